What follows belongs to an exercise in optimizing a design on an open flow for small area, a short achievable clock period and few clock cycles; a production flow would make more cautious choices.
At most, simulation tests tie the RTL to the original design; equivalence was not proved.
The runs stand in the order in which they began. Some may have run side by side, so a run need not build on the results above it, and the first need not be the original design.
The series may have gaps, and a smaller design here may also do less where the tests do not look.
The RTL of runs 2 to 8 was laid out without a check of its function.
Power is estimated from default activity; no workload was simulated.

--- flow/config.mk ---
export PLATFORM = sky130hd
export DESIGN_NAME = huff_tree
export DESIGN_NICKNAME = huff_tree
export VERILOG_FILES = /design/flow/design.v
export SDC_FILE = /design/flow/constraint.sdc
export NUM_CORES = 4
export LEC_CHECK = 0
export CAP_MARGIN = 30
export CORE_MARGIN = 2
export CORE_UTILIZATION = 40
export SLEW_MARGIN = 40
--- flow/constraint.sdc ---
create_clock -name core_clock -period 10.0 [get_ports {clk}]
set_input_delay 2.0000 -clock core_clock [delete_from_list [all_inputs] [get_ports {clk}]]
set_output_delay 2.0000 -clock core_clock [all_outputs]
set_load 0.01 [all_outputs]
--- flow/design.v ---
module huff_tree #(
    parameter K  = 16,   
    parameter FW = 12,   
    parameter SW = 16    
) (
    input  wire           clk,
    input  wire           rst,
    input  wire           cmd_valid,
    output wire           cmd_ready,
    input  wire [4:0]     k_cnt,
    input  wire [K*FW-1:0] freqs,
    output wire           out_valid,
    input  wire           out_ready,
    output wire           out_end,
    output wire [4:0]     out_left,
    output wire [4:0]     out_right,
    output wire [SW-1:0]  out_freq
);
    localparam NN = 2*K - 1;    
    localparam S_IDLE = 3'd0;
    localparam S_POP1 = 3'd1;
    localparam S_POP2 = 3'd2;
    localparam S_EMIT = 3'd3;
    localparam S_END  = 3'd4;
    reg [2:0]    state;
    reg [SW-1:0] nf  [0:NN-1];    
    reg [NN-1:0] inq;             
    reg [4:0]    cnt;             
    reg [4:0]    qn;              
    reg [4:0]    s;               
    reg          found;
    reg [4:0]    best;
    reg [SW-1:0] bestf;
    reg [4:0]    x, y;            
    integer      q;
    wire [SW-1:0] sf = nf[s];
    wire          take = inq[s] && (!found || sf < bestf);
    wire [4:0]    pick = take ? s : best;      
    wire          scan_done = (s == cnt - 5'd1);
    assign cmd_ready = (state == S_IDLE);
    assign out_valid = (state == S_EMIT) || (state == S_END);
    assign out_end   = (state == S_END);
    assign out_left  = (state == S_END) ? cnt - 5'd1 : x;
    assign out_right = y;
    assign out_freq  = (state == S_END) ? nf[cnt - 5'd1] : nf[x] + nf[y];
    always @(posedge clk) begin
        if (rst) begin
            state <= S_IDLE;
            inq   <= {NN{1'b0}};
            cnt   <= 5'd0;
            qn    <= 5'd0;
            s     <= 5'd0;
            found <= 1'b0;
            best  <= 5'd0;
            bestf <= {SW{1'b0}};
            x     <= 5'd0;
            y     <= 5'd0;
        end else begin
            case (state)
            S_IDLE: begin
                if (cmd_valid) begin
                    for (q = 0; q < K; q = q + 1)
                        nf[q] <= {{(SW-FW){1'b0}}, freqs[q*FW +: FW]};
                    for (q = 0; q < NN; q = q + 1)
                        inq[q] <= (q < k_cnt);
                    cnt   <= k_cnt;
                    qn    <= k_cnt;
                    s     <= 5'd0;
                    found <= 1'b0;
                    state <= (k_cnt > 5'd1) ? S_POP1 : S_END;
                end
            end
            S_POP1, S_POP2: begin
                if (take) begin
                    found <= 1'b1;
                    best  <= s;
                    bestf <= sf;
                end
                if (scan_done) begin
                    inq[pick] <= 1'b0;
                    s         <= 5'd0;
                    found     <= 1'b0;
                    if (state == S_POP1) begin
                        x     <= pick;
                        state <= S_POP2;
                    end else begin
                        y     <= pick;
                        state <= S_EMIT;
                    end
                end else begin
                    s <= s + 5'd1;
                end
            end
            S_EMIT: begin
                if (out_ready) begin
                    nf[cnt]  <= nf[x] + nf[y];
                    inq[cnt] <= 1'b1;
                    cnt      <= cnt + 5'd1;
                    qn       <= qn - 5'd1;
                    state    <= (qn == 5'd2) ? S_END : S_POP1;
                end
            end
            S_END: begin
                if (out_ready)
                    state <= S_IDLE;
            end
            default: state <= S_IDLE;
            endcase
        end
    end
endmodule
--- flow/run.sh ---
#!/bin/bash
# synth_recipe.tcl (not shown) runs the flow's synth.tcl, then flattens the netlist and writes it again
# the make line also repeats each setting of config.mk as NAME=value (left out here)
make -C /OpenROAD-flow-scripts/flow DESIGN_CONFIG=/design/flow/config.mk WORK_HOME=/design/flow/orfs CLKGATE_MAP_FILE= SYNTH_SCRIPT=/design/flow/synth_recipe.tcl finish
==> flow_summary.ini, run 1 <==
[worst_setup_path]
critPathSlowestCell = dfxtp_4
cp-end-kind = output pin
path_delay_family = compound AO/OA/AOI/OAI gates
cp_max_fo = 38
crit_path_start_kind = flip-flop
required_ns = 8.00
cp.arrival_ns = 6.66
crit_chain = buf_12, buf_4, mux4_2, mux4_2, mux2_2, ha_1, o21a_1, nor2_1, nor3_1, o31ai_1, o21ai_0, a21o_1, o21ai_0, clkdlybuf4s50_1
max_stage_delay_ns = 0.70
path_buf_inv = 3
critPathKind = flip-flop to output pin

[detailed_routing]
remaining_drc_errors = 0
via_per_inst = 7.07
vias = 31555
ant_nets = 0
wl_per_cell_um = 36.4
finalWirelength_um = 163000
met2_length_um = 73500
drt_iter0_drc = 4396
routed.top_layer = met4
wl_met3_um = 18300
dr.pass1.iters = 5
m1WireLength_um = 57100

[clock_tree]
clk_pin_slew_ns = 0.06
numCtsBuffers = 73
numClockSinks = 608
htreeDepth = 3
cts_resized = 0
post-cts-setup-buffers = 0
insertion_delay_ns = 0.67
clock_path_buffers = 3
tritoncts = built
root_buffer = clkbuf_16
cts_hold_buf = 0

[final_layout]
n_antenna_cell = 0
nets = 3284
multi_input_area_sq_mm = 0.0224
nFillCells = 8669
layout_common_cells = mux4_2, edfxtp_1, nand2_1, o21ai_0, clkdlybuf4s50_1
final_common_cell = mux4_2
register_area_sq_mm = 0.0173
drive_above_1_share_pct = 32.9
area_growth_pct = 16.8

[global_route]
grt_max_degree = 85
grt_first_pass_wirelength_um = 231000
grt_pass1_vias = 31212
grt_use_total_pct = 31.2
antenna_found_initial = 2
overflow = 0

[logic_synthesis]
yosys.area_share.simple_pct = 6.76
synth_edf_count = 512
syn_avg_cell_area_sq_um = 14.1
async_flop_share_pct = 0
synth-compound-area-share_pct = 6.91
ys_types = 79
synth_warnings = 1
synth-xor-area-share_pct = 0.789
synth_cells = 2899
synthFlopType = edfxtp_1
synth_seq_cells = 608
syn-cell-area_sq_mm = 0.0407
synthMuxAreaShare_pct = 38.5
synth-adder-area-share_pct = 1.28
synth_comb_area_leader = multiplexers
yosysSeqAreaShare_pct = 42.5
syn-num-nets = 3141

[sta]
period_minus_slack_ns = 8.66
worst_pin_slew_ns = 0.909
max_freq_mhz = 115
period_share_pct = 86.6
whs_ns = 0.470
finClkSkew_ns = 0.0332
final-max-slew-violation-count = 0
max_slew_margin_pct = 39.4
final.setup.worst_slack_ns = 1.34
rsz0062_at_grt = false
finalSetupViolCount = 0
finalHoldViolCount = 0
tns_ns = 0

[floorplanning]
core-area_sq_mm = 0.101
io_pins = 230
initial_utilization_pct = 40.2
die-area_sq_mm = 0.104
rows = 117
die_y_um = 323
die_x_um = 323

[power]
powerDensity_mw_per_mm2 = 158
intPower_mw = 5.22
p_leak_nw = 15.1
ir_drop_mv = 0.106
comb_power_share_pct = 23.8
netSwitchingFraction_pct = 30.9
power_frac_seq_pct = 40.3
p_sw_mw = 2.33
clockPowerShare_pct = 35.9

[worst_hold_path]
hold_class = flip-flop to flip-flop

[placement]
pre_cts_ws_ns = 2.16
hpwlAfterDp_um = 112000
place_congestion = 0.978
port_buffers = 229

[flow_run]
max_cap_violations = 0

[outcome]
outcome = finished clean
-- cell type report --
type | count | area share (%)
Clock buffer | 90 | 3.97
Clock inverter | 41 | 1.02
Inverter | 55 | 0.434
Multi-Input combinational cell | 1965 | 47.1
Sequential cell | 608 | 36.4
Tap cell | 1368 | 3.60
Timing Repair Buffer | 339 | 7.51
-- registers in the layout, summed over array words and instances (netlist names), named ones only --
name,count
qn,5
cnt,5
inq,31
bestf,16
y,5
state,3
x,5
s,5
found,1
best,5
nf,512
-- layer usage --
metal / up-vias / track usage [%]
met5: - / 0
met4: 0 / 22.6
met3: 554 / 7.42
met2: 2710 / 47.4
met1: 16176 / 39.3
li1: 12115 / -
-- cell families (layout without fill, tap and decap cells) --
family,after synthesis,after routing
fa+ha+maj,41,41
simple gates,656,656
buf+inv,326,525
flops,608,608
compound gates,476,476
mux,761,761
xor+xnor,31,31
-- cell usage after synthesis, types with 8 or more instances --
cell type	count	area share (%)
clkbuf_1	193	1.8
nor2_1	184	1.7
a21o_1	9	0.17
inv_1	54	0.50
a21oi_1	90	1.1
mux4_2	635	35
and2_1	14	0.21
a22oi_1	13	0.24
o21ai_0	235	2.9
buf_2	51	0.63
nand4_1	13	0.20
nor3_1	29	0.36
a211oi_1	25	0.46
mux2_2	86	2.4
nand2_1	338	3.1
and3_1	10	0.15
o31ai_1	8	0.15
buf_1	22	0.20
xor2_1	12	0.26
edfxtp_1	512	38
dfxtp_1	96	4.7
a31oi_1	20	0.31
nand3_1	27	0.33
xnor2_1	15	0.32
o211ai_1	12	0.22
ha_1	40	1.2
mux2i_1	38	0.93
-- path summary, 6_finish.rpt --
kind	from	endpoint	slack [ns]	cells after the start
setup / recovery	flip-flop	out_freq[13]	1.34	14
hold / removal	inq[11]	inq[11]	0.47	2
setup reg to reg	flip-flop	inq[28]	2.46	20
hold reg to reg	inq[11]	inq[11]	0.47	2
-- stage by stage --
stage,instances,power [mW],instance area (sq um),util (%)
after CTS,4465,7.53,47600,46.9
after floorplan,2899,4.11,40700,-
final,4466,7.54,47600,46.9
after detailed placement,4334,4.85,45200,44.5
after global placement,4309,4.80,44600,44.0
after global routing,4466,7.74,47600,46.9
-- worst reg2reg max path, stage by stage (launching register included) --
cell,delay (ns)
dfxtp_4,0.64
buf_12,0.30
buf_4,0.41
mux4_2,0.57
mux4_2,0.63
mux2_2,0.36
ha_1,0.31
nand4_1,0.25
a221oi_1,0.47
o21ai_0,0.41
o21ai_4,0.59
mux2_2,0.36
inv_1,0.06
ha_1,0.34
nor2_1,0.18
a21boi_0,0.19
a31oi_1,0.06
mux2i_1,0.60
nor2b_1,0.33
a21oi_1,0.10
a211o_1,0.28
-- power by group through the flow --
stage	logic [mW]	registers, mW	clock network [mW]
floorplan	1.11	3.01	0
global placement	1.71	3.09	0
detailed placement	1.76	3.09	0
CTS	1.77	3.03	2.73
global route	1.88	3.04	2.82
finish	1.79	3.04	2.71
Testbench counts, summed over its fixed seeds: cycles 107,124.
==> run 2, diff against run 1 <==
==> flow/design.v (replaced) <==
module huff_tree #(
    parameter K  = 16,   
    parameter FW = 12,   
    parameter SW = 16    
) (
    input  wire           clk,
    input  wire           rst,
    input  wire           cmd_valid,
    output wire           cmd_ready,
    input  wire [4:0]     k_cnt,
    input  wire [K*FW-1:0] freqs,
    output wire           out_valid,
    input  wire           out_ready,
    output wire           out_end,
    output wire [4:0]     out_left,
    output wire [4:0]     out_right,
    output wire [SW-1:0]  out_freq
);
    localparam LD = 4;      
    localparam LA = 2;      
    localparam ID = 8;      
    localparam IA = 3;
    integer q;
    reg [FW-1:0] rf [0:K-1];
    reg [K-1:0]  lv;              
    reg          et;              
    reg          pv;
    reg [4:0]    pk;
    reg          pt;
    reg          act;
    reg [4:0]    mk;
    reg          mt;
    reg [FW-1:0] lq_f [0:LD-1];
    reg [3:0]    lq_i [0:LD-1];
    reg [LD-1:0] lq_t;
    reg [LA-1:0] lq_rp, lq_wp;
    reg [LA:0]   lq_n;
    reg [FW:0]   tk [0:2*K-2];    
    reg [3:0]    ti [0:2*K-2];
    always @(*) begin
        for (q = 0; q < K; q = q + 1) begin
            tk[K-1+q] = {~lv[q], rf[q]};
            ti[K-1+q] = q;
        end
        for (q = K-2; q >= 0; q = q - 1) begin
            if (tk[2*q+2] < tk[2*q+1]) begin
                tk[q] = tk[2*q+2];
                ti[q] = ti[2*q+2];
            end else begin
                tk[q] = tk[2*q+1];
                ti[q] = ti[2*q+1];
            end
        end
    end
    wire         any_lv = |lv;
    wire         lq_full = lq_n[LA];
    wire         ext = any_lv && !lq_full;
    assign cmd_ready = !any_lv && !pv;
    wire   acc = cmd_valid && cmd_ready;
    reg [SW-1:0] iq [0:ID-1];
    reg [IA-1:0] iq_rp, iq_wp;
    reg [IA:0]   iq_n;
    reg [4:0]    lrem;            
    reg [4:0]    ih;              
    reg          o_v, o_e;
    reg [4:0]    o_l, o_r;
    reg [SW-1:0] o_f;
    wire [LA-1:0] lq_rp1 = lq_rp + 1'b1;
    wire [IA-1:0] iq_rp1 = iq_rp + 1'b1;
    wire        vl0 = (lq_n != 0) && (lq_t[lq_rp]  == mt);
    wire        vl1 = (lq_n >= 2) && (lq_t[lq_rp1] == mt);
    wire        vi0 = (iq_n != 0);
    wire        vi1 = (iq_n >= 2);
    wire [SW-1:0] l0 = {{(SW-FW){1'b0}}, lq_f[lq_rp]};
    wire [SW-1:0] l1 = {{(SW-FW){1'b0}}, lq_f[lq_rp1]};
    wire [3:0]    l0i = lq_i[lq_rp];
    wire [3:0]    l1i = lq_i[lq_rp1];
    wire [SW-1:0] i0 = iq[iq_rp];
    wire [SW-1:0] i1 = iq[iq_rp1];
    wire        last  = (lrem == 5'd1 && iq_n == 0) || (lrem == 5'd0 && iq_n == 1);
    wire        known = vl1 || (vl0 && lrem == 5'd1) || (lrem == 5'd0);
    wire        oslot = !o_v || out_ready;
    wire        go_end   = act && oslot && last && (vl0 || lrem == 5'd0);
    wire        go_merge = act && oslot && !last && known;
    wire        ca = vl0 && (!vi0 || l0 <= i0);           
    wire        cb = vl1 && (!vi0 || l1 <= i0);           
    wire        cc = vl0 && (!vi1 || l0 <= i1);           
    wire [SW-1:0] fx = ca ? l0 : i0;
    wire [4:0]    xi = ca ? {1'b0, l0i} : ih;
    wire [SW-1:0] fy = ca ? (cb ? l1 : i0) : (cc ? l0 : i1);
    wire [4:0]    yi = ca ? (cb ? {1'b0, l1i} : ih) : (cc ? {1'b0, l0i} : ih + 5'd1);
    wire [1:0]    lpop = go_merge ? (ca ? (cb ? 2'd2 : 2'd1) : (cc ? 2'd1 : 2'd0))
                                  : (go_end && lrem == 5'd1) ? 2'd1 : 2'd0;
    wire [1:0]    ipop = go_merge ? 2'd2 - lpop : (go_end && lrem == 5'd0) ? 2'd1 : 2'd0;
    wire [SW-1:0] sum = fx + fy;
    assign out_valid = o_v;
    assign out_end   = o_e;
    assign out_left  = o_l;
    assign out_right = o_r;
    assign out_freq  = o_f;
    always @(posedge clk) begin
        if (acc)
            for (q = 0; q < K; q = q + 1)
                rf[q] <= freqs[q*FW +: FW];
        if (ext) begin
            lq_f[lq_wp] <= tk[0][FW-1:0];
            lq_i[lq_wp] <= ti[0];
            lq_t[lq_wp] <= et;
        end
        if (go_merge)
            iq[iq_wp] <= sum;
        if (go_merge || go_end) begin
            o_e <= go_end;
            o_l <= go_end ? (lrem == 5'd1 ? {1'b0, l0i} : ih) : xi;
            o_r <= yi;
            o_f <= go_end ? (lrem == 5'd1 ? l0 : i0) : sum;
        end
        if (rst) begin
            lv    <= {K{1'b0}};
            et    <= 1'b0;
            pv    <= 1'b0;
            act   <= 1'b0;
            lq_rp <= 0;
            lq_wp <= 0;
            lq_n  <= 0;
            iq_rp <= 0;
            iq_wp <= 0;
            iq_n  <= 0;
            o_v   <= 1'b0;
        end else begin
            if (acc) begin
                for (q = 0; q < K; q = q + 1)
                    lv[q] <= (q < k_cnt);
                et <= ~et;
            end else if (ext) begin
                lv[ti[0]] <= 1'b0;
            end
            if (ext) lq_wp <= lq_wp + 1'b1;
            lq_rp <= lq_rp + lpop;
            lq_n  <= lq_n + ext - lpop;
            if (go_merge) iq_wp <= iq_wp + 1'b1;
            iq_rp <= iq_rp + ipop;
            iq_n  <= iq_n + go_merge - ipop;
            if (go_merge) begin
                lrem <= lrem - lpop;
                ih   <= ih + ipop;
            end
            if (go_merge || go_end)
                o_v <= 1'b1;
            else if (out_ready)
                o_v <= 1'b0;
            if (acc) begin
                pk <= k_cnt;
                pt <= ~et;
            end
            if ((!act || go_end) && (pv || acc)) begin
                act  <= 1'b1;
                mk   <= pv ? pk : k_cnt;
                mt   <= pv ? pt : ~et;
                lrem <= pv ? pk : k_cnt;
                ih   <= pv ? pk : k_cnt;
                pv   <= pv && acc;
            end else begin
                if (go_end) act <= 1'b0;
                if (acc) pv <= 1'b1;
            end
        end
    end
endmodule
==> flow_summary.ini, run 2 <==
[floorplanning]
die_y_um = 269
io_pins = 230
rows = 97
initial_utilization_pct = 40.3
die_x_um = 269
die-area_sq_mm = 0.0725
core-area_sq_mm = 0.0698

[logic_synthesis]
synth_warnings = 4
ys_types = 89
synth_common_cells = edfxtp_1, ha_1, inv_1
async_flop_share_pct = 0
yosysSeqAreaShare_pct = 48.7
syn_avg_cell_area_sq_um = 12.1
synth_cells = 2333
syn-num-nets = 2809
synthFlopType = edfxtp_1
synth_seq_cells = 469
yosysTopAreaCell = edfxtp_1
synth.most_common_cell = edfxtp_1
synth_edf_count = 432
synthTopCellsByArea = edfxtp_1, ha_1, mux4_2
synth.top_cell.area_share_pct = 46.1
syn-cell-area_sq_mm = 0.0281

[worst_setup_path]
cp_max_fo = 14
reg2reg_slack_ns = 0.65
r2r_cells = 45
critical_path.endpoint = lv[1]
critPathSlowestCell = or4_4
max_stage_delay_ns = 0.44
critPathLaunch = lv[3]
cp.arrival_ns = 9.82
critPathKind = flip-flop to flip-flop
required_ns = 10.47
rr_startpoint = lv[3]
crit_path_start_kind = flip-flop
r2r_end = lv[1]
cp-end-kind = flip-flop

[final_layout]
largest_register = rf
final_common_cell = edfxtp_1
largestRegisters = rf (192), iq (128), lq_f (48)
nFillCells = 6185
nets = 3071
area_growth_pct = 20.3
largest_reg_flops = 192
drive_above_1_share_pct = 14.2
layout_common_cells = edfxtp_1, ha_1, clkdlybuf4s50_1, inv_1, a21oi_1

[clock_tree]
numClockSinks = 469
tritoncts = built
clk_pin_slew_ns = 0.06
clock_path_buffers = 3
insertion_delay_ns = 0.61
cts_hold_buf = 0
numCtsBuffers = 52
root_buffer = clkbuf_16
htreeDepth = 2

[sta]
period_share_pct = 93.5
final-max-slew-violation-count = 0
finClkSkew_ns = 0.0282
finalSetupViolCount = 0
max_slew_margin_pct = 43.4
finalHoldViolCount = 0
worst_pin_slew_ns = 0.844
rsz0062_at_grt = false
tns_ns = 0
period_minus_slack_ns = 9.35
max_freq_mhz = 107

[detailed_routing]
m1WireLength_um = 30500
vias = 19428
drt_iter0_drc = 1369
via_per_inst = 5.43
met2_length_um = 35700
ant_nets = 0
routed.top_layer = met5
dr.pass1.iters = 6
wl_met3_um = 3540
finalWirelength_um = 72400
wl_per_cell_um = 20.2
remaining_drc_errors = 0

[flow_run]
max_cap_violations = 0

[global_route]
grt_use_total_pct = 19.6
grt_max_degree = 128
grt_pass1_vias = 20069
overflow = 0
grt_first_pass_wirelength_um = 112000
antenna_found_initial = 2

[placement]
place_congestion = 0.872
hpwlAfterDp_um = 55700
port_buffers = 229

[worst_hold_path]
hold_class = flip-flop to flip-flop

[outcome]
outcome = finished clean
==> run 2: cell types whose count changed after synthesis, sizes merged, moves of 43 or more <==
| cell | before | now |
|---|---|---|
| o21ai | 246 | 102 |
| buf | 78 | 29 |
| dfxtp | 96 | 37 |
| a21oi | 91 | 172 |
| ha | 40 | 269 |
| a21o | 9 | 52 |
| inv | 55 | 223 |
| mux4 | 637 | 94 |
| mux2 | 86 | 16 |
| mux2i | 38 | 140 |
| clkbuf | 193 | 61 |
| nand2 | 338 | 127 |
| edfxtp | 512 | 432 |
==> run 2: logic make-up after synthesis <==
| family | count (synthesis) | share of synthesized area [%] |
|---|---|---|
| AOI/OAI and AO/OA | 514 | 12.2 |
| and+or+nand+nor | 475 | 8.13 |
| DFF | 469 | 48.7 |
| buffers and inverters | 313 | 4.26 |
| adders and majority gates | 275 | 12.4 |
| muxes | 250 | 13.2 |
| xor gates and xnor gates | 37 | 1.15 |
==> run 2: cell type report <==
class | instances | area [sq um] | area share [%]
sequential | 469 | 13700 | 40.5
antenna | 2 | 5.00 | 0.0148
multi-input combinational | 1551 | 13500 | 39.9
clock buffer | 64 | 1390 | 4.10
timing repair buffer | 298 | 2860 | 8.44
tap | 940 | 1180 | 3.47
inverter | 223 | 855 | 2.52
clock inverter | 33 | 348 | 1.03
==> run 2: how the worst min path moves through the flow <==
stage / cells after the start / slack, ns / end / from
2_1_floorplan: 2 / 0.46 / lv[3] / lv[3]
6_report: 2 / 0.54 / lv[3] / lv[3]
3_5_place_dp: 2 / 0.52 / pv / act
4_1_cts: 2 / 0.54 / pv / act
3_3_place_gp: 2 / 0.52 / pv / act
5_1_grt: 2 / 0.56 / pv / act
==> run 2: timing repair <==
item,in CTS,in global routing
resized for setup,8,44
endpoints found under the setup margin,15,24
pin swaps,0,4
setup buffers,0,7
==> run 2: routing by layer <==
metal  up-vias  global-route usage [%]
met2       525                    34.0
li1       9328                       -
met4         2                    6.95
met1      9441                    24.9
met5         -                       0
met3       132                    3.10
==> run 2: stage by stage <==
step / utilization [%] / hold WS (ns) / setup slack (ns) / cell area, sq um / std cells
global route: 48.5 / 0.555 / 0.00792 / 33900 / 3579
global placement: 45.5 / 0.515 / -0.385 / 31800 / 3467
floorplan: - / 0.464 / 0.0290 / 28100 / 2333
finish: 48.5 / 0.537 / 0.648 / 33900 / 3580
detailed placement: 45.6 / 0.519 / -0.263 / 31900 / 3473
CTS: 48.1 / 0.535 / 0.0459 / 33600 / 3570
==> run 2: worst max-delay path, delay by kind of cell (launching register included) <==
family	cells	cell delay (ns)
AOI/OAI and AO/OA	24	4.84
and+or+nand+nor	7	1.24
buffers and inverters	7	0.76
adders and majority gates	5	1.47
muxes	2	0.52
DFF	1	0.38
Power of run 2 is not shown: default switching activity piles up to over one toggle a cycle in this logic, so the estimate is an artifact.
==> run 3, diff against run 2 <==
==> flow/design.v (replaced) <==
module huff_tree #(
    parameter K  = 16,   
    parameter FW = 12,   
    parameter SW = 16    
) (
    input  wire           clk,
    input  wire           rst,
    input  wire           cmd_valid,
    output wire           cmd_ready,
    input  wire [4:0]     k_cnt,
    input  wire [K*FW-1:0] freqs,
    output wire           out_valid,
    input  wire           out_ready,
    output wire           out_end,
    output wire [4:0]     out_left,
    output wire [4:0]     out_right,
    output wire [SW-1:0]  out_freq
);
    localparam ID = K/2;    
    integer j;
    reg  [3:0]    prk [0:K-1];    
    reg  [3:0]    pt;             
    reg           pdone;          
    wire [FW-1:0] ft = freqs[pt*FW +: FW];
    reg  [K-1:0]  lt;             
    always @(*)
        for (j = 0; j < K; j = j + 1)
            lt[j] = (j >= k_cnt) ||
                    (ft < freqs[j*FW +: FW]) ||
                    (ft == freqs[j*FW +: FW] && pt < j);
    reg  [FW-1:0] rf [0:K-1];
    reg  [3:0]    rk [0:K-1];
    reg  [4:0]    rk_k;           
    reg  [4:0]    s;              
    reg           rfb;            
    assign cmd_ready = pdone && !rfb;
    wire   acc = cmd_valid && cmd_ready;
    reg           act;            
    reg           mrf;            
    reg           pend;           
    reg  [4:0]    ih;             
    reg  [SW-1:0] iq [0:ID-1];
    reg  [3:0]    n;              
    reg           o_v, o_e;
    reg  [4:0]    o_l, o_r;
    reg  [SW-1:0] o_f;
    wire [4:0]    lrem = mrf ? rk_k - s : 5'd0;
    wire          vl0 = (lrem != 5'd0);
    wire          vl1 = (lrem[4:1] != 4'd0);
    wire          vi0 = (n != 4'd0);
    wire          vi1 = (n[3:1] != 3'd0);
    wire [3:0]    s1 = s[3:0] + 4'd1;
    reg  [FW-1:0] l0f, l1f;
    reg  [3:0]    l0i, l1i;
    always @(*) begin
        l0f = 0; l1f = 0; l0i = 0; l1i = 0;
        for (j = 0; j < K; j = j + 1) begin
            if (rk[j] == s[3:0]) begin
                l0f = l0f | rf[j];
                l0i = l0i | j;
            end
            if (rk[j] == s1) begin
                l1f = l1f | rf[j];
                l1i = l1i | j;
            end
        end
    end
    wire [SW-1:0] l0 = {{(SW-FW){1'b0}}, l0f};
    wire [SW-1:0] l1 = {{(SW-FW){1'b0}}, l1f};
    wire [SW-1:0] i0 = iq[0];
    wire [SW-1:0] i1 = iq[1];
    wire          last  = (lrem == 5'd1 && n == 4'd0) || (lrem == 5'd0 && n == 4'd1);
    wire          oslot = !o_v || out_ready;
    wire          go_end   = act && oslot && last;
    wire          go_merge = act && oslot && !last;
    wire          ca = vl0 && (!vi0 || l0 <= i0);    
    wire          cb = vl1 && (!vi0 || l1 <= i0);    
    wire          cc = vl0 && (!vi1 || l0 <= i1);    
    wire [SW-1:0] s_ll = l0 + l1;
    wire [SW-1:0] s_li = l0 + i0;
    wire [SW-1:0] s_ii = i0 + i1;
    wire [SW-1:0] sum = ca ? (cb ? s_ll : s_li) : (cc ? s_li : s_ii);
    wire [4:0]    xi = ca ? {1'b0, l0i} : ih;
    wire [4:0]    yi = ca ? (cb ? {1'b0, l1i} : ih) : (cc ? {1'b0, l0i} : ih + 5'd1);
    wire [1:0]    lpop = ca ? (cb ? 2'd2 : 2'd1) : (cc ? 2'd1 : 2'd0);
    wire [1:0]    ipop = 2'd2 - lpop;
    wire [3:0]    wpos = n - ipop;    
    wire [1:0]    lp = go_merge ? lpop : (go_end && vl0) ? 2'd1 : 2'd0;
    wire          lfree = mrf && (s + lp == rk_k);
    wire          start = (!act || go_end) && (pend || acc);
    assign out_valid = o_v;
    assign out_end   = o_e;
    assign out_left  = o_l;
    assign out_right = o_r;
    assign out_freq  = o_f;
    always @(posedge clk) begin
        if (acc)
            for (j = 0; j < K; j = j + 1) begin
                rf[j] <= freqs[j*FW +: FW];
                rk[j] <= prk[j];
            end
        if (cmd_valid && !pdone)
            for (j = 0; j < K; j = j + 1)
                prk[j] <= (pt == 4'd0 ? 4'd0 : prk[j]) + lt[j];
        if (go_merge)
            for (j = 0; j < ID; j = j + 1)
                iq[j] <= (j == wpos) ? sum :
                         (ipop == 2'd0) ? iq[j] :
                         (ipop == 2'd1) ? iq[(j+1) % ID] : iq[(j+2) % ID];
        if (go_merge || go_end) begin
            o_e <= go_end;
            o_l <= go_end ? (vl0 ? {1'b0, l0i} : ih) : xi;
            o_r <= yi;
            o_f <= go_end ? (vl0 ? l0 : i0) : sum;
        end
        if (acc)
            rk_k <= k_cnt;
        if (acc)
            s <= 5'd0;
        else if (mrf)
            s <= s + lp;
        if (rst) begin
            pt    <= 4'd0;
            pdone <= 1'b0;
            rfb   <= 1'b0;
            act   <= 1'b0;
            mrf   <= 1'b0;
            pend  <= 1'b0;
            n     <= 4'd0;
            o_v   <= 1'b0;
        end else begin
            if (acc || !cmd_valid) begin
                pt    <= 4'd0;
                pdone <= 1'b0;
            end else if (!pdone) begin
                if ({1'b0, pt} == k_cnt - 5'd1)
                    pdone <= 1'b1;
                else
                    pt <= pt + 4'd1;
            end
            if (acc)
                rfb <= 1'b1;
            else if (lfree)
                rfb <= 1'b0;
            if (go_merge)
                n <= wpos + 4'd1;
            else if (go_end)
                n <= 4'd0;
            if (go_merge || go_end)
                o_v <= 1'b1;
            else if (out_ready)
                o_v <= 1'b0;
            if (go_merge)
                ih <= ih + ipop;
            if (start) begin
                act  <= 1'b1;
                mrf  <= 1'b1;
                pend <= 1'b0;
                ih   <= pend ? rk_k : k_cnt;
            end else begin
                if (go_end)
                    act <= 1'b0;
                if (acc) begin
                    mrf  <= 1'b0;
                    pend <= 1'b1;
                end else if (go_end) begin
                    mrf  <= 1'b0;
                end
            end
        end
    end
endmodule
==> flow_summary.ini, run 3 <==
[outcome]
outcome = finished clean

[floorplanning]
core-area_sq_mm = 0.0838
die_y_um = 295
die_x_um = 295
io_pins = 230
die-area_sq_mm = 0.0872
initial_utilization_pct = 40.5
rows = 106

[worst_setup_path]
r2r_end = iq[7][7]
cp-end-kind = flip-flop
cp_max_fo = 48
path_buf_inv = 5
cp.depth = 25
cpMostUsedCell = buf_4
path_delay_family = simple AND/OR/NAND/NOR gates
reg2reg_slack_ns = 1.98
cp.arrival_ns = 8.32
critPathSlowestCell = nor4_1
rr_startpoint = s[2]
max_stage_delay_ns = 0.75
required_ns = 10.31
critical_path.endpoint = iq[7][7]
r2r_cells = 25
crit_path_start_kind = flip-flop
critPathKind = flip-flop to flip-flop
critPathLaunch = s[2]

[global_route]
global_route.usage.met3_pct = 4.67
grt_pass1_vias = 26628
grt_use_total_pct = 28.8
grt_first_pass_wirelength_um = 183000
overflow = 0
grtUsageMet2_pct = 46.3
use_met1_pct = 39.3
grt-busiest-layer = met2
grt_max_degree = 153
antenna_found_initial = 2

[final_layout]
area_growth_pct = 16.8
register_area_sq_mm = 0.0149
nFillCells = 7590
largest_register = rf
multi_input_area_sq_mm = 0.0177
layout_common_cells = edfxtp_1, ha_1, mux2i_1, inv_1, clkdlybuf4s50_1
drive_above_1_share_pct = 8.99
largestRegisters = rf (192), iq (128)
largest_reg_flops = 192
final_common_cell = edfxtp_1
final_area_sq_mm = 0.0397
post-route-util_pct = 47.3
nets = 3677

[logic_synthesis]
syn_avg_cell_area_sq_um = 11.6
synth_common_cells = edfxtp_1, ha_1, mux2i_1
synthTopCellsByArea = edfxtp_1, ha_1, mux2i_1
synth_seq_cells = 504
async_flop_share_pct = 0
synth_cells = 2928
syn-num-nets = 3459
synthFlopType = edfxtp_1
synth_edf_count = 485
yosysTopAreaCell = edfxtp_1
synth_warnings = 5
yosysSeqAreaShare_pct = 44.0
synth.top_cell.area_share_pct = 42.9
synth.most_common_cell = edfxtp_1
ys_types = 85
syn-cell-area_sq_mm = 0.0339

[clock_tree]
cts_hold_buf = 0
root_buffer = clkbuf_16
tritoncts = built
clock_path_buffers = 3
numClockSinks = 504
cts_resized = 0
numCtsBuffers = 54
insertion_delay_ns = 0.63
post-cts-setup-buffers = 0
htreeDepth = 2
clk_pin_slew_ns = 0.07

[detailed_routing]
finalWirelength_um = 127000
via_per_inst = 6.19
remaining_drc_errors = 0
ant_nets = 0
dr.pass1.iters = 6
vias = 26765
drt_iter0_drc = 3011
wl_per_cell_um = 29.3

[sta]
finClkSkew_ns = 0.0203
finalHoldViolCount = 0
final-max-slew-violation-count = 0
finalSetupViolCount = 0
tns_ns = 0
max_slew_margin_pct = 38.2
worst_pin_slew_ns = 0.924
whs_ns = 0.443
max_freq_mhz = 125
period_minus_slack_ns = 8.02
period_share_pct = 80.2
rsz0062_at_grt = false

[placement]
place_congestion = 1.00
placed_cell_area_sq_mm = 0.0378
hpwlAfterDp_um = 98000
port_buffers = 229

[worst_hold_path]
holdCritStartpoint = prk[10][0]
hold_class = flip-flop to flip-flop

[power]
ir_drop_mv = 0.129
p_leak_nw = 15.9
powerDensity_mw_per_mm2 = 159

[flow_run]
max_cap_violations = 0
-- run 3: how the worst min path moves through the flow --
stage	to	slack [ns]	cells after the start
2_1_floorplan	rk[0][0]	0.42	0
3_3_place_gp	rk[14][0]	0.42	0
3_5_place_dp	rk[6][0]	0.43	0
4_1_cts	rk[6][0]	0.44	0
5_1_grt	rk[13][0]	0.46	0
6_report	rk[10][0]	0.44	0
-- run 3: where the power goes --
| part | switching (mW) | total, mW | internal [mW] |
|---|---|---|---|
| sequential | 0.0390 | 2.41 | 2.37 |
| clock | 0.884 | 2.07 | 1.18 |
| combinational | 1.12 | 1.85 | 0.728 |
| total | 2.04 | 6.32 | 4.28 |
-- run 3: kinds of logic (layout without fill, tap and decap cells) --
logic type / count (synthesis) / after routing / share of synthesized area (%)
AOI/OAI and AO/OA: 638 / 638 / 13.7
and+or+nand+nor: 556 / 556 / 8.44
DFF: 504 / 504 / 44.0
buffers and inverters: 379 / 642 / 4.56
adders and majority gates: 330 / 330 / 12.3
muxes: 324 / 324 / 11.8
xor gates and xnor gates: 197 / 197 / 5.15
other: 0 / 1 / 0
-- run 3: area by class of cell --
| class | count | share of cell area [%] |
|---|---|---|
| clock buffers | 73 | 3.77 |
| well taps | 1134 | 3.58 |
| inverters | 249 | 2.36 |
| multi-input cells | 2045 | 44.7 |
| clock inverters | 28 | 0.760 |
| diodes | 1 | 0.00631 |
| flip-flops and latches | 504 | 37.7 |
| repair buffers | 292 | 7.09 |
-- run 3: metrics by stage --
stage                     cells  setup slack, ns  total power, mW
after floorplan            2928             2.59             3.60
after global placement     4222             1.57             4.21
after detailed placement   4222             1.50             4.26
after CTS                  4323             1.48             6.31
after global routing       4325             1.53             6.58
final                      4326             1.98             6.32
-- run 3: metal layers --
layer,routed length (um),part of all wire (%),vias up
li1,-,-,11638
met1,52600,42,13270
met2,57900,46,1553
met3,11000,8.7,302
met4,5150,4.1,2
met5,13,0.010,-
==> run 4, diff against run 3 <==
==> flow/design.v: back to that of run 2 <==
--- a/flow/config.mk
+++ b/flow/config.mk
@@ -7,2 +7,3 @@
 export LEC_CHECK = 0
+export ABC_CLOCK_PERIOD_IN_PS = 4000
 export CAP_MARGIN = 30
@@ -10,2 +11,3 @@
 export CORE_UTILIZATION = 40
+export SETUP_SLACK_MARGIN = 5
 export SLEW_MARGIN = 40
==> flow_summary.ini, run 4 <==
[logic_synthesis]
syn-num-nets = 2809
synth.most_common_cell = edfxtp_1
synthTopCellsByArea = edfxtp_1, ha_1, mux4_2
synthFlopType = edfxtp_1
yosysSeqAreaShare_pct = 48.7
syn-cell-area_sq_mm = 0.0281
synth.top_cell.area_share_pct = 46.1
ys_types = 89
synth_cells = 2333
synth_edf_count = 432
async_flop_share_pct = 0
synth_warnings = 4
synth_seq_cells = 469
syn_avg_cell_area_sq_um = 12.1
synth_common_cells = edfxtp_1, ha_1, inv_1
yosysTopAreaCell = edfxtp_1

[clock_tree]
numCtsBuffers = 51
numClockSinks = 469
tritoncts = built
clk_pin_slew_ns = 0.06
root_buffer = clkbuf_16
htreeDepth = 2
clock_path_buffers = 3
insertion_delay_ns = 0.61
cts_hold_buf = 0

[final_layout]
largestRegisters = rf (192), iq (128), lq_f (48)
largest_reg_flops = 192
post-route-util_pct = 55.9
nets = 3302
layout_common_cells = edfxtp_1, clkdlybuf4s50_1, ha_1, inv_1, buf_4
area_growth_pct = 38.6
drive_above_1_share_pct = 32.8
final_common_cell = edfxtp_1
largest_register = rf

[worst_setup_path]
cp.arrival_ns = 9.13
critPathSlowestCell = or4_4
rr_startpoint = rf[15][6]
required_ns = 10.34
cpMostUsedCell = buf_6
crit_path_start_kind = flip-flop
cp_max_fo = 8
cp-end-kind = flip-flop
max_stage_delay_ns = 0.56
critPathLaunch = rf[15][6]
r2r_cells = 48
critPathKind = flip-flop to flip-flop

[floorplanning]
initial_utilization_pct = 40.3
die-area_sq_mm = 0.0725
rows = 97
core-area_sq_mm = 0.0698
io_pins = 230
die_y_um = 269
die_x_um = 269

[sta]
worst_pin_slew_ns = 0.886
period_minus_slack_ns = 8.79
period_share_pct = 87.9
whs_ns = 0.519
finalSetupViolCount = 0
max_freq_mhz = 114
final.setup.worst_slack_ns = 1.21
rsz0062_at_grt = true
tns_ns = 0
final-max-slew-violation-count = 0
max_slew_margin_pct = 40.9
finalHoldViolCount = 0
finClkSkew_ns = 0.0246

[global_route]
overflow = 0
grt_pass1_vias = 21539
antenna_found_initial = 4
grt_max_degree = 79
grt_first_pass_wirelength_um = 119000
grt_use_total_pct = 20.9

[detailed_routing]
wl_per_cell_um = 20.6
ant_nets = 0
dr.pass1.iters = 5
drt_iter0_drc = 1250
via_per_inst = 5.47
remaining_drc_errors = 0
finalWirelength_um = 78600
vias = 20865

[outcome]
outcome = finished clean

[placement]
pre_cts_ws_ns = 0.0977
hpwlAfterDp_um = 55600
port_buffers = 229
place_congestion = 0.855

[worst_hold_path]
hold_class = flip-flop to flip-flop
holdCritStartpoint = act
holdPathStages = 2

[flow_run]
max_cap_violations = 0
[run 4: cell count changes after synthesis, sizes merged, moves of 29 or more]
cell | before | now
mux2i | 258 | 140
a221oi | 101 | 4
a22o | 88 | 0
xor2 | 101 | 16
xnor2 | 95 | 21
ha | 323 | 269
edfxtp | 485 | 432
nor2 | 109 | 162
a21oi | 124 | 172
nand4 | 68 | 27
mux4 | 61 | 94
nor3 | 51 | 22
[run 4: stage by stage]
stage                     instance area, sq um  std cells
after floorplan                          28700       2333
after CTS                                37400       3739
after global routing                     39000       3811
after detailed placement                 32100       3461
final                                    39000       3811
after global placement                   32000       3453
[run 4: kinds of logic after synthesis]
| family | Yosys count | synth area share, % |
|---|---|---|
| buffers and inverters | 313 | 4.26 |
| multiplexers | 250 | 13.2 |
| flip-flops | 469 | 48.7 |
| adder cells (fa/ha/maj) | 275 | 12.4 |
| AO/OA/AOI/OAI | 514 | 12.2 |
| XOR/XNOR | 37 | 1.15 |
| AND/OR/NAND/NOR | 475 | 8.13 |
[run 4: layer usage]
metal	global-route usage, %	wire, um
met1	25.8	32100
met2	36.3	40000
met3	3.25	3450
met4	9.14	3140
met5	0	13
[run 4: layout make-up]
type,count,area [sq um]
clock buffers,62,1340
repair buffers,525,5160
flip-flops and latches,469,13700
inverters,223,857
diodes,3,7.51
well taps,940,1180
fillers,5607,30800
clock inverters,33,348
multi-input cells,1556,16400
[run 4: critical path: cells and delay by family, from the launching register on]
| kind | cells | cell delay, ns |
|---|---|---|
| fa+ha+maj | 4 | 0.98 |
| compound gates | 14 | 2.44 |
| flops | 1 | 0.44 |
| mux | 2 | 0.69 |
| buf+inv | 17 | 2.27 |
| simple gates | 11 | 1.65 |
[run 4: what timing repair did]
action / 4_1_cts / 5_1_grt
pin swaps: 117 / 85
resized for setup: 436 / 183
gates cloned: 13 / 0
endpoints found under the hold margin: 0 / 0
endpoints found under the setup margin: 291 / 270
setup buffers: 170 / 68
[run 4: final timing paths]
check / end / slack, ns
worst max-delay path: lq_f[2][6] / 1.21
worst min-delay path: pv / 0.52
worst max register to register: lq_f[2][6] / 1.21
worst min register to register: pv / 0.52
Power of run 4 is not shown: default switching activity piles up to over one toggle a cycle in this logic, so the estimate is an artifact.
==> run 5, diff against run 4 <==
==> flow/design.v: back to that of run 3 <==
==> flow_summary.ini, run 5 <==
[outcome]
outcome = finished clean

[worst_setup_path]
path_buf_inv = 10
critPathSlowestCell = dfxtp_4
crit_path_start_kind = flip-flop
cpMostUsedCell = buf_4
critPathKind = flip-flop to flip-flop
cp_max_fo = 13
cp-end-kind = flip-flop
required_ns = 10.35
path_delay_family = compound AO/OA/AOI/OAI gates
max_stage_delay_ns = 0.38
cp.arrival_ns = 6.37

[clock_tree]
htreeDepth = 2
numClockSinks = 504
cts_hold_buf = 0
insertion_delay_ns = 0.63
clk_pin_slew_ns = 0.06
clock_path_buffers = 3
numCtsBuffers = 56
root_buffer = clkbuf_16
tritoncts = built

[final_layout]
final_common_cell = edfxtp_1
n_antenna_cell = 0
fin_cells = 4659
nets = 4010
final_area_sq_mm = 0.0462
largestRegisters = rf (192), iq (128)
drive_above_1_share_pct = 30.7
area_growth_pct = 36.2
largest_reg_flops = 192
layout_common_cells = edfxtp_1, mux2i_1, inv_1, ha_1, buf_4
nFillCells = 7020
largest_register = rf
post-route-util_pct = 55.1

[logic_synthesis]
synth_comb_area_leader = compound AO/OA/AOI/OAI gates
yosys.area_share.simple_pct = 8.44
synth.most_common_cell = edfxtp_1
synth_common_cells = edfxtp_1, ha_1, mux2i_1
ys_types = 85
synth.top_cell.area_share_pct = 42.9
syn-cell-area_sq_mm = 0.0339
yosysTopAreaCell = edfxtp_1
synth_seq_cells = 504
yosysSeqAreaShare_pct = 44.0
synth-compound-area-share_pct = 13.7
syn_avg_cell_area_sq_um = 11.6
syn-num-nets = 3459
synth-adder-area-share_pct = 12.3
synthFlopType = edfxtp_1
synth_cells = 2928
synthTopCellsByArea = edfxtp_1, ha_1, mux2i_1
synth_warnings = 5
async_flop_share_pct = 0
synth_edf_count = 485
synth-xor-area-share_pct = 5.15
synthMuxAreaShare_pct = 11.8

[global_route]
grt_use_total_pct = 31.5
overflow = 0
antenna_found_initial = 2
grt_first_pass_wirelength_um = 199000
grt_max_degree = 106
grt_pass1_vias = 28647

[power]
powerDensity_mw_per_mm2 = 155
p_leak_nw = 18.6
p_total_mw = 7.18
ir_drop_mv = 0.122

[sta]
finalSetupViolCount = 0
max_freq_mhz = 166
tns_ns = 0
finalHoldViolCount = 0
finClkSkew_ns = 0.0176
period_share_pct = 60.2
final-max-slew-violation-count = 0
period_minus_slack_ns = 6.02
rsz0062_at_grt = true
final.setup.worst_slack_ns = 3.98
whs_ns = 0.438
max_slew_margin_pct = 39.5
worst_pin_slew_ns = 0.904

[placement]
pre_cts_ws_ns = 2.35
place_congestion = 1.01
post-place-cells = 4217
port_buffers = 229
placed_cell_area_sq_mm = 0.0384
hpwlAfterDp_um = 101000

[floorplanning]
initial_utilization_pct = 40.5
die_x_um = 295
rows = 106
die-area_sq_mm = 0.0872
core-area_sq_mm = 0.0838
die_y_um = 295
io_pins = 230

[detailed_routing]
finalWirelength_um = 143000
drt_iter0_drc = 3263
vias = 29048
dr.pass1.iters = 7
ant_nets = 0
wl_per_cell_um = 30.7
via_per_inst = 6.23
remaining_drc_errors = 0

[worst_hold_path]
hold_class = flip-flop to flip-flop

[flow_run]
max_cap_violations = 0
==> run 5: report_power, final <==
part / switching (mW) / internal [mW] / leakage (nW)
clock: 0.895 / 1.21 / 0.882
sequential: 0.0453 / 2.37 / 4.59
combinational: 1.46 / 1.20 / 13.2
==> run 5: per-layer routing <==
| layer | part of all wire [%] | vias to the layer above | track usage [%] |
|---|---|---|---|
| li1 | - | 12356 | - |
| met1 | 40 | 14533 | 41.9 |
| met2 | 46 | 1754 | 51.6 |
| met3 | 8.7 | 403 | 5.38 |
| met4 | 5.2 | 2 | 11.7 |
| met5 | 0.0077 | - | 0 |
==> run 5: layout make-up <==
cell class                      count  area (sq um)  area share [%]
Clock buffer                       68          1510            3.27
Tap cell                         1134          1420            3.07
Sequential cell                   504         15000            32.4
Inverter                          249           946            2.05
Multi-Input combinational cell   2052         20700            44.9
Clock inverter                     36           340           0.736
Timing Repair Buffer              616          6280            13.6
==> run 5: cells by family (layout without fill, tap and decap cells) <==
| kind of cell | after synthesis | in the layout |
|---|---|---|
| flops | 504 | 504 |
| xor+xnor | 197 | 197 |
| mux | 324 | 326 |
| buf+inv | 379 | 969 |
| simple gates | 556 | 556 |
| fa+ha+maj | 330 | 330 |
| compound gates | 638 | 643 |
==> run 5: final timing paths <==
check	startpoint	to	slack (ns)	depth (start not counted)
setup reg to reg	s[3]	iq[7][15]	3.98	27
hold / removal	prk[1][0]	rk[1][0]	0.44	0
hold reg to reg	prk[1][0]	rk[1][0]	0.44	0
setup / recovery	s[3]	iq[7][15]	3.98	27
==> run 5: what timing repair did <==
item	in CTS	in global routing
setup buffers	242	75
pin swaps	186	177
hold endpoints to repair	0	0
endpoints found under the setup margin	359	343
cloned	13	8
resized for setup	963	208
==> run 6, diff against run 5 <==
--- a/flow/design.v
+++ b/flow/design.v
@@ -22,10 +22,29 @@
     reg  [3:0]    pt;             
+    reg  [FW-1:0] ft;             
+    reg           ftv;            
+    reg           plast;          
     reg           pdone;          
-    wire [FW-1:0] ft = freqs[pt*FW +: FW];
+    wire [FW-1:0] fte = ftv ? ft : freqs[FW-1:0];
     reg  [K-1:0]  lt;             
+    reg  [3:0]    prk_n [0:K-1];  
+    reg  [K-1:0]  ohp0, ohp1;     
     always @(*)
-        for (j = 0; j < K; j = j + 1)
+        for (j = 0; j < K; j = j + 1) begin
             lt[j] = (j >= k_cnt) ||
-                    (ft < freqs[j*FW +: FW]) ||
-                    (ft == freqs[j*FW +: FW] && pt < j);
+                    (fte < freqs[j*FW +: FW]) ||
+                    (fte == freqs[j*FW +: FW] && pt < j);
+            if (pdone) begin
+                prk_n[j] = prk[j];
+                ohp0[j]  = (prk[j] == 4'd0);
+                ohp1[j]  = (prk[j] == 4'd1);
+            end else if (!ftv) begin
+                prk_n[j] = {3'd0, lt[j]};
+                ohp0[j]  = !lt[j];
+                ohp1[j]  = lt[j];
+            end else begin
+                prk_n[j] = prk[j] + lt[j];
+                ohp0[j]  = (prk[j] == 4'd0) && !lt[j];
+                ohp1[j]  = (prk[j] == 4'd1) ? !lt[j] : (prk[j] == 4'd0) && lt[j];
+            end
+        end
     reg  [FW-1:0] rf [0:K-1];
@@ -34,4 +53,5 @@
     reg  [4:0]    s;              
+    reg  [K-1:0]  oh0, oh1;       
     reg           rfb;            
-    assign cmd_ready = pdone && !rfb;
+    assign cmd_ready = (pdone || plast) && !rfb;
     wire   acc = cmd_valid && cmd_ready;
@@ -51,5 +71,7 @@
     wire          vi1 = (n[3:1] != 3'd0);
-    wire [3:0]    s1 = s[3:0] + 4'd1;
+    wire [3:0]    s2 = s[3:0] + 4'd2;
+    wire [3:0]    s3 = s[3:0] + 4'd3;
     reg  [FW-1:0] l0f, l1f;
     reg  [3:0]    l0i, l1i;
+    reg  [K-1:0]  oh2, oh3;
     always @(*) begin
@@ -57,3 +79,3 @@
         for (j = 0; j < K; j = j + 1) begin
-            if (rk[j] == s[3:0]) begin
+            if (oh0[j]) begin
                 l0f = l0f | rf[j];
@@ -61,3 +83,3 @@
             end
-            if (rk[j] == s1) begin
+            if (oh1[j]) begin
                 l1f = l1f | rf[j];
@@ -65,2 +87,4 @@
             end
+            oh2[j]  = (rk[j] == s2);
+            oh3[j]  = (rk[j] == s3);
         end
@@ -96,10 +120,10 @@
     always @(posedge clk) begin
-        if (acc)
+        if (cmd_ready)
             for (j = 0; j < K; j = j + 1) begin
                 rf[j] <= freqs[j*FW +: FW];
-                rk[j] <= prk[j];
-            end
-        if (cmd_valid && !pdone)
-            for (j = 0; j < K; j = j + 1)
-                prk[j] <= (pt == 4'd0 ? 4'd0 : prk[j]) + lt[j];
+                rk[j] <= prk_n[j];
+            end
+        for (j = 0; j < K; j = j + 1)
+            prk[j] <= prk_n[j];
+        ft <= freqs[(pt + 4'd1)*FW +: FW];
         if (go_merge)
@@ -117,8 +141,18 @@
             rk_k <= k_cnt;
-        if (acc)
-            s <= 5'd0;
-        else if (mrf)
-            s <= s + lp;
+        if (cmd_ready) begin
+            oh0 <= ohp0;
+            oh1 <= ohp1;
+        end else if (mrf) begin
+            oh0 <= (lp == 2'd0) ? oh0 : (lp == 2'd1) ? oh1 : oh2;
+            oh1 <= (lp == 2'd0) ? oh1 : (lp == 2'd1) ? oh2 : oh3;
+        end
+        if (acc) begin
+            s   <= 5'd0;
+        end else if (mrf) begin
+            s   <= s + lp;
+        end
         if (rst) begin
             pt    <= 4'd0;
+            ftv   <= 1'b0;
+            plast <= 1'b0;
             pdone <= 1'b0;
@@ -133,8 +167,10 @@
                 pt    <= 4'd0;
+                ftv   <= 1'b0;
+                plast <= 1'b0;
                 pdone <= 1'b0;
             end else if (!pdone) begin
-                if ({1'b0, pt} == k_cnt - 5'd1)
-                    pdone <= 1'b1;
-                else
-                    pt <= pt + 4'd1;
+                pt    <= pt + 4'd1;
+                ftv   <= 1'b1;
+                plast <= ({1'b0, pt} + 5'd2 == k_cnt);
+                pdone <= ({1'b0, pt} + 5'd1 == k_cnt);
             end
==> flow_summary.ini, run 6 <==
[outcome]
outcome = finished clean

[logic_synthesis]
syn_avg_cell_area_sq_um = 10.4
async_flop_share_pct = 0
synth_warnings = 6
synthTopCellsByArea = edfxtp_1, ha_1, mux2i_1
synth.top_cell.area_share_pct = 37.0
synth_edf_count = 453
synthFlopType = edfxtp_1
ys_types = 97
synth.most_common_cell = edfxtp_1
syn-cell-area_sq_mm = 0.0367
synth_common_cells = edfxtp_1, ha_1, mux2i_1
synth_cells = 3520
yosysSeqAreaShare_pct = 42.3
synth_seq_cells = 550
syn-num-nets = 4047
yosysTopAreaCell = edfxtp_1

[power]
powerDensity_mw_per_mm2 = 135
p_leak_nw = 18.7
clockPowerShare_pct = 39.1
p_sw_mw = 1.78
netSwitchingFraction_pct = 28.4
intPower_mw = 4.48
comb_power_share_pct = 19.4
power_frac_seq_pct = 41.6
ir_drop_mv = 0.136

[sta]
finalHoldViolCount = 0
worst_pin_slew_ns = 0.849
max_freq_mhz = 196
period_share_pct = 51.0
finClkSkew_ns = 0.0435
period_minus_slack_ns = 5.10
tns_ns = 0
finalSetupViolCount = 0
rsz0062_at_grt = true
max_slew_margin_pct = 42.9
final-max-slew-violation-count = 0

[placement]
place_congestion = 1.01
hpwlAfterDp_um = 106000
port_buffers = 229

[flow_run]
max_cap_violations = 0

[floorplanning]
initial_utilization_pct = 40.2
io_pins = 230
rows = 111
core-area_sq_mm = 0.0914
die_y_um = 307
die_x_um = 307
die-area_sq_mm = 0.0943

[clock_tree]
clk_pin_slew_ns = 0.06
insertion_delay_ns = 0.63
htreeDepth = 3
cts_hold_buf = 0
clock_path_buffers = 3
numCtsBuffers = 66
tritoncts = built
root_buffer = clkbuf_16
numClockSinks = 550

[detailed_routing]
dr.pass1.iters = 6
wl_per_cell_um = 28.9
via_per_inst = 6.36
finalWirelength_um = 150000
ant_nets = 0
vias = 33091
drt_iter0_drc = 4512
remaining_drc_errors = 0

[worst_setup_path]
crit_path_start_kind = flip-flop
cp.arrival_ns = 5.41
critPathKind = flip-flop to flip-flop
cp_max_fo = 8
required_ns = 10.31
cp-end-kind = flip-flop

[global_route]
grt_use_total_pct = 30.6
grtUsageMet2_pct = 46.5
grt_first_pass_wirelength_um = 211000
antenna_found_initial = 8
global_route.usage.met3_pct = 6.41
grt_max_degree = 150
grt-busiest-layer = met2
use_met1_pct = 40.8
grt_pass1_vias = 30548
overflow = 0

[final_layout]
area_growth_pct = 26.3
layout_common_cells = edfxtp_1, ha_1, mux2i_1, inv_1, clkdlybuf4s50_1
drive_above_1_share_pct = 15.6
largestRegisters = rf (192), iq (128)
largest_register = rf
largest_reg_flops = 192
nets = 4489
post-route-util_pct = 50.8
final_common_cell = edfxtp_1

[worst_hold_path]
hold_class = flip-flop to flip-flop
## run 6: power by group through the flow
stage	clock network, mW	registers (mW)	logic, mW
6_report	2.45	2.60	1.21
5_1_grt	2.54	2.61	1.30
4_1_cts	2.46	2.60	1.16
3_5_place_dp	0	2.65	1.08
3_3_place_gp	0	2.65	1.05
2_1_floorplan	0	2.63	0.650
## run 6: path summary, 6_finish.rpt
path	end	slack [ns]	start	depth (start not counted)
max	iq[3][14]	4.90	oh1[1]	23
min	plast	0.48	plast	2
max reg2reg	iq[3][14]	4.90	oh1[1]	23
min reg2reg	plast	0.48	plast	2
## run 6: area by class of cell
class,count,area [sq um]
Fill cell,8171,45000
Multi-Input combinational cell,2515,20500
Sequential cell,550,15600
Timing Repair Buffer,556,5650
Clock buffer,82,1760
Tap cell,1186,1480
Inverter,268,1070
Clock inverter,36,374
Timing Repair inverter,5,43.8
Antenna cell,1,2.50
## run 6: metrics by stage
step | setup slack [ns] | std cells | instance area, sq um | hold slack (ns) | power [mW]
detailed placement | 2.48 | 4817 | 40600 | 0.469 | 3.74
global placement | 2.35 | 4808 | 40400 | 0.450 | 3.71
finish | 4.90 | 5199 | 46400 | 0.482 | 6.26
floorplan | 4.90 | 3520 | 37300 | 0.441 | 3.28
CTS | 4.91 | 5131 | 45200 | 0.475 | 6.22
global route | 4.73 | 5198 | 46400 | 0.499 | 6.45
## run 6: worst max-delay path, cell delays in order, from the launching register on
cell and delay [ns]:
edfxtp_1 0.38, buf_6 0.16, buf_8 0.16, a22o_1 0.24, a221oi_2 0.18, nand4_1 0.25
ha_1 0.41, nand2_1 0.08, nor2_1 0.04, a2111o_1 0.42, o211ai_1 0.29, nand3_2 0.15
buf_12 0.18, nand2_8 0.09, clkinv_16 0.06, ha_4 0.16, fa_2 0.54, inv_2 0.11
ha_4 0.19, buf_6 0.14, nand2_8 0.07, a21oi_4 0.23, buf_6 0.14, buf_12 0.11
## run 6: kinds of logic after synthesis
kind of cell             Yosys count  synth area share, %
buffers and inverters            459                 5.28
XOR/XNOR                         175                 4.17
AND/OR/NAND/NOR                  776                 10.4
flip-flops                       550                 42.3
adder cells (fa/ha/maj)          326                 11.2
multiplexers                     281                 7.87
AO/OA/AOI/OAI                    953                 18.7
## run 6: what timing repair did
action                     in CTS  in global routing
setup buffers                 182                 59
cloned                         14                  7
gates resized for setup       123                121
pin swaps                      53                 55
setup endpoints to repair     471                345
## run 6: per-layer routing
metal / share of wire [%] / up-vias / wire length (um)
met5: 0.0080 / - / 12
met4: 6.6 / 2 / 9900
met3: 11 / 542 / 16600
met2: 43 / 2271 / 65300
met1: 39 / 15922 / 58600
li1: - / 14354 / -
==> run 7, diff against run 6 <==
--- a/flow/config.mk
+++ b/flow/config.mk
@@ -8,6 +8,6 @@
 export ABC_CLOCK_PERIOD_IN_PS = 4000
-export CAP_MARGIN = 30
+export CAP_MARGIN = 20
 export CORE_MARGIN = 2
-export CORE_UTILIZATION = 40
+export CORE_UTILIZATION = 60
 export SETUP_SLACK_MARGIN = 5
-export SLEW_MARGIN = 40
+export SLEW_MARGIN = 20
==> flow_summary.ini, run 7 <==
[sta]
whs_ns = 0.469
max_slew_margin_pct = 21.3
rsz0062_at_grt = true
max_freq_mhz = 197
finClkSkew_ns = 0.0466
worst_pin_slew_ns = 1.18
finalSetupViolCount = 0
final-max-slew-violation-count = 0
period_minus_slack_ns = 5.08
period_share_pct = 50.8
finalHoldViolCount = 0
tns_ns = 0

[clock_tree]
clock_path_buffers = 3
root_buffer = clkbuf_16
clk_pin_slew_ns = 0.07
numClockSinks = 550
tritoncts = built
insertion_delay_ns = 0.67
htreeDepth = 2
numCtsBuffers = 57

[worst_hold_path]
hold_class = flip-flop to flip-flop
holdCritStartpoint = plast
holdPathStages = 2
hold_end = plast

[logic_synthesis]
synth_warnings = 6
ys_types = 97
async_flop_share_pct = 0
synth.top_cell.area_share_pct = 37.0
syn-cell-area_sq_mm = 0.0367
synth_seq_cells = 550
yosys.area_share.simple_pct = 10.4
syn_avg_cell_area_sq_um = 10.4
synth-adder-area-share_pct = 11.2
synth_cells = 3520
synthFlopType = edfxtp_1
synthTopCellsByArea = edfxtp_1, ha_1, mux2i_1
synth.most_common_cell = edfxtp_1
yosysTopAreaCell = edfxtp_1
synth_comb_area_leader = compound AO/OA/AOI/OAI gates
synth_common_cells = edfxtp_1, ha_1, mux2i_1
synth_edf_count = 453
synth-xor-area-share_pct = 4.17
synthMuxAreaShare_pct = 7.87
syn-num-nets = 4047
synth-compound-area-share_pct = 18.7
yosysSeqAreaShare_pct = 42.3

[worst_setup_path]
reg2reg_slack_ns = 4.92
rr_startpoint = oh0[2]
required_ns = 10.39
cp_max_fo = 6
max_stage_delay_ns = 0.54
r2r_end = iq[4][0]
cp-end-kind = flip-flop
crit_path_start_kind = flip-flop
r2r_cells = 24
critPathKind = flip-flop to flip-flop
cp.depth = 24
path_delay_family = compound AO/OA/AOI/OAI gates
cp.arrival_ns = 5.47
critPathSlowestCell = edfxtp_1
crit_chain = buf_4, buf_4, a221oi_1, nand4_1, buf_6, ha_4, nor2b_1, o211ai_1, a21oi_2, o31a_2, a21o_4, inv_16, nand2_8, inv_16, ha_4, inv_1, a21oi_4, xnor2_2, nand2_2, o22ai_4, buf_12, nand2_8, a21oi_4, clkbuf_16
path_buf_inv = 8

[floorplanning]
core-area_sq_mm = 0.0605
initial_utilization_pct = 60.8
die_y_um = 251
die-area_sq_mm = 0.0632
rows = 90
io_pins = 230
die_x_um = 251

[final_layout]
drive_above_1_share_pct = 14.0
layout_common_cells = edfxtp_1, ha_1, mux2i_1, inv_1, buf_4
area_growth_pct = 22.3
largest_reg_flops = 192
post-route-util_pct = 74.3
largestRegisters = rf (192), iq (128)
largest_register = rf
fin_cells = 4740
final_common_cell = edfxtp_1
nets = 4433

[detailed_routing]
remaining_drc_errors = 0
dr.pass1.iters = 12
vias = 34865
finalWirelength_um = 158000
wl_per_cell_um = 33.4
drt_iter0_drc = 6054
ant_nets = 0
via_per_inst = 7.36

[power]
powerDensity_mw_per_mm2 = 137
p_total_mw = 6.14
p_leak_nw = 18.2
ir_drop_mv = 0.152

[global_route]
antenna_found_initial = 10
grt_pass1_vias = 33316
grt_max_degree = 97
grt_use_total_pct = 48.2
grt_first_pass_wirelength_um = 221000
overflow = 0

[outcome]
outcome = finished clean

[placement]
port_buffers = 229
post-place-cells = 4395
hpwlAfterDp_um = 110000
place_congestion = 1.12

[flow_run]
max_cap_violations = 0
[run 7: cell counts after synthesis]
No cell type changed its count.
[run 7: through the flow]
step | area [sq um] | setup WS (ns)
floorplan | 37300 | 4.90
global placement | 39800 | 2.64
detailed placement | 39800 | 2.45
CTS | 43800 | 4.94
global route | 44900 | 4.84
finish | 44900 | 4.92
[run 7: layer usage]
metal / track usage (%) / wire, um / up-vias / share of wire (%)
met5: 0 / 111 / - / 0.070
met4: 34.4 / 14800 / 12 / 9.4
met3: 18.3 / 24500 / 956 / 15
met2: 72.7 / 67400 / 3308 / 43
met1: 56.6 / 51500 / 16339 / 33
li1: - / - / 14250 / -
[run 7: cells by family after synthesis]
logic type | count (synthesis)
XOR/XNOR | 175
adder cells (fa/ha/maj) | 326
flip-flops | 550
buffers and inverters | 459
AO/OA/AOI/OAI | 953
multiplexers | 281
AND/OR/NAND/NOR | 776
[run 7: worst max path at each step]
| stage | from | endpoint | slack (ns) |
|---|---|---|---|
| floorplan | oh0[2] | iq[7][0] | 4.90 |
| global placement | oh0[11] | iq[0][5] | 2.64 |
| detailed placement | oh0[11] | iq[0][5] | 2.45 |
| CTS | freqs[7] | rk[4][2] | 4.94 |
| global route | oh0[1] | iq[4][11] | 4.84 |
| finish | oh0[2] | iq[4][0] | 4.92 |
[run 7: area by class of cell]
type,instances,area (sq um)
repair inverters,4,35.0
repair buffers,510,4960
flip-flops and latches,550,15600
well taps,782,978
multi-input cells,2515,20300
clock buffers,61,1440
diodes,7,17.5
fillers,4000,15500
clock inverters,43,578
inverters,268,1070
[run 7: timing repair]
| action | CTS | global route |
|---|---|---|
| gates resized for setup | 73 | 101 |
| pin swaps | 46 | 53 |
| endpoints found under the setup margin | 479 | 363 |
| setup buffers | 160 | 59 |
| gates cloned | 10 | 5 |
| hold buffers | 0 | 0 |
[run 7: tightest hold or removal path, stage by stage (launching register included)]
cell     delay [ns]
dfxtp_1        0.31
nand2_1        0.06
a21oi_1        0.05
[run 7: power breakdown]
group	switching (mW)	internal, mW	total, mW	leakage [nW]
registers	0.0668	2.54	2.61	4.93
logic	0.730	0.487	1.22	12.3
clock network	0.980	1.34	2.32	0.961
total	1.78	4.36	6.14	18.2
==> run 8, diff against run 7 <==
--- a/flow/config.mk
+++ b/flow/config.mk
@@ -7,3 +7,3 @@
 export LEC_CHECK = 0
-export ABC_CLOCK_PERIOD_IN_PS = 4000
+export ABC_CLOCK_PERIOD_IN_PS = 2500
 export CAP_MARGIN = 20
==> flow_summary.ini, run 8 <==
[detailed_routing]
dr.pass1.iters = 12
remaining_drc_errors = 0
wl_per_cell_um = 33.4
ant_nets = 0
finalWirelength_um = 158000
via_per_inst = 7.36
vias = 34865
drt_iter0_drc = 6054

[worst_setup_path]
critPathSlowestCell = edfxtp_1
cp_max_fo = 6
path_buf_inv = 8
r2r_end = iq[4][0]
max_stage_delay_ns = 0.54
cp.arrival_ns = 5.47
reg2reg_slack_ns = 4.92
crit_path_start_kind = flip-flop
crit_chain = buf_4, buf_4, a221oi_1, nand4_1, buf_6, ha_4, nor2b_1, o211ai_1, a21oi_2, o31a_2, a21o_4, inv_16, nand2_8, inv_16, ha_4, inv_1, a21oi_4, xnor2_2, nand2_2, o22ai_4, buf_12, nand2_8, a21oi_4, clkbuf_16
rr_startpoint = oh0[2]
r2r_cells = 24
cp-end-kind = flip-flop
path_delay_family = compound AO/OA/AOI/OAI gates
critPathKind = flip-flop to flip-flop
required_ns = 10.39

[sta]
max_freq_mhz = 197
final-max-slew-violation-count = 0
finClkSkew_ns = 0.0466
tns_ns = 0
period_minus_slack_ns = 5.08
worst_pin_slew_ns = 1.18
whs_ns = 0.469
period_share_pct = 50.8
max_slew_margin_pct = 21.3
final.setup.worst_slack_ns = 4.92
rsz0062_at_grt = true
finalSetupViolCount = 0
finalHoldViolCount = 0

[logic_synthesis]
yosysTopAreaCell = edfxtp_1
synth_warnings = 6
syn-cell-area_sq_mm = 0.0367
syn_avg_cell_area_sq_um = 10.4
async_flop_share_pct = 0
yosysSeqAreaShare_pct = 42.3
synth.top_cell.area_share_pct = 37.0
ys_types = 97
synthFlopType = edfxtp_1
synthTopCellsByArea = edfxtp_1, ha_1, mux2i_1
synth_seq_cells = 550
synth_cells = 3520
synth.most_common_cell = edfxtp_1
synth_edf_count = 453
synth_common_cells = edfxtp_1, ha_1, mux2i_1
syn-num-nets = 4047

[global_route]
grt_use_total_pct = 48.2
grt_max_degree = 97
overflow = 0
grt_first_pass_wirelength_um = 221000
grt_pass1_vias = 33316
antenna_found_initial = 10

[clock_tree]
root_buffer = clkbuf_16
clk_pin_slew_ns = 0.07
clock_path_buffers = 3
tritoncts = built
numCtsBuffers = 57
htreeDepth = 2
insertion_delay_ns = 0.67
numClockSinks = 550

[final_layout]
area_growth_pct = 22.3
final_area_sq_mm = 0.0449
nets = 4433
final_common_cell = edfxtp_1
largestRegisters = rf (192), iq (128)
largest_reg_flops = 192
nFillCells = 4000
largest_register = rf
layout_common_cells = edfxtp_1, ha_1, mux2i_1, inv_1, buf_4
drive_above_1_share_pct = 14.0

[placement]
port_buffers = 229
hpwlAfterDp_um = 110000
place_congestion = 1.12
pre_cts_ws_ns = 2.45
placed_cell_area_sq_mm = 0.0398

[worst_hold_path]
hold_class = flip-flop to flip-flop
hold_end = plast
holdPathStages = 2
holdCritStartpoint = plast

[floorplanning]
die-area_sq_mm = 0.0632
die_y_um = 251
core-area_sq_mm = 0.0605
initial_utilization_pct = 60.8
die_x_um = 251
rows = 90
io_pins = 230

[power]
ir_drop_mv = 0.152
powerDensity_mw_per_mm2 = 137
p_leak_nw = 18.2

[flow_run]
max_cap_violations = 0

[outcome]
outcome = finished clean
-- run 8: per-layer routing --
metal  routed length (um)  global-route usage, %  vias up
li1                     -                      -    14250
met1                51500                   56.6    16339
met2                67400                   72.7     3308
met3                24500                   18.3      956
met4                14800                   34.4       12
met5                  111                      0        -
-- run 8: tightest hold or removal path: cells and delay by family (launching register included) --
kind / cells / cell delay [ns]
compound gates: 1 / 0.05
flops: 1 / 0.31
simple gates: 1 / 0.06
-- run 8: worst max-delay path by stage --
| stage | cells past startpoint | endpoint | from |
|---|---|---|---|
| 6_report | 24 | iq[4][0] | oh0[2] |
| 5_1_grt | 21 | iq[4][11] | oh0[1] |
| 4_1_cts | 16 | rk[4][2] | freqs[7] |
| 3_5_place_dp | 19 | iq[0][5] | oh0[11] |
| 3_3_place_gp | 18 | iq[0][5] | oh0[11] |
| 2_1_floorplan | 24 | iq[7][0] | oh0[2] |
-- run 8: where the power goes --
| group | internal [mW] | switching (mW) |
|---|---|---|
| Combinational | 0.487 | 0.730 |
| Sequential | 2.54 | 0.0668 |
| Clock | 1.34 | 0.980 |
| Total | 4.36 | 1.78 |
-- run 8: cell type report --
class / instances / area [sq um] / share of cell area [%]
Timing Repair inverter: 4 / 35.0 / 0.0780
Tap cell: 782 / 978 / 2.18
Sequential cell: 550 / 15600 / 34.6
Antenna cell: 7 / 17.5 / 0.0390
Timing Repair Buffer: 510 / 4960 / 11.0
Clock buffer: 61 / 1440 / 3.21
Clock inverter: 43 / 578 / 1.29
Multi-Input combinational cell: 2515 / 20300 / 45.2
Inverter: 268 / 1070 / 2.37
-- run 8: logic make-up after synthesis --
logic type | count (synthesis) | share of synthesized area [%]
XOR/XNOR | 175 | 4.17
adder cells (fa/ha/maj) | 326 | 11.2
AO/OA/AOI/OAI | 953 | 18.7
multiplexers | 281 | 7.87
buffers and inverters | 459 | 5.28
flip-flops | 550 | 42.3
AND/OR/NAND/NOR | 776 | 10.4
-- run 8: timing repair --
action	4_1_cts	5_1_grt
cloned	10	5
endpoints found under the setup margin	479	363
hold buffers	0	0
setup buffers	160	59
resized for setup	73	101
pin swaps	46	53
-- run 8: through the flow --
stage / total power [mW] / utilization [%] / cells
floorplan: 3.28 / - / 3520
global placement: 3.67 / 65.9 / 4395
detailed placement: 3.72 / 65.9 / 4395
CTS: 6.03 / 72.4 / 4669
global route: 6.28 / 74.3 / 4734
finish: 6.14 / 74.3 / 4740
==> run 9, diff against run 8 <==
==> flow/design.v (replaced) <==
module huff_tree #(
    parameter K  = 16,   
    parameter FW = 12,   
    parameter SW = 16    
) (
    input  wire           clk,
    input  wire           rst,
    input  wire           cmd_valid,
    output wire           cmd_ready,
    input  wire [4:0]     k_cnt,
    input  wire [K*FW-1:0] freqs,
    output wire           out_valid,
    input  wire           out_ready,
    output wire           out_end,
    output wire [4:0]     out_left,
    output wire [4:0]     out_right,
    output wire [SW-1:0]  out_freq
);
    localparam ID = K/2;    
    integer j;
    function automatic lt_f(input [SW-1:0] a, input [SW-1:0] b);
        reg [SW-1:0] g, e;
        integer i, w;
        begin
            g = ~a & b;
            e = ~(a ^ b);
            for (w = 1; w < SW; w = w * 2)
                for (i = 0; i + w < SW; i = i + 2 * w) begin
                    g[i] = g[i+w] | (e[i+w] & g[i]);
                    e[i] = e[i+w] & e[i];
                end
            lt_f = g[0];
        end
    endfunction
    function automatic [SW-1:0] add_f(input [SW-1:0] a, input [SW-1:0] b);
        reg [SW-1:0] p, g, gn, pn;
        integer i, w;
        begin
            p = a ^ b;
            g = a & b;
            for (w = 1; w < SW; w = w * 2) begin
                gn = g; pn = p;
                for (i = w; i < SW; i = i + 1) begin
                    gn[i] = g[i] | (p[i] & g[i-w]);
                    pn[i] = p[i] & p[i-w];
                end
                g = gn; p = pn;
            end
            add_f = (a ^ b) ^ {g[SW-2:0], 1'b0};
        end
    endfunction
    reg  [3:0]    prk [0:K-1];    
    reg  [3:0]    pt;             
    reg  [FW-1:0] ft;             
    reg           ftv;            
    reg           plast;          
    reg           pdone;          
    reg  [FW-1:0] ma, mb;         
    reg  [3:0]    mai, mbi;
    reg           mbv;
    wire [FW-1:0] fte = ftv ? ft : freqs[FW-1:0];
    reg  [K-1:0]  lt;             
    reg  [3:0]    prk_n [0:K-1];  
    always @(*)
        for (j = 0; j < K; j = j + 1) begin
            lt[j] = (j >= k_cnt) ||
                    lt_f({{(SW-FW-1){1'b0}}, fte, 1'b0},
                         {{(SW-FW-1){1'b0}}, freqs[j*FW +: FW], pt < j});
            if (pdone)
                prk_n[j] = prk[j];
            else if (!ftv)
                prk_n[j] = {3'd0, lt[j]};
            else
                prk_n[j] = prk[j] ^ {lt[j] & (&prk[j][2:0]), lt[j] & (&prk[j][1:0]),
                                     lt[j] & prk[j][0], lt[j]};
        end
    wire          ta = lt_f({{(SW-FW){1'b0}}, fte}, {{(SW-FW){1'b0}}, ma});
    wire          tb = !mbv || lt_f({{(SW-FW){1'b0}}, fte}, {{(SW-FW){1'b0}}, mb});
    reg  [FW-1:0] ma_n, mb_n;
    reg  [3:0]    mai_n, mbi_n;
    reg           mbv_n;
    always @(*) begin
        ma_n = ma; mai_n = mai; mb_n = mb; mbi_n = mbi; mbv_n = mbv;
        if (!pdone) begin
            if (!ftv) begin
                ma_n = fte; mai_n = pt; mbv_n = 1'b0;
            end else if (ta) begin
                ma_n = fte; mai_n = pt;
                mb_n = ma;  mbi_n = mai; mbv_n = 1'b1;
            end else if (tb) begin
                mb_n = fte; mbi_n = pt; mbv_n = 1'b1;
            end
        end
    end
    reg  [FW-1:0] rf [0:K-1];
    reg  [3:0]    rk [0:K-1];
    reg  [4:0]    rk_k;           
    reg  [4:0]    s;              
    reg  [4:0]    lrem;           
    reg  [FW-1:0] l0f, l1f;       
    reg  [3:0]    l0i, l1i;
    reg           rfb;            
    assign cmd_ready = (pdone || plast) && !rfb;
    wire   acc = cmd_valid && cmd_ready;
    wire [3:0]    s2 = s[3:0] + 4'd2;
    wire [3:0]    s3 = s[3:0] + 4'd3;
    reg  [FW-1:0] l2f, l3f;
    reg  [3:0]    l2i, l3i;
    always @(*) begin
        l2f = 0; l3f = 0; l2i = 0; l3i = 0;
        for (j = 0; j < K; j = j + 1) begin
            if (rk[j] == s2) begin
                l2f = l2f | rf[j];
                l2i = l2i | j;
            end
            if (rk[j] == s3) begin
                l3f = l3f | rf[j];
                l3i = l3i | j;
            end
        end
    end
    reg           act;            
    reg           mrf;            
    reg           pend;           
    reg  [4:0]    ih;             
    reg  [SW-1:0] iq [0:ID-1];
    reg  [3:0]    n;              
    reg           o_v, o_e;
    reg  [4:0]    o_l, o_r;
    reg  [SW-1:0] o_f;
    wire          vl0 = (lrem != 5'd0);
    wire          vl1 = (lrem[4:1] != 4'd0);
    wire          vi0 = (n != 4'd0);
    wire          vi1 = (n[3:1] != 3'd0);
    wire [SW-1:0] l0 = {{(SW-FW){1'b0}}, l0f};
    wire [SW-1:0] l1 = {{(SW-FW){1'b0}}, l1f};
    wire [SW-1:0] i0 = iq[0];
    wire [SW-1:0] i1 = iq[1];
    wire          last  = (lrem == 5'd1 && n == 4'd0) || (lrem == 5'd0 && n == 4'd1);
    wire          oslot = !o_v || out_ready;
    wire          go_end   = act && oslot && last;
    wire          go_merge = act && oslot && !last;
    wire          ca = vl0 && (!vi0 || !lt_f(i0, l0));    
    wire          cb = vl1 && (!vi0 || !lt_f(i0, l1));    
    wire          cc = vl0 && (!vi1 || !lt_f(i1, l0));    
    wire          k_ll = ca && cb;
    wire          k_la = ca && !cb;
    wire          k_lb = !ca && cc;
    wire          k_ii = !ca && !cc;
    wire          k_l1 = k_la || k_lb;                
    wire [SW-1:0] s_ll = add_f(l0, l1);
    wire [SW-1:0] s_li = add_f(l0, i0);
    wire [SW-1:0] s_ii = add_f(i0, i1);
    wire [SW-1:0] sum = ({SW{k_ll}} & s_ll) | ({SW{k_l1}} & s_li) | ({SW{k_ii}} & s_ii);
    wire [4:0]    ih1 = ih + 5'd1;
    wire [4:0]    ih2 = ih + 5'd2;
    wire [4:0]    xi = (k_ll || k_la) ? {1'b0, l0i} : ih;
    wire [4:0]    yi = k_ll ? {1'b0, l1i} : k_la ? ih : k_lb ? {1'b0, l0i} : ih1;
    wire [3:0]    n_p1 = n + 4'd1;
    wire [3:0]    n_m1 = n - 4'd1;
    wire [4:0]    lrem1 = lrem - 5'd1;
    wire [4:0]    lrem2 = lrem - 5'd2;
    wire [4:0]    s_1 = s + 5'd1;
    wire [4:0]    s_2 = s + 5'd2;
    wire          z0 = (lrem == 5'd0);
    wire          z1 = (lrem == 5'd1);
    wire          z2 = (lrem == 5'd2);
    reg  [ID-1:0] e0, e1, e2;
    always @(*)
        for (j = 0; j < ID; j = j + 1) begin
            e0[j] = (n == j);
            e1[j] = (n == j + 1);
            e2[j] = (n == j + 2);
        end
    wire          lfree = mrf && (go_merge ? (k_ll ? z2 : k_l1 ? z1 : z0)
                                           : (go_end ? (z1 || z0) : z0));
    wire          start = (!act || go_end) && (pend || acc);
    assign out_valid = o_v;
    assign out_end   = o_e;
    assign out_left  = o_l;
    assign out_right = o_r;
    assign out_freq  = o_f;
    always @(posedge clk) begin
        for (j = 0; j < K; j = j + 1)
            prk[j] <= prk_n[j];
        ft  <= freqs[(pt + 4'd1)*FW +: FW];
        ma  <= ma_n;
        mai <= mai_n;
        mb  <= mb_n;
        mbi <= mbi_n;
        mbv <= mbv_n;
        if (cmd_ready) begin
            for (j = 0; j < K; j = j + 1) begin
                rf[j] <= freqs[j*FW +: FW];
                rk[j] <= prk_n[j];
            end
            l0f <= ma_n;
            l0i <= mai_n;
            l1f <= mb_n;
            l1i <= mbi_n;
        end else if (go_merge && mrf) begin
            l0f <= k_ll ? l2f : k_l1 ? l1f : l0f;
            l0i <= k_ll ? l2i : k_l1 ? l1i : l0i;
            l1f <= k_ll ? l3f : k_l1 ? l2f : l1f;
            l1i <= k_ll ? l3i : k_l1 ? l2i : l1i;
        end
        if (acc) begin
            rk_k <= k_cnt;
            s    <= 5'd0;
        end else if (go_merge && mrf) begin
            s    <= k_ll ? s_2 : k_l1 ? s_1 : s;
        end
        if (go_merge)
            for (j = 0; j < ID; j = j + 1)
                iq[j] <= ((k_ll && e0[j]) || (k_l1 && e1[j]) || (k_ii && e2[j])) ? sum :
                         k_ll ? iq[j] : k_ii ? iq[(j+2) % ID] : iq[(j+1) % ID];
        if (go_merge || go_end) begin
            o_e <= go_end;
            o_l <= go_end ? (vl0 ? {1'b0, l0i} : ih) : xi;
            o_r <= yi;
            o_f <= go_end ? (vl0 ? l0 : i0) : sum;
        end
        if (rst) begin
            pt    <= 4'd0;
            ftv   <= 1'b0;
            plast <= 1'b0;
            pdone <= 1'b0;
            rfb   <= 1'b0;
            act   <= 1'b0;
            mrf   <= 1'b0;
            lrem  <= 5'd0;
            pend  <= 1'b0;
            n     <= 4'd0;
            o_v   <= 1'b0;
        end else begin
            if (acc || !cmd_valid) begin
                pt    <= 4'd0;
                ftv   <= 1'b0;
                plast <= 1'b0;
                pdone <= 1'b0;
            end else if (!pdone) begin
                pt    <= pt + 4'd1;
                ftv   <= 1'b1;
                plast <= ({1'b0, pt} + 5'd2 == k_cnt);
                pdone <= ({1'b0, pt} + 5'd1 == k_cnt);
            end
            if (acc)
                rfb <= 1'b1;
            else if (lfree)
                rfb <= 1'b0;
            if (go_merge)
                n <= k_ll ? n_p1 : k_ii ? n_m1 : n;
            else if (go_end)
                n <= 4'd0;
            if (go_merge || go_end)
                o_v <= 1'b1;
            else if (out_ready)
                o_v <= 1'b0;
            if (start) begin
                act  <= 1'b1;
                mrf  <= 1'b1;
                pend <= 1'b0;
                ih   <= pend ? rk_k : k_cnt;
                lrem <= pend ? rk_k : k_cnt;
            end else begin
                if (go_merge) begin
                    ih   <= k_ll ? ih : k_ii ? ih2 : ih1;
                    lrem <= k_ll ? lrem2 : k_l1 ? lrem1 : lrem;
                end else if (go_end) begin
                    lrem <= 5'd0;
                end
                if (go_end)
                    act <= 1'b0;
                if (acc) begin
                    mrf  <= 1'b0;
                    pend <= 1'b1;
                end else if (go_end) begin
                    mrf  <= 1'b0;
                end
            end
        end
    end
endmodule
--- a/flow/config.mk
+++ b/flow/config.mk
@@ -7,3 +7,2 @@
 export LEC_CHECK = 0
-export ABC_CLOCK_PERIOD_IN_PS = 2500
 export CAP_MARGIN = 20
==> flow_summary.ini, run 9 <==
[sta]
final-max-slew-violation-count = 0
finClkSkew_ns = 0.0232
period_share_pct = 50.0
worst_pin_slew_ns = 1.17
max_freq_mhz = 200
whs_ns = 0.489
period_minus_slack_ns = 5.00
final.setup.worst_slack_ns = 5.00
tns_ns = 0
rsz0062_at_grt = true
finalSetupViolCount = 0
finalHoldViolCount = 0
max_slew_margin_pct = 21.7

[power]
p_total_mw = 7.29
power_frac_seq_pct = 38.8
comb_power_share_pct = 26.6
p_sw_mw = 2.31
p_leak_nw = 16.4
ir_drop_mv = 0.147
powerDensity_mw_per_mm2 = 166
intPower_mw = 4.98
netSwitchingFraction_pct = 31.7
clockPowerShare_pct = 34.6

[logic_synthesis]
synth.top_cell.area_share_pct = 36.2
synth_common_cells = edfxtp_1, ha_1, mux2i_1
yosysTopAreaCell = edfxtp_1
synth_warnings = 6
synth_seq_cells = 587
yosysSeqAreaShare_pct = 43.3
synth.most_common_cell = edfxtp_1
syn-cell-area_sq_mm = 0.0377
async_flop_share_pct = 0
synth_cells = 3357
synthTopCellsByArea = edfxtp_1, ha_1, mux2i_1
synth_edf_count = 454
synthFlopType = edfxtp_1
syn_avg_cell_area_sq_um = 11.2
syn-num-nets = 3882
ys_types = 85

[global_route]
grt_pass1_vias = 31132
grt_max_degree = 171
overflow = 0
grt_first_pass_wirelength_um = 204000
grt_use_total_pct = 43.5
antenna_found_initial = 4

[clock_tree]
numClockSinks = 587
htreeDepth = 3
tritoncts = built
numCtsBuffers = 66
clock_path_buffers = 3
root_buffer = clkbuf_16
insertion_delay_ns = 0.64
clk_pin_slew_ns = 0.06
cts_hold_buf = 0

[floorplanning]
die-area_sq_mm = 0.0648
die_y_um = 255
core-area_sq_mm = 0.0619
io_pins = 230
initial_utilization_pct = 60.8
die_x_um = 255
rows = 91

[final_layout]
largestRegisters = rf (192), iq (128)
drive_above_1_share_pct = 10.5
largest_reg_flops = 192
final_common_cell = edfxtp_1
area_growth_pct = 16.4
layout_common_cells = edfxtp_1, ha_1, mux2i_1, nand2_1, clkdlybuf4s50_1
largest_register = rf
nFillCells = 4422
final_area_sq_mm = 0.0438
nets = 4096

[outcome]
outcome = finished clean

[worst_setup_path]
rr_startpoint = iq[1][14]
critPathKind = input pin to flip-flop
r2r_cells = 10
cp-end-kind = flip-flop
reg2reg_slack_ns = 5.15
critical_path.endpoint = rk[10][1]
r2r_end = iq[3][1]
required_ns = 10.45
cp_max_fo = 20
critPathLaunch = freqs[4]
cp.arrival_ns = 5.44
crit_path_start_kind = input pin

[detailed_routing]
ant_nets = 0
remaining_drc_errors = 0
wl_per_cell_um = 31.9
dr.pass1.iters = 7
finalWirelength_um = 142000
via_per_inst = 7.09
drt_iter0_drc = 4078
vias = 31676

[placement]
port_buffers = 229
hpwlAfterDp_um = 102000
placed_cell_area_sq_mm = 0.0410
place_congestion = 1.05
pre_cts_ws_ns = 3.63

[worst_hold_path]
hold_class = flip-flop to flip-flop
holdCritStartpoint = mbi[2]

[flow_run]
max_cap_violations = 0
==> run 9: changes by cell type in the layout (fill, tap and decap cells not counted), sizes merged, moves of 26 or more <==
cell,delta
nor2,+59
a22oi,+48
mux2i,+44
xor2,-39
dfxtp,+36
buf,-174
a221oi,-66
nand4,-36
nor3,-56
a21oi,-57
xor3,+26
mux4,+42
inv,-178
a22o,-53
==> run 9: worst min-delay path by stage <==
| stage | endpoint | slack, ns | cells after the start |
|---|---|---|---|
| 2_1_floorplan | mbi[0] | 0.44 | 2 |
| 3_3_place_gp | mbi[1] | 0.45 | 2 |
| 3_5_place_dp | mbi[2] | 0.47 | 2 |
| 4_1_cts | mbi[2] | 0.48 | 2 |
| 5_1_grt | mbi[2] | 0.50 | 2 |
| 6_report | mbi[2] | 0.49 | 2 |
==> run 9: layout make-up <==
type                            instances  area [sq um]  area share [%]
Clock buffer                           90          1830            4.18
Tap cell                              837          1050            2.39
Multi-Input combinational cell       2491         20700            47.3
Timing Repair Buffer                  329          3160            7.20
Clock inverter                         32           387           0.882
Inverter                               96           390           0.890
Sequential cell                       587         16300            37.2
Antenna cell                            4          10.0          0.0228
==> run 9: cell families after synthesis <==
| kind of cell | after synthesis | share of synthesized area [%] |
|---|---|---|
| AO/OA/AOI/OAI | 832 | 15.6 |
| XOR/XNOR | 161 | 5.33 |
| adder cells (fa/ha/maj) | 324 | 10.8 |
| buffers and inverters | 280 | 3.04 |
| flip-flops | 587 | 43.3 |
| multiplexers | 377 | 11.7 |
| AND/OR/NAND/NOR | 796 | 10.3 |
==> run 9: power by group through the flow <==
stage	Sequential, mW	Clock, mW	Combinational [mW]
floorplan	2.84	0	1.14
global placement	2.88	0	1.74
detailed placement	2.88	0	1.79
CTS	2.83	2.52	1.83
global route	2.84	2.61	2.03
finish	2.83	2.52	1.94
==> run 9: per-stage QoR <==
step,util (%),cells
after CTS,70.4,4451
after floorplan,-,3357
after global routing,70.8,4463
final,70.8,4466
after global placement,66.2,4313
after detailed placement,66.2,4313
==> run 9: worst max-delay path, stage by stage <==
cell             delay, ns
clkdlybuf4s50_1       0.73
mux2i_2               0.12
buf_4                 0.26
ha_1                  0.35
o21ai_0               0.19
a211oi_1              0.78
a21o_1                0.21
a211o_1               0.15
ha_1                  0.14
inv_1                 0.05
nor3_1                0.17
a21oi_1               0.06
o21ai_0               0.21
==> run 9: metal layers <==
metal	up-vias	global-route usage (%)	wire, um	part of all wire [%]
met5	-	0	44	0.031
met3	612	12.9	17700	12
met1	15208	52.2	49700	35
met4	6	29.6	11400	8.0
li1	13494	-	-	-
met2	2356	67.6	63500	45
==> run 9: repair_timing <==
item / in CTS / in global routing
gates cloned: 0 / 1
resized for setup: 42 / 42
endpoints found under the setup margin: 301 / 156
setup buffers: 16 / 9
pin swaps: 5 / 7
Testbench counts for the RTL of run 9, summed over its fixed seeds: cycles 3,521.
==> run 10, diff against run 9 <==
==> flow/design.v (replaced) <==
module huff_tree #(
    parameter K  = 16,   
    parameter FW = 12,   
    parameter SW = 16    
) (
    input  wire           clk,
    input  wire           rst,
    input  wire           cmd_valid,
    output wire           cmd_ready,
    input  wire [4:0]     k_cnt,
    input  wire [K*FW-1:0] freqs,
    output wire           out_valid,
    input  wire           out_ready,
    output wire           out_end,
    output wire [4:0]     out_left,
    output wire [4:0]     out_right,
    output wire [SW-1:0]  out_freq
);
    localparam ID = K/2;    
    integer j;
    function automatic lt_f(input [SW-1:0] a, input [SW-1:0] b);
        reg [SW-1:0] g, e;
        integer i, w;
        begin
            g = ~a & b;
            e = ~(a ^ b);
            for (w = 1; w < SW; w = w * 2)
                for (i = 0; i + w < SW; i = i + 2 * w) begin
                    g[i] = g[i+w] | (e[i+w] & g[i]);
                    e[i] = e[i+w] & e[i];
                end
            lt_f = g[0];
        end
    endfunction
    function automatic [SW-1:0] add_f(input [SW-1:0] a, input [SW-1:0] b);
        reg [SW-1:0] p, g, gn, pn;
        integer i, w;
        begin
            p = a ^ b;
            g = a & b;
            for (w = 1; w < SW; w = w * 2) begin
                gn = g; pn = p;
                for (i = w; i < SW; i = i + 1) begin
                    gn[i] = g[i] | (p[i] & g[i-w]);
                    pn[i] = p[i] & p[i-w];
                end
                g = gn; p = pn;
            end
            add_f = (a ^ b) ^ {g[SW-2:0], 1'b0};
        end
    endfunction
    localparam EW = FW + 6;       
    reg  [FW-1:0] ef [0:K-1];     
    reg  [3:0]    ei [0:K-1];     
    reg  [K-1:0]  ev;             
    reg  [K-1:0]  et;             
    reg  [3:0]    pt;             
    reg  [FW-1:0] ft;             
    reg           ilast;          
    reg           idone;          
    reg           itag;           
    reg           act;            
    reg           mt;             
    reg           pend;           
    reg  [4:0]    pk;             
    reg  [4:0]    ih;             
    reg  [SW-1:0] iq [0:ID-1];
    reg  [3:0]    n;              
    reg           o_v, o_e;
    reg  [4:0]    o_l, o_r;
    reg  [SW-1:0] o_f;
    reg           q_v, q_e;
    reg  [4:0]    q_l, q_r;
    reg  [SW-1:0] q_f;
    wire          room = !ev[K-1];
    assign cmd_ready = idone || (ilast && room && !pend);
    wire          acc  = cmd_valid && cmd_ready;
    wire          ins  = !idone && !pend && room;
    wire          purge = !cmd_valid && !pend;
    wire [FW-1:0] nf = (pt == 4'd0) ? freqs[FW-1:0] : ft;
    reg  [K+1:0]  c;
    always @(*) begin
        for (j = 0; j < K; j = j + 1)
            c[j] = ins && (!ev[j] ||
                           (et[j] == itag && (pt != 4'd0) &&
                            lt_f({{(SW-FW){1'b0}}, ft}, {{(SW-FW){1'b0}}, ef[j]})));
        c[K]   = ins;
        c[K+1] = ins;
    end
    wire          vl0 = ev[0] && (et[0] == mt);
    wire          vl1 = ev[1] && (et[1] == mt);
    wire          vi0 = (n != 4'd0);
    wire          vi1 = (n[3:1] != 3'd0);
    wire [SW-1:0] l0 = {{(SW-FW){1'b0}}, ef[0]};
    wire [SW-1:0] l1 = {{(SW-FW){1'b0}}, ef[1]};
    wire [SW-1:0] i0 = iq[0];
    wire [SW-1:0] i1 = iq[1];
    wire          last  = (vl0 && !vl1 && n == 4'd0) || (!vl0 && n == 4'd1);
    wire          go_end   = act && !q_v && last;
    wire          go_merge = act && !q_v && !last;
    wire          ca = vl0 && (!vi0 || !lt_f(i0, l0));    
    wire          cb = vl1 && (!vi0 || !lt_f(i0, l1));    
    wire          cc = vl0 && (!vi1 || !lt_f(i1, l0));    
    wire          k_ll = ca && cb;
    wire          k_la = ca && !cb;
    wire          k_lb = !ca && cc;
    wire          k_ii = !ca && !cc;
    wire          k_l1 = k_la || k_lb;                
    wire [SW-1:0] s_ll = add_f(l0, l1);
    wire [SW-1:0] s_li = add_f(l0, i0);
    wire [SW-1:0] s_ii = add_f(i0, i1);
    wire [SW-1:0] sum = ({SW{k_ll}} & s_ll) | ({SW{k_l1}} & s_li) | ({SW{k_ii}} & s_ii);
    wire [4:0]    ih1 = ih + 5'd1;
    wire [4:0]    ih2 = ih + 5'd2;
    wire [4:0]    xi = (k_ll || k_la) ? {1'b0, ei[0]} : ih;
    wire [4:0]    yi = k_ll ? {1'b0, ei[1]} : k_la ? ih : k_lb ? {1'b0, ei[0]} : ih1;
    wire [3:0]    n_p1 = n + 4'd1;
    wire [3:0]    n_m1 = n - 4'd1;
    wire          p1 = (go_merge && k_l1) || (go_end && vl0);
    wire          p2 = go_merge && k_ll;
    reg  [ID-1:0] e0, e1, e2;
    always @(*)
        for (j = 0; j < ID; j = j + 1) begin
            e0[j] = (n == j);
            e1[j] = (n == j + 1);
            e2[j] = (n == j + 2);
        end
    wire          start = (!act || go_end) && (pend || acc);
    wire          r_e = go_end;
    wire [4:0]    r_l = go_end ? (vl0 ? {1'b0, ei[0]} : ih) : xi;
    wire [4:0]    r_r = yi;
    wire [SW-1:0] r_f = go_end ? (vl0 ? l0 : i0) : sum;
    wire [EW-1:0] ent [0:K+1];
    wire [EW-1:0] ent_new = {itag, 1'b1, pt, nf};
    wire [EW-1:0] ent_n [0:K-1];
    genvar g, h;
    generate
        for (g = 0; g < K; g = g + 1) begin : g_ent
            assign ent[g] = {et[g], ev[g], ei[g], ef[g]};
        end
        assign ent[K]   = {EW{1'b0}};
        assign ent[K+1] = {EW{1'b0}};
        for (g = 0; g < K; g = g + 1) begin : g_next
            wire [EW-1:0] v [0:2];    
            for (h = 0; h < 3; h = h + 1) begin : g_shift
                if (g + h == 0)
                    assign v[h] = c[0] ? ent_new : ent[0];
                else
                    assign v[h] = !c[g+h] ? ent[g+h] : !c[g+h-1] ? ent_new : ent[g+h-1];
            end
            assign ent_n[g] = p2 ? v[2] : p1 ? v[1] : v[0];
        end
    endgenerate
    assign out_valid = o_v;
    assign out_end   = o_e;
    assign out_left  = o_l;
    assign out_right = o_r;
    assign out_freq  = o_f;
    always @(posedge clk) begin
        for (j = 0; j < K; j = j + 1) begin
            ef[j] <= ent_n[j][FW-1:0];
            ei[j] <= ent_n[j][FW+3:FW];
            et[j] <= ent_n[j][FW+5];
        end
        if (ins)
            ft <= freqs[(pt + 4'd1)*FW +: FW];
        if (go_merge)
            for (j = 0; j < ID; j = j + 1)
                iq[j] <= ((k_ll && e0[j]) || (k_l1 && e1[j]) || (k_ii && e2[j])) ? sum :
                         k_ll ? iq[j] : k_ii ? iq[(j+2) % ID] : iq[(j+1) % ID];
        if (!o_v || out_ready) begin
            o_e <= q_v ? q_e : r_e;
            o_l <= q_v ? q_l : r_l;
            o_r <= q_v ? q_r : r_r;
            o_f <= q_v ? q_f : r_f;
        end else if (!q_v) begin
            q_e <= r_e;
            q_l <= r_l;
            q_r <= r_r;
            q_f <= r_f;
        end
        if (acc)
            pk <= k_cnt;
        if (rst) begin
            ev    <= {K{1'b0}};
            pt    <= 4'd0;
            ilast <= 1'b0;
            idone <= 1'b0;
            itag  <= 1'b0;
            act   <= 1'b0;
            pend  <= 1'b0;
            n     <= 4'd0;
            o_v   <= 1'b0;
            q_v   <= 1'b0;
        end else begin
            for (j = 0; j < K; j = j + 1)
                ev[j] <= ent_n[j][FW+4] && !(purge && ent_n[j][FW+5] == itag);
            if (acc) begin
                pt    <= 4'd0;
                ilast <= 1'b0;
                idone <= 1'b0;
                itag  <= ~itag;
            end else if (!cmd_valid) begin
                pt    <= 4'd0;
                ilast <= 1'b0;
                idone <= 1'b0;
            end else if (ins) begin
                pt    <= pt + 4'd1;
                ilast <= ({1'b0, pt} + 5'd2 == k_cnt);
                idone <= ({1'b0, pt} + 5'd1 == k_cnt);
            end
            if (go_merge)
                n <= k_ll ? n_p1 : k_ii ? n_m1 : n;
            else if (go_end)
                n <= 4'd0;
            if (!o_v || out_ready) begin
                o_v <= q_v || go_merge || go_end;
                q_v <= 1'b0;
            end else if (go_merge || go_end) begin
                q_v <= 1'b1;
            end
            if (go_merge)
                ih <= k_ll ? ih : k_ii ? ih2 : ih1;
            if (start) begin
                act  <= 1'b1;
                mt   <= pend ? ~itag : itag;
                pend <= 1'b0;
                ih   <= pend ? pk : k_cnt;
            end else begin
                if (go_end)
                    act <= 1'b0;
                if (acc)
                    pend <= 1'b1;
            end
        end
    end
endmodule
==> flow/flow/run.sh (new file) <==
#!/bin/bash
# The standard layout (standard.sh, standard synthesis included), with
# timing repair aiming at a setup slack of 6.5 ns: the clock and its constraints
# are unchanged, repair just works towards a shorter achieved period.
set -euo pipefail
export SETUP_SLACK_MARGIN=6.5
bash standard.sh > standard.log 2>&1
==> flow/standard.sh (new file) <==
#!/bin/bash
# synth_recipe.tcl (not shown) runs the flow's synth.tcl, then flattens the netlist and writes it again
# the make line also repeats each setting of config.mk as NAME=value (left out here)
make -C /OpenROAD-flow-scripts/flow DESIGN_CONFIG=/design/flow/config.mk WORK_HOME=/design/flow/orfs CLKGATE_MAP_FILE= SYNTH_SCRIPT=/design/flow/synth_recipe.tcl "${@:-finish}"
--- a/flow/config.mk
+++ b/flow/config.mk
@@ -10,3 +10,2 @@
 export CORE_UTILIZATION = 60
-export SETUP_SLACK_MARGIN = 5
 export SLEW_MARGIN = 20
removed: flow/run.sh
==> flow_summary.ini, run 10 <==
[outcome]
outcome = finished clean

[global_route]
antenna_found_initial = 5
grt_first_pass_wirelength_um = 203000
overflow = 0
grt_max_degree = 109
grt_pass1_vias = 33837
grt_use_total_pct = 42.8

[clock_tree]
clk_pin_slew_ns = 0.07
tritoncts = built
insertion_delay_ns = 0.66
htreeDepth = 2
numClockSinks = 508
root_buffer = clkbuf_16
numCtsBuffers = 55
clock_path_buffers = 3
cts_hold_buf = 0

[final_layout]
nets = 4721
largest_register = ef
largestRegisters = ef (192), iq (128), ei (64)
drive_above_1_share_pct = 17.1
final_common_cell = nor2_1
largest_reg_flops = 192
final_area_sq_mm = 0.0443
nFillCells = 3945
layout_common_cells = nor2_1, a21oi_1, nand2_1, mux2i_1, dfxtp_1
area_growth_pct = 23.9

[sta]
period_share_pct = 36.7
period_minus_slack_ns = 3.67
tns_ns = 0
final-max-slew-violation-count = 0
worst_pin_slew_ns = 1.04
max_freq_mhz = 272
finalHoldViolCount = 0
finClkSkew_ns = 0.0371
max_slew_margin_pct = 30.4
finalSetupViolCount = 0
rsz0062_at_grt = true

[placement]
place_congestion = 0.987
placed_cell_area_sq_mm = 0.0385
hpwlAfterDp_um = 88000
port_buffers = 229

[logic_synthesis]
synthMuxAreaShare_pct = 14.5
synthTopCellsByArea = edfxtp_1, dfxtp_1, mux2i_1
syn-num-nets = 4457
synth_comb_area_leader = compound AO/OA/AOI/OAI gates
synthFlopType = dfxtp_1
synth_common_cells = nor2_1, a21oi_1, nand2_1
synth_cells = 4005
synth-compound-area-share_pct = 23.4
synth-xor-area-share_pct = 1.62
ys_types = 91
yosysTopAreaCell = edfxtp_1
yosys.area_share.simple_pct = 12.7
synth.most_common_cell = nor2_1
yosysSeqAreaShare_pct = 34.6
synth-adder-area-share_pct = 8.84
async_flop_share_pct = 0
synth_edf_count = 221
syn_avg_cell_area_sq_um = 8.93
syn-cell-area_sq_mm = 0.0358
synth_warnings = 4
synth.top_cell.area_share_pct = 18.6
synth_seq_cells = 508

[worst_setup_path]
crit_path_start_kind = flip-flop
rr_startpoint = ft[4]
cp-end-kind = flip-flop
cp.arrival_ns = 4.19
required_ns = 10.52
critPathKind = flip-flop to flip-flop
critPathLaunch = ft[4]
cp_max_fo = 7

[floorplanning]
die_y_um = 248
io_pins = 230
die_x_um = 248
core-area_sq_mm = 0.0590
initial_utilization_pct = 60.6
rows = 89
die-area_sq_mm = 0.0616

[detailed_routing]
dr.pass1.iters = 14
via_per_inst = 7.23
drt_iter0_drc = 5905
remaining_drc_errors = 0
finalWirelength_um = 144000
vias = 36790
ant_nets = 0
wl_per_cell_um = 28.2

[power]
ir_drop_mv = 0.178
powerDensity_mw_per_mm2 = 194
p_leak_nw = 17.9

[worst_hold_path]
hold_class = flip-flop to flip-flop
holdCritStartpoint = ilast

[flow_run]
max_cap_violations = 0
==> run 10: logic make-up (layout without fill, tap and decap cells) <==
logic type,Yosys count,after routing
and+or+nand+nor,1075,1084
xor gates and xnor gates,66,66
other,0,2
muxes,451,451
adders and majority gates,251,251
DFF,508,508
AOI/OAI and AO/OA,1280,1287
buffers and inverters,374,665
==> run 10: report_power, final <==
| group | total [mW] | internal (mW) | switching [mW] |
|---|---|---|---|
| Sequential | 3.07 | 2.64 | 0.435 |
| Combinational | 3.38 | 1.43 | 1.95 |
| Clock | 2.13 | 1.18 | 0.942 |
==> run 10: final cells by class <==
| cell class | count | area (sq um) | share of cell area (%) |
|---|---|---|---|
| Timing Repair Buffer | 492 | 5130 | 11.6 |
| Antenna cell | 2 | 5.00 | 0.0113 |
| Inverter | 73 | 328 | 0.740 |
| Multi-Input combinational cell | 3139 | 23700 | 53.5 |
| Sequential cell | 508 | 12400 | 28.0 |
| Clock inverter | 24 | 245 | 0.553 |
| Clock buffer | 76 | 1550 | 3.49 |
| Tap cell | 773 | 967 | 2.18 |
==> run 10: path summary, 6_finish.rpt <==
path                            cells after the start  slack (ns)  endpoint
worst min-delay path                                2        0.48     ilast
worst max-delay path                               13        6.33  ef[8][8]
worst max register to register                     13        6.33  ef[8][8]
worst min register to register                      2        0.48     ilast
==> run 10: routing by layer <==
layer	up-vias	wire [um]	GRT usage [%]
met5	-	39	0
met4	6	5900	14.1
met3	574	22100	12.8
met2	3002	58900	61.4
met1	17578	56600	61.2
li1	15630	-	-
==> run 10: repair_timing <==
action,CTS,global route
resized for setup,245,265
endpoints found under the setup margin,669,476
gates cloned,18,16
pin swaps,32,52
setup buffers,76,96
==> run 10: worst max-delay path: stages, from the launching register on <==
cell and delay, ns:
edfxtp_1 0.48, clkinvlp_4 0.27, ha_1 0.35, nand4_1 0.22
a211oi_4 0.41, o311ai_4 0.19, a31oi_4 0.31, buf_12 0.18
buf_4 0.15, mux2i_1 0.29, nor2_1 0.11, a21oi_1 0.29
a22o_1 0.21, a21oi_1 0.05
==> run 10: through the flow <==
stage	std cells	power, mW	setup WS, ns	utilization (%)	hold slack (ns)
6_report	5087	8.58	6.33	75.1	0.478
5_1_grt	5085	8.96	6.36	75.1	0.492
4_1_cts	4973	8.13	6.40	71.4	0.486
3_5_place_dp	4779	5.90	4.75	65.3	0.468
3_3_place_gp	4778	5.72	4.55	65.2	0.454
2_1_floorplan	4005	5.02	6.40	-	0.437
Testbench counts for the RTL of run 10, summed over its fixed seeds: cycles 3,590.
==> run 11, diff against run 10 <==
--- a/flow/design.v
+++ b/flow/design.v
@@ -51,7 +51,8 @@
     endfunction
-    localparam EW = FW + 6;       
+    localparam EW = FW + 4;       
     reg  [FW-1:0] ef [0:K-1];     
     reg  [3:0]    ei [0:K-1];     
-    reg  [K-1:0]  ev;             
-    reg  [K-1:0]  et;             
+    reg  [4:0]    occ;            
+    reg  [4:0]    lrem;           
+    reg  [4:0]    ibase;          
     reg  [3:0]    pt;             
@@ -60,5 +61,3 @@
     reg           idone;          
-    reg           itag;           
     reg           act;            
-    reg           mt;             
     reg           pend;           
@@ -74,7 +73,7 @@
     reg  [SW-1:0] q_f;
-    wire          room = !ev[K-1];
-    assign cmd_ready = idone || (ilast && room && !pend);
+    wire          room = !occ[4];
+    assign cmd_ready = (idone || (ilast && room)) && !pend;
     wire          acc  = cmd_valid && cmd_ready;
-    wire          ins  = !idone && !pend && room;
-    wire          purge = !cmd_valid && !pend;
+    wire          ins  = !idone && room;
+    wire          purge = !cmd_valid;
     wire [FW-1:0] nf = (pt == 4'd0) ? freqs[FW-1:0] : ft;
@@ -83,4 +82,4 @@
         for (j = 0; j < K; j = j + 1)
-            c[j] = ins && (!ev[j] ||
-                           (et[j] == itag && (pt != 4'd0) &&
+            c[j] = ins && (j >= occ ||
+                           (j >= ibase && (pt != 4'd0) &&
                             lt_f({{(SW-FW){1'b0}}, ft}, {{(SW-FW){1'b0}}, ef[j]})));
@@ -89,4 +88,4 @@
     end
-    wire          vl0 = ev[0] && (et[0] == mt);
-    wire          vl1 = ev[1] && (et[1] == mt);
+    wire          vl0 = (lrem != 5'd0);
+    wire          vl1 = (lrem[4:1] != 4'd0);
     wire          vi0 = (n != 4'd0);
@@ -97,3 +96,3 @@
     wire [SW-1:0] i1 = iq[1];
-    wire          last  = (vl0 && !vl1 && n == 4'd0) || (!vl0 && n == 4'd1);
+    wire          last  = (lrem == 5'd1 && n == 4'd0) || (lrem == 5'd0 && n == 4'd1);
     wire          go_end   = act && !q_v && last;
@@ -120,2 +119,4 @@
     wire          p2 = go_merge && k_ll;
+    wire [4:0]    lp = {3'd0, p2, p1};
+    wire [4:0]    occ_n = purge ? ibase - lp : occ - lp + (ins && cmd_valid);
     reg  [ID-1:0] e0, e1, e2;
@@ -133,8 +134,9 @@
     wire [EW-1:0] ent [0:K+1];
-    wire [EW-1:0] ent_new = {itag, 1'b1, pt, nf};
+    wire [EW-1:0] ent_new = {pt, nf};
     wire [EW-1:0] ent_n [0:K-1];
-    genvar g, h;
+    wire          q0 = !p1 && !p2;
+    genvar g;
     generate
         for (g = 0; g < K; g = g + 1) begin : g_ent
-            assign ent[g] = {et[g], ev[g], ei[g], ef[g]};
+            assign ent[g] = {ei[g], ef[g]};
         end
@@ -143,12 +145,26 @@
         for (g = 0; g < K; g = g + 1) begin : g_next
-            wire [EW-1:0] v [0:2];    
-            for (h = 0; h < 3; h = h + 1) begin : g_shift
-                if (g + h == 0)
-                    assign v[h] = c[0] ? ent_new : ent[0];
-                else
-                    assign v[h] = !c[g+h] ? ent[g+h] : !c[g+h-1] ? ent_new : ent[g+h-1];
-            end
-            assign ent_n[g] = p2 ? v[2] : p1 ? v[1] : v[0];
+            wire cm = (g == 0) ? 1'b0 : c[g-1];
+            wire sm1 = q0 && c[g] && cm;
+            wire s0  = (q0 && !c[g]) || (p1 && c[g+1] && c[g]);
+            wire sp1 = (p1 && !c[g+1]) || (p2 && c[g+2] && c[g+1]);
+            wire sp2 = p2 && !c[g+2];
+            wire sn  = (q0 && c[g] && !cm) || (p1 && c[g+1] && !c[g]) ||
+                       (p2 && c[g+2] && !c[g+1]);
+            wire [EW-1:0] em1 = (g == 0) ? {EW{1'b0}} : ent[(g == 0) ? 0 : g-1];
+            assign ent_n[g] = ({EW{sm1}} & em1) | ({EW{s0}} & ent[g]) |
+                              ({EW{sp1}} & ent[g+1]) | ({EW{sp2}} & ent[g+2]) |
+                              ({EW{sn}} & ent_new);
         end
     endgenerate
+    reg  [SW-1:0] iq_n [0:ID-1];
+    reg           w_s, w_h, w_1, w_2;
+    always @(*)
+        for (j = 0; j < ID; j = j + 1) begin
+            w_s = go_merge && ((k_ll && e0[j]) || (k_l1 && e1[j]) || (k_ii && e2[j]));
+            w_h = !go_merge || (k_ll && !e0[j]);
+            w_1 = go_merge && k_l1 && !e1[j];
+            w_2 = go_merge && k_ii && !e2[j];
+            iq_n[j] = ({SW{w_h}} & iq[j]) | ({SW{w_1}} & iq[(j+1) % ID]) |
+                      ({SW{w_2}} & iq[(j+2) % ID]) | ({SW{w_s}} & sum);
+        end
     assign out_valid = o_v;
@@ -162,3 +178,2 @@
             ei[j] <= ent_n[j][FW+3:FW];
-            et[j] <= ent_n[j][FW+5];
         end
@@ -166,6 +181,4 @@
             ft <= freqs[(pt + 4'd1)*FW +: FW];
-        if (go_merge)
-            for (j = 0; j < ID; j = j + 1)
-                iq[j] <= ((k_ll && e0[j]) || (k_l1 && e1[j]) || (k_ii && e2[j])) ? sum :
-                         k_ll ? iq[j] : k_ii ? iq[(j+2) % ID] : iq[(j+1) % ID];
+        for (j = 0; j < ID; j = j + 1)
+            iq[j] <= iq_n[j];
         if (!o_v || out_ready) begin
@@ -184,3 +197,5 @@
         if (rst) begin
-            ev    <= {K{1'b0}};
+            occ   <= 5'd0;
+            lrem  <= 5'd0;
+            ibase <= 5'd0;
             pt    <= 4'd0;
@@ -188,3 +203,2 @@
             idone <= 1'b0;
-            itag  <= 1'b0;
             act   <= 1'b0;
@@ -195,4 +209,4 @@
         end else begin
-            for (j = 0; j < K; j = j + 1)
-                ev[j] <= ent_n[j][FW+4] && !(purge && ent_n[j][FW+5] == itag);
+            occ   <= occ_n;
+            ibase <= (purge || acc) ? occ_n : ibase - lp;
             if (acc) begin
@@ -201,3 +215,2 @@
                 idone <= 1'b0;
-                itag  <= ~itag;
             end else if (!cmd_valid) begin
@@ -225,6 +238,7 @@
                 act  <= 1'b1;
-                mt   <= pend ? ~itag : itag;
-                pend <= 1'b0;
+                pend <= pend && acc;
                 ih   <= pend ? pk : k_cnt;
+                lrem <= pend ? pk : k_cnt;
             end else begin
+                lrem <= lrem - lp;
                 if (go_end)
==> flow_summary.ini, run 11 <==
[logic_synthesis]
yosysTopAreaCell = dfxtp_1
syn_avg_cell_area_sq_um = 8.97
synth_cells = 3512
synthTopCellsByArea = dfxtp_1, ha_1, edfxtp_1
synth_seq_cells = 489
synth_warnings = 5
yosysSeqAreaShare_pct = 33.5
syn-num-nets = 3982
synth.top_cell.area_share_pct = 26.3
synthFlopType = dfxtp_1
synth_edf_count = 76
synth.most_common_cell = nand2_1
synth_common_cells = nand2_1, dfxtp_1, ha_1
async_flop_share_pct = 0
ys_types = 89
syn-cell-area_sq_mm = 0.0315

[final_layout]
final_common_cell = nand2_1
nets = 4268
drive_above_1_share_pct = 16.9
layout_common_cells = nand2_1, dfxtp_1, ha_1, clkdlybuf4s50_1, a222oi_1
largest_reg_flops = 192
area_growth_pct = 25.7
largest_register = ef
largestRegisters = ef (192), iq (128), ei (64)

[sta]
finClkSkew_ns = 0.0267
period_minus_slack_ns = 3.79
tns_ns = 0
rsz0062_at_grt = true
max_freq_mhz = 264
finalHoldViolCount = 0
worst_pin_slew_ns = 1.05
final-max-slew-violation-count = 0
max_slew_margin_pct = 30.3
period_share_pct = 37.9
finalSetupViolCount = 0

[floorplanning]
initial_utilization_pct = 61.0
core-area_sq_mm = 0.0516
die_x_um = 233
rows = 83
die_y_um = 233
io_pins = 230
die-area_sq_mm = 0.0543

[global_route]
grt_first_pass_wirelength_um = 205000
overflow = 0
antenna_found_initial = 7
grt_pass1_vias = 33517
grt_use_total_pct = 49.7
grt_max_degree = 53

[worst_setup_path]
cpMostUsedCell = inv_2
max_stage_delay_ns = 0.39
path_buf_inv = 5
required_ns = 10.57
cp_max_fo = 5
critPathKind = flip-flop to flip-flop
path_delay_family = compound AO/OA/AOI/OAI gates
cp.arrival_ns = 4.36
r2r_end = ibase[4]
crit_path_start_kind = flip-flop
crit_chain = inv_1, ha_1, nand4b_1, a211o_1, a21oi_2, o21ai_2, o21a_4, a21oi_4, clkinv_4, ha_4, inv_2, ha_4, inv_2, fa_2, inv_2, a21oi_2, nor2_1, or3_1, a311oi_2, o22a_1
cp.depth = 20
rr_startpoint = iq[1][2]
r2r_cells = 20
reg2reg_slack_ns = 6.21
cp-end-kind = flip-flop
critical_path.endpoint = ibase[4]
critPathSlowestCell = a211o_1
critPathLaunch = iq[1][2]

[power]
ir_drop_mv = 0.136
netSwitchingFraction_pct = 43.5
p_leak_nw = 15.2
p_total_mw = 9.73
clockPowerShare_pct = 21.0
power_frac_seq_pct = 35.7
powerDensity_mw_per_mm2 = 246
intPower_mw = 5.50
p_sw_mw = 4.24
comb_power_share_pct = 43.3

[clock_tree]
htreeDepth = 2
clk_pin_slew_ns = 0.07
numClockSinks = 489
insertion_delay_ns = 0.64
root_buffer = clkbuf_16
clock_path_buffers = 3
tritoncts = built
numCtsBuffers = 53
cts_hold_buf = 0

[detailed_routing]
m1WireLength_um = 49800
drt_iter0_drc = 7721
vias = 35399
wl_met3_um = 25600
via_per_inst = 7.82
wl_per_cell_um = 31.1
routed.top_layer = met5
dr.pass1.iters = 17
ant_nets = 0
finalWirelength_um = 141000
met2_length_um = 55100
remaining_drc_errors = 0

[placement]
port_buffers = 229
hpwlAfterDp_um = 95400
place_congestion = 1.03

[worst_hold_path]
hold_class = flip-flop to flip-flop

[outcome]
outcome = finished clean

[flow_run]
max_cap_violations = 0
[run 11: routing by layer]
layer | up-vias | global-route usage (%)
met5 | - | 0
li1 | 14493 | -
met1 | 16647 | 63.4
met3 | 868 | 22.9
met4 | 6 | 28.1
met2 | 3385 | 68.7
[run 11: metrics by stage]
| step | area [sq um] | instances | utilization [%] | worst slack [ns] | hold slack [ns] |
|---|---|---|---|---|---|
| detailed placement | 34700 | 4289 | 67.3 | 4.21 | 0.470 |
| global route | 39600 | 4525 | 76.7 | 6.03 | 0.502 |
| finish | 39600 | 4527 | 76.7 | 6.21 | 0.485 |
| global placement | 34700 | 4289 | 67.2 | 4.42 | 0.458 |
| CTS | 38600 | 4479 | 74.8 | 6.24 | 0.483 |
| floorplan | 31600 | 3512 | - | 6.08 | 0.445 |
[run 11: worst min path at each step]
| stage | startpoint | end | slack, ns | cells past startpoint |
|---|---|---|---|---|
| 2_1_floorplan | ef[15][0] | ef[15][0] | 0.44 | 1 |
| 3_3_place_gp | ef[15][6] | ef[15][6] | 0.46 | 1 |
| 3_5_place_dp | ef[15][7] | ef[15][7] | 0.47 | 1 |
| 4_1_cts | ei[15][2] | ei[15][2] | 0.48 | 1 |
| 5_1_grt | ef[15][3] | ef[15][3] | 0.50 | 1 |
| 6_report | ei[15][2] | ei[15][2] | 0.49 | 1 |
[run 11: power groups by stage]
stage                     combinational [mW]  clock (mW)  sequential [mW]
after floorplan                         2.43           0             2.99
after global placement                  3.30           0             3.37
after detailed placement                3.45           0             3.40
after CTS                               3.83        2.02             3.36
after global routing                    4.47        2.10             3.46
final                                   4.21        2.04             3.47
[run 11: timing repair]
item | in CTS | in global routing
gates resized for setup | 279 | 116
cloned | 7 | 2
setup endpoints to repair | 498 | 432
endpoints found under the hold margin | 0 | 0
setup buffers | 83 | 41
pin swaps | 54 | 54
[run 11: area by class of cell]
| type | count | area, sq um |
|---|---|---|
| inverters | 119 | 493 |
| clock inverters | 29 | 250 |
| repair buffers | 443 | 4560 |
| flip-flops and latches | 489 | 10700 |
| clock buffers | 71 | 1510 |
| repair inverters | 1 | 7.51 |
| fillers | 3501 | 12000 |
| well taps | 680 | 851 |
| multi-input cells | 2691 | 21200 |
| diodes | 4 | 10.0 |
[run 11: kinds of logic (layout without fill, tap and decap cells)]
logic type,Yosys count,after routing,share of synthesized area [%]
multiplexers,95,96,4.96
adder cells (fa/ha/maj),269,269,10.8
buffers and inverters,334,663,4.14
XOR/XNOR,58,58,1.61
AO/OA/AOI/OAI,1263,1264,30.3
AND/OR/NAND/NOR,1004,1004,14.6
flip-flops,489,489,33.5
other,0,4,0
[run 11: worst reg2reg max path: stages (launching register included)]
cell      delay [ns]
dfxtp_4         0.37
inv_1           0.05
ha_1            0.31
nand4b_1        0.15
a211o_1         0.39
a21oi_2         0.16
o21ai_2         0.09
o21a_4          0.24
a21oi_4         0.19
clkinv_4        0.09
ha_4            0.27
inv_2           0.04
ha_4            0.15
inv_2           0.05
fa_2            0.20
inv_2           0.04
a21oi_2         0.11
nor2_1          0.06
or3_1           0.32
a311oi_2        0.29
o22a_1          0.18
Testbench counts for the RTL of run 11, summed over its fixed seeds: cycles 3,279.
==> run 12, diff against run 11 <==
--- a/flow/design.v
+++ b/flow/design.v
@@ -70,5 +70,2 @@
     reg  [SW-1:0] o_f;
-    reg           q_v, q_e;
-    reg  [4:0]    q_l, q_r;
-    reg  [SW-1:0] q_f;
     wire          room = !occ[4];
@@ -97,4 +94,5 @@
     wire          last  = (lrem == 5'd1 && n == 4'd0) || (lrem == 5'd0 && n == 4'd1);
-    wire          go_end   = act && !q_v && last;
-    wire          go_merge = act && !q_v && !last;
+    wire          oslot = !o_v || out_ready;
+    wire          go_end   = act && oslot && last;
+    wire          go_merge = act && oslot && !last;
     wire          ca = vl0 && (!vi0 || !lt_f(i0, l0));    
@@ -120,3 +118,16 @@
     wire [4:0]    lp = {3'd0, p2, p1};
-    wire [4:0]    occ_n = purge ? ibase - lp : occ - lp + (ins && cmd_valid);
+    wire [4:0]    occ_p1 = occ + 5'd1;
+    wire [4:0]    occ_m1 = occ - 5'd1;
+    wire [4:0]    occ_m2 = occ - 5'd2;
+    wire [4:0]    ib_m1  = ibase - 5'd1;
+    wire [4:0]    ib_m2  = ibase - 5'd2;
+    wire [4:0]    lr_m1  = lrem - 5'd1;
+    wire [4:0]    lr_m2  = lrem - 5'd2;
+    wire          insv   = ins && cmd_valid;
+    wire [4:0]    occ_0  = purge ? ibase : insv ? occ_p1 : occ;
+    wire [4:0]    occ_1  = purge ? ib_m1 : insv ? occ    : occ_m1;
+    wire [4:0]    occ_2  = purge ? ib_m2 : insv ? occ_m1 : occ_m2;
+    wire [4:0]    occ_n  = p2 ? occ_2 : p1 ? occ_1 : occ_0;
+    wire [4:0]    ib_n   = p2 ? ib_m2 : p1 ? ib_m1 : ibase;
+    wire [4:0]    lr_n   = p2 ? lr_m2 : p1 ? lr_m1 : lrem;
     reg  [ID-1:0] e0, e1, e2;
@@ -183,12 +194,7 @@
             iq[j] <= iq_n[j];
-        if (!o_v || out_ready) begin
-            o_e <= q_v ? q_e : r_e;
-            o_l <= q_v ? q_l : r_l;
-            o_r <= q_v ? q_r : r_r;
-            o_f <= q_v ? q_f : r_f;
-        end else if (!q_v) begin
-            q_e <= r_e;
-            q_l <= r_l;
-            q_r <= r_r;
-            q_f <= r_f;
+        if (go_merge || go_end) begin
+            o_e <= r_e;
+            o_l <= r_l;
+            o_r <= r_r;
+            o_f <= r_f;
         end
@@ -207,6 +213,5 @@
             o_v   <= 1'b0;
-            q_v   <= 1'b0;
         end else begin
             occ   <= occ_n;
-            ibase <= (purge || acc) ? occ_n : ibase - lp;
+            ibase <= (purge || acc) ? occ_n : ib_n;
             if (acc) begin
@@ -228,8 +233,6 @@
                 n <= 4'd0;
-            if (!o_v || out_ready) begin
-                o_v <= q_v || go_merge || go_end;
-                q_v <= 1'b0;
-            end else if (go_merge || go_end) begin
-                q_v <= 1'b1;
-            end
+            if (go_merge || go_end)
+                o_v <= 1'b1;
+            else if (out_ready)
+                o_v <= 1'b0;
             if (go_merge)
@@ -242,3 +245,3 @@
             end else begin
-                lrem <= lrem - lp;
+                lrem <= lr_n;
                 if (go_end)
==> flow_summary.ini, run 12 <==
[clock_tree]
insertion_delay_ns = 0.69
root_buffer = clkbuf_16
clock_path_buffers = 3
numCtsBuffers = 51
clk_pin_slew_ns = 0.07
htreeDepth = 2
tritoncts = built
cts_hold_buf = 0
numClockSinks = 461

[worst_setup_path]
crit_path_start_kind = flip-flop
cp-end-kind = flip-flop
critPathKind = flip-flop to flip-flop
cp_max_fo = 8
cp.arrival_ns = 5.26
required_ns = 10.53

[sta]
final-max-slew-violation-count = 0
finalHoldViolCount = 0
tns_ns = 0
whs_ns = 0.490
max_slew_margin_pct = 6.30
worst_pin_slew_ns = 1.41
finClkSkew_ns = 0.0570
rsz0062_at_grt = true
period_share_pct = 47.4
max_freq_mhz = 211
finalSetupViolCount = 0
period_minus_slack_ns = 4.74

[final_layout]
fin_cells = 4544
largest_register = ef
area_growth_pct = 34.7
largestRegisters = ef (192), iq (128), ei (64)
final_common_cell = dfxtp_1
layout_common_cells = dfxtp_1, nand2_1, a222oi_1, ha_1, buf_4
nFillCells = 2885
drive_above_1_share_pct = 25.1
nets = 4301
largest_reg_flops = 192

[logic_synthesis]
synthFlopType = dfxtp_1
synth_edf_count = 49
synth_seq_cells = 461
synth_cells = 3395
synth_common_cells = dfxtp_1, nand2_1, a222oi_1
syn_avg_cell_area_sq_um = 9.03
synth_warnings = 5
yosysTopAreaCell = dfxtp_1
synth.top_cell.area_share_pct = 26.9
yosysSeqAreaShare_pct = 31.7
async_flop_share_pct = 0
synth.most_common_cell = dfxtp_1
ys_types = 106
syn-cell-area_sq_mm = 0.0307
synthTopCellsByArea = dfxtp_1, ha_1, a222oi_1
syn-num-nets = 3872

[floorplanning]
initial_utilization_pct = 61.0
die-area_sq_mm = 0.0529
die_y_um = 230
rows = 82
die_x_um = 230
core-area_sq_mm = 0.0503
io_pins = 230

[detailed_routing]
ant_nets = 0
remaining_drc_errors = 0
drt_iter0_drc = 9045
dr.pass1.iters = 23
via_per_inst = 8.21
finalWirelength_um = 159000
wl_per_cell_um = 34.9
vias = 37327

[global_route]
grt_pass1_vias = 33091
overflow = 0
grt_first_pass_wirelength_um = 200000
grt_max_degree = 65
grt_use_total_pct = 48.6
antenna_found_initial = 11

[placement]
place_congestion = 0.995
post-place-cells = 4158
hpwlAfterDp_um = 88400
port_buffers = 229

[power]
powerDensity_mw_per_mm2 = 208
p_total_mw = 8.57
p_leak_nw = 16.1
ir_drop_mv = 0.209

[outcome]
outcome = finished clean

[flow_run]
max_cap_violations = 0

[worst_hold_path]
hold_class = flip-flop to flip-flop
==> run 12: changes by cell type after synthesis, sizes merged, moves of 33 or more <==
| cell | change |
|---|---|
| a21oi | +41 |
| inv | +33 |
| a222oi | +122 |
| o2111ai | -39 |
| nand2 | -162 |
| buf | +40 |
| o211ai | -88 |
| a22oi | +33 |
| a221oi | -52 |
| o21ai | +70 |
==> run 12: layout make-up <==
cell class	instances	area, sq um	share of cell area [%]
repair buffers	587	6290	15.2
flip-flops and latches	461	9840	23.8
clock buffers	72	1510	3.65
well taps	672	841	2.04
multi-input cells	2570	22000	53.3
repair inverters	1	5.00	0.0121
diodes	7	17.5	0.0424
inverters	152	613	1.48
clock inverters	22	148	0.358
==> run 12: worst paths after layout <==
check / cells after the start / end / startpoint / slack [ns]
max: 15 / ei[1][0] / ft[9] / 5.26
min reg2reg: 1 / ef[15][2] / ef[15][2] / 0.49
max reg2reg: 15 / ei[1][0] / ft[9] / 5.26
min: 1 / ef[15][2] / ef[15][2] / 0.49
==> run 12: critical path, cell delays in order (launching register included) <==
cell,delay (ns)
edfxtp_1,0.61
clkinvlp_4,0.26
buf_8,0.19
buf_8,0.14
ha_4,0.21
a21o_1,0.18
a211o_1,0.32
nor3_2,0.25
a21oi_2,0.11
buf_4,0.16
a221oi_2,0.50
nand2_1,0.45
o221ai_4,0.50
clkbuf_16,0.26
nand2_1,0.07
nand3_1,0.39
==> run 12: where the power goes <==
part	switching, mW	leakage [nW]	internal, mW	total [mW]
Sequential	0.834	3.89	2.28	3.12
Clock	0.880	0.834	1.06	1.94
Combinational	2.01	11.4	1.51	3.52
==> run 12: cell families (layout without fill, tap and decap cells) <==
family	after synthesis	after routing	synth area share [%]
compound gates	1360	1364	33.5
mux	82	83	4.69
other cells	0	7	0
xor+xnor	71	71	2.03
simple gates	768	776	11.7
flops	461	461	31.7
fa+ha+maj	276	276	11.3
buf+inv	377	834	5.02
==> run 12: repair_timing <==
action                     CTS  global route
gates resized for setup    300           378
gates cloned                18            23
hold endpoints to repair     0             0
setup buffers               91           152
pin swaps                   63           166
setup endpoints to repair  454           417
==> run 12: routing by layer <==
metal / track usage, % / wire length [um] / up-vias
li1: - / - / 14520
met1: 54.4 / 47300 / 17148
met2: 77.6 / 64900 / 3967
met3: 12.3 / 25100 / 1684
met4: 41.0 / 21100 / 8
met5: 0 / 155 / -
==> run 12: through the flow <==
step / util, % / instance area [sq um] / worst slack (ns)
after floorplan: - / 31300 / 5.81
after detailed placement: 67.5 / 33900 / 3.83
after global placement: 67.5 / 33900 / 3.91
after global routing: 82.1 / 41300 / 5.24
final: 82.1 / 41300 / 5.26
after CTS: 75.8 / 38100 / 6.39
Testbench counts for the RTL of run 12, summed over its fixed seeds: cycles 3,279.
==> run 13, diff against run 12 <==
--- a/flow/config.mk
+++ b/flow/config.mk
@@ -9,3 +9,3 @@
 export CORE_MARGIN = 2
-export CORE_UTILIZATION = 60
+export CORE_UTILIZATION = 50
 export SLEW_MARGIN = 20
==> flow_summary.ini, run 13 <==
[logic_synthesis]
yosysTopAreaCell = dfxtp_1
synthFlopType = dfxtp_1
ys_types = 106
async_flop_share_pct = 0
syn_avg_cell_area_sq_um = 9.03
synth_cells = 3395
synth_edf_count = 49
synth_warnings = 5
synth.most_common_cell = dfxtp_1
synthTopCellsByArea = dfxtp_1, ha_1, a222oi_1
synth_seq_cells = 461
yosysSeqAreaShare_pct = 31.7
syn-cell-area_sq_mm = 0.0307
synth.top_cell.area_share_pct = 26.9
synth_common_cells = dfxtp_1, nand2_1, a222oi_1
syn-num-nets = 3872

[sta]
period_minus_slack_ns = 3.70
final-max-slew-violation-count = 0
max_slew_margin_pct = 28.3
worst_pin_slew_ns = 1.08
rsz0062_at_grt = true
tns_ns = 0
max_freq_mhz = 271
finalHoldViolCount = 0
finalSetupViolCount = 0
finClkSkew_ns = 0.0344
period_share_pct = 37.0

[detailed_routing]
via_per_inst = 7.38
dr.pass1.iters = 14
ant_nets = 0
drt_iter0_drc = 6162
vias = 33672
wl_per_cell_um = 31.1
remaining_drc_errors = 0
finalWirelength_um = 142000

[final_layout]
largestRegisters = ef (192), iq (128), ei (64)
area_growth_pct = 30.4
fin_cells = 4561
layout_common_cells = dfxtp_1, nand2_1, a222oi_1, ha_1, o21ai_0
drive_above_1_share_pct = 20.3
final_area_sq_mm = 0.0400
largest_register = ef
nets = 4213
n_antenna_cell = 0
final_common_cell = dfxtp_1
largest_reg_flops = 192

[clock_tree]
numCtsBuffers = 52
clock_path_buffers = 3
tritoncts = built
root_buffer = clkbuf_16
numClockSinks = 461
clk_pin_slew_ns = 0.06
insertion_delay_ns = 0.64
htreeDepth = 2

[floorplanning]
io_pins = 230
die_x_um = 252
core-area_sq_mm = 0.0605
rows = 90
die-area_sq_mm = 0.0633
die_y_um = 252
initial_utilization_pct = 50.7

[power]
powerDensity_mw_per_mm2 = 205
ir_drop_mv = 0.175
p_leak_nw = 15.4
p_total_mw = 8.18

[global_route]
grt_first_pass_wirelength_um = 202000
antenna_found_initial = 1
grt_use_total_pct = 41.6
grt_max_degree = 60
overflow = 0
grt_pass1_vias = 32292

[placement]
placed_cell_area_sq_mm = 0.0342
hpwlAfterDp_um = 94900
port_buffers = 229
place_congestion = 0.974
post-place-cells = 4272

[worst_setup_path]
required_ns = 10.58
critPathSlowestCell = nor4_1
cpMostUsedCell = buf_12
cp.arrival_ns = 4.27
cp_max_fo = 16
crit_path_start_kind = flip-flop
path_delay_family = compound AO/OA/AOI/OAI gates
crit_chain = inv_1, buf_12, ha_1, a21o_1, a22o_1, a2111oi_4, buf_4, buf_6, buf_12, a21oi_4, nor4_1, a41oi_1, o21ai_2, buf_12, a222oi_1, nand2_1
max_stage_delay_ns = 0.55
critPathKind = flip-flop to flip-flop
path_buf_inv = 6
cp-end-kind = flip-flop

[worst_hold_path]
hold_class = flip-flop to flip-flop

[flow_run]
max_cap_violations = 0

[outcome]
outcome = finished clean
## run 13: cell counts after synthesis
No cell type changed its count.
## run 13: layer usage
layer / global-route usage (%) / vias up / routed length, um
met2: 69.8 / 2530 / 65000
met3: 7.16 / 753 / 14800
met4: 29.4 / 2 / 13700
li1: - / 14333 / -
met1: 48.3 / 16054 / 48500
met5: 0 / - / 17
## run 13: worst paths after layout
check              end  depth (start not counted)  slack, ns       from
max          ef[13][8]                         16       6.30      ft[9]
min          ef[15][4]                          1       0.49  ef[15][4]
max reg2reg  ef[13][8]                         16       6.30      ft[9]
min reg2reg  ef[15][4]                          1       0.49  ef[15][4]
## run 13: what timing repair did
item                       in CTS  in global routing
resized for setup             263                213
gates cloned                   10                 14
setup buffers                 101                 67
setup endpoints to repair     465                414
pin swaps                      34                 78
hold buffers                    0                  0
## run 13: power breakdown
group / internal, mW / switching, mW / leakage (nW)
registers: 2.28 / 0.795 / 3.88
logic: 1.38 / 1.73 / 10.7
clock network: 1.13 / 0.861 / 0.875
## run 13: kinds of logic (layout without fill, tap and decap cells)
kind of cell / Yosys count / count (layout) / synth area share (%)
AO/OA/AOI/OAI: 1360 / 1360 / 33.5
AND/OR/NAND/NOR: 768 / 775 / 11.7
flip-flops: 461 / 461 / 31.7
buffers and inverters: 377 / 754 / 5.02
adder cells (fa/ha/maj): 276 / 276 / 11.3
multiplexers: 82 / 82 / 4.69
XOR/XNOR: 71 / 71 / 2.03
## run 13: area by class of cell
cell class                 instances  area (sq um)
clock buffer                      81          1640
clock inverter                    16           110
timing repair inverter             1          5.00
sequential                       461          9810
multi-input combinational       2564         21300
timing repair buffer             504          5520
inverter                         152           598
fill                            4759         20500
tap                              782           978
## run 13: metrics by stage
step	worst slack [ns]	util [%]	hold slack, ns
2_1_floorplan	5.81	-	0.453
3_3_place_gp	3.84	56.4	0.471
3_5_place_dp	3.73	56.5	0.474
4_1_cts	6.36	63.3	0.485
5_1_grt	6.24	66.1	0.502
6_report	6.30	66.1	0.485
## run 13: worst register-to-register path, delay by kind of cell (launching register included)
kind,cells,cell delay (ns)
fa+ha+maj,1,0.25
flops,1,0.44
compound gates,7,1.44
simple gates,2,0.63
buf+inv,6,0.90
==> run 14, diff against run 13 <==
--- a/flow/design.v
+++ b/flow/design.v
@@ -54,6 +54,7 @@
     reg  [3:0]    ei [0:K-1];     
-    reg  [4:0]    occ;            
+    reg  [K-1:0]  t_occ;          
     reg  [4:0]    lrem;           
-    reg  [4:0]    ibase;          
+    reg  [K-1:0]  t_ib;           
     reg  [3:0]    pt;             
+    reg           ptnz;           
     reg  [FW-1:0] ft;             
@@ -70,3 +71,3 @@
     reg  [SW-1:0] o_f;
-    wire          room = !occ[4];
+    wire          room = t_occ[K-1];
     assign cmd_ready = (idone || (ilast && room)) && !pend;
@@ -75,3 +76,3 @@
     wire          purge = !cmd_valid;
-    wire [FW-1:0] nf = (pt == 4'd0) ? freqs[FW-1:0] : ft;
+    wire [FW-1:0] nf = ptnz ? ft : freqs[FW-1:0];
     reg  [K+1:0]  c;
@@ -79,4 +80,4 @@
         for (j = 0; j < K; j = j + 1)
-            c[j] = ins && (j >= occ ||
-                           (j >= ibase && (pt != 4'd0) &&
+            c[j] = ins && (t_occ[j] ||
+                           (t_ib[j] && ptnz &&
                             lt_f({{(SW-FW){1'b0}}, ft}, {{(SW-FW){1'b0}}, ef[j]})));
@@ -118,7 +119,9 @@
     wire [4:0]    lp = {3'd0, p2, p1};
-    wire [4:0]    occ_p1 = occ + 5'd1;
-    wire [4:0]    occ_m1 = occ - 5'd1;
-    wire [4:0]    occ_m2 = occ - 5'd2;
-    wire [4:0]    ib_m1  = ibase - 5'd1;
-    wire [4:0]    ib_m2  = ibase - 5'd2;
+    wire [K-1:0]  occ_p1 = {t_occ[K-2:0], 1'b0};
+    wire [K-1:0]  occ_m1 = {1'b1, t_occ[K-1:1]};
+    wire [K-1:0]  occ_m2 = {2'b11, t_occ[K-1:2]};
+    wire [K-1:0]  ibase  = t_ib;
+    wire [K-1:0]  ib_m1  = {1'b1, t_ib[K-1:1]};
+    wire [K-1:0]  ib_m2  = {2'b11, t_ib[K-1:2]};
+    wire [K-1:0]  occ    = t_occ;
     wire [4:0]    lr_m1  = lrem - 5'd1;
@@ -126,7 +129,7 @@
     wire          insv   = ins && cmd_valid;
-    wire [4:0]    occ_0  = purge ? ibase : insv ? occ_p1 : occ;
-    wire [4:0]    occ_1  = purge ? ib_m1 : insv ? occ    : occ_m1;
-    wire [4:0]    occ_2  = purge ? ib_m2 : insv ? occ_m1 : occ_m2;
-    wire [4:0]    occ_n  = p2 ? occ_2 : p1 ? occ_1 : occ_0;
-    wire [4:0]    ib_n   = p2 ? ib_m2 : p1 ? ib_m1 : ibase;
+    wire [K-1:0]  occ_0  = purge ? ibase : insv ? occ_p1 : occ;
+    wire [K-1:0]  occ_1  = purge ? ib_m1 : insv ? occ    : occ_m1;
+    wire [K-1:0]  occ_2  = purge ? ib_m2 : insv ? occ_m1 : occ_m2;
+    wire [K-1:0]  occ_n  = p2 ? occ_2 : p1 ? occ_1 : occ_0;
+    wire [K-1:0]  ib_n   = p2 ? ib_m2 : p1 ? ib_m1 : ibase;
     wire [4:0]    lr_n   = p2 ? lr_m2 : p1 ? lr_m1 : lrem;
@@ -203,6 +206,7 @@
         if (rst) begin
-            occ   <= 5'd0;
+            t_occ <= {K{1'b1}};
             lrem  <= 5'd0;
-            ibase <= 5'd0;
+            t_ib  <= {K{1'b1}};
             pt    <= 4'd0;
+            ptnz  <= 1'b0;
             ilast <= 1'b0;
@@ -214,6 +218,7 @@
         end else begin
-            occ   <= occ_n;
-            ibase <= (purge || acc) ? occ_n : ib_n;
+            t_occ <= occ_n;
+            t_ib  <= (purge || acc) ? occ_n : ib_n;
             if (acc) begin
                 pt    <= 4'd0;
+                ptnz  <= 1'b0;
                 ilast <= 1'b0;
@@ -222,2 +227,3 @@
                 pt    <= 4'd0;
+                ptnz  <= 1'b0;
                 ilast <= 1'b0;
@@ -226,2 +232,3 @@
                 pt    <= pt + 4'd1;
+                ptnz  <= 1'b1;
                 ilast <= ({1'b0, pt} + 5'd2 == k_cnt);
--- a/flow/config.mk
+++ b/flow/config.mk
@@ -9,3 +9,3 @@
 export CORE_MARGIN = 2
-export CORE_UTILIZATION = 50
+export CORE_UTILIZATION = 40
 export SLEW_MARGIN = 20
==> flow_summary.ini, run 14 <==
[outcome]
outcome = finished clean

[detailed_routing]
finalWirelength_um = 138000
wl_per_cell_um = 28.3
vias = 33366
remaining_drc_errors = 0
ant_nets = 0
via_per_inst = 6.83
drt_iter0_drc = 5528
dr.pass1.iters = 14

[logic_synthesis]
yosysTopAreaCell = dfxtp_1
synth_seq_cells = 484
synthTopCellsByArea = dfxtp_1, ha_1, a222oi_1
syn_avg_cell_area_sq_um = 9.17
synth_cells = 3406
synth.most_common_cell = dfxtp_1
syn-cell-area_sq_mm = 0.0312
syn-num-nets = 3861
yosysSeqAreaShare_pct = 32.6
ys_types = 101
synth_warnings = 5
synth.top_cell.area_share_pct = 27.9
synth_common_cells = dfxtp_1, nand2_1, a222oi_1
synthFlopType = dfxtp_1
synth_edf_count = 49
async_flop_share_pct = 0

[sta]
rsz0062_at_grt = true
max_freq_mhz = 267
final-max-slew-violation-count = 0
period_share_pct = 37.5
period_minus_slack_ns = 3.75
finalSetupViolCount = 0
finalHoldViolCount = 0
tns_ns = 0
worst_pin_slew_ns = 0.898
finClkSkew_ns = 0.0480
max_slew_margin_pct = 40.1

[worst_setup_path]
path_buf_inv = 6
rr_startpoint = ft[7]
cpMostUsedCell = buf_6
r2r_end = ef[3][11]
cp-end-kind = flip-flop
cp.depth = 15
critPathSlowestCell = a222oi_1
cp_max_fo = 8
max_stage_delay_ns = 0.35
path_delay_family = compound AO/OA/AOI/OAI gates
required_ns = 10.47
critPathKind = input pin to flip-flop
crit_chain = buf_6, nand2b_4, nand2_8, nor2_4, buf_8, nand2_8, a221oi_4, buf_12, buf_6, buf_6, nor4_4, buf_6, a31o_4, a222oi_1, o211ai_1
reg2reg_slack_ns = 6.28
cp.arrival_ns = 4.22
crit_path_start_kind = input pin
r2r_cells = 12

[power]
ir_drop_mv = 0.149
p_leak_nw = 15.6
powerDensity_mw_per_mm2 = 207

[floorplanning]
initial_utilization_pct = 40.4
die_x_um = 284
io_pins = 230
core-area_sq_mm = 0.0773
rows = 102
die-area_sq_mm = 0.0804
die_y_um = 284

[final_layout]
largest_reg_flops = 192
largestRegisters = ef (192), iq (128), ei (64)
register_area_sq_mm = 0.0102
drive_above_1_share_pct = 21.6
post-route-util_pct = 53.9
largest_register = ef
area_growth_pct = 33.3
nets = 4247
final_common_cell = dfxtp_1
multi_input_area_sq_mm = 0.0217
nFillCells = 6851
layout_common_cells = dfxtp_1, nand2_1, a222oi_1, ha_1, o21ai_0

[global_route]
grt_pass1_vias = 31200
overflow = 0
antenna_found_initial = 3
grt_use_total_pct = 31.6
grt_first_pass_wirelength_um = 199000
grt_max_degree = 63

[clock_tree]
htreeDepth = 2
cts_hold_buf = 0
insertion_delay_ns = 0.66
clock_path_buffers = 3
numClockSinks = 484
root_buffer = clkbuf_16
numCtsBuffers = 56
tritoncts = built
clk_pin_slew_ns = 0.07

[flow_run]
max_cap_violations = 0

[worst_hold_path]
hold_class = flip-flop to flip-flop
hold_end = iq[5][7]
holdCritStartpoint = iq[6][7]
holdPathStages = 2

[placement]
hpwlAfterDp_um = 88800
port_buffers = 229
place_congestion = 0.911
==> run 14: cell count changes after synthesis, sizes merged, moves of 36 or more <==
cell    delta
a221o     +96
clkbuf    -36
o211ai    +81
nand2     +64
a22oi    -137
inv       -60
==> run 14: how the worst max path moves through the flow <==
stage,startpoint,end,slack [ns]
after detailed placement,out_ready,ei[13][3],3.86
final,out_ready,ef[10][11],6.25
after global placement,out_ready,ei[13][2],3.96
after CTS,cmd_valid,ih[4],6.37
after floorplan,out_ready,ef[8][10],5.80
after global routing,ft[5],ef[6][11],6.19
==> run 14: timing repair <==
item	CTS	global route
gates cloned	25	10
setup endpoints to repair	482	429
pin swaps	110	116
resized for setup	333	161
setup buffers	155	66
==> run 14: cell type report <==
cell class / count / area share, %
Antenna cell: 2 / 0.0120
Clock buffer: 78 / 3.91
Clock inverter: 28 / 0.997
Inverter: 90 / 0.862
Multi-Input combinational cell: 2630 / 52.2
Sequential cell: 484 / 24.6
Tap cell: 1040 / 3.12
Timing Repair Buffer: 529 / 14.4
Timing Repair inverter: 1 / 0.0120
==> run 14: worst reg2reg max path, delay by kind of cell, from the launching register on <==
family / cells / cell delay [ns]
flip-flops: 1 / 0.49
adder cells (fa/ha/maj): 1 / 0.31
AO/OA/AOI/OAI: 5 / 1.46
AND/OR/NAND/NOR: 3 / 0.71
buffers and inverters: 3 / 0.63
==> run 14: cells by family after synthesis <==
kind of cell | after synthesis | synth area share (%)
AOI/OAI and AO/OA | 1305 | 32.5
xor gates and xnor gates | 53 | 1.49
adders and majority gates | 254 | 10.2
buffers and inverters | 307 | 4.55
DFF | 484 | 32.6
muxes | 103 | 5.39
and+or+nand+nor | 900 | 13.2
==> run 14: metrics by stage <==
| stage | hold slack [ns] | cells | total power, mW | setup WS [ns] | instance area [sq um] |
|---|---|---|---|---|---|
| 2_1_floorplan | 0.446 | 3406 | 4.83 | 5.80 | 31600 |
| 3_3_place_gp | 0.466 | 4517 | 5.70 | 3.96 | 34500 |
| 3_5_place_dp | 0.471 | 4518 | 5.75 | 3.86 | 34500 |
| 4_1_cts | 0.483 | 4804 | 8.30 | 6.37 | 40200 |
| 5_1_grt | 0.515 | 4880 | 9.01 | 6.19 | 41600 |
| 6_report | 0.480 | 4882 | 8.61 | 6.25 | 41700 |
==> run 14: report_power, final <==
group	total, mW	switching (mW)	internal [mW]	leakage, nW
clock	2.30	0.927	1.37	1.01
sequential	3.22	0.803	2.42	4.04
combinational	3.09	1.65	1.44	10.5
==> run 14: layer usage <==
layer | wire length (um) | up-vias | track usage (%)
li1 | - | 14545 | -
met1 | 52200 | 16057 | 40.3
met2 | 62000 | 2249 | 51.3
met3 | 15200 | 515 | 5.57
met4 | 8850 | 0 | 16.1
met5 | 0 | - | 0
Testbench counts for the RTL of run 14, summed over its fixed seeds: cycles 3,279.

## afterwards: timing with drivers on the ports
The results above use ideal ports. As a check the final layouts listed here were re-extracted and re-timed, cells and wires unchanged.
Step 1 sets driving cells, clkbuf_16 on the clock port and buf_2 on the other inputs (assumed; they add their load-dependent delay and slew).
Step 2 adds t to the input delays and takes it off the output delays; t is the mean of the earliest and latest rising clock arrival at the registers after step 1. Input paths then give back, and output paths get back, about the clock's delay inside the block.
Slacks: ideal / step 1 / step 2; pairs: ideal / step 1.
| run | t, ns | slack for setup (ns) | cell pins on the clock port's net |
|---|---|---|---|
| run 1 | 0.721 | 1.340 / 1.268 / 1.989 | 1 |
| run 2 | 0.657 | 0.648 / 0.648 / 0.648 | 1 |
| run 3 | 0.694 | 1.982 / 1.982 / 1.982 | 1 |
| run 4 | 0.665 | 1.213 / 1.213 / 1.213 | 1 |
| run 5 | 0.686 | 3.984 / 3.984 / 3.980 | 1 |
| run 6 | 0.680 | 4.897 / 4.897 / 4.384 | 1 |
| run 7 | 0.714 | 4.918 / 4.918 / 4.325 | 1 |
| run 8 | 0.714 | 4.918 / 4.918 / 4.325 | 1 |
| run 9 | 0.693 | 5.004 / 5.023 / 4.330 | 1 |
| run 10 | 0.710 | 6.330 / 6.330 / 5.925 | 1 |
| run 11 | 0.691 | 6.208 / 6.208 / 5.973 | 1 |
| run 12 | 0.730 | 5.262 / 5.262 / 5.225 | 1 |
| run 13 | 0.689 | 6.304 / 6.304 / 5.736 | 1 |
| run 14 | 0.710 | 6.249 / 6.279 / 5.574 | 1 |
After both steps every run listed still meets setup and hold. For run 14, which loses most, drivers alone change the setup slack by +0.030 ns; drivers and shift together by -0.675 ns.
